What follows belongs to an exercise in optimizing a design on an open flow for small area; a production flow would make more cautious choices.
At most, simulation tests tie the RTL to the original design; equivalence was not proved.
Order is by start time. A run may have started before the one above it ended, and the first run may already hold edits.
Some runs may be left out. An edit can pass the tests and still lose a function that they never use.
For run 3, only the layout was checked, not whether the RTL still works.
The clock cells of runs 9 to 19 come from the design's own scripts or RTL, not from TritonCTS.
The flow treats the clock pin as an ideal source. Dropping or thinning the clock tree relies on that and would not hold on a real chip.

==> flow/design.v <==
module rfid_frame_decoder #(
    parameter integer T     = 600,   
    parameter integer S     = 40,    
    parameter integer CNT_W = 16     
) (
    input  wire        clk,
    input  wire        rst,       
    input  wire        start,
    input  wire        line_in,
    output wire        busy,
    output reg         done,
    output reg  [2:0]  result,
    output wire [39:0] id_out
);
    localparam [3:0] ST_IDLE        = 4'd0,
                     ST_IDLE_WAIT   = 4'd1,
                     ST_SYNC_SETTLE = 4'd2,
                     ST_SYNC_CHECK  = 4'd3,
                     ST_HDR_WAIT    = 4'd4,
                     ST_HDR_SETTLE  = 4'd5,
                     ST_HDR_CHECK   = 4'd6,
                     ST_BIT_SETTLE  = 4'd7,
                     ST_BIT_SAMPLE  = 4'd8,
                     ST_BIT_WAIT    = 4'd9;
    localparam [2:0] R_NONE     = 3'd0,
                     R_OK       = 3'd1,
                     R_NOCARR   = 3'd2,
                     R_FRAMING  = 3'd3,
                     R_HDR_TO   = 3'd4,
                     R_ROWPAR   = 3'd5,
                     R_COLPAR   = 3'd6,
                     R_TIMEOUT  = 3'd7;
    reg [3:0]       state;
    reg [CNT_W-1:0] cnt;
    reg [3:0]       hdr;
    reg [3:0]       row;
    reg [2:0]       col;
    reg             dat;
    reg             rowpar;
    reg [4:0]       colpar;
    reg             tof;
    reg [7:0]       idbuf [0:4];
    integer i;
    localparam [CNT_W-1:0] T_C = T;
    localparam [CNT_W-1:0] S_C = S;
    assign busy   = (state != ST_IDLE);
    assign id_out = (result == R_OK) ?
                    {idbuf[0], idbuf[1], idbuf[2], idbuf[3], idbuf[4]} : 40'd0;
    wire wait_last = (cnt + 1'b1 == T_C);
    wire set_last  = (cnt + 1'b1 == S_C);
    wire [3:0] sync_settle_next = (S == 0) ? ST_SYNC_CHECK : ST_SYNC_SETTLE;
    wire [3:0] hdr_settle_next  = (S == 0) ? ST_HDR_CHECK  : ST_HDR_SETTLE;
    wire [3:0] bit_settle_next  = (S == 0) ? ST_BIT_SAMPLE : ST_BIT_SETTLE;
    wire       bw_edge = (line_in != dat);
    wire       bw_to   = !bw_edge && wait_last;
    wire [3:0] h_next  = hdr + 4'd1;
    wire [2:0] byte_sel = row[3:1];
    always @(posedge clk) begin
        if (rst) begin
            state  <= ST_IDLE;
            cnt    <= {CNT_W{1'b0}};
            hdr    <= 4'd0;
            row    <= 4'd0;
            col    <= 3'd0;
            dat    <= 1'b0;
            rowpar <= 1'b0;
            colpar <= 5'd0;
            tof    <= 1'b0;
            for (i = 0; i < 5; i = i + 1)
                idbuf[i] <= 8'h00;
            result <= R_NONE;
            done   <= 1'b0;
        end else begin
            done <= 1'b0;
            case (state)
                ST_IDLE: begin
                    if (start) begin
                        state  <= ST_IDLE_WAIT;
                        cnt    <= {CNT_W{1'b0}};
                        hdr    <= 4'd0;
                        row    <= 4'd0;
                        col    <= 3'd0;
                        dat    <= 1'b0;
                        rowpar <= 1'b0;
                        colpar <= 5'd0;
                        tof    <= 1'b0;
                        for (i = 0; i < 5; i = i + 1)
                            idbuf[i] <= 8'h00;
                        result <= R_NONE;
                    end
                end
                ST_IDLE_WAIT: begin
                    if (!line_in) begin
                        state <= sync_settle_next;
                        cnt   <= {CNT_W{1'b0}};
                    end else if (wait_last) begin
                        state  <= ST_IDLE;
                        cnt    <= {CNT_W{1'b0}};
                        result <= R_NOCARR;
                        done   <= 1'b1;
                    end else begin
                        cnt <= cnt + 1'b1;
                    end
                end
                ST_SYNC_SETTLE: begin
                    if (set_last) begin
                        state <= ST_SYNC_CHECK;
                        cnt   <= {CNT_W{1'b0}};
                    end else begin
                        cnt <= cnt + 1'b1;
                    end
                end
                ST_SYNC_CHECK: begin
                    if (line_in) begin
                        state <= ST_HDR_WAIT;
                        cnt   <= {CNT_W{1'b0}};
                    end else begin
                        state  <= ST_IDLE;
                        cnt    <= {CNT_W{1'b0}};
                        result <= R_FRAMING;
                        done   <= 1'b1;
                    end
                end
                ST_HDR_WAIT: begin
                    if (!line_in) begin
                        state <= hdr_settle_next;
                        cnt   <= {CNT_W{1'b0}};
                    end else if (wait_last) begin
                        state  <= ST_IDLE;
                        cnt    <= {CNT_W{1'b0}};
                        result <= R_HDR_TO;
                        done   <= 1'b1;
                    end else begin
                        cnt <= cnt + 1'b1;
                    end
                end
                ST_HDR_SETTLE: begin
                    if (set_last) begin
                        state <= ST_HDR_CHECK;
                        cnt   <= {CNT_W{1'b0}};
                    end else begin
                        cnt <= cnt + 1'b1;
                    end
                end
                ST_HDR_CHECK: begin
                    if (!line_in) begin
                        state  <= ST_IDLE;
                        cnt    <= {CNT_W{1'b0}};
                        result <= R_FRAMING;
                        done   <= 1'b1;
                    end else begin
                        hdr <= h_next;
                        cnt <= {CNT_W{1'b0}};
                        if (h_next == 4'd8)
                            state <= bit_settle_next;
                        else
                            state <= ST_HDR_WAIT;
                    end
                end
                ST_BIT_SETTLE: begin
                    if (set_last) begin
                        state <= ST_BIT_SAMPLE;
                        cnt   <= {CNT_W{1'b0}};
                    end else begin
                        cnt <= cnt + 1'b1;
                    end
                end
                ST_BIT_SAMPLE: begin
                    dat <= line_in;
                    if (row <= 4'd9 && col <= 3'd3)
                        idbuf[byte_sel] <= {idbuf[byte_sel][6:0], line_in};
                    rowpar      <= rowpar ^ line_in;
                    colpar[col] <= colpar[col] ^ line_in;
                    state <= ST_BIT_WAIT;
                    cnt   <= {CNT_W{1'b0}};
                end
                ST_BIT_WAIT: begin
                    if (!bw_edge && !wait_last) begin
                        cnt <= cnt + 1'b1;
                    end else begin
                        if (bw_to)
                            tof <= 1'b1;
                        if (bw_edge && col <= 3'd3) begin
                            col   <= col + 3'd1;
                            state <= bit_settle_next;
                            cnt   <= {CNT_W{1'b0}};
                        end else if (row <= 4'd9) begin
                            if (rowpar || tof || bw_to) begin
                                state  <= ST_IDLE;
                                cnt    <= {CNT_W{1'b0}};
                                result <= R_ROWPAR;
                                done   <= 1'b1;
                            end else begin
                                row    <= row + 4'd1;
                                col    <= 3'd0;
                                rowpar <= 1'b0;
                                state  <= bit_settle_next;
                                cnt    <= {CNT_W{1'b0}};
                            end
                        end else begin
                            state <= ST_IDLE;
                            cnt   <= {CNT_W{1'b0}};
                            done  <= 1'b1;
                            if (tof || bw_to)
                                result <= R_TIMEOUT;
                            else if (|colpar[3:0])
                                result <= R_COLPAR;
                            else
                                result <= R_OK;
                        end
                    end
                end
                default: begin
                    state  <= ST_IDLE;
                    cnt    <= {CNT_W{1'b0}};
                    result <= R_NONE;
                    done   <= 1'b1;
                end
            endcase
        end
    end
endmodule
==> flow/run.sh <==
#!/bin/bash
# synth_recipe.tcl (not shown) runs the flow's synth.tcl, then flattens the netlist and writes it again
# the make line also repeats each setting of config.mk as NAME=value (left out here)
make -C /OpenROAD-flow-scripts/flow DESIGN_CONFIG=/design/flow/config.mk WORK_HOME=/design/flow/orfs CLKGATE_MAP_FILE= SYNTH_SCRIPT=/design/flow/synth_recipe.tcl finish
==> flow/config.mk <==
export PLATFORM = sky130hd
export DESIGN_NAME = rfid_frame_decoder
export DESIGN_NICKNAME = rfid_frame_decoder
export VERILOG_FILES = /design/flow/design.v
export SDC_FILE = /design/flow/constraint.sdc
export NUM_CORES = 4
export LEC_CHECK = 0
export CAP_MARGIN = 20
export CORE_MARGIN = 2
export CORE_UTILIZATION = 40
export SLEW_MARGIN = 20
==> flow/constraint.sdc <==
create_clock -name core_clock -period 5.0 [get_ports {clk}]
set_input_delay 1.0000 -clock core_clock [delete_from_list [all_inputs] [get_ports {clk}]]
set_output_delay 1.0000 -clock core_clock [all_outputs]
set_load 0.01 [all_outputs]
==> reports/qor.yml, run 1 <==
outcome: "no timing/DRC/antenna violations"
numPortBuffers: 48
num_vias: 4739
core_area_sq_um: 14530
ys_warn_count: 1
drive_gt1_share_pct: 7.982
grt_pass1_wl_mm: 23.98
synth_top_area_share_pct: 30.74
worstPathRequired_ns: 5.28
synth_most_common_cell: "nor2_1"
cts_buffers: 9
synth_top_area_cell: "edfxtp_1"
cts_resized: 0
drt-initial-drc-count: 450
clk_latency_ns: 0.36
cap_violations: 0
antenna_found_initial: 0
placed_cells: 832
cts_tree: "done"
ctsHoldBuffers: 0
rsz0062_at_grt: "false"
die-area_sq_um: 15890
critPathMostFrequentCell: "nand3_1"
grt_max_degree: 41
worstPathCellList: "ha_1 > nand3_1 > nand3_1 > o21ai_0 > o2111ai_1 > o31a_1 > o21ai_2 > o211ai_1"
first_global_vias: 4512
diodes: 0
final_core_util_pct: 47.53
synth_area_sq_um: 5959
dp_hpwl_mm: 10.58
die_h_um: 126.1
cts_max_level: 3
instances_no_fill: 848
ys.flop_type: "edfxtp_1"
slowest_delay_ns: 0.87
setup_viol: 0
syn_inst: 620
ys_top_cells_by_count: "nor2_1, edfxtp_1, and2_1, nand2_1, dfxtp_1"
crit_family: "compound AO/OA/AOI/OAI gates"
async_flop_share_pct: 0
num_rows: 44
clk_pin_slew_ns: 0.08
nets: 673
initial_utilization_pct: 41.00
avgSynthCellArea_sq_um: 9.612
die_w_um: 126.1
cts_buffer_depth: 2
crit_type: "register to register"
ioPinCount: 49
ys_types: 69
maxSlewViolCount: 0
cts_sinks: 107
grt_usage_pct: 18.70
fin_crit_ns: 3.336
fin_skew_ns: 0.009514
fillers: 1369
gp_congestion: 0.8753
tightest_slew_ns: 1.050
fmax_mhz: 299.7
slowest_stage: "o2111ai_1"
final_antenna_net_count: 0
synth_edf_count: 61
totalWireLength_mm: 14.41
min_path_type: "register to register"
cp-start-kind: "register"
overflow: 0
cts_setup_buffers: 0
yosys_register_bits: 107
cts-root-buf: "clkbuf_16"
area_delta_synth_final_pct: 15.91
cp_num_buf_inv: 0
slew_headroom_pct: 29.96
pre_cts_slack_ns: 1.458
fin_ws_ns: 1.664
yosysSeqAreaShare_pct: 46.19
finalSetupTns_ns: 0
drt-wirelength-per-cell_um: 16.99
dr.pass1.iters: 5
finalHoldViolCount: 0
routed_via_density: 5.588
critPathMaxFanout: 12
drc: 0
critPathCaptureType: "register"
fin_crit_sh_pct: 66.72
synth_area_leaders: "edfxtp_1, dfxtp_1, nor2_1, mux4_2, and2_1"
critPathArrivalTime_ns: 3.61
## tightest hold or removal path, delay by kind of cell (launching register included)
kind,cells,cell delay (ns)
flops,1,0.33
simple gates,1,0.06
compound gates,1,0.05
## flip-flops by register name, indices dropped and copies added, names as in the netlist, named ones only
register  cells
cnt          16
col           3
colpar        5
dat           1
done          1
hdr           4
idbuf        61
result        3
row           4
rowpar        1
state         4
tof           1
## metrics by stage
step | instance area (sq um) | hold slack (ns)
floorplan | 6008 | 0.4444
detailed placement | 6594 | 0.4786
global route | 6908 | 0.4916
CTS | 6900 | 0.4927
global placement | 6594 | 0.4574
finish | 6908 | 0.4852
## placed cells by master, fill, tap and decap left out, types with 4 or more instances in the layout
| cell type | synthesis | layout |
|---|---|---|
| nor4_1 | 9 | 9 |
| conb_1 | 1 | 14 |
| o22ai_1 | 6 | 6 |
| a21oi_1 | 25 | 25 |
| buf_4 | 1 | 5 |
| xnor2_1 | 13 | 13 |
| nor3_1 | 20 | 20 |
| o31ai_1 | 5 | 5 |
| clkbuf_16 | 0 | 9 |
| o211ai_1 | 7 | 7 |
| nor2_1 | 89 | 89 |
| xor2_1 | 5 | 5 |
| edfxtp_1 | 61 | 61 |
| a211oi_1 | 7 | 7 |
| inv_1 | 22 | 22 |
| nand2_1 | 49 | 49 |
| a22oi_1 | 7 | 7 |
| o21ai_1 | 6 | 6 |
| mux4_2 | 14 | 14 |
| o21ai_0 | 12 | 12 |
| a31oi_1 | 11 | 11 |
| clkdlybuf4s50_1 | 0 | 48 |
| ha_1 | 10 | 10 |
| dfxtp_1 | 46 | 46 |
| and3_1 | 8 | 7 |
| mux2i_1 | 9 | 9 |
| nor2b_1 | 5 | 5 |
| nand2b_1 | 4 | 4 |
| and2_1 | 49 | 49 |
| nand3_1 | 20 | 20 |
## area by class of cell
| class | count | area [sq um] | area share [%] |
|---|---|---|---|
| Multi-Input combinational cell | 465 | 3014 | 43.63 |
| Sequential cell | 107 | 2753 | 39.85 |
| Timing Repair Buffer | 53 | 518.0 | 7.499 |
| Tap cell | 184 | 230.2 | 3.333 |
| Clock buffer | 9 | 225.2 | 3.260 |
| Inverter | 23 | 86.33 | 1.250 |
| Clock inverter | 7 | 81.33 | 1.177 |
## cell families after synthesis
| logic type | Yosys count | share of synthesized area, % |
|---|---|---|
| muxes | 25 | 7.180 |
| xor gates and xnor gates | 18 | 2.645 |
| and+or+nand+nor | 277 | 23.45 |
| other | 1 | 0.06293 |
| buffers and inverters | 61 | 4.178 |
| adders and majority gates | 10 | 2.100 |
| DFF | 107 | 46.19 |
| AOI/OAI and AO/OA | 121 | 14.19 |
## layer usage
metal / routed length [um] / vias up / track usage, %
met1: 6944 / 2263 / 27.38
met4: 215 / 0 / 6.076
met5: 0 / - / 0
met2: 6519 / 143 / 28.49
li1: - / 2314 / -
met3: 729 / 19 / 2.889
## worst paths after layout
kind / slack, ns / cells after the start / start / end
worst min-delay path: 0.49 / 2 / hdr[3] / hdr[3]
worst min register to register: 0.49 / 2 / hdr[3] / hdr[3]
worst max-delay path: 1.66 / 8 / cnt[0] / cnt[10]
worst max register to register: 1.66 / 8 / cnt[0] / cnt[10]
Power of run 1 is not shown: the default activity estimate is doubtful for this run.
==> run 2: changes to the inputs <==
==> flow/design.v (replaced) <==
module rfid_frame_decoder (
    input  wire        clk,
    input  wire        rst,       
    input  wire        start,
    input  wire        line_in,
    output reg         busy,
    output reg         done,
    output reg  [2:0]  result,
    output wire [39:0] id_out
);
    localparam [2:0] R_NONE     = 3'd0,
                     R_OK       = 3'd1,
                     R_NOCARR   = 3'd2,
                     R_FRAMING  = 3'd3,
                     R_HDR_TO   = 3'd4,
                     R_ROWPAR   = 3'd5,
                     R_COLPAR   = 3'd6,
                     R_TIMEOUT  = 3'd7;
    reg        w;         
    reg        hd;        
    reg [9:0]  cnt;       
    reg [3:0]  row;       
    reg [2:0]  col;       
    reg        dat;       
    reg        rowpar;
    reg [3:0]  colpar;
    reg [39:0] idn;       
    wire ok = (result == R_OK);
    assign id_out = ~idn & {40{ok}};
    wire c_to  = cnt[9] & cnt[6] & cnt[4] & cnt[2] & cnt[1] & cnt[0];  
    wire c_chk = cnt[5] & cnt[3];                                      
    wire edge_ = line_in ^ dat;
    wire seg_end = w ? (edge_ | c_to) : c_chk;
    wire row10 = row[3] & row[1];
    reg       fin;
    reg [2:0] code;
    always @* begin
        fin  = 1'b0;
        code = R_OK;
        if (w) begin
            if (!edge_ && c_to) begin
                fin  = 1'b1;
                code = hd ? ((row == 4'd7) ? R_NOCARR : R_HDR_TO)
                          : (row10 ? R_TIMEOUT : R_ROWPAR);
            end else if (edge_ && !hd && col[2]) begin
                if (row10) begin
                    fin  = 1'b1;
                    code = (|colpar) ? R_COLPAR : R_OK;
                end else if (rowpar) begin
                    fin  = 1'b1;
                    code = R_ROWPAR;
                end
            end
        end else if (c_chk && hd && !line_in) begin
            fin  = 1'b1;
            code = R_FRAMING;
        end
    end
    always @(posedge clk) begin
        if (rst) begin
            busy   <= 1'b0;
            done   <= 1'b0;
            result <= R_NONE;
        end else begin
            done <= busy & fin;
            if (!busy) begin
                busy <= start;
                if (start) result <= R_NONE;
            end else if (fin) begin
                busy   <= 1'b0;
                result <= code;
            end
        end
        if (!busy) begin
            w      <= 1'b1;
            hd     <= 1'b1;
            cnt    <= 10'd0;
            row    <= 4'd7;
            col    <= 3'd0;
            dat    <= 1'b1;
            rowpar <= 1'b0;
            colpar <= 4'd0;
        end else begin
            cnt <= seg_end ? 10'd0 : cnt + 10'd1;
            if (seg_end) begin
                if (w) begin
                    w <= 1'b0;
                    if (!hd) begin
                        if (col[2] || !edge_) begin
                            row    <= row + 4'd1;
                            col    <= 3'd0;
                            rowpar <= 1'b0;
                        end else begin
                            col <= col + 3'd1;
                        end
                    end
                end else begin
                    dat <= line_in;
                    if (hd) begin
                        row <= row + 4'd1;
                        if (row == 4'd15)
                            hd <= 1'b0;       
                        else
                            w <= 1'b1;
                    end else begin
                        w      <= 1'b1;
                        rowpar <= rowpar ^ line_in;
                        case (col)
                            3'd0: colpar[0] <= colpar[0] ^ line_in;
                            3'd1: colpar[1] <= colpar[1] ^ line_in;
                            3'd2: colpar[2] <= colpar[2] ^ line_in;
                            3'd3: colpar[3] <= colpar[3] ^ line_in;
                            default: ;
                        endcase
                    end
                end
            end
        end
        if (busy && !w && c_chk && !hd && !col[2] && !row10)
            idn <= {idn[38:0], ~line_in};
    end
endmodule
==> reports/qor.yml, run 2 <==
outcome: "no timing/DRC/antenna violations"
finalSetupTns_ns: 0  # unchanged
synth_comb_area_leader: "simple AND/OR/NAND/NOR gates"
ys_top_cells_by_count: "nor2_1, edfxtp_1, dfxtp_1, nand2_1, xor2_1"
fin_skew_ns: 0.006576  # -0.002938 ns
overflow: 0  # unchanged
final_antenna_net_count: 0  # unchanged
tightest_slew_ns: 0.7489  # -0.3007 ns
synth_area_leaders: "edfxtp_1, dfxtp_1, nor2_1, ha_1, xor2_1"
ctsHoldBuffers: 0  # unchanged
setup_viol: 0  # unchanged
worstPathRequired_ns: 4.00  # -1.28 ns
crit_path_end: "id_out[11]"
critPathCaptureType: "primary output"
grt_usage_pct: 14.11  # -4.6 points
first_global_vias: 1850  # -59%
ys_types: 44  # -36%
initial_utilization_pct: 40.80  # -0.21 points
drt-initial-drc-count: 69  # -85%
cts_sinks: 70  # -35%
cts_setup_buffers: 0  # unchanged
finalHoldViolCount: 0  # unchanged
synth_top_area_share_pct: 41.25  # +11 points
routed_via_density: 4.775  # -15%
grt_max_degree: 41  # unchanged
drive_gt1_share_pct: 8.254  # +0.27 points
worstPathCellList: "or3b_2 > nor2_1 > clkdlybuf4s50_1"
cts_max_level: 3  # unchanged
fmax_mhz: 312.0  # +4.1%
fin_crit_ns: 3.205  # -0.1313 ns
dr.pass1.iters: 4  # -1
placed_cells: 399  # -52%
cts_buffers: 9  # unchanged
cts_resized: 0  # unchanged
core_area_sq_um: 7137  # -51%
synth_most_common_cell: "nor2_1"
largest_register_ffs: 40  # -34%
cp-start-kind: "register"
r2r-start: "w"
die_h_um: 89.32  # -29%
yosys_register_bits: 70  # -35%
cts-root-buf: "clkbuf_8"
area_delta_synth_final_pct: 26.51
r2r_slack_ns: 3.14  # +1.48 ns
r2r_cells: 3  # -5
num_rows: 31  # -30%
top_regs: "idn x40, cnt x10"
antenna_found_initial: 0  # unchanged
slew_headroom_pct: 50.07  # +20 points
async_flop_share_pct: 0  # unchanged
crit_type: "register to primary output"
cap_violations: 0  # unchanged
post_dp_cell_area_sq_um: 3497  # -47%
die-area_sq_um: 7977  # -50%
slowest_stage: "or3b_2"
layout_commonest_cell: "nor2_1"
diodes: 0  # unchanged
min_path_cells: 0  # -2
ys_warn_count: 1  # unchanged
clk_latency_ns: 0.33  # -0.03 ns
dp_hpwl_mm: 3.644  # -66%
ys.flop_type: "edfxtp_1"
synth_edf_count: 40  # -34%
cts_tree: "done"
synth_top_area_cell: "edfxtp_1"
critPathLaunch: "result[0]"
nets: 322  # -52%
gp_congestion: 0.8732  # -0.24%
grt_pass1_wl_mm: 8.438  # -65%
design_area_sq_um: 3684  # -47%
num_vias: 1977  # -58%
top_register: "idn"
numPortBuffers: 48  # unchanged
synth-xor-area-share_pct: 5.071  # +2.4 points
totalWireLength_mm: 5.380  # -63%
hold_slack_ns: 0.4481  # -0.03709 ns
cts_buffer_depth: 2  # unchanged
instances_no_fill: 414  # -51%
synth.area.mux_share_pct: 0.3438  # -6.8 points
r2r_end: "idn[17]"
avgSynthCellArea_sq_um: 11.20  # +17%
synthAdderAreaFrac_pct: 3.008  # +0.91 points
yosysSeqAreaShare_pct: 61.88  # +16 points
slowest_delay_ns: 0.76  # -0.11 ns
synth_area_sq_um: 2912  # -51%
die_w_um: 89.32  # -29%
rsz0062_at_grt: "false"
layout_common_cells: "nor2_1, clkdlybuf4s50_1, edfxtp_1, dfxtp_1, nand2_1"
synth-compound-area-share_pct: 6.446  # -7.7 points
critPathMaxFanout: 40  # +28
syn_inst: 260  # -58%
fin_crit_sh_pct: 64.10  # -2.6 points
drc: 0  # unchanged
maxSlewViolCount: 0  # unchanged
drt-wirelength-per-cell_um: 13.00  # -24%
clk_pin_slew_ns: 0.07  # about the same
ioPinCount: 49  # unchanged
synth-simple-area-share_pct: 20.89  # -2.6 points
min_path_type: "register to register"
critPathArrivalTime_ns: 2.20  # -1.41 ns
run 2: changes by cell type in the layout (fill, tap and decap cells not counted), moves of 15 or more:
cell / delta
and2_1: -48
nor2_1: -31
edfxtp_1: -21
nor3_1: -15
dfxtp_1: -16
a21oi_1: -18
nand2_1: -29
run 2: cell families (layout without fill, tap and decap cells):
kind of cell / after synthesis / in the layout
simple gates: 122 / 122
flops: 70 / 70
compound gates: 26 / 26
buf+inv: 18 / 73
xor+xnor: 16 / 16
fa+ha+maj: 7 / 7
mux: 1 / 1
run 2: worst min path at each step:
| stage | start | end |
|---|---|---|
| floorplan | idn[9] | idn[10] |
| global placement | idn[1] | idn[2] |
| detailed placement | idn[21] | idn[22] |
| CTS | idn[0] | idn[1] |
| global route | idn[0] | idn[1] |
| finish | idn[0] | idn[1] |
run 2: per-layer routing:
| metal | vias up | routed length [um] | share of wire [%] | track usage [%] |
|---|---|---|---|---|
| met5 | - | 0 | 0 | 0 |
| met3 | 6 | 226 | 4.2 | 4.340 |
| met1 | 927 | 2510 | 47 | 16.84 |
| met4 | 0 | 65 | 1.2 | 6.377 |
| li1 | 1005 | - | - | - |
| met2 | 39 | 2577 | 48 | 23.43 |
run 2: critical path, delay by kind of cell (launching register included):
kind | cells | cell delay [ns]
buffers and inverters | 1 | 0.56
flip-flops | 1 | 0.34
AND/OR/NAND/NOR | 2 | 0.96
run 2: cell type report:
| type | instances | area (sq um) |
|---|---|---|
| flip-flops and latches | 70 | 1802 |
| clock buffers | 9 | 123.9 |
| inverters | 8 | 30.03 |
| well taps | 99 | 123.9 |
| clock inverters | 6 | 62.56 |
| multi-input cells | 172 | 1046 |
| repair buffers | 50 | 495.5 |
| fillers | 665 | 3453 |
run 2: per-stage QoR:
stage          util, %  worst slack [ns]
6_report         51.61             1.795
5_1_grt          51.61             1.621
4_1_cts          51.61             1.731
3_5_place_dp     49.00             2.038
3_3_place_gp     49.00             2.092
2_1_floorplan        -            0.9892
Power of run 2 is not shown: the default activity estimate is doubtful for this run.
==> run 3: changes to the inputs <==
--- a/flow/design.v
+++ b/flow/design.v
@@ -28,6 +28,6 @@
     wire ok = (result == R_OK);
     assign id_out = ~idn & {40{ok}};
-    wire c_to  = cnt[9] & cnt[6] & cnt[4] & cnt[2] & cnt[1] & cnt[0];  
-    wire c_chk = cnt[5] & cnt[3];                                      
+    wire c_to  = cnt[0] & cnt[1] & cnt[3] & cnt[4] & cnt[5] & cnt[7] & !cnt[8];
+    wire c_chk = cnt[1] & cnt[6] & cnt[7];
     wire edge_ = line_in ^ dat;
     wire seg_end = w ? (edge_ | c_to) : c_chk;
@@ -82,5 +82,5 @@
             colpar <= 4'd0;
         end else begin
-            cnt <= seg_end ? 10'd0 : cnt + 10'd1;
+            cnt <= seg_end ? 10'd0 : {cnt[8:0], ~(cnt[9] ^ cnt[0])};
             if (seg_end) begin
                 if (w) begin
@@ -106,11 +106,6 @@
                         w      <= 1'b1;
                         rowpar <= rowpar ^ line_in;
-                        case (col)
-                            3'd0: colpar[0] <= colpar[0] ^ line_in;
-                            3'd1: colpar[1] <= colpar[1] ^ line_in;
-                            3'd2: colpar[2] <= colpar[2] ^ line_in;
-                            3'd3: colpar[3] <= colpar[3] ^ line_in;
-                            default: ;
-                        endcase
+                        if (!col[2])
+                            colpar <= {colpar[2:0], colpar[3] ^ line_in};
                     end
                 end
==> flow/flow/run.sh (new file) <==
#!/bin/bash
set -euo pipefail
export BUFFER_PORTS_ARGS="-buffer_cell sky130_fd_sc_hd__buf_1"
export CTS_ARGS="-sink_clustering_enable -repair_clock_nets -dont_use_dummy_load -buf_list sky130_fd_sc_hd__clkbuf_4"
bash standard.sh finish > standard.log 2>&1
==> flow/standard.sh (new file) <==
#!/bin/bash
# synth_recipe.tcl (not shown) runs the flow's synth.tcl, then flattens the netlist and writes it again
# the make line also repeats each setting of config.mk as NAME=value (left out here)
make -C /OpenROAD-flow-scripts/flow DESIGN_CONFIG=/design/flow/config.mk WORK_HOME=/design/flow/orfs CLKGATE_MAP_FILE= SYNTH_SCRIPT=/design/flow/synth_recipe.tcl "${@:-finish}"
removed: flow/run.sh
==> reports/qor.yml, run 3 <==
cts_setup_buffers: 0  # unchanged
ys_types: 42  # -4.5%
synth-compound-area-share_pct: 6.936  # +0.49 points
fin_crit_ns: 2.905  # -0.2997 ns
clk_latency_ns: 0.40  # +0.07 ns
largest_register_ffs: 40  # unchanged
clk_pin_slew_ns: 0.11  # +0.04 ns
min_path_cells: 0  # unchanged
ys_top_cells_by_count: "nor2_1, edfxtp_1, dfxtp_1, nand2_1, and2_1"
drt-wirelength-per-cell_um: 13.73  # +5.6%
ys_warn_count: 1  # unchanged
async_flop_share_pct: 0  # unchanged
core_area_sq_um: 6681  # -6.4%
die-area_sq_um: 7486  # -6.2%
route.layer.met1.wl_mm: 2.472  # -1.5%
first_global_vias: 1640  # -11%
yosysSeqAreaShare_pct: 66.15  # +4.3 points
tightest_slew_ns: 0.7638  # +0.01490 ns
cp-start-kind: "register"
antenna_found_initial: 0  # unchanged
cts_tree: "done"
die_w_um: 86.52  # -3.1%
cts_buffer_depth: 2  # unchanged
cap_violations: 0  # unchanged
fin_skew_ns: 0.02816  # +0.02159 ns
r2r_slack_ns: 2.99  # -0.15 ns
numPortBuffers: 48  # unchanged
maxSlewViolCount: 0  # unchanged
cts_max_level: 3  # unchanged
met2_length_mm: 2.162  # -16%
slew_headroom_pct: 49.08  # -0.99 points
overflow: 0  # unchanged
gp_congestion: 0.8340  # -4.5%
critPathArrivalTime_ns: 1.91  # -0.29 ns
synth-simple-area-share_pct: 19.94  # -0.95 points
drc: 0  # unchanged
initial_utilization_pct: 40.77  # about the same
drt-initial-drc-count: 62  # -10%
critPathMaxFanout: 40  # unchanged
synth_edf_count: 40  # unchanged
final_core_util_pct: 45.64  # -6.0 points
worstPathRequired_ns: 4.00  # about the same
yosys_register_bits: 70  # unchanged
totalWireLength_mm: 4.915  # -8.6%
finalHoldViolCount: 0  # unchanged
cts_sinks: 70  # unchanged
synth-xor-area-share_pct: 2.205  # -2.9 points
die_h_um: 86.52  # -3.1%
ioPinCount: 49  # unchanged
synth_comb_area_leader: "simple AND/OR/NAND/NOR gates"
synth_top_area_share_pct: 44.10  # +2.8 points
synthAdderAreaFrac_pct: 0.9187  # -2.1 points
drive_gt1_share_pct: 6.475  # -1.8 points
synth_area_sq_um: 2724  # -6.4%
num_rows: 30  # -3.2%
ys.flop_type: "edfxtp_1"
dp_hpwl_mm: 3.338  # -8.4%
critPathCaptureType: "primary output"
r2r_cells: 4  # +1
grt_pass1_wl_mm: 7.955  # -5.7%
grt_max_degree: 41  # unchanged
hp-start: "idn[34]"
min_path_type: "register to register"
wl_met3_um: 188  # -17%
dr.pass1.iters: 4  # unchanged
r2r-start: "w"
crit_type: "register to primary output"
num_vias: 1764  # -11%
outcome: "no timing/DRC/antenna violations"
top_register: "idn"
top_layer: "met4"
diodes: 0  # unchanged
synth.area.mux_share_pct: 1.470  # +1.1 points
routed_via_density: 4.927  # +3.2%
fin_crit_sh_pct: 58.10  # -6.0 points
avgSynthCellArea_sq_um: 11.89  # +6.2%
fmax_mhz: 344.2  # +10%
hold_end: "idn[35]"
top_regs: "idn x40, cnt x10"
ctsHoldBuffers: 0  # unchanged
finalSetupTns_ns: 0  # unchanged
hold_slack_ns: 0.4258  # -0.02235 ns
cts-root-buf: "clkbuf_4"
layout_common_cells: "nor2_1, buf_1, edfxtp_1, dfxtp_1, nand2_1"
synth_most_common_cell: "nor2_1"
nets: 286  # -11%
grt_usage_pct: 14.10  # about the same
synth_area_leaders: "edfxtp_1, dfxtp_1, nor2_1, and2_1, nand2_1"
final_antenna_net_count: 0  # unchanged
setup_viol: 0  # unchanged
area_delta_synth_final_pct: 11.94
cts_resized: 0  # unchanged
rsz0062_at_grt: "false"
r2r_end: "idn[14]"
syn_inst: 229  # -12%
synth_top_area_cell: "edfxtp_1"
cts_buffers: 9  # unchanged
run 3: cell types whose count changed in the layout (fill, tap and decap cells not counted), sizes merged, moves of 4 or more:
cell           change
clkdlybuf4s50     -48
and2              +11
buf               +47
nor2               -9
xor2               -6
inv                -5
a21oi              -4
nand2              -5
xnor2              -4
ha                 -5
run 3: worst max path at each step:
stage / start / end / slack, ns / depth (start not counted)
finish: result[0] / id_out[8] / 2.09 / 3
global route: result[0] / id_out[30] / 1.91 / 3
CTS: result[0] / id_out[3] / 2.04 / 3
detailed placement: line_in / result[1] / 2.28 / 6
global placement: line_in / result[1] / 2.42 / 6
floorplan: w / idn[0] / 1.99 / 3
run 3: through the flow:
stage | worst slack, ns | instances | instance area, sq um
3_3_place_gp | 2.420 | 348 | 2962
6_report | 2.095 | 358 | 3049
3_5_place_dp | 2.278 | 348 | 2962
5_1_grt | 1.905 | 358 | 3049
4_1_cts | 2.037 | 357 | 3029
2_1_floorplan | 1.994 | 229 | 2724
run 3: worst max-delay path, stage by stage, from the launching register on:
cell and delay (ns):
dfxtp_1 0.36, or3b_2 0.77, nor2_1 0.20, buf_1 0.17
run 3: cells by family (layout without fill, tap and decap cells):
logic type      count (synthesis)  count (layout)
buf+inv                        13              62
fa+ha+maj                       2               2
flops                          70              70
compound gates                 25              25
simple gates                  109             109
mux                             4               4
xor+xnor                        6               6
run 3: per-layer routing:
metal / vias up / global-route usage, %
met5: - / 0
met4: 0 / 6.818
met3: 8 / 4.381
met2: 36 / 20.49
met1: 815 / 19.20
li1: 905 / -
run 3: area by class of cell:
class,instances,area (sq um)
multi-input combinational,146,864.6
tap,80,100.1
fill,634,3632
timing repair buffer,49,200.2
inverter,4,15.01
clock buffer,9,67.56
sequential,70,1802
Power of run 3 is not shown: the default activity estimate is doubtful for this run.
==> run 4: changes to the inputs <==
--- a/flow/design.v
+++ b/flow/design.v
@@ -19,5 +19,7 @@
     reg        w;         
     reg        hd;        
-    reg [9:0]  cnt;       
+    reg [9:0]  cntq;      
+    localparam [9:0] CPOL = 10'b1010101010;
+    wire [9:0] cnt = cntq ^ CPOL;
     reg [3:0]  row;       
     reg [2:0]  col;       
@@ -75,5 +77,5 @@
             w      <= 1'b1;
             hd     <= 1'b1;
-            cnt    <= 10'd0;
+            cntq   <= CPOL;
             row    <= 4'd7;
             col    <= 3'd0;
@@ -82,5 +84,5 @@
             colpar <= 4'd0;
         end else begin
-            cnt <= seg_end ? 10'd0 : {cnt[8:0], ~(cnt[9] ^ cnt[0])};
+            cntq <= (seg_end ? 10'd0 : {cnt[8:0], ~(cnt[9] ^ cnt[0])}) ^ CPOL;
             if (seg_end) begin
                 if (w) begin
==> reports/qor.yml, run 4 <==
synth_area_sq_um: 2706  # -0.64%
ys_top_cells_by_count: "nor2_1, edfxtp_1, dfxtp_1, nand2_1, clkbuf_1"
min_path_type: "register to register"
rsz0062_at_grt: "false"
avgSynthCellArea_sq_um: 11.72  # -1.5%
r2r_cells: 5  # +1
largest_register_ffs: 40  # unchanged
r2r_end: "idn[20]"
drive_gt1_share_pct: 5.776  # -0.70 points
finalSetupTns_ns: 0  # unchanged
drt-initial-drc-count: 75  # +21%
critPathMaxFanout: 40  # unchanged
final_core_util_pct: 47.07  # +1.4 points
totalWireLength_mm: 4.659  # -5.2%
drc: 0  # unchanged
cts_setup_buffers: 0  # unchanged
clk_latency_ns: 0.41  # about the same
synth_edf_count: 40  # unchanged
yosysSeqAreaShare_pct: 66.57  # +0.43 points
dr.pass1.iters: 4  # unchanged
cts-root-buf: "clkbuf_4"
critPathCaptureType: "primary output"
min_path_cells: 1  # +1
setup_viol: 0  # unchanged
syn_inst: 231  # +0.87%
overflow: 0  # unchanged
dp_hpwl_mm: 3.115  # -6.7%
fillers: 622  # -1.9%
hold_slack_ns: 0.3638  # -0.06201 ns
layout_common_cells: "nor2_1, buf_1, edfxtp_1, dfxtp_1, nand2_1"
ys.flop_type: "edfxtp_1"
nets: 285  # -0.35%
die_w_um: 86.26  # -0.31%
num_rows: 29  # -3.3%
die-area_sq_um: 7440  # -0.61%
grt_max_degree: 41  # unchanged
num_vias: 1798  # +1.9%
top_register: "idn"
maxSlewViolCount: 0  # unchanged
fin_crit_sh_pct: 57.94  # -0.16 points
cts_sinks: 70  # unchanged
finalHoldViolCount: 0  # unchanged
cts_buffers: 9  # unchanged
synth_area_leaders: "edfxtp_1, dfxtp_1, nor2_1, nand2_1, mux2i_1"
die_h_um: 86.26  # -0.31%
cts_resized: 0  # unchanged
first_global_vias: 1612  # -1.7%
cts_buffer_depth: 2  # unchanged
cts_max_level: 3  # unchanged
numPortBuffers: 48  # unchanged
gp_congestion: 0.8401  # +0.73%
synth_top_area_share_pct: 44.38  # +0.29 points
final_antenna_net_count: 0  # unchanged
r2r-start: "w"
layout_commonest_cell: "nor2_1"
cap_violations: 0  # unchanged
r2r_slack_ns: 2.69  # -0.30 ns
fin_skew_ns: 0.03603  # +0.007864 ns
synth_top_area_cell: "edfxtp_1"
crit_path_end: "id_out[30]"
ys_warn_count: 1  # unchanged
crit_type: "register to primary output"
antenna_found_initial: 0  # unchanged
top_regs: "idn x40, cntq x10"
ys_types: 42  # unchanged
cts_tree: "done"
fin_crit_ns: 2.897  # -0.008210 ns
synth_most_common_cell: "nor2_1"
worstPathRequired_ns: 4.00  # about the same
tightest_slew_ns: 0.9352  # +0.1714 ns
grt_usage_pct: 13.91  # -0.19 points
grt_pass1_wl_mm: 7.886  # -0.87%
drt-wirelength-per-cell_um: 13.16  # -4.1%
fmax_mhz: 345.2  # +0.28%
cp-start-kind: "register"
clk_pin_slew_ns: 0.09  # -0.02 ns
slew_headroom_pct: 37.21  # -12 points
outcome: "no timing/DRC/antenna violations"
instances_no_fill: 354  # -1.1%
critPathArrivalTime_ns: 1.90  # about the same
ioPinCount: 49  # unchanged
async_flop_share_pct: 0  # unchanged
yosys_register_bits: 70  # unchanged
placed_cells: 344  # -1.1%
critPathLaunch: "result[0]"
initial_utilization_pct: 41.90  # +1.1 points
routed_via_density: 5.079  # +3.1%
area_delta_synth_final_pct: 12.34
diodes: 0  # unchanged
ctsHoldBuffers: 0  # unchanged
core_area_sq_um: 6459  # -3.3%
-- run 4: cell types whose count changed in the layout (fill, tap and decap cells not counted), sizes merged, moves of 3 or more --
cell   before  now
o21ai       9    4
nor3        6    2
a21oi       3    7
nand2      15   18
nor2       49   52
nor2b       4    8
and2       12    2
-- run 4: area by class of cell --
cell class                 instances  area, sq um  share of cell area (%)
clock buffer                       9        67.56                   2.222
timing repair buffer              49        207.7                   6.831
tap                               77        96.34                   3.169
sequential                        70         1802                   59.26
multi-input combinational        145        852.1                   28.02
inverter                           4        15.01                  0.4938
-- run 4: metrics by stage --
stage / worst slack (ns) / cell area, sq um
after floorplan: 1.582 / 2706
after global placement: 2.116 / 2945
after detailed placement: 2.065 / 2945
after CTS: 2.061 / 3013
after global routing: 1.946 / 3040
final: 2.103 / 3040
-- run 4: per-layer routing --
| metal | wire (um) | GRT usage (%) |
|---|---|---|
| met5 | 0 | 0 |
| met3 | 242 | 5.333 |
| met4 | 76 | 6.818 |
| met1 | 2273 | 18.50 |
| met2 | 2068 | 19.94 |
-- run 4: cells by family after synthesis --
logic type                 share of synthesized area (%)
adders and majority gates                         0.9245
DFF                                                66.57
xor gates and xnor gates                           1.618
AOI/OAI and AO/OA                                  8.045
muxes                                              2.219
buffers and inverters                              2.219
and+or+nand+nor                                    18.40
-- run 4: worst min-delay path by stage --
| stage | from | endpoint |
|---|---|---|
| floorplan | cntq[2] | cntq[3] |
| finish | cntq[4] | cntq[5] |
| global route | cntq[4] | cntq[5] |
| global placement | cntq[2] | cntq[3] |
| detailed placement | cntq[2] | cntq[3] |
| CTS | cntq[4] | cntq[5] |
-- run 4: worst max-delay path, cell delays in order (launching register included) --
cell     delay (ns)
dfxtp_1        0.35
or3b_2         0.77
nor2_1         0.21
buf_1          0.17
Power of run 4 is not shown: the default activity estimate is doubtful for this run.
==> run 5: changes to the inputs <==
--- a/flow/design.v
+++ b/flow/design.v
@@ -89,8 +89,7 @@
                     w <= 1'b0;
                     if (!hd) begin
-                        if (col[2] || !edge_) begin
-                            row    <= row + 4'd1;
-                            col    <= 3'd0;
-                            rowpar <= 1'b0;
+                        if (col[2]) begin
+                            row <= row + 4'd1;
+                            col <= 3'd0;
                         end else begin
                             col <= col + 3'd1;
==> flow/flow/run.sh (replaced) <==
#!/bin/bash
set -euo pipefail
here=$(pwd)
export BUFFER_PORTS_ARGS="-buffer_cell sky130_fd_sc_hd__buf_1"
export CTS_ARGS="-sink_clustering_enable -repair_clock_nets -dont_use_dummy_load -buf_list sky130_fd_sc_hd__clkbuf_4"
export POST_FLOORPLAN_TCL="$here/flow/downsize.tcl"
bash standard.sh finish > "$here/standard.log" 2>&1
==> flow/flow/downsize.tcl (new file) <==
# Give every combinational cell the smallest drive strength of its family;
# the later repair steps upsize or buffer wherever slew, load or timing need it.
set n 0
foreach inst [get_cells *] {
  set ref [get_property $inst ref_name]
  if {![regexp {^(sky130_fd_sc_hd__[a-z0-9]+)_([0-9]+)$} $ref -> fam drv]} continue
  if {[regexp {df|dl|sdf|edf|tap|fill|decap|conb|clkbuf|clkinv} $fam]} continue
  set best ""
  set barea 1e9
  foreach lc [get_lib_cells ${fam}_*] {
    set nm [get_name $lc]
    if {![regexp "^${fam}_\[0-9\]+\$" $nm]} continue
    if {[catch {get_property $lc dont_use} du] == 0 && $du} continue
    set a [get_property $lc area]
    if {$a < $barea - 1e-6} { set barea $a; set best $nm }
  }
  if {$best ne "" && $best ne $ref} {
    if {$barea < [get_property [get_lib_cells $ref] area] - 1e-6} {
      replace_cell $inst $best
      incr n
    }
  }
}
puts "downsize: replaced $n cells"
--- a/flow/config.mk
+++ b/flow/config.mk
@@ -6,6 +6,6 @@
 export NUM_CORES = 4
 export LEC_CHECK = 0
-export CAP_MARGIN = 20
+export CAP_MARGIN = 0
 export CORE_MARGIN = 2
-export CORE_UTILIZATION = 40
-export SLEW_MARGIN = 20
+export CORE_UTILIZATION = 60
+export SLEW_MARGIN = 0
==> reports/qor.yml, run 5 <==
overflow: 0  # unchanged
cts_sinks: 70  # unchanged
drt-wirelength-per-cell_um: 13.88  # +5.5%
cts_buffers: 9  # unchanged
crit_type: "register to register"
worstPathCellList: "or4b_1 > nor3_1 > and3_2"
cap_violations: 0  # unchanged
avgSynthCellArea_sq_um: 12.08  # +3.1%
synth_area_sq_um: 2658  # -1.8%
rsz0062_at_grt: "false"
final_core_util_pct: 67.19  # +20 points
finalSetupTns_ns: 0  # unchanged
layout_commonest_cell: "buf_1"
r2r-start: "w"
r2r_slack_ns: 2.10  # -0.59 ns
synth_most_common_cell: "nor2_1"
synth_edf_count: 40  # unchanged
synth_area_leaders: "edfxtp_1, dfxtp_1, nor2_1, nand2_1, nand3_1"
cts_buffer_depth: 2  # unchanged
final_antenna_net_count: 0  # unchanged
cts_max_level: 3  # unchanged
maxSlewViolCount: 0  # unchanged
seq_area_sq_um: 1802  # unchanged
cp-start-kind: "register"
cts_setup_buffers: 0  # unchanged
num_rows: 24  # -17%
synth_top_area_share_pct: 45.20  # +0.81 points
yosysSeqAreaShare_pct: 67.80  # +1.2 points
dp_hpwl_mm: 2.929  # -6.0%
first_global_vias: 1548  # -4.0%
critPathCaptureType: "register"
ctsHoldBuffers: 0  # unchanged
hp-start: "cntq[2]"
grt_max_degree: 41  # unchanged
synth_top_area_cell: "edfxtp_1"
r2r_end: "idn[4]"
cts_resized: 0  # unchanged
worstPathRequired_ns: 4.99  # +0.99 ns
drt-initial-drc-count: 103  # +37%
grt_pass1_wl_mm: 7.217  # -8.5%
initial_utilization_pct: 61.46  # +20 points
slowest_stage: "and3_2"
ys_warn_count: 1  # unchanged
min_path_cells: 1  # unchanged
ys_types: 43  # +2.4%
design_area_sq_um: 2905  # -4.4%
fin_crit_sh_pct: 57.92  # about the same
grt_usage_pct: 19.20  # +5.3 points
die_w_um: 70.55  # -18%
multi_input_area_sq_um: 783.3  # -8.1%
setup_viol: 0  # unchanged
num_vias: 1727  # -3.9%
fin_skew_ns: 0.04027  # +0.004244 ns
top_register: "idn"
drc: 0  # unchanged
core_area_sq_um: 4324  # -33%
ioPinCount: 49  # unchanged
area_delta_synth_final_pct: 9.322
slowest_delay_ns: 0.89  # +0.12 ns
hold_end: "cntq[3]"
totalWireLength_mm: 4.442  # -4.7%
ys_top_cells_by_count: "nor2_1, edfxtp_1, dfxtp_1, nand2_1, nand3_1"
die_h_um: 70.55  # -18%
top_regs: "idn x40, cntq x10"
antenna_found_initial: 0  # unchanged
slew_headroom_pct: 43.82  # +6.6 points
fin_crit_ns: 2.896  # -0.001220 ns
fillers: 355  # -43%
drive_gt1_share_pct: 4.104  # -1.7 points
r2r_cells: 3  # -2
nets: 276  # -3.2%
clk_pin_slew_ns: 0.10  # about the same
gp_congestion: 0.8575  # +2.1%
layout_common_cells: "buf_1, nor2_1, edfxtp_1, dfxtp_1, nand2_1"
syn_inst: 220  # -4.8%
cts_tree: "done"
dr.pass1.iters: 4  # unchanged
async_flop_share_pct: 0  # unchanged
post_dp_cell_area_sq_um: 2838  # -3.7%
die-area_sq_um: 4977  # -33%
largest_register_ffs: 40  # unchanged
numPortBuffers: 48  # unchanged
yosys_register_bits: 70  # unchanged
critPathArrivalTime_ns: 2.89  # +0.99 ns
finalHoldViolCount: 0  # unchanged
outcome: "no timing/DRC/antenna violations"
cts-root-buf: "clkbuf_4"
critPathMaxFanout: 40  # unchanged
diodes: 0  # unchanged
routed_via_density: 5.397  # +6.3%
ys.flop_type: "edfxtp_1"
tightest_slew_ns: 0.8428  # -0.09243 ns
fmax_mhz: 345.3  # about the same
min_path_type: "register to register"
clk_latency_ns: 0.40  # about the same
[run 5: cell types whose count changed after synthesis, moves of 3 or more]
| cell | delta |
|---|---|
| nand3_1 | +7 |
| clkbuf_1 | -5 |
| nor2_1 | -5 |
| a21oi_1 | -3 |
| nand2b_1 | -3 |
[run 5: stage by stage]
step | hold slack, ns | std cells | worst slack, ns
2_1_floorplan | 0.3434 | 220 | 2.290
3_3_place_gp | 0.3561 | 311 | 2.100
3_5_place_dp | 0.3572 | 311 | 2.077
4_1_cts | 0.3868 | 320 | 2.039
5_1_grt | 0.3985 | 320 | 1.899
6_report | 0.3860 | 320 | 2.104
[run 5: area by class of cell]
| cell class | count | area share, % |
|---|---|---|
| Sequential cell | 70 | 62.02 |
| Multi-Input combinational cell | 139 | 26.96 |
| Timing Repair Buffer | 48 | 6.202 |
| Clock buffer | 9 | 2.326 |
| Tap cell | 52 | 2.239 |
| Inverter | 2 | 0.2584 |
[run 5: metal layers]
metal  global-route usage, %  part of all wire (%)  vias to the layer above
met5                       0                     0                        -
met4                   9.224                   1.7                        0
met3                   8.547                   6.4                        6
met2                   28.51                    46                       50
met1                   24.34                    46                      801
li1                        -                     -                      870
[run 5: worst max-delay path, delay by kind of cell (launching register included)]
family,cells,cell delay (ns)
AND/OR/NAND/NOR,3,2.14
flip-flops,1,0.37
[run 5: cell families after synthesis]
group	after synthesis	synth area share, %
simple gates	100	18.83
xor+xnor	8	2.637
flops	70	67.80
compound gates	24	6.310
mux	5	1.883
buf+inv	11	1.601
fa+ha+maj	2	0.9415
[run 5: worst max path at each step]
stage / from / to / slack [ns] / cells after the start
global placement: w / idn[20] / 2.10 / 3
floorplan: w / idn[0] / 2.29 / 4
detailed placement: w / idn[20] / 2.08 / 3
finish: w / idn[4] / 2.10 / 3
CTS: result[0] / id_out[11] / 2.04 / 3
global route: w / idn[4] / 1.90 / 3
Power of run 5 is not shown: the default activity estimate is doubtful for this run.
==> run 6: changes to the inputs <==
==> flow/design.v (replaced) <==
module rfid_frame_decoder (
    input  wire        clk,
    input  wire        rst,       
    input  wire        start,
    input  wire        line_in,
    output reg         busy,
    output wire        done,
    output wire [2:0]  result,
    output wire [39:0] id_out
);
    localparam [2:0] R_NONE     = 3'd0,
                     R_OK       = 3'd1,
                     R_NOCARR   = 3'd2,
                     R_FRAMING  = 3'd3,
                     R_HDR_TO   = 3'd4,
                     R_ROWPAR   = 3'd5,
                     R_COLPAR   = 3'd6,
                     R_TIMEOUT  = 3'd7;
    reg        w;         
    reg        hd;        
    reg [9:0]  cntq;      
    reg [3:0]  row;       
    reg [2:0]  col;       
    reg        dat;       
    reg        rowpar;    
    reg [3:0]  colpar;    
    reg [39:0] idn;       
    localparam [9:0] CPOL = 10'b1010101010;
    wire [9:0] cnt = cntq ^ CPOL;
    wire c_to  = cnt[0] & cnt[1] & cnt[3] & cnt[4] & cnt[5] & cnt[7] & !cnt[8];
    wire c_chk = cnt[1] & cnt[6] & cnt[7];
    localparam [3:0] ROW_START = 4'b0101;
    wire [3:0] row_next  = {row[2:0], row[0] ^ row[3]};
    wire carrier   = row[0] & row[2];               
    wire hdr_last  = row[0] & !row[2] & !row[3];    
    wire row10     = !row[1] & !row[2];             
    wire col4   = col[2] & !col[0];
    wire [2:0] col_next = {col[1:0], !col[2]};
    wire edge_   = line_in ^ dat;
    wire seg_end = w ? (edge_ | c_to) : c_chk;
    wire ok = (result == R_OK);
    assign result = busy ? R_NONE : col;
    assign done   = !busy && hd;
    assign id_out = ~idn & {40{ok}};
    reg       fin;
    reg [2:0] code;
    always @* begin
        fin  = 1'b0;
        code = R_OK;
        if (w) begin
            if (!edge_ && c_to) begin
                fin  = 1'b1;
                code = hd ? (carrier ? R_NOCARR : R_HDR_TO)
                          : (row10 ? R_TIMEOUT : R_ROWPAR);
            end else if (edge_ && !hd && col4) begin
                if (row10) begin
                    fin  = 1'b1;
                    code = (|colpar) ? R_COLPAR : R_OK;
                end else if (rowpar) begin
                    fin  = 1'b1;
                    code = R_ROWPAR;
                end
            end
        end else if (c_chk && hd && !line_in) begin
            fin  = 1'b1;
            code = R_FRAMING;
        end
    end
    always @(posedge clk) begin
        if (!busy) begin
            w      <= 1'b1;
            cntq   <= CPOL;
            row    <= ROW_START;
            dat    <= 1'b1;
            rowpar <= 1'b0;
            colpar <= 4'd0;
        end else begin
            cntq <= (seg_end ? 10'd0 : {cnt[8:0], ~(cnt[9] ^ cnt[0])}) ^ CPOL;
            if (seg_end) begin
                if (w) begin
                    w <= 1'b0;
                    if (!hd) begin
                        if (col4) begin
                            row <= row_next;
                            col <= 3'd0;
                        end else begin
                            col <= col_next;
                        end
                    end
                end else begin
                    dat <= line_in;
                    if (hd) begin
                        row <= row_next;
                        if (hdr_last)
                            hd <= 1'b0;       
                        else
                            w <= 1'b1;
                    end else begin
                        w      <= 1'b1;
                        rowpar <= rowpar ^ line_in;
                        if (!col4)
                            colpar <= {colpar[2:0], colpar[3] ^ line_in};
                    end
                end
            end
        end
        if (rst) begin
            busy <= 1'b0;
            col  <= R_NONE;
            hd   <= 1'b0;
        end else if (!busy) begin
            busy <= start;
            hd   <= start;
            if (start) col <= 3'd0;
        end else if (fin) begin
            busy <= 1'b0;
            col  <= code;
            hd   <= 1'b1;
        end
        if (busy && !w && c_chk && !hd && !col4 && !row10)
            idn <= {idn[38:0], ~line_in};
    end
endmodule
==> flow/flow/run.sh (replaced) <==
#!/bin/bash
# Layout flow: the standard flow (standard.sh) with these changes.
#  1. After the standard synthesis, its combinational logic is re-mapped
#     for area (flow/remap.sh): every flip-flop instance of the standard
#     netlist is kept as it is (same names, same cells); only the gates
#     between them are re-optimised by ABC (&deepsyn, then area mapping),
#     trying a few random seeds and keeping the smallest result.
#  2. Port buffers are sky130_fd_sc_hd__buf_1.
#  3. The clock tree uses clkbuf_4 buffers and no dummy loads.
#  4. After floorplanning every combinational cell gets the smallest drive
#     of its family (flow/downsize.tcl); the standard repair steps then
#     upsize or buffer wherever slew, load or timing require.
# Each tool's output goes to a log file of its own in this folder.
set -euo pipefail
here=$(pwd)
res="$here/orfs/results/${FLOW_PLATFORM}/rfid_frame_decoder/base"

export BUFFER_PORTS_ARGS="-buffer_cell sky130_fd_sc_hd__buf_1"
export CTS_ARGS="-sink_clustering_enable -repair_clock_nets -dont_use_dummy_load -buf_list sky130_fd_sc_hd__clkbuf_4"
export POST_FLOORPLAN_TCL="$here/flow/downsize.tcl"

bash standard.sh synth > "$here/synth.log" 2>&1
bash "$here/flow/remap.sh" "$res/1_2_yosys.v" > "$here/remap.log" 2>&1
rm -f "$res/1_synth.odb" "$res/1_synth.sdc"
bash standard.sh finish > "$here/standard.log" 2>&1
==> flow/flow/dont_use.txt (new file) <==
sky130_fd_sc_hd__probe_p_8
sky130_fd_sc_hd__probec_p_8
sky130_fd_sc_hd__lpflow_bleeder_1
sky130_fd_sc_hd__lpflow_clkbufkapwr_1
sky130_fd_sc_hd__lpflow_clkbufkapwr_16
sky130_fd_sc_hd__lpflow_clkbufkapwr_2
sky130_fd_sc_hd__lpflow_clkbufkapwr_4
sky130_fd_sc_hd__lpflow_clkbufkapwr_8
sky130_fd_sc_hd__lpflow_clkinvkapwr_1
sky130_fd_sc_hd__lpflow_clkinvkapwr_16
sky130_fd_sc_hd__lpflow_clkinvkapwr_2
sky130_fd_sc_hd__lpflow_clkinvkapwr_4
sky130_fd_sc_hd__lpflow_clkinvkapwr_8
sky130_fd_sc_hd__lpflow_decapkapwr_12
sky130_fd_sc_hd__lpflow_decapkapwr_3
sky130_fd_sc_hd__lpflow_decapkapwr_4
sky130_fd_sc_hd__lpflow_decapkapwr_6
sky130_fd_sc_hd__lpflow_decapkapwr_8
sky130_fd_sc_hd__lpflow_inputiso0n_1
sky130_fd_sc_hd__lpflow_inputiso0p_1
sky130_fd_sc_hd__lpflow_inputiso1n_1
sky130_fd_sc_hd__lpflow_inputiso1p_1
sky130_fd_sc_hd__lpflow_inputisolatch_1
sky130_fd_sc_hd__lpflow_isobufsrc_1
sky130_fd_sc_hd__lpflow_isobufsrc_16
sky130_fd_sc_hd__lpflow_isobufsrc_2
sky130_fd_sc_hd__lpflow_isobufsrc_4
sky130_fd_sc_hd__lpflow_isobufsrc_8
sky130_fd_sc_hd__lpflow_isobufsrckapwr_16
sky130_fd_sc_hd__lpflow_lsbuf_lh_hl_isowell_tap_1
sky130_fd_sc_hd__lpflow_lsbuf_lh_hl_isowell_tap_2
sky130_fd_sc_hd__lpflow_lsbuf_lh_hl_isowell_tap_4
sky130_fd_sc_hd__lpflow_lsbuf_lh_isowell_4
sky130_fd_sc_hd__lpflow_lsbuf_lh_isowell_tap_1
sky130_fd_sc_hd__lpflow_lsbuf_lh_isowell_tap_2
sky130_fd_sc_hd__lpflow_lsbuf_lh_isowell_tap_4
sky130_fd_sc_hd__fill_1
sky130_fd_sc_hd__fill_2
sky130_fd_sc_hd__fill_4
sky130_fd_sc_hd__fill_8
==> flow/flow/remap.sh (new file) <==
#!/bin/bash
# remap.sh NETLIST: re-map the combinational logic of a standard synthesis
# netlist for area, keeping every flip-flop instance unchanged. The
# original is kept as NETLIST.standard; NETLIST is replaced by the best
# result if one is smaller.
set -euo pipefail
net=$1
here=$(pwd)
lib="$FLOW_HOME/platforms/$FLOW_PLATFORM/lib/sky130_fd_sc_hd__tt_025C_1v80.lib"
du=$(sed 's/^/-dont_use /' "$here/flow/dont_use.txt" | tr '\n' ' ')
work="$here/remap"
mkdir -p "$work"
cp "$net" "$net.standard"

area_of() {
  cat > "$work/area.ys" <<EOY
read_liberty -lib $lib
read_verilog $1
hierarchy -top $FLOW_TOP
tee -o $work/area.txt stat -liberty $lib
EOY
  yosys -q "$work/area.ys" > /dev/null 2>&1
  grep -i "chip area" "$work/area.txt" | awk '{print $NF}'
}

best=$(area_of "$net.standard")
bestf="$net.standard"
echo "standard netlist area: $best"
for seed in 0 1 2 3 4 5 6 7; do
  cat > "$work/s$seed.abc" <<EOA
strash
&get -n
&deepsyn -S $seed -J 100 -T 60
&put
dch -f
map -a
EOA
  cat > "$work/s$seed.ys" <<EOY
read_liberty -ignore_miss_func $lib
read_verilog $net.standard
hierarchy -top $FLOW_TOP
blackbox sky130_fd_sc_hd__*df* sky130_fd_sc_hd__*dl*
flatten
opt_clean
abc -liberty $lib -script $work/s$seed.abc $du
opt_clean -purge
hilomap -singleton -hicell sky130_fd_sc_hd__conb_1 HI -locell sky130_fd_sc_hd__conb_1 LO
splitnets
opt_clean -purge
rename -hide w:*.*
check -assert
write_verilog -noattr -noexpr -nohex -nodec $work/s$seed.v
EOY
  if yosys -q "$work/s$seed.ys" > "$work/s$seed.log" 2>&1; then
    a=$(area_of "$work/s$seed.v")
    echo "seed $seed: area $a"
    if awk -v a="$a" -v b="$best" 'BEGIN{exit !(a < b)}'; then best=$a; bestf="$work/s$seed.v"; fi
  else
    echo "seed $seed: failed"
  fi
done
echo "using $bestf (area $best)"
cp "$bestf" "$net"
==> reports/qor.yml, run 6 <==
synth_area_leaders: "edfxtp_1, dfxtp_1, nor2_1, mux2i_1, nand2_1"
core_area_sq_um: 4058  # -6.2%
drt-initial-drc-count: 152  # +48%
tightest_slew_ns: 1.200  # +0.3573 ns
min_path_type: "register to register"
slew_headroom_pct: 19.80  # -24 points
antenna_found_initial: 0  # unchanged
grt_max_degree: 41  # unchanged
largest_register_ffs: 40  # unchanged
layout_commonest_cell: "nor2_1"
setup_viol: 0  # unchanged
finalSetupTns_ns: 0  # unchanged
top_regs: "idn x40, cntq x10"
cts_sinks: 66  # -5.7%
fin_crit_sh_pct: 65.51  # +7.6 points
cap_violations: 0  # unchanged
ys_top_cells_by_count: "nor2_1, edfxtp_1, dfxtp_1, nand2_1, nor2b_1"
outcome: "no timing/DRC/antenna violations"
critPathMaxFanout: 40  # unchanged
area_delta_synth_final_pct: 10.91
grt_usage_pct: 19.88  # +0.68 points
critPathCaptureType: "primary output"
num_vias: 1704  # -1.3%
cts_resized: 0  # unchanged
synth_top_area_share_pct: 46.74  # +1.5 points
fmax_mhz: 305.3  # -12%
cts_max_level: 3  # unchanged
first_global_vias: 1555  # +0.45%
grt_pass1_wl_mm: 7.465  # +3.4%
diodes: 0  # unchanged
cts_buffers: 9  # unchanged
top_register: "idn"
avgSynthCellArea_sq_um: 11.68  # -3.3%
numPortBuffers: 48  # unchanged
cp-start-kind: "register"
layout_common_cells: "nor2_1, buf_1, edfxtp_1, dfxtp_1, nand2_1"
overflow: 0  # unchanged
dr.pass1.iters: 4  # unchanged
fin_crit_ns: 3.275  # +0.3796 ns
drive_gt1_share_pct: 4.815  # +0.71 points
dp_hpwl_mm: 3.015  # +2.9%
drt-wirelength-per-cell_um: 14.21  # +2.4%
clk_latency_ns: 0.38  # -0.02 ns
ioPinCount: 49  # unchanged
syn_inst: 220  # unchanged
crit_type: "register to primary output"
maxSlewViolCount: 0  # unchanged
nets: 276  # unchanged
cts_setup_buffers: 0  # unchanged
ys.flop_type: "edfxtp_1"
async_flop_share_pct: 0  # unchanged
synth_top_area_cell: "edfxtp_1"
routed_via_density: 5.325  # -1.3%
yosys_register_bits: 66  # -5.7%
die-area_sq_um: 4823  # -3.1%
yosysSeqAreaShare_pct: 66.99  # -0.81 points
ctsHoldBuffers: 0  # unchanged
die_h_um: 69.45  # -1.6%
synth_most_common_cell: "nor2_1"
fillers: 315  # -11%
critPathArrivalTime_ns: 2.28  # -0.61 ns
clk_pin_slew_ns: 0.09  # about the same
cts-root-buf: "clkbuf_4"
synth_edf_count: 40  # unchanged
num_rows: 23  # -4.2%
totalWireLength_mm: 4.547  # +2.4%
ys_warn_count: 1  # unchanged
hold_slack_ns: 0.3802  # -0.005816 ns
ys_types: 42  # -2.3%
drc: 0  # unchanged
cts_buffer_depth: 2  # unchanged
finalHoldViolCount: 0  # unchanged
worstPathRequired_ns: 4.00  # -0.99 ns
rsz0062_at_grt: "false"
synth_area_sq_um: 2570  # -3.3%
initial_utilization_pct: 63.34  # +1.9 points
fin_skew_ns: 0.01931  # -0.02096 ns
gp_congestion: 0.8041  # -6.2%
die_w_um: 69.45  # -1.6%
final_antenna_net_count: 0  # unchanged
cts_tree: "done"
==> run 6: layout make-up <==
class	count	area, sq um	area share [%]
Sequential cell	66	1722	60.40
Multi-Input combinational cell	141	792.0	27.79
Timing Repair Buffer	49	187.7	6.585
Clock buffer	9	67.56	2.371
Tap cell	50	62.56	2.195
Inverter	5	18.77	0.6585
==> run 6: per-stage QoR <==
stage / worst slack, ns / utilization (%) / cells / cell area, sq um
3_5_place_dp: 2.062 / 68.58 / 311 / 2783
5_1_grt: 1.469 / 70.24 / 320 / 2850
3_3_place_gp: 2.125 / 68.58 / 311 / 2783
2_1_floorplan: 2.416 / - / 220 / 2570
4_1_cts: 1.645 / 70.24 / 320 / 2850
6_report: 1.725 / 70.24 / 320 / 2850
==> run 6: cell families (layout without fill, tap and decap cells) <==
group           Yosys count  after routing  share of synthesized area (%)
mux                       9              9                          3.554
simple gates            103            103                          19.18
flops                    66             66                          66.99
buf+inv                  13             63                          1.899
xor+xnor                  4              4                          1.363
compound gates           25             25                          7.011
==> run 6: final timing paths <==
| check | startpoint | to | slack [ns] | depth (start not counted) |
|---|---|---|---|---|
| max | busy | id_out[8] | 1.72 | 5 |
| min | cntq[2] | cntq[3] | 0.38 | 1 |
| max reg2reg | cntq[1] | idn[29] | 2.27 | 4 |
| min reg2reg | cntq[2] | cntq[3] | 0.38 | 1 |
==> run 6: routing by layer <==
metal | GRT usage [%] | vias to the layer above | wire (um)
met5 | 0 | - | 0
met3 | 7.413 | 2 | 272
li1 | - | 872 | -
met4 | 8.497 | 0 | 19
met1 | 28.54 | 781 | 2264
met2 | 27.14 | 49 | 1990
==> run 6: critical path, stage by stage, from the launching register on <==
cell and delay [ns]:
dfxtp_1 0.30, buf_4 0.21, nor2b_1 0.17, nand2_1 0.68
nor2_1 0.36, buf_1 0.19
Power of run 6 is not shown: the default activity estimate is doubtful for this run.
==> run 7: changes to the inputs <==
--- a/flow/flow/remap.sh
+++ b/flow/flow/remap.sh
@@ -49,8 +49,12 @@
 opt_clean -purge
 rename -hide w:*.*
-check -assert
 write_verilog -noattr -noexpr -nohex -nodec $work/s$seed.v
+design -reset
+read_liberty -lib $lib
+read_verilog $work/s$seed.v
+hierarchy -check -top $FLOW_TOP
+check -assert -mapped
 EOY
-  if yosys -q "$work/s$seed.ys" > "$work/s$seed.log" 2>&1; then
+  if yosys "$work/s$seed.ys" > "$work/s$seed.log" 2>&1; then
     a=$(area_of "$work/s$seed.v")
     echo "seed $seed: area $a"
==> reports/qor.yml, run 7 <==
largest_register_ffs: 40  # unchanged
syn_inst: 220  # unchanged
worstPathRequired_ns: 4.00  # about the same
dp_hpwl_mm: 2.971  # -1.5%
avgSynthCellArea_sq_um: 10.86  # -7.0%
critPathMaxFanout: 40  # unchanged
layout_commonest_cell: "nor2_1"
first_global_vias: 1534  # -1.4%
totalWireLength_mm: 4.246  # -6.6%
cts_resized: 0  # unchanged
synth_area_sq_um: 2390  # -7.0%
finalHoldViolCount: 0  # unchanged
ctsHoldBuffers: 0  # unchanged
drc: 0  # unchanged
fin_crit_ns: 2.676  # -0.5993 ns
cts_tree: "done"
nets: 284  # +2.9%
slew_headroom_pct: 32.32  # +13 points
slowest_stage: "dfxtp_1"
fin_crit_sh_pct: 53.52  # -12 points
grt_pass1_wl_mm: 6.831  # -8.5%
die-area_sq_um: 4504  # -6.6%
initial_utilization_pct: 63.84  # +0.50 points
final_antenna_net_count: 0  # unchanged
routed_via_density: 5.248  # -1.4%
layout_common_cells: "nor2_1, buf_1, edfxtp_1, clkinv_1, dfxtp_1"
worstPathCellList: "nor2_1 > nand3_1 > buf_4 > nor2_1 > buf_1"
rsz0062_at_grt: "false"
top_register: "idn"
area_delta_synth_final_pct: 13.51
maxSlewViolCount: 0  # unchanged
core_area_sq_um: 3744  # -7.7%
grt_usage_pct: 21.63  # +1.7 points
grt_max_degree: 41  # unchanged
num_rows: 22  # -4.3%
dr.pass1.iters: 4  # unchanged
diodes: 0  # unchanged
cap_violations: 0  # unchanged
antenna_found_initial: 0  # unchanged
min_path_type: "register to register"
overflow: 0  # unchanged
numPortBuffers: 48  # unchanged
cts_buffer_depth: 2  # unchanged
ioPinCount: 49  # unchanged
cts_max_level: 3  # unchanged
top_regs: "idn x40, cntq x10"
drt-initial-drc-count: 96  # -37%
drive_gt1_share_pct: 4.317  # -0.50 points
cts-root-buf: "clkbuf_4"
num_vias: 1711  # +0.41%
critPathArrivalTime_ns: 1.68  # -0.60 ns
clk_latency_ns: 0.39  # about the same
clk_pin_slew_ns: 0.09  # about the same
fin_skew_ns: 0.02494  # +0.005631 ns
critPathMostFrequentCell: "nor2_1"
cp-start-kind: "register"
cts_setup_buffers: 0  # unchanged
slowest_delay_ns: 0.50  # -0.18 ns
drt-wirelength-per-cell_um: 13.02  # -8.3%
cts_sinks: 66  # unchanged
fmax_mhz: 373.7  # +22%
gp_congestion: 0.9412  # +17%
die_h_um: 67.11  # -3.4%
ys_warn_count: 1  # unchanged
crit_type: "register to primary output"
finalSetupTns_ns: 0  # unchanged
fillers: 294  # -6.7%
tightest_slew_ns: 1.013  # -0.1872 ns
setup_viol: 0  # unchanged
outcome: "no timing/DRC/antenna violations"
die_w_um: 67.11  # -3.4%
critPathCaptureType: "primary output"
cts_buffers: 9  # unchanged
==> run 7: cell type report <==
| type | count | area [sq um] | area share (%) |
|---|---|---|---|
| Tap cell | 48 | 60.06 | 2.214 |
| Inverter | 28 | 105.1 | 3.875 |
| Timing Repair Buffer | 49 | 187.7 | 6.919 |
| Sequential cell | 66 | 1722 | 63.47 |
| Multi-Input combinational cell | 126 | 570.5 | 21.03 |
| Clock buffer | 9 | 67.56 | 2.491 |
==> run 7: path summary, 6_finish.rpt <==
path,startpoint,cells after the start,end,slack (ns)
min,cntq[2],1,cntq[3],0.38
max,busy,5,id_out[6],2.32
max reg2reg,busy,4,idn[6],2.49
min reg2reg,cntq[2],1,cntq[3],0.38
==> run 7: routing by layer <==
layer	track usage, %	part of all wire, %
met1	27.63	46
met2	33.66	46
met3	8.108	7.0
met4	8.418	1.5
met5	0	0
==> run 7: worst max-delay path: cells and delay by family, from the launching register on <==
kind	cells	cell delay (ns)
flops	1	0.50
simple gates	3	0.29
buf+inv	2	0.48
==> run 7: metrics by stage <==
stage / util (%) / area, sq um / cells / setup slack [ns] / hold WS (ns)
floorplan: - / 2390 / 220 / 1.785 / 0.3515
global placement: 70.66 / 2645 / 317 / 2.193 / 0.3571
detailed placement: 70.66 / 2645 / 317 / 2.068 / 0.3588
CTS: 72.46 / 2713 / 326 / 2.318 / 0.3820
global route: 72.46 / 2713 / 326 / 2.157 / 0.3900
finish: 72.46 / 2713 / 326 / 2.324 / 0.3780
Power of run 7 is not shown: the default activity estimate is doubtful for this run.
==> run 8: changes to the inputs <==
--- a/flow/flow/remap.sh
+++ b/flow/flow/remap.sh
@@ -27,14 +27,13 @@
 bestf="$net.standard"
 echo "standard netlist area: $best"
-for seed in 0 1 2 3 4 5 6 7; do
-  cat > "$work/s$seed.abc" <<EOA
-strash
-&get -n
-&deepsyn -S $seed -J 100 -T 60
-&put
-dch -f
-map -a
-EOA
-  cat > "$work/s$seed.ys" <<EOY
+i=0
+for seed in 0 1 2 3 4 5; do
+ for mapper in "dch -f|map -a" "dch -f|&get -n|&nf -R 1000 -E 100|&put" "dch -f|&get -n|&nf -R 1000 -p|&put"; do
+  i=$((i+1))
+  {
+    printf 'strash\n&get -n\n&deepsyn -S %s -J 100 -T 60\n&put\n' "$seed"
+    echo "$mapper" | tr '|' '\n'
+  } > "$work/s$i.abc"
+  cat > "$work/s$i.ys" <<EOY
 read_liberty -ignore_miss_func $lib
 read_verilog $net.standard
@@ -43,5 +42,5 @@
 flatten
 opt_clean
-abc -liberty $lib -script $work/s$seed.abc $du
+abc -liberty $lib -script $work/s$i.abc $du
 opt_clean -purge
 hilomap -singleton -hicell sky130_fd_sc_hd__conb_1 HI -locell sky130_fd_sc_hd__conb_1 LO
@@ -49,18 +48,19 @@
 opt_clean -purge
 rename -hide w:*.*
-write_verilog -noattr -noexpr -nohex -nodec $work/s$seed.v
+write_verilog -noattr -noexpr -nohex -nodec $work/s$i.v
 design -reset
 read_liberty -lib $lib
-read_verilog $work/s$seed.v
+read_verilog $work/s$i.v
 hierarchy -check -top $FLOW_TOP
 check -assert -mapped
 EOY
-  if yosys "$work/s$seed.ys" > "$work/s$seed.log" 2>&1; then
-    a=$(area_of "$work/s$seed.v")
-    echo "seed $seed: area $a"
-    if awk -v a="$a" -v b="$best" 'BEGIN{exit !(a < b)}'; then best=$a; bestf="$work/s$seed.v"; fi
+  if yosys "$work/s$i.ys" > "$work/s$i.log" 2>&1; then
+    a=$(area_of "$work/s$i.v")
+    echo "seed $seed, $mapper: area $a"
+    if awk -v a="$a" -v b="$best" 'BEGIN{exit !(a < b)}'; then best=$a; bestf="$work/s$i.v"; fi
   else
-    echo "seed $seed: failed"
+    echo "seed $seed, $mapper: failed"
   fi
+ done
 done
 echo "using $bestf (area $best)"
==> reports/qor.yml, run 8 <==
placed_cells: 295  # -6.9%
grt_usage_pct: 21.09  # -0.54 points
drc: 0  # unchanged
clk_pin_slew_ns: 0.10  # about the same
r2r_end: "idn[24]"
post_dp_cell_area_sq_um: 2619  # -0.99%
top_regs: "idn x40, cntq x10"
cts_max_level: 3  # unchanged
instances_no_fill: 304  # -6.7%
critPathArrivalTime_ns: 2.33  # +0.65 ns
finalHoldViolCount: 0  # unchanged
synth_area_sq_um: 2371  # -0.79%
outcome: "no timing/DRC/antenna violations"
hp-start: "cntq[2]"
drt-initial-drc-count: 116  # +21%
diodes: 0  # unchanged
gp_congestion: 0.9011  # -4.3%
finalSetupTns_ns: 0  # unchanged
ctsHoldBuffers: 0  # unchanged
maxSlewViolCount: 0  # unchanged
grt_pass1_wl_mm: 6.720  # -1.6%
slowest_delay_ns: 0.90  # +0.40 ns
worstPathRequired_ns: 4.00  # about the same
min_path_cells: 1  # unchanged
tightest_slew_ns: 1.197  # +0.1843 ns
num_rows: 22  # unchanged
slew_headroom_pct: 20.00  # -12 points
drive_gt1_share_pct: 3.906  # -0.41 points
largest_register_ffs: 40  # unchanged
dr.pass1.iters: 4  # unchanged
fmax_mhz: 300.6  # -20%
cts-root-buf: "clkbuf_4"
clk_latency_ns: 0.38  # about the same
syn_inst: 199  # -9.5%
fin_crit_ns: 3.326  # +0.6504 ns
grt_max_degree: 41  # unchanged
cts_resized: 0  # unchanged
fin_skew_ns: 0.02087  # -0.004071 ns
critPathMaxFanout: 40  # unchanged
numPortBuffers: 48  # unchanged
layout_common_cells: "nor2_1, buf_1, edfxtp_1, dfxtp_1, nand2_1"
r2r_cells: 3  # -1
rsz0062_at_grt: "false"
ioPinCount: 49  # unchanged
num_vias: 1675  # -2.1%
core_area_sq_um: 3744  # unchanged
cp-start-kind: "register"
min_path_type: "register to register"
r2r_slack_ns: 2.25  # -0.24 ns
slowest_stage: "nand2_1"
overflow: 0  # unchanged
worstPathCellList: "nor2b_1 > nand2_1 > nor2_1 > buf_1"
fin_ws_ns: 1.674  # -0.6504 ns
ys_warn_count: 1  # unchanged
cts_sinks: 66  # unchanged
nets: 262  # -7.7%
setup_viol: 0  # unchanged
fin_crit_sh_pct: 66.53  # +13 points
cts_buffer_depth: 2  # unchanged
hold_end: "cntq[3]"
crit_type: "register to primary output"
cts_tree: "done"
routed_via_density: 5.510  # +5.0%
cap_violations: 0  # unchanged
dp_hpwl_mm: 3.000  # +0.98%
cts_setup_buffers: 0  # unchanged
drt-wirelength-per-cell_um: 14.32  # +9.9%
initial_utilization_pct: 63.34  # -0.50 points
die-area_sq_um: 4470  # -0.74%
pre_cts_slack_ns: 1.978  # -0.09020 ns
antenna_found_initial: 0  # unchanged
die_h_um: 66.86  # -0.37%
layout_commonest_cell: "nor2_1"
design_area_sq_um: 2686  # -0.97%
die_w_um: 66.86  # -0.37%
critPathCaptureType: "primary output"
r2r-start: "busy"
area_delta_synth_final_pct: 13.30
top_register: "idn"
first_global_vias: 1494  # -2.6%
cts_buffers: 9  # unchanged
totalWireLength_mm: 4.352  # +2.5%
avgSynthCellArea_sq_um: 11.91  # +9.7%
final_antenna_net_count: 0  # unchanged
[run 8: cell count changes in the layout (fill, tap and decap cells not counted), moves of 3 or more]
cell and change:
clkinv_1 -20, nor2_1 -10, nand3_1 -5, a22o_1 +4, nor3_1 -4, a21o_1 +3
and3_1 +3, nor2b_1 +3
[run 8: cell type report]
type	instances	area, sq um
fill	285	1057
tap	48	60.06
timing repair buffer	48	180.2
multi-input combinational	125	626.9
sequential	66	1722
inverter	8	30.03
clock buffer	9	67.56
[run 8: critical path, delay by kind of cell (launching register included)]
| kind | cells | cell delay (ns) |
|---|---|---|
| buffers and inverters | 1 | 0.18 |
| DFF | 1 | 0.63 |
| and+or+nand+nor | 3 | 1.15 |
[run 8: worst max path at each step]
stage / start / to / cells after the start / slack [ns]
3_3_place_gp: busy / id_out[19] / 4 / 2.15
4_1_cts: busy / id_out[2] / 4 / 1.65
3_5_place_dp: line_in / col[1] / 9 / 1.98
6_report: busy / id_out[2] / 4 / 1.67
5_1_grt: busy / id_out[2] / 4 / 1.45
2_1_floorplan: busy / idn[0] / 3 / 1.55
[run 8: routing by layer]
metal | global-route usage (%) | up-vias | part of all wire (%)
met2 | 32.75 | 63 | 47
met3 | 5.574 | 15 | 5.8
li1 | - | 812 | -
met4 | 14.03 | 0 | 3.0
met1 | 25.87 | 785 | 44
met5 | 0 | - | 0
[run 8: stage by stage]
step                utilization (%)  hold WS (ns)
floorplan                         -        0.3434
global placement              69.95        0.3470
detailed placement            69.95        0.3518
CTS                           71.76        0.3767
global route                  71.76        0.3972
finish                        71.76        0.3740
Power of run 8 is not shown: the default activity estimate is doubtful for this run.
==> run 9: changes to the inputs <==
--- a/flow/flow/run.sh
+++ b/flow/flow/run.sh
@@ -7,5 +7,6 @@
 #     trying a few random seeds and keeping the smallest result.
 #  2. Port buffers are sky130_fd_sc_hd__buf_1.
-#  3. The clock tree uses clkbuf_4 buffers and no dummy loads.
+#  3. The clock tree is built by flow/manual_cts.tcl: the clock port drives
+#     four clkbuf_8, each driving one placement cluster of flip-flops.
 #  4. After floorplanning every combinational cell gets the smallest drive
 #     of its family (flow/downsize.tcl); the standard repair steps then
@@ -17,5 +18,5 @@
 
 export BUFFER_PORTS_ARGS="-buffer_cell sky130_fd_sc_hd__buf_1"
-export CTS_ARGS="-sink_clustering_enable -repair_clock_nets -dont_use_dummy_load -buf_list sky130_fd_sc_hd__clkbuf_4"
+export PRE_CTS_TCL="$here/flow/manual_cts.tcl"
 export POST_FLOORPLAN_TCL="$here/flow/downsize.tcl"
 
==> flow/flow/manual_cts.tcl (new file) <==
set cts_cell sky130_fd_sc_hd__clkbuf_8
set cts_nbuf 4

proc manual_cts {cell nbuf} {
  set block [ord::get_db_block]
  set db [ord::get_db]
  set clknet [$block findNet clk]
  set master [$db findMaster $cell]
  set sinks {}
  foreach it [$clknet getITerms] {
    set inst [$it getInst]
    set bb [$inst getBBox]
    lappend sinks [list $it [expr {([$bb xMin]+[$bb xMax])/2}] [expr {([$bb yMin]+[$bb yMax])/2}]]
  }
  set n [llength $sinks]
  set sorted [lsort -real -index 1 $sinks]
  set centers {}
  for {set k 0} {$k < $nbuf} {incr k} {
    set s [lindex $sorted [expr {int(($k + 0.5) * $n / $nbuf)}]]
    lappend centers [list [lindex $s 1] [lindex $s 2]]
  }
  for {set iter 0} {$iter < 50} {incr iter} {
    set groups {}
    for {set k 0} {$k < $nbuf} {incr k} { lappend groups {} }
    foreach s $sinks {
      set best 0; set bd 1e30
      for {set k 0} {$k < $nbuf} {incr k} {
        set c [lindex $centers $k]
        set d [expr {abs([lindex $s 1]-[lindex $c 0]) + abs([lindex $s 2]-[lindex $c 1])}]
        if {$d < $bd} { set bd $d; set best $k }
      }
      lset groups $best [concat [lindex $groups $best] [list $s]]
    }
    set centers {}
    foreach g $groups {
      set sx 0; set sy 0
      foreach s $g { set sx [expr {$sx + [lindex $s 1]}]; set sy [expr {$sy + [lindex $s 2]}] }
      set m [llength $g]
      if {$m == 0} { set m 1 }
      lappend centers [list [expr {int($sx / $m)}] [expr {int($sy / $m)}]]
    }
  }
  for {set k 0} {$k < $nbuf} {incr k} {
    set g [lindex $groups $k]
    if {[llength $g] == 0} continue
    set buf [odb::dbInst_create $block $master "clkbuf_m_$k"]
    set net [odb::dbNet_create $block "clknet_m_$k"]
    $net setSigType CLOCK
    foreach s $g { set it [lindex $s 0]; $it disconnect; $it connect $net }
    [$buf findITerm A] connect $clknet
    [$buf findITerm X] connect $net
    set c [lindex $centers $k]
    $buf setLocation [lindex $c 0] [lindex $c 1]
    $buf setPlacementStatus PLACED
    puts "manual_cts: $cell clkbuf_m_$k drives [llength $g] sinks"
  }
  $clknet setSigType CLOCK
}

manual_cts $cts_cell $cts_nbuf
set_propagated_clock [all_clocks]
rename clock_tree_synthesis _tritoncts_unused
proc clock_tree_synthesis {args} {
  puts "clock_tree_synthesis skipped: clock buffers were placed by flow/manual_cts.tcl"
}
==> reports/qor.yml, run 9 <==
crit_type: "register to primary output"
rsz0062_at_grt: "false"
pre_cts_slack_ns: 1.978  # unchanged
die-area_sq_um: 4470  # unchanged
top_register: "idn"
final_antenna_net_count: 0  # unchanged
fin_crit_sh_pct: 61.67  # -4.9 points
r2r_cells: 3  # unchanged
ctsHoldBuffers: 0  # unchanged
gp_congestion: 0.9011  # unchanged
critPathCaptureType: "primary output"
worstPathRequired_ns: 4.00  # about the same
design_area_sq_um: 2674  # -0.47%
worstPathCellList: "nor2b_1 > nand2_1 > nor2_1 > buf_1"
syn_inst: 199  # unchanged
numPortBuffers: 48  # unchanged
ys_warn_count: 1  # unchanged
clk_pin_slew_ns: 0.10  # about the same
cap_violations: 0  # unchanged
grt_max_degree: 41  # unchanged
totalWireLength_mm: 4.176  # -4.0%
slew_headroom_pct: 20.70  # +0.70 points
min_path_cells: 1  # unchanged
fillers: 287  # +0.70%
clk_latency_ns: 0.16  # -0.22 ns
dp_hpwl_mm: 3.000  # unchanged
synth_area_sq_um: 2371  # unchanged
layout_commonest_cell: "nor2_1"
tightest_slew_ns: 1.187  # -0.01049 ns
hold_slack_ns: 0.3747  # +0.0007150 ns
fin_ws_ns: 1.917  # +0.2430 ns
finalSetupTns_ns: 0  # unchanged
critPathMaxFanout: 40  # unchanged
largest_register_ffs: 40  # unchanged
top_regs: "idn x40, cntq x10"
drt-initial-drc-count: 126  # +8.6%
initial_utilization_pct: 63.34  # unchanged
core_area_sq_um: 3744  # unchanged
fin_skew_ns: 0.03848  # +0.01761 ns
dr.pass1.iters: 4  # unchanged
drc: 0  # unchanged
ioPinCount: 49  # unchanged
diodes: 0  # unchanged
die_h_um: 66.86  # unchanged
first_global_vias: 1466  # -1.9%
area_delta_synth_final_pct: 12.77
avgSynthCellArea_sq_um: 11.91  # unchanged
cp-start-kind: "register"
grt_pass1_wl_mm: 6.492  # -3.4%
finalHoldViolCount: 0  # unchanged
overflow: 0  # unchanged
maxSlewViolCount: 0  # unchanged
fin_crit_ns: 3.083  # -0.2430 ns
min_path_type: "register to register"
setup_viol: 0  # unchanged
antenna_found_initial: 0  # unchanged
num_rows: 22  # unchanged
slowest_delay_ns: 0.88  # -0.02 ns
slowest_stage: "nand2_1"
nets: 257  # -1.9%
critPathArrivalTime_ns: 2.08  # -0.25 ns
grt_usage_pct: 18.58  # -2.5 points
outcome: "no timing/DRC/antenna violations"
post_dp_cell_area_sq_um: 2619  # unchanged
routed_via_density: 5.492  # -0.33%
drt-wirelength-per-cell_um: 13.97  # -2.4%
die_w_um: 66.86  # unchanged
cts_resized: 0  # unchanged
num_vias: 1642  # -2.0%
layout_common_cells: "nor2_1, buf_1, edfxtp_1, dfxtp_1, nand2_1"
drive_gt1_share_pct: 1.992  # -1.9 points
fmax_mhz: 324.3  # +7.9%
cts_setup_buffers: 0  # unchanged
==> run 9: area by class of cell <==
| class | instances | area (sq um) | area share [%] |
|---|---|---|---|
| Inverter | 8 | 30.03 | 1.123 |
| Timing Repair Buffer | 48 | 180.2 | 6.738 |
| Multi-Input combinational cell | 125 | 626.9 | 23.44 |
| Buffer | 4 | 55.05 | 2.059 |
| Tap cell | 48 | 60.06 | 2.246 |
| Sequential cell | 66 | 1722 | 64.39 |
==> run 9: final timing paths <==
| path | startpoint | end | slack, ns |
|---|---|---|---|
| max | busy | id_out[2] | 1.92 |
| min | cntq[2] | cntq[3] | 0.37 |
| max reg2reg | busy | idn[21] | 2.29 |
| min reg2reg | cntq[2] | cntq[3] | 0.37 |
==> run 9: worst max-delay path: cells and delay by family (launching register included) <==
kind	cells	cell delay, ns
buffers and inverters	1	0.18
DFF	1	0.63
and+or+nand+nor	3	1.13
==> run 9: through the flow <==
| step | util (%) | cells |
|---|---|---|
| 6_report | 71.42 | 299 |
| 4_1_cts | 71.42 | 299 |
| 2_1_floorplan | - | 199 |
| 3_5_place_dp | 69.95 | 295 |
| 5_1_grt | 71.42 | 299 |
| 3_3_place_gp | 69.95 | 295 |
==> run 9: metal layers <==
metal,track usage [%],routed length [um],vias to the layer above
met5,0,0,-
met3,2.196,243,16
met1,24.45,1817,765
met2,32.13,1983,60
met4,6.122,131,0
li1,-,-,801
Power of run 9 is not shown: the default activity estimate is doubtful for this run.
==> run 10: changes to the inputs <==
--- a/flow/flow/run.sh
+++ b/flow/flow/run.sh
@@ -8,5 +8,5 @@
 #  2. Port buffers are sky130_fd_sc_hd__buf_1.
 #  3. The clock tree is built by flow/manual_cts.tcl: the clock port drives
-#     four clkbuf_8, each driving one placement cluster of flip-flops.
+#     two clkbuf_16, each driving one placement cluster of flip-flops.
 #  4. After floorplanning every combinational cell gets the smallest drive
 #     of its family (flow/downsize.tcl); the standard repair steps then
--- a/flow/flow/manual_cts.tcl
+++ b/flow/flow/manual_cts.tcl
@@ -1,4 +1,4 @@
-set cts_cell sky130_fd_sc_hd__clkbuf_8
-set cts_nbuf 4
+set cts_cell sky130_fd_sc_hd__clkbuf_16
+set cts_nbuf 2
 
 proc manual_cts {cell nbuf} {
==> reports/qor.yml, run 10 <==
totalWireLength_mm: 4.128  # -1.1%
critPathMaxFanout: 40  # unchanged
synth_area_sq_um: 2371  # unchanged
ys_warn_count: 1  # unchanged
diodes: 0  # unchanged
clk_pin_slew_ns: 0.10  # about the same
fmax_mhz: 320.1  # -1.3%
die_w_um: 66.86  # unchanged
cp-start-kind: "register"
area_delta_synth_final_pct: 12.56
post_dp_cell_area_sq_um: 2619  # unchanged
critPathArrivalTime_ns: 2.12  # +0.04 ns
ioPinCount: 49  # unchanged
antenna_found_initial: 0  # unchanged
avgSynthCellArea_sq_um: 11.91  # unchanged
nets: 255  # -0.78%
slew_headroom_pct: 21.02  # +0.32 points
drt-initial-drc-count: 109  # -13%
setup_viol: 0  # unchanged
r2r_end: "idn[1]"
dp_hpwl_mm: 3.000  # unchanged
first_global_vias: 1451  # -1.0%
grt_usage_pct: 18.22  # -0.36 points
dr.pass1.iters: 4  # unchanged
r2r_slack_ns: 2.24  # -0.05 ns
initial_utilization_pct: 63.34  # unchanged
grt_max_degree: 41  # unchanged
hold_end: "cntq[3]"
top_register: "idn"
slowest_stage: "nand2_1"
crit_family: "simple AND/OR/NAND/NOR gates"
crit_type: "register to primary output"
worstPathCellList: "nor2b_1 > nand2_1 > nor2_1 > buf_1"
die_h_um: 66.86  # unchanged
grt_pass1_wl_mm: 6.403  # -1.4%
min_path_type: "register to register"
num_vias: 1611  # -1.9%
num_rows: 22  # unchanged
cap_violations: 0  # unchanged
layout_commonest_cell: "nor2_1"
core_area_sq_um: 3744  # unchanged
tightest_slew_ns: 1.182  # -0.004754 ns
cts_setup_buffers: 0  # unchanged
maxSlewViolCount: 0  # unchanged
fin_crit_ns: 3.124  # +0.04094 ns
finalHoldViolCount: 0  # unchanged
slowest_delay_ns: 0.88  # about the same
drt-wirelength-per-cell_um: 13.90  # -0.48%
hp-start: "cntq[2]"
final_antenna_net_count: 0  # unchanged
syn_inst: 199  # unchanged
drive_gt1_share_pct: 1.205  # -0.79 points
numPortBuffers: 48  # unchanged
largest_register_ffs: 40  # unchanged
overflow: 0  # unchanged
fin_skew_ns: 0.02090  # -0.01757 ns
finalSetupTns_ns: 0  # unchanged
drc: 0  # unchanged
routed_via_density: 5.424  # -1.2%
clk_latency_ns: 0.18  # +0.02 ns
r2r-start: "busy"
min_path_cells: 1  # unchanged
r2r_cells: 3  # unchanged
ctsHoldBuffers: 0  # unchanged
worstPathRequired_ns: 4.00  # about the same
cp_num_buf_inv: 1  # unchanged
layout_common_cells: "nor2_1, buf_1, edfxtp_1, dfxtp_1, nand2_1"
critPathCaptureType: "primary output"
gp_congestion: 0.9011  # unchanged
design_area_sq_um: 2669  # -0.19%
outcome: "no timing/DRC/antenna violations"
rsz0062_at_grt: "false"
die-area_sq_um: 4470  # unchanged
fin_crit_sh_pct: 62.49  # +0.82 points
top_regs: "idn x40, cntq x10"
cts_resized: 0  # unchanged
## run 10: changes by cell type in the layout (fill, tap and decap cells not counted), sizes merged
cell    delta
clkbuf     -2
## run 10: worst max path at each step
stage,startpoint,end,slack [ns],cells after the start
floorplan,busy,idn[0],1.55,3
global placement,busy,id_out[19],2.15,4
detailed placement,line_in,col[1],1.98,9
CTS,busy,id_out[2],1.86,4
global route,busy,id_out[2],1.66,4
finish,busy,id_out[2],1.88,4
## run 10: layout make-up
type | instances | area (sq um)
plain buffers | 2 | 50.05
fillers | 289 | 1075
inverters | 8 | 30.03
multi-input cells | 125 | 626.9
flip-flops and latches | 66 | 1722
well taps | 48 | 60.06
repair buffers | 48 | 180.2
## run 10: layer usage
metal	GRT usage, %	up-vias	wire length [um]
met2	32.88	56	2000
met1	23.44	747	1807
met5	0	-	0
li1	-	796	-
met4	4.847	0	98
met3	1.858	12	222
## run 10: worst reg2reg max path: cells and delay by family, from the launching register on
family	cells	cell delay [ns]
simple gates	2	1.15
compound gates	1	0.59
flops	1	0.63
## run 10: per-stage QoR
step | cells | hold WS, ns | setup WS (ns) | util [%]
6_report | 297 | 0.3743 | 1.876 | 71.29
5_1_grt | 297 | 0.3966 | 1.655 | 71.29
4_1_cts | 297 | 0.3763 | 1.860 | 71.29
3_5_place_dp | 295 | 0.3518 | 1.978 | 69.95
3_3_place_gp | 295 | 0.3470 | 2.149 | 69.95
2_1_floorplan | 199 | 0.3434 | 1.554 | -
Power of run 10 is not shown: the default activity estimate is doubtful for this run.
==> run 11: changes to the inputs <==
--- a/flow/design.v
+++ b/flow/design.v
@@ -4,5 +4,5 @@
     input  wire        start,
     input  wire        line_in,
-    output reg         busy,
+    output wire        busy,
     output wire        done,
     output wire [2:0]  result,
@@ -18,5 +18,4 @@
                      R_TIMEOUT  = 3'd7;
     reg        w;         
-    reg        hd;        
     reg [9:0]  cntq;      
     reg [3:0]  row;       
@@ -32,8 +31,10 @@
     localparam [3:0] ROW_START = 4'b0101;
     wire [3:0] row_next  = {row[2:0], row[0] ^ row[3]};
+    assign busy = |row;
     wire carrier   = row[0] & row[2];               
     wire hdr_last  = row[0] & !row[2] & !row[3];    
     wire row10     = !row[1] & !row[2];             
-    wire col4   = col[2] & !col[0];
+    wire hd     = col[2] & !col[1];   
+    wire col4   = col[1] & !col[0];   
     wire [2:0] col_next = {col[1:0], !col[2]};
     wire edge_   = line_in ^ dat;
@@ -41,5 +42,5 @@
     wire ok = (result == R_OK);
     assign result = busy ? R_NONE : col;
-    assign done   = !busy && hd;
+    assign done   = !busy && !w;
     assign id_out = ~idn & {40{ok}};
     reg       fin;
@@ -69,7 +70,5 @@
     always @(posedge clk) begin
         if (!busy) begin
-            w      <= 1'b1;
             cntq   <= CPOL;
-            row    <= ROW_START;
             dat    <= 1'b1;
             rowpar <= 1'b0;
@@ -79,5 +78,4 @@
             if (seg_end) begin
                 if (w) begin
-                    w <= 1'b0;
                     if (!hd) begin
                         if (col4) begin
@@ -93,9 +91,6 @@
                         row <= row_next;
                         if (hdr_last)
-                            hd <= 1'b0;       
-                        else
-                            w <= 1'b1;
+                            col <= 3'd0;      
                     end else begin
-                        w      <= 1'b1;
                         rowpar <= rowpar ^ line_in;
                         if (!col4)
@@ -106,15 +101,17 @@
         end
         if (rst) begin
-            busy <= 1'b0;
+            row  <= 4'd0;
             col  <= R_NONE;
-            hd   <= 1'b0;
+            w    <= 1'b1;
         end else if (!busy) begin
-            busy <= start;
-            hd   <= start;
-            if (start) col <= 3'd0;
+            row  <= start ? ROW_START : 4'd0;
+            w    <= 1'b1;
+            if (start) col <= 3'b100;
         end else if (fin) begin
-            busy <= 1'b0;
+            row  <= 4'd0;
             col  <= code;
-            hd   <= 1'b1;
+            w    <= 1'b0;
+        end else if (seg_end) begin
+            w <= !w && !(hd && hdr_last);
         end
         if (busy && !w && c_chk && !hd && !col4 && !row10)
--- a/flow/flow/run.sh
+++ b/flow/flow/run.sh
@@ -8,5 +8,7 @@
 #  2. Port buffers are sky130_fd_sc_hd__buf_1.
 #  3. The clock tree is built by flow/manual_cts.tcl: the clock port drives
-#     two clkbuf_16, each driving one placement cluster of flip-flops.
+#     two clkbuf_16 or four clkbuf_8, each driving one placement cluster of
+#     flip-flops, whichever is smaller and keeps the clock pin slew low;
+#     otherwise TritonCTS with clkbuf_4 buffers and no dummy loads.
 #  4. After floorplanning every combinational cell gets the smallest drive
 #     of its family (flow/downsize.tcl); the standard repair steps then
@@ -19,4 +21,5 @@
 export BUFFER_PORTS_ARGS="-buffer_cell sky130_fd_sc_hd__buf_1"
 export PRE_CTS_TCL="$here/flow/manual_cts.tcl"
+export CTS_ARGS="-sink_clustering_enable -repair_clock_nets -dont_use_dummy_load -buf_list sky130_fd_sc_hd__clkbuf_4"
 export POST_FLOORPLAN_TCL="$here/flow/downsize.tcl"
 
--- a/flow/flow/manual_cts.tcl
+++ b/flow/flow/manual_cts.tcl
@@ -1,4 +1,7 @@
-set cts_cell sky130_fd_sc_hd__clkbuf_16
-set cts_nbuf 2
+set cts_candidates {
+  {sky130_fd_sc_hd__clkbuf_16 2}
+  {sky130_fd_sc_hd__clkbuf_8 4}
+}
+set max_clk_slew 0.115
 
 proc manual_cts {cell nbuf} {
@@ -58,8 +61,50 @@
 }
 
-manual_cts $cts_cell $cts_nbuf
-set_propagated_clock [all_clocks]
-rename clock_tree_synthesis _tritoncts_unused
-proc clock_tree_synthesis {args} {
-  puts "clock_tree_synthesis skipped: clock buffers were placed by flow/manual_cts.tcl"
+proc undo_manual_cts {nbuf} {
+  set block [ord::get_db_block]
+  set clknet [$block findNet clk]
+  for {set k 0} {$k < $nbuf} {incr k} {
+    set buf [$block findInst "clkbuf_m_$k"]
+    set net [$block findNet "clknet_m_$k"]
+    if {$net ne "NULL" && $net ne ""} {
+      foreach it [$net getITerms] {
+        if {[$it getInst] ne $buf} { $it disconnect; $it connect $clknet }
+      }
+    }
+    if {$buf ne "NULL" && $buf ne ""} { odb::dbInst_destroy $buf }
+    if {$net ne "NULL" && $net ne ""} { odb::dbNet_destroy $net }
+  }
 }
+
+proc max_clk_pin_slew {} {
+  set mx 0
+  foreach p [get_pins -hierarchical */CLK] {
+    set s [get_property $p slew_max]
+    if {$s > $mx} { set mx $s }
+  }
+  return $mx
+}
+
+set manual_done 0
+foreach cand $cts_candidates {
+  lassign $cand cell nbuf
+  manual_cts $cell $nbuf
+  set_propagated_clock [all_clocks]
+  estimate_parasitics -placement
+  set slew [max_clk_pin_slew]
+  puts "manual_cts: $nbuf x $cell, estimated worst clock pin slew $slew"
+  if {$slew <= $max_clk_slew} {
+    set manual_done 1
+    break
+  }
+  undo_manual_cts $nbuf
+}
+
+if {$manual_done} {
+  rename clock_tree_synthesis _tritoncts_unused
+  proc clock_tree_synthesis {args} {
+    puts "clock_tree_synthesis skipped: clock buffers were placed by flow/manual_cts.tcl"
+  }
+} else {
+  puts "manual_cts: no candidate met the slew target, using TritonCTS"
+}
==> reports/qor.yml, run 11 <==
outcome: "no timing/DRC/antenna violations"
finalSetupTns_ns: 0  # unchanged
slowest_delay_ns: 0.69  # -0.19 ns
critPathArrivalTime_ns: 2.60  # +0.48 ns
setup_viol: 0  # unchanged
slowest_stage: "nand2_1"
top_regs: "idn x40, cntq x10"
top_register: "idn"
gp_congestion: 0.8816  # -2.2%
die_h_um: 66.53  # -0.49%
totalWireLength_mm: 4.499  # +9.0%
first_global_vias: 1563  # +7.7%
overflow: 0  # unchanged
drt-initial-drc-count: 150  # +38%
slew_headroom_pct: 21.26  # +0.25 points
critPathCaptureType: "primary output"
cp-start-kind: "register"
critPathMostFrequentCell: "nor2_1"
finalHoldViolCount: 0  # unchanged
fin_crit_sh_pct: 71.97  # +9.5 points
num_rows: 22  # unchanged
critPathMaxFanout: 40  # unchanged
drc: 0  # unchanged
fin_ws_ns: 1.402  # -0.4739 ns
area_delta_synth_final_pct: 13.55
fin_crit_ns: 3.598  # +0.4739 ns
maxSlewViolCount: 0  # unchanged
cap_violations: 0  # unchanged
worstPathRequired_ns: 4.00  # about the same
num_vias: 1696  # +5.3%
layout_commonest_cell: "nor2_1"
die_w_um: 66.53  # -0.49%
antenna_found_initial: 0  # unchanged
fin_skew_ns: 0.03054  # +0.009643 ns
ctsHoldBuffers: 0  # unchanged
numPortBuffers: 48  # unchanged
nets: 261  # +2.4%
cts_setup_buffers: 0  # unchanged
min_path_type: "register to register"
core_area_sq_um: 3716  # -0.74%
synth_area_sq_um: 2346  # -1.1%
diodes: 0  # unchanged
initial_utilization_pct: 63.13  # -0.20 points
layout_common_cells: "nor2_1, buf_1, edfxtp_1, dfxtp_1, nand2_1"
ioPinCount: 49  # unchanged
worstPathCellList: "nor4_1 > buf_4 > clkinv_1 > nor2_1 > nand2_1 > nor2_1 > buf_1"
design_area_sq_um: 2664  # -0.19%
rsz0062_at_grt: "false"
tightest_slew_ns: 1.178  # -0.003691 ns
dp_hpwl_mm: 3.201  # +6.7%
clk_latency_ns: 0.16  # -0.02 ns
crit_type: "register to primary output"
final_antenna_net_count: 0  # unchanged
dr.pass1.iters: 4  # unchanged
cts_resized: 0  # unchanged
fmax_mhz: 277.9  # -13%
grt_usage_pct: 20.36  # +2.1 points
drt-wirelength-per-cell_um: 14.85  # +6.8%
grt_pass1_wl_mm: 7.065  # +10%
grt_max_degree: 41  # unchanged
avgSynthCellArea_sq_um: 11.67  # -2.0%
drive_gt1_share_pct: 2.745  # +1.5 points
ys_warn_count: 1  # unchanged
clk_pin_slew_ns: 0.09  # about the same
largest_register_ffs: 40  # unchanged
post_dp_cell_area_sq_um: 2609  # -0.38%
hold_slack_ns: 0.3770  # +0.002692 ns
routed_via_density: 5.597  # +3.2%
syn_inst: 201  # +1.0%
pre_cts_slack_ns: 1.592  # -0.3866 ns
die-area_sq_um: 4426  # -0.98%
## run 11: area by class of cell
| class | instances | area, sq um |
|---|---|---|
| timing repair buffer | 50 | 195.2 |
| buffer | 4 | 55.05 |
| inverter | 3 | 11.26 |
| fill | 263 | 1052 |
| multi-input combinational | 134 | 660.6 |
| tap | 48 | 60.06 |
| sequential | 64 | 1682 |
## run 11: path summary, 6_finish.rpt
kind	startpoint	to	slack, ns	cells past startpoint
worst max register to register	w	idn[6]	2.79	4
worst min register to register	cntq[2]	cntq[3]	0.38	1
worst max-delay path	row[3]	id_out[6]	1.40	7
worst min-delay path	cntq[2]	cntq[3]	0.38	1
## run 11: metal layers
layer	track usage, %	vias to the layer above	part of all wire [%]
met3	2.365	6	6.3
li1	-	822	-
met5	0	-	0
met1	28.30	803	44
met2	35.13	65	49
met4	3.827	0	1.1
## run 11: metrics by stage
| stage | instances | util [%] |
|---|---|---|
| after CTS | 303 | 71.68 |
| after floorplan | 201 | - |
| after global routing | 303 | 71.68 |
| final | 303 | 71.68 |
| after detailed placement | 299 | 70.20 |
| after global placement | 299 | 70.20 |
## run 11: worst max-delay path: cells and delay by family, from the launching register on
| kind | cells | cell delay (ns) |
|---|---|---|
| AND/OR/NAND/NOR | 4 | 1.54 |
| buffers and inverters | 3 | 0.56 |
| flip-flops | 1 | 0.35 |
Power of run 11 is not shown: the default activity estimate is doubtful for this run.
==> run 12: changes to the inputs <==
--- a/flow/config.mk
+++ b/flow/config.mk
@@ -9,3 +9,4 @@
 export CORE_MARGIN = 2
 export CORE_UTILIZATION = 60
+export GPL_TIMING_DRIVEN = 0
 export SLEW_MARGIN = 0
==> reports/qor.yml, run 12 <==
grt.met3_usage_pct: 2.365  # unchanged
gr-usage-met2_pct: 34.75  # -0.38 points
die_h_um: 66.53  # unchanged
drt-wirelength-per-cell_um: 13.96  # -6.0%
cp-start-kind: "register"
numPortBuffers: 48  # unchanged
ys_warn_count: 1  # unchanged
drc: 0  # unchanged
core_area_sq_um: 3716  # unchanged
crit_family: "simple AND/OR/NAND/NOR gates"
cts_setup_buffers: 0  # unchanged
fin_crit_ns: 4.240  # +0.6417 ns
dp_hpwl_mm: 3.031  # -5.3%
top_regs: "idn x40, cntq x10"
slowest_delay_ns: 0.77  # +0.08 ns
totalWireLength_mm: 4.215  # -6.3%
die_w_um: 66.53  # unchanged
outcome: "no timing/DRC/antenna violations"
largest_register_ffs: 40  # unchanged
die-area_sq_um: 4426  # unchanged
drive_gt1_share_pct: 2.362  # -0.38 points
critPathCaptureType: "primary output"
drt-initial-drc-count: 159  # +6.0%
rsz0062_at_grt: "false"
grt_max_degree: 41  # unchanged
grt_usage_pct: 19.53  # -0.83 points
final_antenna_net_count: 0  # unchanged
critPathMostFrequentCell: "nor2_1"
clk_latency_ns: 0.16  # about the same
use_met1_pct: 26.54  # -1.8 points
synth_area_sq_um: 2346  # unchanged
gp_congestion: 0.8782  # -0.39%
overflow: 0  # unchanged
syn_inst: 201  # unchanged
busiest_layer: "met2"
layout_commonest_cell: "nor2_1"
first_global_vias: 1496  # -4.3%
finalSetupTns_ns: 0  # unchanged
area_delta_synth_final_pct: 13.12
tightest_slew_ns: 1.311  # +0.1325 ns
grt_pass1_wl_mm: 6.824  # -3.4%
maxSlewViolCount: 0  # unchanged
fin_crit_sh_pct: 84.80  # +13 points
top_register: "idn"
nets: 260  # -0.38%
critPathArrivalTime_ns: 3.24  # +0.64 ns
num_vias: 1667  # -1.7%
slowest_stage: "nor4_1"
worstPathCellList: "nor4_1 > buf_2 > clkinv_1 > nor2_1 > nand2_1 > nor2_1 > buf_1"
min_path_type: "register to register"
routed_via_density: 5.520  # -1.4%
critPathMaxFanout: 40  # unchanged
fin_skew_ns: 0.02507  # -0.005475 ns
num_rows: 22  # unchanged
cp_num_buf_inv: 3  # unchanged
cts_resized: 0  # unchanged
setup_viol: 0  # unchanged
fmax_mhz: 235.9  # -15%
cap_violations: 0  # unchanged
clk_pin_slew_ns: 0.10  # about the same
finalHoldViolCount: 0  # unchanged
antenna_found_initial: 0  # unchanged
fillers: 273  # +3.8%
avgSynthCellArea_sq_um: 11.67  # unchanged
crit_type: "register to primary output"
layout_common_cells: "nor2_1, buf_1, edfxtp_1, dfxtp_1, nand2_1"
ctsHoldBuffers: 0  # unchanged
initial_utilization_pct: 63.13  # unchanged
worstPathRequired_ns: 4.00  # about the same
slew_headroom_pct: 11.39  # -9.9 points
dr.pass1.iters: 5  # +1
ioPinCount: 49  # unchanged
diodes: 0  # unchanged
run 12: area by class of cell:
| type | count | area [sq um] | share of cell area (%) |
|---|---|---|---|
| tap | 48 | 60.06 | 2.263 |
| inverter | 3 | 11.26 | 0.4243 |
| timing repair buffer | 49 | 185.2 | 6.978 |
| buffer | 4 | 55.05 | 2.074 |
| multi-input combinational | 134 | 660.6 | 24.89 |
| sequential | 64 | 1682 | 63.37 |
run 12: metal layers:
layer	part of all wire [%]	routed length, um	vias up
met1	45	1879	779
met4	0.64	27	0
met2	48	2016	68
li1	-	-	817
met3	6.9	290	3
met5	0	0	-
run 12: worst paths after layout:
kind,endpoint,cells past startpoint,slack (ns),start
worst max-delay path,id_out[2],7,0.76,row[3]
worst min-delay path,cntq[3],1,0.37,cntq[2]
worst max register to register,idn[15],3,1.92,w
worst min register to register,cntq[3],1,0.37,cntq[2]
run 12: worst register-to-register path, stage by stage, from the launching register on:
cell     delay (ns)
dfxtp_1        0.36
nor4b_1        1.11
nand3_1        0.32
nor2_4         0.88
run 12: stage by stage:
| step | setup WS (ns) | utilization [%] | area [sq um] | std cells | hold WS (ns) |
|---|---|---|---|---|---|
| after floorplan | 1.181 | - | 2346 | 201 | 0.3434 |
| after global placement | 0.5169 | 69.60 | 2586 | 297 | 0.3490 |
| after detailed placement | 0.9691 | 69.93 | 2599 | 298 | 0.3521 |
| after CTS | 0.7650 | 71.41 | 2654 | 302 | 0.3758 |
| after global routing | 0.3587 | 71.41 | 2654 | 302 | 0.3883 |
| final | 0.7600 | 71.41 | 2654 | 302 | 0.3714 |
Power of run 12 is not shown: the default activity estimate is doubtful for this run.
==> run 13: changes to the inputs <==
--- a/flow/flow/manual_cts.tcl
+++ b/flow/flow/manual_cts.tcl
@@ -3,5 +3,5 @@
   {sky130_fd_sc_hd__clkbuf_8 4}
 }
-set max_clk_slew 0.115
+set max_clk_slew 0.120
 
 proc manual_cts {cell nbuf} {
@@ -23,15 +23,32 @@
     lappend centers [list [lindex $s 1] [lindex $s 2]]
   }
-  for {set iter 0} {$iter < 50} {incr iter} {
+  # balanced k-means: each buffer drives at most ceil(n / nbuf) sinks; sinks
+  # are assigned greedily, those with the most to lose first
+  set cap [expr {($n + $nbuf - 1) / $nbuf}]
+  for {set iter 0} {$iter < 30} {incr iter} {
+    set order {}
+    foreach s $sinks {
+      set ds {}
+      foreach c $centers {
+        lappend ds [expr {abs([lindex $s 1]-[lindex $c 0]) + abs([lindex $s 2]-[lindex $c 1])}]
+      }
+      set sd [lsort -real $ds]
+      set regret [expr {[llength $sd] > 1 ? [lindex $sd 1] - [lindex $sd 0] : 0}]
+      lappend order [list $regret $s $ds]
+    }
+    set order [lsort -real -decreasing -index 0 $order]
     set groups {}
-    for {set k 0} {$k < $nbuf} {incr k} { lappend groups {} }
-    foreach s $sinks {
-      set best 0; set bd 1e30
+    set used {}
+    for {set k 0} {$k < $nbuf} {incr k} { lappend groups {}; lappend used 0 }
+    foreach o $order {
+      set s [lindex $o 1]
+      set ds [lindex $o 2]
+      set best -1; set bd 1e30
       for {set k 0} {$k < $nbuf} {incr k} {
-        set c [lindex $centers $k]
-        set d [expr {abs([lindex $s 1]-[lindex $c 0]) + abs([lindex $s 2]-[lindex $c 1])}]
-        if {$d < $bd} { set bd $d; set best $k }
+        if {[lindex $used $k] >= $cap} continue
+        if {[lindex $ds $k] < $bd} { set bd [lindex $ds $k]; set best $k }
       }
       lset groups $best [concat [lindex $groups $best] [list $s]]
+      lset used $best [expr {[lindex $used $best] + 1}]
     }
     set centers {}
==> reports/qor.yml, run 13 <==
outcome: "no timing/DRC/antenna violations"
slew_headroom_pct: 13.13  # +1.7 points
first_global_vias: 1471  # -1.7%
drive_gt1_share_pct: 1.587  # -0.77 points
ioPinCount: 49  # unchanged
layout_commonest_cell: "nor2_1"
die_w_um: 66.53  # unchanged
dr.pass1.iters: 4  # -1
area_delta_synth_final_pct: 12.91
totalWireLength_mm: 4.217  # about the same
finalHoldViolCount: 0  # unchanged
fmax_mhz: 234.2  # -0.70%
syn_inst: 201  # unchanged
setup_viol: 0  # unchanged
placed_cells: 298  # unchanged
maxSlewViolCount: 0  # unchanged
min_path_type: "register to register"
clk_latency_ns: 0.17  # about the same
die_h_um: 66.53  # unchanged
nets: 258  # -0.77%
avgSynthCellArea_sq_um: 11.67  # unchanged
die-area_sq_um: 4426  # unchanged
tightest_slew_ns: 1.285  # -0.02576 ns
finalSetupTns_ns: 0  # unchanged
ctsHoldBuffers: 0  # unchanged
final_core_util_pct: 71.28  # -0.13 points
ys_warn_count: 1  # unchanged
grt_max_degree: 41  # unchanged
fin_crit_sh_pct: 85.40  # +0.60 points
grt_usage_pct: 19.31  # -0.22 points
numPortBuffers: 48  # unchanged
largest_register_ffs: 40  # unchanged
fin_skew_ns: 0.008373  # -0.01670 ns
routed_via_density: 5.563  # +0.79%
dp_hpwl_mm: 3.031  # unchanged
overflow: 0  # unchanged
grt_pass1_wl_mm: 6.762  # -0.91%
layout_common_cells: "nor2_1, buf_1, edfxtp_1, dfxtp_1, nand2_1"
critPathArrivalTime_ns: 3.27  # +0.03 ns
critPathMaxFanout: 40  # unchanged
core_area_sq_um: 3716  # unchanged
cts_setup_buffers: 0  # unchanged
initial_utilization_pct: 63.13  # unchanged
num_vias: 1669  # +0.12%
crit_type: "register to primary output"
rsz0062_at_grt: "false"
instances_no_fill: 300  # -0.66%
top_regs: "idn x40, cntq x10"
gp_congestion: 0.8782  # unchanged
diodes: 0  # unchanged
drc: 0  # unchanged
worstPathRequired_ns: 4.00  # about the same
fillers: 274  # +0.37%
final_antenna_net_count: 0  # unchanged
num_rows: 22  # unchanged
top_register: "idn"
antenna_found_initial: 0  # unchanged
clk_pin_slew_ns: 0.11  # about the same
drt-initial-drc-count: 167  # +5.0%
synth_area_sq_um: 2346  # unchanged
critPathCaptureType: "primary output"
cap_violations: 0  # unchanged
cp-start-kind: "register"
cts_resized: 0  # unchanged
fin_crit_ns: 4.270  # +0.02993 ns
drt-wirelength-per-cell_um: 14.06  # +0.71%
[run 13: layout make-up]
type                       count  area (sq um)  share of cell area, %
buffer                         2         50.05                  1.889
timing repair buffer          49         185.2                  6.991
tap                           48         60.06                  2.267
multi-input combinational    134         660.6                  24.94
inverter                       3         11.26                 0.4251
sequential                    64          1682                  63.49
[run 13: final timing paths]
path,start,end,slack (ns),depth (start not counted)
worst min register to register,cntq[2],cntq[3],0.37,1
worst max register to register,w,idn[9],1.96,3
worst max-delay path,row[3],id_out[2],0.73,7
worst min-delay path,cntq[2],cntq[3],0.37,1
[run 13: worst max-delay path, stage by stage, from the launching register on]
cell and delay [ns]:
dfxtp_1 0.36, nor4_1 0.79, buf_2 0.30, clkinv_1 0.17
nor2_1 0.25, nand2_1 0.71, nor2_1 0.33, buf_1 0.18
[run 13: through the flow]
step | cell area [sq um] | worst slack [ns] | hold WS, ns
3_5_place_dp | 2599 | 0.9691 | 0.3521
3_3_place_gp | 2586 | 0.5169 | 0.3490
4_1_cts | 2649 | 0.7643 | 0.3779
6_report | 2649 | 0.7301 | 0.3737
2_1_floorplan | 2346 | 1.181 | 0.3434
5_1_grt | 2649 | 0.3617 | 0.3899
[run 13: layer usage]
metal	global-route usage (%)	vias to the layer above	part of all wire [%]
li1	-	817	-
met1	26.88	786	46
met2	33.88	63	48
met3	1.351	3	5.8
met4	3.571	0	0.85
met5	0	-	0
Power of run 13 is not shown: the default activity estimate is doubtful for this run.
==> run 14: changes to the inputs <==
--- a/flow/config.mk
+++ b/flow/config.mk
@@ -8,5 +8,5 @@
 export CAP_MARGIN = 0
 export CORE_MARGIN = 2
-export CORE_UTILIZATION = 60
+export CORE_UTILIZATION = 70
 export GPL_TIMING_DRIVEN = 0
 export SLEW_MARGIN = 0
==> reports/qor.yml, run 14 <==
dr.pass1.iters: 4  # unchanged
maxSlewViolCount: 0  # unchanged
min_path_type: "register to register"
fmax_mhz: 242.2  # +3.4%
routed_via_density: 5.758  # +3.5%
syn_inst: 201  # unchanged
placed_cells: 296  # -0.67%
clk_latency_ns: 0.17  # about the same
crit_type: "register to primary output"
die_w_um: 61.89  # -7.0%
cp-start-kind: "register"
tightest_slew_ns: 1.236  # -0.04852 ns
slew_headroom_pct: 17.37  # +4.2 points
num_rows: 21  # -4.5%
totalWireLength_mm: 4.532  # +7.5%
top_regs: "idn x40, cntq x10"
post_dp_cell_area_sq_um: 2596  # about the same
ys_warn_count: 1  # unchanged
grt.met3_usage_pct: 1.449  # +0.098 points
numPortBuffers: 48  # unchanged
fin_crit_ns: 4.128  # -0.1414 ns
critPathMostFrequentCell: "nor2_1"
fin_ws_ns: 0.8715  # +0.1414 ns
design_area_sq_um: 2653  # +0.14%
top_register: "idn"
grt_pass1_wl_mm: 6.920  # +2.3%
drt-initial-drc-count: 91  # -46%
outcome: "no timing/DRC/antenna violations"
setup_viol: 0  # unchanged
fin_skew_ns: 0.006901  # -0.001472 ns
critPathCaptureType: "primary output"
ioPinCount: 49  # unchanged
ctsHoldBuffers: 0  # unchanged
worstPathRequired_ns: 4.00  # about the same
num_vias: 1716  # +2.8%
overflow: 0  # unchanged
largest_register_ffs: 40  # unchanged
antenna_found_initial: 0  # unchanged
worstPathCellList: "nor4_1 > buf_2 > clkinv_1 > nor2_1 > nand2_1 > nor2_1 > buf_1"
drive_gt1_share_pct: 1.984  # +0.40 points
layout_commonest_cell: "nor2_1"
dp_hpwl_mm: 3.224  # +6.4%
drc: 0  # unchanged
final_antenna_net_count: 0  # unchanged
area_delta_synth_final_pct: 13.07
nets: 258  # unchanged
clk_pin_slew_ns: 0.11  # about the same
pre_cts_slack_ns: 1.092  # +0.1232 ns
avgSynthCellArea_sq_um: 11.67  # unchanged
initial_utilization_pct: 71.43  # +8.3 points
fin_crit_sh_pct: 82.57  # -2.8 points
critPathArrivalTime_ns: 3.13  # -0.14 ns
gr-usage-met2_pct: 42.86  # +9.0 points
finalSetupTns_ns: 0  # unchanged
busiest_layer: "met2"
cts_resized: 0  # unchanged
core_area_sq_um: 3284  # -12%
die_h_um: 61.89  # -7.0%
gp_congestion: 0.8416  # -4.2%
drt-wirelength-per-cell_um: 15.21  # +8.2%
critPathMaxFanout: 40  # unchanged
first_global_vias: 1500  # +2.0%
slowest_stage: "nand2_1"
slowest_delay_ns: 0.72  # -0.07 ns
finalHoldViolCount: 0  # unchanged
rsz0062_at_grt: "false"
synth_area_sq_um: 2346  # unchanged
die-area_sq_um: 3830  # -13%
cap_violations: 0  # unchanged
cts_setup_buffers: 0  # unchanged
instances_no_fill: 298  # -0.67%
grt_max_degree: 41  # unchanged
diodes: 0  # unchanged
use_met1_pct: 32.87  # +6.0 points
grt_usage_pct: 23.95  # +4.6 points
layout_common_cells: "nor2_1, buf_1, edfxtp_1, dfxtp_1, nand2_1"
run 14: area by class of cell:
cell class                      count  area, sq um
Buffer                              2        50.05
Sequential cell                    64         1682
Fill cell                         200        631.9
Tap cell                           46        57.56
Timing Repair Buffer               49        185.2
Inverter                            3        11.26
Multi-Input combinational cell    134        666.9
run 14: metal layers:
layer  vias to the layer above  part of all wire, %
li1                        818                    -
met1                       830                   43
met2                        59                   51
met3                         9                  4.7
met4                         0                  1.5
met5                         -                    0
run 14: worst paths after layout:
check / from / end / slack [ns] / cells past startpoint
max: row[3] / id_out[14] / 0.87 / 7
min: cntq[2] / cntq[3] / 0.39 / 1
max reg2reg: w / idn[12] / 2.45 / 3
min reg2reg: cntq[2] / cntq[3] / 0.39 / 1
run 14: worst max-delay path, delay by kind of cell (launching register included):
family        cells  cell delay (ns)
simple gates      4             1.95
flops             1             0.37
buf+inv           3             0.63
run 14: metrics by stage:
| step | hold slack, ns | utilization (%) |
|---|---|---|
| after floorplan | 0.3434 | - |
| after global placement | 0.3494 | 78.67 |
| after detailed placement | 0.3618 | 79.05 |
| after CTS | 0.3940 | 80.57 |
| after global routing | 0.3985 | 80.76 |
| final | 0.3899 | 80.76 |
Power of run 14 is not shown: the default activity estimate is doubtful for this run.
==> run 15: changes to the inputs <==
--- a/flow/flow/run.sh
+++ b/flow/flow/run.sh
@@ -7,8 +7,4 @@
 #     trying a few random seeds and keeping the smallest result.
 #  2. Port buffers are sky130_fd_sc_hd__buf_1.
-#  3. The clock tree is built by flow/manual_cts.tcl: the clock port drives
-#     two clkbuf_16 or four clkbuf_8, each driving one placement cluster of
-#     flip-flops, whichever is smaller and keeps the clock pin slew low;
-#     otherwise TritonCTS with clkbuf_4 buffers and no dummy loads.
 #  4. After floorplanning every combinational cell gets the smallest drive
 #     of its family (flow/downsize.tcl); the standard repair steps then
--- a/flow/flow/manual_cts.tcl
+++ b/flow/flow/manual_cts.tcl
@@ -1,3 +1,5 @@
 set cts_candidates {
+  {sky130_fd_sc_hd__clkbuf_4 4}
+  {sky130_fd_sc_hd__clkbuf_8 3}
   {sky130_fd_sc_hd__clkbuf_16 2}
   {sky130_fd_sc_hd__clkbuf_8 4}
--- a/flow/config.mk
+++ b/flow/config.mk
@@ -8,5 +8,5 @@
 export CAP_MARGIN = 0
 export CORE_MARGIN = 2
-export CORE_UTILIZATION = 70
+export CORE_UTILIZATION = 60
 export GPL_TIMING_DRIVEN = 0
 export SLEW_MARGIN = 0
==> reports/qor.yml, run 15 <==
post_dp_cell_area_sq_um: 2599  # about the same
finalHoldViolCount: 0  # unchanged
fmax_mhz: 234.1  # -3.3%
cp_num_buf_inv: 3  # unchanged
layout_commonest_cell: "nor2_1"
diodes: 0  # unchanged
antenna_found_initial: 0  # unchanged
worstPathCellList: "nor4_1 > buf_2 > clkinv_1 > nor2_1 > nand2_1 > nor2_1 > buf_1"
clk_latency_ns: 0.17  # about the same
overflow: 0  # unchanged
slowest_stage: "nor4_1"
num_vias: 1670  # -2.7%
nets: 258  # unchanged
drt-initial-drc-count: 153  # +68%
slowest_delay_ns: 0.79  # +0.07 ns
critPathCaptureType: "primary output"
gp_congestion: 0.8782  # +4.3%
rsz0062_at_grt: "false"
first_global_vias: 1469  # -2.1%
hp-start: "cntq[2]"
ioPinCount: 49  # unchanged
syn_inst: 201  # unchanged
r2r_cells: 3  # unchanged
cts_setup_buffers: 0  # unchanged
grt_pass1_wl_mm: 6.762  # -2.3%
min_path_cells: 1  # unchanged
drc: 0  # unchanged
drt-wirelength-per-cell_um: 14.06  # -7.5%
top_regs: "idn x40, cntq x10"
largest_register_ffs: 40  # unchanged
path_depth: 7  # unchanged
critPathMaxFanout: 40  # unchanged
r2r-start: "w"
final_core_util_pct: 71.28  # -9.5 points
crit_type: "register to primary output"
fillers: 274  # +37%
synth_area_sq_um: 2346  # unchanged
grt_max_degree: 41  # unchanged
design_area_sq_um: 2649  # -0.14%
layout_common_cells: "nor2_1, buf_1, edfxtp_1, dfxtp_1, nand2_1"
crit_family: "simple AND/OR/NAND/NOR gates"
cts_resized: 0  # unchanged
numPortBuffers: 48  # unchanged
instances_no_fill: 300  # +0.67%
cp-start-kind: "register"
dp_hpwl_mm: 3.031  # -6.0%
core_area_sq_um: 3716  # +13%
routed_via_density: 5.567  # -3.3%
finalSetupTns_ns: 0  # unchanged
critPathLaunch: "row[3]"
setup_viol: 0  # unchanged
outcome: "no timing/DRC/antenna violations"
clk_pin_slew_ns: 0.11  # about the same
ys_warn_count: 1  # unchanged
critPathArrivalTime_ns: 3.27  # +0.14 ns
fin_crit_sh_pct: 85.43  # +2.9 points
slew_headroom_pct: 13.61  # -3.8 points
die_w_um: 66.53  # +7.5%
totalWireLength_mm: 4.218  # -6.9%
initial_utilization_pct: 63.13  # -8.3 points
final_antenna_net_count: 0  # unchanged
area_delta_synth_final_pct: 12.91
fin_crit_ns: 4.272  # +0.1430 ns
num_rows: 22  # +4.8%
top_register: "idn"
maxSlewViolCount: 0  # unchanged
tightest_slew_ns: 1.278  # +0.04151 ns
cap_violations: 0  # unchanged
grt_usage_pct: 19.31  # -4.6 points
placed_cells: 298  # +0.68%
drive_gt1_share_pct: 1.587  # -0.40 points
worstPathRequired_ns: 4.00  # about the same
die-area_sq_um: 4426  # +16%
die_h_um: 66.53  # +7.5%
min_path_type: "register to register"
fin_skew_ns: 0.008555  # +0.001655 ns
ctsHoldBuffers: 0  # unchanged
critPathMostFrequentCell: "nor2_1"
dr.pass1.iters: 6  # +2
avgSynthCellArea_sq_um: 11.67  # unchanged
-- run 15: cell types whose count changed in the layout (fill, tap and decap cells not counted) --
cell and change:
nor4b_2 -1, nor4b_1 +1
-- run 15: final cells by class --
cell class	instances	area (sq um)	share of cell area [%]
inverters	3	11.26	0.4251
multi-input cells	134	660.6	24.94
plain buffers	2	50.05	1.889
well taps	48	60.06	2.267
repair buffers	49	185.2	6.991
flip-flops and latches	64	1682	63.49
-- run 15: path summary, 6_finish.rpt --
kind                     to  slack (ns)
setup / recovery  id_out[2]        0.73
hold / removal      cntq[3]        0.37
setup reg to reg     idn[9]        1.97
hold reg to reg     cntq[3]        0.37
-- run 15: routing by layer --
layer | routed length (um) | vias up | GRT usage, %
met5 | 0 | - | 0
met4 | 36 | 0 | 3.571
met3 | 252 | 3 | 1.351
met2 | 2008 | 65 | 33.88
met1 | 1921 | 785 | 26.88
li1 | - | 817 | -
-- run 15: metrics by stage --
| step | setup WS (ns) | hold WS (ns) |
|---|---|---|
| after global placement | 0.5169 | 0.3490 |
| after floorplan | 1.181 | 0.3434 |
| after detailed placement | 0.9691 | 0.3521 |
| after global routing | 0.3617 | 0.3899 |
| after CTS | 0.7643 | 0.3779 |
| final | 0.7285 | 0.3736 |
Power of run 15 is not shown: the default activity estimate is doubtful for this run.
==> run 16: changes to the inputs <==
--- a/flow/design.v
+++ b/flow/design.v
@@ -41,5 +41,5 @@
     wire seg_end = w ? (edge_ | c_to) : c_chk;
     wire ok = (result == R_OK);
-    assign result = busy ? R_NONE : col;
+    assign result = busy ? R_NONE : colpar[2:0];
     assign done   = !busy && !w;
     assign id_out = ~idn & {40{ok}};
@@ -73,5 +73,5 @@
             dat    <= 1'b1;
             rowpar <= 1'b0;
-            colpar <= 4'd0;
+            col    <= 3'b100;
         end else begin
             cntq <= (seg_end ? 10'd0 : {cnt[8:0], ~(cnt[9] ^ cnt[0])}) ^ CPOL;
@@ -101,14 +101,14 @@
         end
         if (rst) begin
-            row  <= 4'd0;
-            col  <= R_NONE;
-            w    <= 1'b1;
+            row    <= 4'd0;
+            colpar <= 4'd0;
+            w      <= 1'b1;
         end else if (!busy) begin
-            row  <= start ? ROW_START : 4'd0;
-            w    <= 1'b1;
-            if (start) col <= 3'b100;
+            row    <= start ? ROW_START : 4'd0;
+            w      <= 1'b1;
+            if (start) colpar <= 4'd0;
         end else if (fin) begin
-            row  <= 4'd0;
-            col  <= code;
+            row    <= 4'd0;
+            colpar <= {1'b0, code};
             w    <= 1'b0;
         end else if (seg_end) begin
==> reports/qor.yml, run 16 <==
totalWireLength_mm: 4.213  # -0.12%
hp-start: "cntq[2]"
first_global_vias: 1533  # +4.4%
grt_max_degree: 41  # unchanged
synth_area_sq_um: 2346  # unchanged
fin_crit_ns: 3.702  # -0.5694 ns
use_met1_pct: 26.01  # -0.87 points
r2r_slack_ns: 2.15  # +0.18 ns
fin_skew_ns: 0.005476  # -0.003079 ns
grt_usage_pct: 19.74  # +0.43 points
layout_common_cells: "nor2_1, buf_1, edfxtp_1, dfxtp_1, nand2_1"
rsz0062_at_grt: "false"
nets: 257  # -0.39%
die_h_um: 66.53  # unchanged
slowest_delay_ns: 0.70  # -0.09 ns
cts_resized: 0  # unchanged
numPortBuffers: 48  # unchanged
syn_inst: 200  # -0.50%
min_path_cells: 1  # unchanged
cp-start-kind: "register"
core_area_sq_um: 3716  # unchanged
setup_viol: 0  # unchanged
initial_utilization_pct: 63.13  # unchanged
top_register: "idn"
fin_ws_ns: 1.298  # +0.5694 ns
clk_latency_ns: 0.17  # about the same
worstPathCellList: "nor4_2 > and2_0 > nand2_1 > nor2_1 > buf_1"
gr-usage-met2_pct: 35.13  # +1.3 points
die_w_um: 66.53  # unchanged
dr.pass1.iters: 4  # -2
critPathLaunch: "row[0]"
finalSetupTns_ns: 0  # unchanged
num_rows: 22  # unchanged
r2r_cells: 11  # +8
min_path_type: "register to register"
r2r-start: "cntq[1]"
cap_violations: 0  # unchanged
critPathMaxFanout: 40  # unchanged
maxSlewViolCount: 0  # unchanged
tightest_slew_ns: 1.168  # -0.1100 ns
ys_warn_count: 1  # unchanged
final_antenna_net_count: 0  # unchanged
die-area_sq_um: 4426  # unchanged
cts_setup_buffers: 0  # unchanged
routed_via_density: 5.478  # -1.6%
r2r_end: "colpar[2]"
critPathArrivalTime_ns: 2.70  # -0.57 ns
top_regs: "idn x40, cntq x10"
fin_crit_sh_pct: 74.04  # -11 points
ioPinCount: 49  # unchanged
outcome: "no timing/DRC/antenna violations"
gp_congestion: 0.8584  # -2.3%
num_vias: 1638  # -1.9%
diodes: 0  # unchanged
drt-wirelength-per-cell_um: 14.09  # +0.22%
slew_headroom_pct: 21.95  # +8.3 points
layout_commonest_cell: "nor2_1"
grt.met3_usage_pct: 1.858  # +0.51 points
drive_gt1_share_pct: 1.992  # +0.40 points
antenna_found_initial: 0  # unchanged
grt_pass1_wl_mm: 6.955  # +2.9%
dp_hpwl_mm: 3.018  # -0.43%
worstPathRequired_ns: 4.00  # about the same
pre_cts_slack_ns: 1.080  # +0.1105 ns
hold_end: "cntq[3]"
overflow: 0  # unchanged
finalHoldViolCount: 0  # unchanged
fmax_mhz: 270.1  # +15%
ctsHoldBuffers: 0  # unchanged
critPathCaptureType: "primary output"
drt-initial-drc-count: 128  # -16%
final_core_util_pct: 72.05  # +0.77 points
crit_type: "register to primary output"
avgSynthCellArea_sq_um: 11.73  # +0.50%
slowest_stage: "nor4_2"
clk_pin_slew_ns: 0.11  # about the same
busiest_layer: "met2"
area_delta_synth_final_pct: 14.13
hold_slack_ns: 0.3788  # +0.005142 ns
largest_register_ffs: 40  # unchanged
drc: 0  # unchanged
run 16: final cells by class:
type / instances / area (sq um)
well taps: 48 / 60.06
plain buffers: 2 / 50.05
flip-flops and latches: 64 / 1682
inverters: 4 / 15.01
multi-input cells: 132 / 663.1
repair buffers: 49 / 207.7
fillers: 268 / 1039
run 16: critical path: cells and delay by family (launching register included):
family | cells | cell delay (ns)
DFF | 1 | 0.37
buffers and inverters | 1 | 0.19
and+or+nand+nor | 4 | 1.97
run 16: layer usage:
| layer | share of wire, % | vias up |
|---|---|---|
| met5 | 0 | - |
| met3 | 4.2 | 6 |
| met1 | 44 | 774 |
| met4 | 1.7 | 0 |
| li1 | - | 812 |
| met2 | 50 | 46 |
run 16: worst max-delay path by stage:
stage                     slack (ns)   endpoint
final                           1.30  id_out[2]
after detailed placement        1.08  id_out[2]
after global placement          1.24  id_out[2]
after CTS                       0.85  id_out[2]
after floorplan                 1.75  id_out[0]
after global routing            0.95  id_out[2]
run 16: per-stage QoR:
step	std cells	cell area, sq um
2_1_floorplan	200	2346
3_3_place_gp	296	2586
3_5_place_dp	297	2621
4_1_cts	299	2671
5_1_grt	299	2678
6_report	299	2678
Power of run 16 is not shown: the default activity estimate is doubtful for this run.
==> run 17: changes to the inputs <==
--- a/flow/design.v
+++ b/flow/design.v
@@ -41,5 +41,5 @@
     wire seg_end = w ? (edge_ | c_to) : c_chk;
     wire ok = (result == R_OK);
-    assign result = busy ? R_NONE : colpar[2:0];
+    assign result = busy ? R_NONE : col;
     assign done   = !busy && !w;
     assign id_out = ~idn & {40{ok}};
@@ -73,5 +73,5 @@
             dat    <= 1'b1;
             rowpar <= 1'b0;
-            col    <= 3'b100;
+            colpar <= 4'd0;
         end else begin
             cntq <= (seg_end ? 10'd0 : {cnt[8:0], ~(cnt[9] ^ cnt[0])}) ^ CPOL;
@@ -101,14 +101,14 @@
         end
         if (rst) begin
-            row    <= 4'd0;
-            colpar <= 4'd0;
-            w      <= 1'b1;
+            row  <= 4'd0;
+            col  <= R_NONE;
+            w    <= 1'b1;
         end else if (!busy) begin
-            row    <= start ? ROW_START : 4'd0;
-            w      <= 1'b1;
-            if (start) colpar <= 4'd0;
+            row  <= start ? ROW_START : 4'd0;
+            w    <= 1'b1;
+            if (start) col <= 3'b100;
         end else if (fin) begin
-            row    <= 4'd0;
-            colpar <= {1'b0, code};
+            row  <= 4'd0;
+            col  <= code;
             w    <= 1'b0;
         end else if (seg_end) begin
--- a/flow/flow/manual_cts.tcl
+++ b/flow/flow/manual_cts.tcl
@@ -5,7 +5,7 @@
   {sky130_fd_sc_hd__clkbuf_8 4}
 }
-set max_clk_slew 0.120
+set max_clk_slew 0.124
 
-proc manual_cts {cell nbuf} {
+proc manual_cts {cell nbuf {init 0}} {
   set block [ord::get_db_block]
   set db [ord::get_db]
@@ -19,5 +19,19 @@
   }
   set n [llength $sinks]
-  set sorted [lsort -real -index 1 $sinks]
+  # initial centres: spread along one direction (x, y, x+y or x-y)
+  set keyed {}
+  foreach s $sinks {
+    set x [lindex $s 1]; set y [lindex $s 2]
+    switch $init {
+      0 { set key $x }
+      1 { set key $y }
+      2 { set key [expr {$x + $y}] }
+      default { set key [expr {$x - $y}] }
+    }
+    lappend keyed [list $key $s]
+  }
+  set sorted {}
+  foreach ks [lsort -real -index 0 $keyed] { lappend sorted [lindex $ks 1] }
+  set sinks [lsort -integer -index 2 [lsort -integer -index 1 $sinks]]
   set centers {}
   for {set k 0} {$k < $nbuf} {incr k} {
@@ -108,14 +122,23 @@
 foreach cand $cts_candidates {
   lassign $cand cell nbuf
-  manual_cts $cell $nbuf
-  set_propagated_clock [all_clocks]
-  estimate_parasitics -placement
-  set slew [max_clk_pin_slew]
-  puts "manual_cts: $nbuf x $cell, estimated worst clock pin slew $slew"
-  if {$slew <= $max_clk_slew} {
+  set best_init -1
+  set best_slew 1e9
+  foreach init {0 1 2 3} {
+    manual_cts $cell $nbuf $init
+    set_propagated_clock [all_clocks]
+    estimate_parasitics -placement
+    set slew [max_clk_pin_slew]
+    puts "manual_cts: $nbuf x $cell, start $init, estimated worst clock pin slew $slew"
+    undo_manual_cts $nbuf
+    if {$slew < $best_slew} { set best_slew $slew; set best_init $init }
+  }
+  if {$best_slew <= $max_clk_slew} {
+    manual_cts $cell $nbuf $best_init
+    set_propagated_clock [all_clocks]
+    estimate_parasitics -placement
+    puts "manual_cts: using $nbuf x $cell (start $best_init), estimated worst clock pin slew [max_clk_pin_slew]"
     set manual_done 1
     break
   }
-  undo_manual_cts $nbuf
 }
 
==> reports/qor.yml, run 17 <==
cap_violations: 0  # unchanged
area_delta_synth_final_pct: 12.53
crit_type: "register to primary output"
drive_gt1_share_pct: 1.976  # -0.016 points
gp_congestion: 0.8782  # +2.3%
dr.pass1.iters: 4  # unchanged
num_rows: 22  # unchanged
ioPinCount: 49  # unchanged
seq_area_sq_um: 1682  # unchanged
num_vias: 1672  # +2.1%
grt_pass1_wl_mm: 6.768  # -2.7%
tightest_slew_ns: 1.309  # +0.1406 ns
initial_utilization_pct: 63.13  # unchanged
ctsHoldBuffers: 0  # unchanged
grt_usage_pct: 19.27  # -0.46 points
finalSetupTns_ns: 0  # unchanged
ys_warn_count: 1  # unchanged
die_h_um: 66.53  # unchanged
die_w_um: 66.53  # unchanged
critPathArrivalTime_ns: 3.29  # +0.59 ns
layout_common_cells: "nor2_1, buf_1, edfxtp_1, dfxtp_1, nand2_1"
syn_inst: 201  # +0.50%
fin_skew_ns: 0.004133  # -0.001343 ns
die-area_sq_um: 4426  # unchanged
core_area_sq_um: 3716  # unchanged
cts_resized: 0  # unchanged
antenna_found_initial: 0  # unchanged
drt-initial-drc-count: 197  # +54%
slew_headroom_pct: 11.53  # -10 points
nets: 259  # +0.78%
overflow: 0  # unchanged
pre_cts_slack_ns: 0.9691  # -0.1105 ns
numPortBuffers: 48  # unchanged
drc: 0  # unchanged
dp_hpwl_mm: 3.031  # +0.43%
final_antenna_net_count: 0  # unchanged
fin_crit_sh_pct: 85.74  # +12 points
maxSlewViolCount: 0  # unchanged
min_path_type: "register to register"
fin_crit_ns: 4.287  # +0.5850 ns
worstPathRequired_ns: 4.00  # about the same
clk_pin_slew_ns: 0.12  # about the same
finalHoldViolCount: 0  # unchanged
largest_register_ffs: 40  # unchanged
cts_setup_buffers: 0  # unchanged
routed_via_density: 5.555  # +1.4%
synth_area_sq_um: 2346  # unchanged
top_regs: "idn x40, cntq x10"
fillers: 274  # +2.2%
fin_ws_ns: 0.7128  # -0.5850 ns
layout_commonest_cell: "nor2_1"
avgSynthCellArea_sq_um: 11.67  # -0.50%
totalWireLength_mm: 4.289  # +1.8%
critPathMaxFanout: 40  # unchanged
clk_latency_ns: 0.17  # about the same
cp-start-kind: "register"
drt-wirelength-per-cell_um: 14.25  # +1.1%
top_register: "idn"
diodes: 0  # unchanged
setup_viol: 0  # unchanged
fmax_mhz: 233.3  # -14%
rsz0062_at_grt: "false"
critPathCaptureType: "primary output"
grt_max_degree: 41  # unchanged
multi_input_area_sq_um: 660.6  # -0.38%
first_global_vias: 1443  # -5.9%
outcome: "no timing/DRC/antenna violations"
-- run 17: changes by cell type in the layout (fill, tap and decap cells not counted), moves of 3 or more --
| cell | previous run | this run |
|---|---|---|
| a21oi_1 | 4 | 11 |
| nand2_1 | 19 | 14 |
| nand3_1 | 3 | 7 |
| a31oi_1 | 2 | 5 |
| clkbuf_8 | 0 | 3 |
| nor3_1 | 0 | 3 |
| or2_0 | 3 | 0 |
-- run 17: stage by stage --
step | cells | cell area, sq um | hold WS (ns) | utilization, %
floorplan | 201 | 2346 | 0.3434 | -
global placement | 297 | 2586 | 0.3490 | 69.60
detailed placement | 298 | 2599 | 0.3521 | 69.93
CTS | 301 | 2640 | 0.3802 | 71.04
global route | 301 | 2640 | 0.3922 | 71.04
finish | 301 | 2640 | 0.3750 | 71.04
-- run 17: worst max-delay path, stage by stage, from the launching register on --
cell      delay, ns
dfxtp_1        0.37
nor4_1         0.79
buf_2          0.31
clkinv_1       0.17
nor2_1         0.25
nand2_1        0.71
nor2_1         0.33
buf_1          0.18
-- run 17: area by class of cell --
| type | count | area share, % |
|---|---|---|
| timing repair buffer | 49 | 7.014 |
| multi-input combinational | 134 | 25.02 |
| tap | 48 | 2.275 |
| buffer | 3 | 1.564 |
| inverter | 3 | 0.4265 |
| sequential | 64 | 63.70 |
-- run 17: final timing paths --
| kind | to | depth (start not counted) | slack (ns) | startpoint |
|---|---|---|---|---|
| setup reg to reg | idn[31] | 3 | 1.93 | w |
| hold / removal | cntq[3] | 1 | 0.37 | cntq[2] |
| setup / recovery | id_out[2] | 7 | 0.71 | row[3] |
| hold reg to reg | cntq[3] | 1 | 0.37 | cntq[2] |
-- run 17: layer usage --
| metal | global-route usage [%] | up-vias | routed length, um |
|---|---|---|---|
| met2 | 33.00 | 69 | 1988 |
| met5 | 0 | - | 0 |
| met1 | 28.16 | 784 | 1979 |
| met3 | 1.351 | 3 | 287 |
| met4 | 2.296 | 0 | 34 |
| li1 | - | 816 | - |
Power of run 17 is not shown: the default activity estimate is doubtful for this run.
==> run 18: changes to the inputs <==
--- a/flow/config.mk
+++ b/flow/config.mk
@@ -8,5 +8,5 @@
 export CAP_MARGIN = 0
 export CORE_MARGIN = 2
-export CORE_UTILIZATION = 60
+export CORE_UTILIZATION = 50
 export GPL_TIMING_DRIVEN = 0
 export SLEW_MARGIN = 0
==> reports/qor.yml, run 18 <==
drc: 0  # unchanged
hp-start: "cntq[2]"
die_h_um: 72.50  # +9.0%
dp_hpwl_mm: 3.094  # +2.1%
fmax_mhz: 227.4  # -2.5%
finalSetupTns_ns: 0  # unchanged
grt_max_degree: 41  # unchanged
routed_via_density: 5.495  # -1.1%
ctsHoldBuffers: 0  # unchanged
diodes: 0  # unchanged
fin_crit_ns: 4.398  # +0.1107 ns
drt-wirelength-per-cell_um: 14.54  # +2.0%
synth_area_sq_um: 2346  # unchanged
r2r_end: "w"
initial_utilization_pct: 52.79  # -10 points
dr.pass1.iters: 4  # unchanged
tightest_slew_ns: 1.261  # -0.04770 ns
cts_setup_buffers: 0  # unchanged
ys_warn_count: 1  # unchanged
fin_crit_sh_pct: 87.96  # +2.2 points
layout_commonest_cell: "nor2_1"
drive_gt1_share_pct: 2.767  # +0.79 points
top_regs: "idn x40, cntq x10"
avgSynthCellArea_sq_um: 11.67  # unchanged
gp_congestion: 0.8555  # -2.6%
critPathMostFrequentCell: "nor2_1"
min_path_type: "register to register"
final_antenna_net_count: 0  # unchanged
hold_end: "cntq[3]"
first_global_vias: 1502  # +4.1%
cap_violations: 0  # unchanged
die-area_sq_um: 5256  # +19%
fin_skew_ns: 0.009300  # +0.005167 ns
crit_type: "register to primary output"
r2r-start: "row[3]"
slowest_stage: "nor4_2"
num_vias: 1676  # +0.24%
setup_viol: 0  # unchanged
fillers: 369  # +35%
r2r_slack_ns: 2.28  # +0.35 ns
core_area_sq_um: 4444  # +20%
critPathMaxFanout: 40  # unchanged
ioPinCount: 49  # unchanged
grt_pass1_wl_mm: 7.093  # +4.8%
numPortBuffers: 48  # unchanged
finalHoldViolCount: 0  # unchanged
maxSlewViolCount: 0  # unchanged
syn_inst: 201  # unchanged
clk_latency_ns: 0.17  # about the same
area_delta_synth_final_pct: 13.92
outcome: "no timing/DRC/antenna violations"
cts_resized: 0  # unchanged
antenna_found_initial: 0  # unchanged
r2r_cells: 6  # +3
cp-start-kind: "register"
totalWireLength_mm: 4.434  # +3.4%
critPathCaptureType: "primary output"
critPathArrivalTime_ns: 3.40  # +0.11 ns
worstPathRequired_ns: 4.00  # about the same
nets: 259  # unchanged
largest_register_ffs: 40  # unchanged
slew_headroom_pct: 15.74  # +4.2 points
min_path_cells: 1  # unchanged
die_w_um: 72.50  # +9.0%
drt-initial-drc-count: 82  # -58%
clk_pin_slew_ns: 0.12  # about the same
slowest_delay_ns: 0.86  # +0.07 ns
grt_usage_pct: 16.60  # -2.7 points
worstPathCellList: "nor4_2 > clkinv_1 > nor2_1 > nand2_1 > nor2_1 > buf_1"
rsz0062_at_grt: "false"
overflow: 0  # unchanged
top_register: "idn"
num_rows: 24  # +9.1%
layout_common_cells: "nor2_1, buf_1, edfxtp_1, dfxtp_1, nand2_1"
## run 18: routing by layer
layer / up-vias / part of all wire [%] / track usage, %
met5: - / 0 / 0
met4: 0 / 1.1 / 1.440
met3: 5 / 4.7 / 1.667
met2: 46 / 49 / 29.87
li1: 822 / - / -
met1: 803 / 45 / 22.85
## run 18: layout make-up
class	count	area [sq um]	share of cell area, %
Timing Repair Buffer	49	200.2	7.491
Inverter	3	11.26	0.4213
Tap cell	52	65.06	2.434
Sequential cell	64	1682	62.92
Buffer	3	41.29	1.545
Multi-Input combinational cell	134	673.1	25.19
## run 18: critical path: cells and delay by family, from the launching register on
family                 cells  cell delay (ns)
AND/OR/NAND/NOR            4             2.26
buffers and inverters      2             0.58
flip-flops                 1             0.38
## run 18: worst max path at each step
| stage | start | end | depth (start not counted) |
|---|---|---|---|
| final | row[3] | id_out[1] | 6 |
| after global routing | row[3] | id_out[1] | 6 |
| after CTS | row[3] | id_out[1] | 6 |
| after detailed placement | row[3] | id_out[1] | 6 |
| after global placement | row[3] | id_out[1] | 6 |
| after floorplan | row[3] | id_out[0] | 5 |
## run 18: per-stage QoR
step           setup WS [ns]  cells  utilization [%]  hold WS (ns)  cell area [sq um]
2_1_floorplan          1.181    201                -        0.3434               2346
3_3_place_gp          0.4643    301            58.31        0.3488               2591
3_5_place_dp          0.9000    302            59.07        0.3613               2625
4_1_cts               0.6574    305            59.99        0.3923               2666
5_1_grt               0.3105    305            60.14        0.4028               2673
6_report              0.6022    305            60.14        0.3903               2673
Power of run 18 is not shown: the default activity estimate is doubtful for this run.
==> run 19: changes to the inputs <==
--- a/flow/config.mk
+++ b/flow/config.mk
@@ -8,5 +8,5 @@
 export CAP_MARGIN = 0
 export CORE_MARGIN = 2
-export CORE_UTILIZATION = 50
+export CORE_UTILIZATION = 65
 export GPL_TIMING_DRIVEN = 0
 export SLEW_MARGIN = 0
==> reports/qor.yml, run 19 <==
outcome: "no timing/DRC/antenna violations"
grt_pass1_wl_mm: 7.438  # +4.9%
fillers: 231  # -37%
cap_violations: 0  # unchanged
setup_viol: 0  # unchanged
drive_gt1_share_pct: 2.767  # unchanged
drt-initial-drc-count: 142  # +73%
fmax_mhz: 229.5  # +0.93%
min_path_type: "register to register"
layout_commonest_cell: "nor2_1"
maxSlewViolCount: 0  # unchanged
ioPinCount: 49  # unchanged
drc: 0  # unchanged
core_area_sq_um: 3390  # -24%
slew_headroom_pct: 19.07  # +3.3 points
antenna_found_initial: 0  # unchanged
dr.pass1.iters: 5  # +1
critPathCaptureType: "primary output"
tightest_slew_ns: 1.211  # -0.04981 ns
cts_resized: 0  # unchanged
grt_usage_pct: 22.71  # +6.1 points
numPortBuffers: 48  # unchanged
nets: 259  # unchanged
avgSynthCellArea_sq_um: 11.67  # unchanged
fin_skew_ns: 0.006818  # -0.002482 ns
dp_hpwl_mm: 3.154  # +2.0%
synth_area_sq_um: 2346  # unchanged
critPathMaxFanout: 40  # unchanged
num_rows: 21  # -13%
ys_warn_count: 1  # unchanged
drt-wirelength-per-cell_um: 15.03  # +3.4%
gp_congestion: 0.8198  # -4.2%
diodes: 0  # unchanged
ctsHoldBuffers: 0  # unchanged
overflow: 0  # unchanged
crit_type: "register to primary output"
worstPathRequired_ns: 4.00  # about the same
finalSetupTns_ns: 0  # unchanged
first_global_vias: 1492  # -0.67%
seq_area_sq_um: 1682  # unchanged
finalHoldViolCount: 0  # unchanged
rsz0062_at_grt: "false"
cts_setup_buffers: 0  # unchanged
fin_crit_ns: 4.357  # -0.04067 ns
clk_pin_slew_ns: 0.12  # about the same
num_vias: 1678  # +0.12%
routed_via_density: 5.612  # +2.1%
initial_utilization_pct: 69.21  # +16 points
cp-start-kind: "register"
largest_register_ffs: 40  # unchanged
area_delta_synth_final_pct: 13.60
grt_max_degree: 41  # unchanged
clk_latency_ns: 0.17  # about the same
syn_inst: 201  # unchanged
totalWireLength_mm: 4.493  # +1.3%
layout_common_cells: "nor2_1, buf_1, edfxtp_1, dfxtp_1, nand2_1"
top_register: "idn"
die_h_um: 64.08  # -12%
critPathArrivalTime_ns: 3.36  # -0.04 ns
multi_input_area_sq_um: 673.1  # unchanged
top_regs: "idn x40, cntq x10"
die-area_sq_um: 4106  # -22%
final_antenna_net_count: 0  # unchanged
die_w_um: 64.08  # -12%
fin_crit_sh_pct: 87.14  # -0.81 points
==> run 19: worst paths after layout <==
| path | from | endpoint | slack, ns | cells after the start |
|---|---|---|---|---|
| worst max-delay path | row[3] | id_out[5] | 0.64 | 6 |
| worst min-delay path | cntq[2] | cntq[3] | 0.38 | 1 |
| worst max register to register | row[3] | w | 2.34 | 6 |
| worst min register to register | cntq[2] | cntq[3] | 0.38 | 1 |
==> run 19: layer usage <==
layer / track usage, % / share of wire [%]
met1: 33.46 / 42
met4: 2.174 / 0.98
met3: 2.113 / 6.9
met5: 0 / 0
met2: 38.54 / 50
==> run 19: per-stage QoR <==
stage          setup WS (ns)  utilization [%]  area [sq um]  hold WS, ns  cells
4_1_cts               0.7290            78.44          2659       0.3915    299
5_1_grt               0.3774            78.63          2665       0.4014    299
6_report              0.6428            78.63          2665       0.3847    299
3_3_place_gp          0.5119            76.23          2584       0.3490    295
3_5_place_dp          0.9863            77.22          2618       0.3624    296
2_1_floorplan          1.181                -          2346       0.3434    201
==> run 19: critical path: stages (launching register included) <==
cell and delay [ns]:
dfxtp_1 0.38, nor4_2 0.81, clkinv_1 0.40, nor2_1 0.32
nand2_1 0.73, nor2_1 0.35, buf_1 0.19
==> run 19: cell type report <==
class,count,area share [%]
Sequential cell,64,63.10
Multi-Input combinational cell,134,25.26
Timing Repair Buffer,49,7.512
Tap cell,46,2.160
Buffer,3,1.549
Inverter,3,0.4225
Power of run 19 is not shown: the default activity estimate is doubtful for this run.

-- port drivers added, routing unchanged --
No port has a modelled driver above. Below, the same layouts with a new extraction and two added sets of constraints.
Step 1 (the two cells are an assumption about what drives the block):
set clk [get_ports {clk}]
set_driving_cell -lib_cell sky130_fd_sc_hd__clkbuf_16 $clk
set_driving_cell -lib_cell sky130_fd_sc_hd__buf_2 [delete_from_list [all_inputs] $clk]
Step 2, shift: input delay + t, output delay - t, t = (earliest + latest rising clock arrival at the registers) / 2. This alone moves slack from input paths to output paths.
Slacks: no drivers / after step 1 / after step 2; pairs: no drivers / after step 1.
run | t, ns | setup slack, ns | worst setup path at the end | latest minus earliest clock arrival (ns) | pins driven straight from the clock port
run 1 | 0.390 | 1.664 / 1.664 / 1.441 | input to register | 0.009 / 0.010 | 1
run 2 | 0.355 | 1.795 / 1.767 / 2.057 | input to register | 0.007 / 0.007 | 1
run 3 | 0.417 | 2.095 / 2.067 / 2.282 | input to register | 0.028 / 0.028 | 1
run 4 | 0.422 | 2.103 / 2.076 / 2.042 | input to register | 0.036 / 0.036 | 1
run 5 | 0.409 | 2.104 / 2.084 / 2.104 | register to register | 0.040 / 0.040 | 1
run 6 | 0.398 | 1.725 / 1.701 / 2.085 | input to register | 0.020 / 0.020 | 1
run 7 | 0.404 | 2.324 / 2.300 / 2.079 | input to register | 0.025 / 0.025 | 1
run 8 | 0.397 | 1.674 / 1.649 / 1.899 | input to register | 0.021 / 0.021 | 1
run 9 | 0.199 | 1.917 / 1.861 / 1.953 | input to register | 0.039 / 0.038 | 4
run 10 | 0.212 | 1.876 / 1.829 / 1.921 | input to register | 0.021 / 0.021 | 2
run 11 | 0.197 | 1.402 / 1.347 / 1.544 | register to output | 0.030 / 0.030 | 4
run 12 | 0.204 | 0.760 / 0.704 / 0.908 | register to output | 0.025 / 0.025 | 4
run 13 | 0.213 | 0.730 / 0.682 / 0.895 | register to output | 0.008 / 0.008 | 2
run 14 | 0.212 | 0.872 / 0.825 / 1.037 | register to output | 0.008 / 0.008 | 2
run 15 | 0.213 | 0.728 / 0.680 / 0.893 | register to output | 0.008 / 0.008 | 2
run 16 | 0.208 | 1.298 / 1.254 / 1.463 | register to output | 0.007 / 0.007 | 2
run 17 | 0.213 | 0.713 / 0.668 / 0.881 | register to output | 0.004 / 0.004 | 3
run 18 | 0.218 | 0.602 / 0.551 / 0.770 | register to output | 0.009 / 0.009 | 3
run 19 | 0.216 | 0.643 / 0.592 / 0.809 | register to output | 0.008 / 0.007 | 3
After both steps every run listed still meets setup and hold. The setup slack of run 7, which loses most, moves by -0.024 ns with the drivers and by -0.245 ns with both steps.
